This is an optimization exercise on Yosys and OpenROAD, whose aim is small area, a short achievable clock period and few clock cycles per item, not a production implementation. Where RTL was checked, it was by simulation tests only, not by an equivalence proof against the original. Runs are listed by start time; runs that overlapped did not see each other's results, and the first one shown may already differ from the original design. Not every run is shown, and edits may drop behaviour that the tests do not exercise. Only the layout flow was run in runs 1 to 8, 11, 12, 14 and 15; the RTL was not checked for function there. Power figures rest on the tool's default switching activity, not on a simulated workload.

==> design/flow/design.v <==
module jlfe_xxtea (
    input  wire         clk,
    input  wire         rst,           
    input  wire         cmd_valid,
    output wire         cmd_ready,
    input  wire         cmd_decrypt,   
    input  wire [3:0]   cmd_nm1,       
    input  wire [127:0] cmd_key,       
    input  wire         in_valid,
    output wire         in_ready,
    input  wire [31:0]  in_data,
    output wire         out_valid,
    input  wire         out_ready,
    output wire [31:0]  out_data,
    output wire         out_last
);
    localparam [31:0] DELTA     = 32'h9E3779B9;
    localparam [31:0] SUM_DEC0  = 32'hB54CDA56;    
    localparam [2:0]  LAST_ROUND = 3'd5;
    localparam [1:0] S_IDLE = 2'd0,
                     S_LOAD = 2'd1,
                     S_RUN  = 2'd2,
                     S_OUT  = 2'd3;
    reg  [1:0]   state;
    reg          decrypt;
    reg  [3:0]   nm1;
    reg  [127:0] key;
    reg  [31:0]  v [0:15];
    reg  [3:0]   idx;         
    reg  [2:0]   round;
    reg  [31:0]  sum;
    wire [3:0]  idx_next = (idx == nm1)  ? 4'd0 : idx + 4'd1;
    wire [3:0]  idx_prev = (idx == 4'd0) ? nm1  : idx - 4'd1;
    wire [31:0] y = v[idx_next];
    wire [31:0] z = v[idx_prev];
    wire [31:0] w = v[idx];
    wire [1:0]  e    = sum[3:2];
    wire [1:0]  ksel = idx[1:0] ^ e;
    wire [31:0] kw   = key[32*ksel +: 32];
    wire [31:0] mx = (((z >> 5) ^ (y << 2)) + ((y >> 3) ^ (z << 4)))
                   ^ ((sum ^ y) + (kw ^ z));
    wire [31:0] w_new = decrypt ? (w - mx) : (w + mx);
    wire        round_end = decrypt ? (idx == 4'd0) : (idx == nm1);
    assign cmd_ready = (state == S_IDLE);
    assign in_ready  = (state == S_LOAD);
    assign out_valid = (state == S_OUT);
    assign out_data  = v[idx];
    assign out_last  = (idx == nm1);
    always @(posedge clk) begin
        if (rst) begin
            state <= S_IDLE;
            idx   <= 4'd0;
            round <= 3'd0;
        end else begin
            case (state)
                S_IDLE: begin
                    if (cmd_valid) begin
                        decrypt <= cmd_decrypt;
                        nm1     <= cmd_nm1;
                        key     <= cmd_key;
                        idx     <= 4'd0;
                        state   <= S_LOAD;
                    end
                end
                S_LOAD: begin
                    if (in_valid) begin
                        v[idx] <= in_data;
                        if (idx == nm1) begin
                            state <= S_RUN;
                            round <= 3'd0;
                            if (decrypt) begin
                                idx <= nm1;
                                sum <= SUM_DEC0;
                            end else begin
                                idx <= 4'd0;
                                sum <= DELTA;
                            end
                        end else begin
                            idx <= idx + 4'd1;
                        end
                    end
                end
                S_RUN: begin
                    v[idx] <= w_new;
                    if (round_end) begin
                        if (round == LAST_ROUND) begin
                            state <= S_OUT;
                            idx   <= 4'd0;
                        end else begin
                            round <= round + 3'd1;
                            if (decrypt) begin
                                idx <= nm1;
                                sum <= sum - DELTA;
                            end else begin
                                idx <= 4'd0;
                                sum <= sum + DELTA;
                            end
                        end
                    end else begin
                        idx <= decrypt ? idx_prev : idx_next;
                    end
                end
                S_OUT: begin
                    if (out_ready) begin
                        if (idx == nm1) begin
                            state <= S_IDLE;
                            idx   <= 4'd0;
                        end else begin
                            idx <= idx + 4'd1;
                        end
                    end
                end
            endcase
        end
    end
endmodule
==> design/flow/run.sh <==
#!/bin/bash
# synth_recipe.tcl (not shown) runs the flow's synth.tcl, then flattens the netlist and writes it again
# the make line also repeats each setting of config.mk as NAME=value (left out here)
make -C /OpenROAD-flow-scripts/flow DESIGN_CONFIG=/design/flow/config.mk WORK_HOME=/design/flow/orfs CLKGATE_MAP_FILE= SYNTH_SCRIPT=/design/flow/synth_recipe.tcl finish
==> design/flow/config.mk <==
export PLATFORM = sky130hd
export DESIGN_NAME = jlfe_xxtea
export DESIGN_NICKNAME = jlfe_xxtea
export VERILOG_FILES = /design/flow/design.v
export SDC_FILE = /design/flow/constraint.sdc
export NUM_CORES = 4
export LEC_CHECK = 0
export CAP_MARGIN = 20
export CORE_MARGIN = 2
export CORE_UTILIZATION = 40
export PLACE_DENSITY = 0.6
export SLEW_MARGIN = 20
==> design/flow/constraint.sdc <==
create_clock -name core_clock -period 12.0 [get_ports {clk}]
set_input_delay 2.4000 -clock core_clock [delete_from_list [all_inputs] [get_ports {clk}]]
set_output_delay 2.4000 -clock core_clock [all_outputs]
set_load 0.01 [all_outputs]
==> results of run 1 <==
==> worst max-delay path, delay by kind of cell, from the launching register on <==
kind                       cells  cell delay [ns]
and+or+nand+nor               11             2.92
muxes                          1             0.39
DFF                            1             0.38
buffers and inverters          4             1.07
AOI/OAI and AO/OA             17             4.47
xor gates and xnor gates       5             0.87
adders and majority gates      2             0.81
==> timing repair <==
action                                  4_1_cts  5_1_grt
hold endpoints to repair                      0        0
setup buffers                                 0        5
resized for setup                             0        1
endpoints found under the setup margin        0       16
==> through the flow <==
step           worst slack [ns]  hold slack, ns  area, um2
2_1_floorplan             0.238           0.485      42800
3_3_place_gp              0.748           0.504      47100
3_5_place_dp              0.553           0.518      47100
4_1_cts                   0.426           0.531      49600
5_1_grt                 0.00475           0.590      49700
6_report                  0.661           0.531      49700
==> cell usage in the layout, fill, tap and decap left out, types with 122 or more instances in the layout <==
master,count
a221oi_1,122
a21oi_1,203
ha_1,136
buf_4,130
mux4_2,320
edfxtp_1,677
clkdlybuf4s50_1,205
xor2_1,165
xnor2_1,123
nand2_1,365
==> layout make-up <==
class                           count  share of cell area [%]
Inverter                           60                   0.458
Tap cell                         1403                    3.53
Clock buffer                       91                    4.11
Sequential cell                   690                    41.4
Antenna cell                        2                  0.0101
Timing Repair Buffer              345                    6.48
Multi-Input combinational cell   2378                    43.1
Clock inverter                     52                   0.911
==> worst paths after layout <==
check / slack (ns) / end / depth (start not counted) / start
setup / recovery: 0.66 / v[13][31] / 40 / idx[0]
hold / removal: 0.53 / round[1] / 2 / round[1]
setup reg to reg: 0.66 / v[13][31] / 40 / idx[0]
hold reg to reg: 0.53 / round[1] / 2 / round[1]
==> metal layers <==
metal	GRT usage, %	part of all wire [%]
met5	0	0.0088
met2	40.7	45
met4	9.88	3.9
met3	5.61	11
met1	37.1	40
==> cell usage after synthesis, drive strengths merged, types with 11 or more instances <==
cell type,n
xnor2,125
nand2b,12
xor2,167
clkbuf,146
a221oi,123
edfxtp,677
a21oi,206
o21ai,94
a211oi,68
nor3,97
buf,73
a31oi,79
inv,60
dfxtp,13
nor2,102
o31ai,17
o21a,13
nor2b,23
or2,16
o21bai,11
or3,17
ha,136
mux4,320
mux2i,46
a21o,53
and2,45
nand3,46
and3,73
nand2,367
nand4,14
==> sequential cells by signal, indices dropped and copies added, names as in the netlist, named ones only <==
name,flops
sum,32
decrypt,1
key,128
v,512
round,3
state,2
nm1,4
idx,4
==> kinds of logic after synthesis <==
group,share of synthesized area (%)
simple gates,9.39
compound gates,11.8
flops,48.1
mux,18.0
xor+xnor,6.01
buf+inv,2.57
fa+ha+maj,4.16
==> run notes, run 1 <==
Synth area leaders edfxtp_1, mux4_2, ha_1; Post-Layout Cell Count 5021; CTS Hold Buffers Added 0; Core Box Area 107000 um2; Reg area 20600 um2; Setup TNS Final 0 ns; global-route wire length before repair 211000 um; vias in the first global route 30700; vias after detailed routing 32100; Total GRT Usage 26.5%; Synth-to-Final Area Change 16.1%; routed wire length per instance 29.5 um; gpl congestion 0.970; Worst Hold Class reg2reg; placed cell count 4871; CTS tree done; post-synth top area share 47.5%; Die Span Y 331 um; number of flops mapped to enable cells by yosys 677; H-tree levels 3; # IOs 206; final hold viol count 0; initial antenna violation count 5; vias per inst 6.39; final critical-path required period 11.34 ns; max-slew violations 0; # rows 120; main flop type after synthesis edfxtp_1; Routed Antenna Nets 0; largest net degree at the start of global routing 123; CTS sink cnt 690; Max-Cap Viols 0; cts bufs inserted 79; worst-skew pair later-pin latency 0.66 ns; Synth area leader edfxtp_1; die area 110000 um2; utilization after layout 46.6%; RSZ-0062 raised after global routing no; drt pass-1 iters 6; Max stage delay on crit path 0.86 ns; Yosys Warn Count 1; final wirelength 148000 um; Tcrit/Tclk final 94.5%; Worst setup SP type register; sequential share of the synthesized area 48.1%; Cell variety after synth 101; Mean Syn Cell Area 12.8 um2; nets 3864; die width 331 um; Async S/R FF share, synth 0%; share of layout cells above drive strength 1 18.4%; post-synthesis instance total 3347; Final setup viols 0; Port Buffers 205; WP data arrival 11.72 ns; CP Data Required Time 12.38 ns; post-synthesis net count 3657; DRC Markers 0; maximum root-to-sink buffer count 3; synthesized cell area 42800 um2; grt total ovfl 0; worst slew pin tran 1.13 ns; status no timing/DRC/antenna violations; Slew headroom 24.4%; Worst-path clk slew 0.06 ns; Worst Skew 0.0347 ns; critical path class reg2reg; fillcell total 9496; First DRT Iteration DRCs 4441; Initial Util 40.2%; crit-path max FO 66; multi-input logic area 21400 um2; Synth Register Bits 690; Root Buffer clkbuf_16; fmax 88.2 MHz; Worst path slowest cell a21oi_1; Crit. End Element register; post-DP HPWL 97100 um
Power of run 1 is not shown: the default activity estimate is doubtful for this run.
==> run 2: changes to the inputs <==
==> design/flow/design.v (replaced) <==
module jlfe_xxtea (
    input  wire         clk,
    input  wire         rst,           
    input  wire         cmd_valid,
    output wire         cmd_ready,
    input  wire         cmd_decrypt,   
    input  wire [3:0]   cmd_nm1,       
    input  wire [127:0] cmd_key,       
    input  wire         in_valid,
    output wire         in_ready,
    input  wire [31:0]  in_data,
    output wire         out_valid,
    input  wire         out_ready,
    output wire [31:0]  out_data,
    output wire         out_last
);
    localparam [1:0] S_IDLE = 2'd0,    
                     S_LOAD = 2'd1,    
                     S_PREF = 2'd2,    
                     S_RUN  = 2'd3;    
    reg  [1:0]   state;
    reg          dec;
    reg  [3:0]   nm1;
    reg  [127:0] key;
    reg  [31:0]  v [0:15];
    reg  [3:0]   li;          
    reg  [3:0]   p;           
    reg  [2:0]   m;           
    reg  [31:0]  W;           
    reg  [31:0]  Y;           
    reg  [31:0]  Z;           
    reg          oact;        
    reg  [3:0]   o;           
    reg  [3:0]   onm1;        
    reg  [31:0] sum;
    always @(*) begin
        case (m)
            3'd1:    sum = 32'h9E3779B9;
            3'd2:    sum = 32'h3C6EF372;
            3'd3:    sum = 32'hDAA66D2B;
            3'd4:    sum = 32'h78DDE6E4;
            3'd5:    sum = 32'h1715609D;
            default: sum = 32'hB54CDA56;
        endcase
    end
    wire [1:0]  ksel = p[1:0] ^ sum[3:2];
    wire [31:0] kw   = key[32*ksel +: 32];
    wire [31:0] mx = (((Z >> 5) ^ (Y << 2)) + ((Y >> 3) ^ (Z << 4)))
                   ^ ((sum ^ Y) + (kw ^ Z));
    wire [31:0] w_new = dec ? (W - mx) : (W + mx);
    wire        p_top   = (p == nm1);
    wire        p_bot   = (p == 4'd0);
    wire [3:0]  p_inc   = p_top ? 4'd0 : p + 4'd1;
    wire [3:0]  p_dec   = p_bot ? nm1  : p - 4'd1;
    wire [3:0]  pn      = dec ? p_dec : p_inc;               
    wire [3:0]  pn_inc  = (pn == nm1)  ? 4'd0 : pn + 4'd1;
    wire [3:0]  pn_dec  = (pn == 4'd0) ? nm1  : pn - 4'd1;
    wire [3:0]  pn_nb   = dec ? pn_dec : pn_inc;            
    wire        round_end = dec ? p_bot : p_top;
    wire        last_rnd  = dec ? (m == 3'd1) : (m == 3'd6);
    wire        last_step = (state == S_RUN) && round_end && last_rnd;
    wire [3:0]  p0     = dec ? nm1 : 4'd0;
    wire [3:0]  p0_nb  = dec ? nm1 - 4'd1 : 4'd1;
    wire out_more  = oact && (o != onm1);        
    wire out_fire  = oact && out_ready;
    wire out_free  = !oact || (out_ready && (o == onm1));
    assign cmd_ready = (state == S_IDLE) || last_step;
    wire cmd_fire    = cmd_valid && cmd_ready;
    assign in_ready  = (state == S_LOAD) && (!oact || (li <= o));
    wire in_fire     = in_valid && in_ready;
    wire load_last   = (li == nm1);
    wire go_run = out_free && ((state == S_PREF) ||
                               ((state == S_LOAD) && in_fire && load_last));
    assign out_valid = oact;
    assign out_data  = W;
    assign out_last  = (o == onm1);
    wire        running = (state == S_RUN);
    wire [3:0]  a1 = running ? (last_step ? 4'd0 : pn)
                             : (out_more ? o + 4'd1 : p0);
    wire [3:0]  a2 = running ? pn_nb : p0_nb;
    wire        loading = (state == S_LOAD);
    wire        f1 = running ? (last_step && dec) : (loading && !out_more && (p0 == li));
    wire        f2 = running ? (nm1 == 4'd1)      : (loading && (p0_nb == li));
    wire [31:0] rd1 = f1 ? (running ? w_new : in_data) : v[a1];
    wire [31:0] rd2 = f2 ? (running ? w_new : in_data) : v[a2];
    always @(posedge clk) begin
        if (running)
            v[p] <= w_new;
        else if (in_fire)
            v[li] <= in_data;
        if (running || go_run || out_fire)
            W <= rd1;
        if (running && dec)
            Y <= w_new;
        else if (in_fire && dec && (li == 4'd0))
            Y <= in_data;
        else if ((running || go_run) && !dec)
            Y <= rd2;
        if (running && !dec)
            Z <= w_new;
        else if (in_fire && !dec)
            Z <= in_data;
        else if ((running || go_run) && dec)
            Z <= rd2;
        if (rst) begin
            state <= S_IDLE;
            oact  <= 1'b0;
        end else begin
            if (last_step) begin
                oact <= 1'b1;
                o    <= 4'd0;
                onm1 <= nm1;
            end else if (out_fire) begin
                if (o == onm1)
                    oact <= 1'b0;
                o <= o + 4'd1;
            end
            if (cmd_fire) begin
                dec   <= cmd_decrypt;
                nm1   <= cmd_nm1;
                key   <= cmd_key;
                li    <= 4'd0;
                state <= S_LOAD;
            end else begin
                case (state)
                    S_LOAD: begin
                        if (in_fire) begin
                            li <= li + 4'd1;
                            if (load_last)
                                state <= go_run ? S_RUN : S_PREF;
                        end
                    end
                    S_PREF: begin
                        if (go_run)
                            state <= S_RUN;
                    end
                    S_RUN: begin
                        if (last_step)
                            state <= S_IDLE;
                    end
                    default: ;
                endcase
            end
            if (go_run) begin
                p <= p0;
                m <= dec ? 3'd6 : 3'd1;
            end else if (running) begin
                p <= pn;
                if (round_end)
                    m <= dec ? m - 3'd1 : m + 3'd1;
            end
        end
    end
endmodule
==> run 2 against run 1 <==
  * Core utilization shrank 0.69 points
  * Highest routed layer is now met4
  * Flip-flop and latch count grew 73
  * Largest cell class is now sequential cells
  * Worst setup slack gained 0.42 ns
  * Global-route usage shrank 1.3 points
  * Critical path depth shrank 7
  * Via count grew 7.8%
  * Register-to-register slack gained 0.42 ns
  * Cell count grew 16%
  * Hold slack gained 0.059 ns
==> run notes, run 2 <==
Post-synth top cells edfxtp_1, nand2_1, a21oi_1; largest net degree at the start of global routing 142; Core Box Area 112000 um2; Synth area leader edfxtp_1; most frequent cell after synthesis edfxtp_1; CTS tree done; multi-input logic area 21000 um2; Post-Layout Cell Count 5817; grt total ovfl 0; RSZ-0062 raised after global routing no; post-synth top area share 50.6%; Total GRT Usage 25.3%; Worst path slowest cell a2111oi_0; WP data arrival 11.29 ns; Worst Skew 0.0287 ns; commonest non-fill, non-tap cell in the layout edfxtp_1; Routed Antenna Nets 0; Tcrit/Tclk final 91.0%; fmax 91.6 MHz; Synth Register Bits 763; worst-skew pair later-pin latency 0.67 ns; Post-CTS Resized 0; Slew headroom 19.9%; CTS Hold Buffers Added 0; gpl congestion 0.963; Cell variety after synth 96; number of flops mapped to enable cells by yosys 760; initial antenna violation count 0; crit-path max FO 14; Reg area 22900 um2; commonest non-fill, non-tap cells in the layout edfxtp_1, nand2_1, a21oi_1, mux2i_1, a211oi_1; die area 115000 um2; synthesized cell area 45100 um2; Die Span Y 340 um; critical path class reg2reg; register with the most flip-flops v; CP Data Required Time 12.37 ns; Initial Util 40.2%; post-DP HPWL 99000 um; post-synthesis instance total 4143; maximum root-to-sink buffer count 3; most frequent CP cell ha_1; Synth area leaders edfxtp_1, mux2i_1, nand2_1; Worst setup SP type register; biggest regs v x512, key x128; routed wire length per instance 25.8 um; post-synthesis net count 4434; final hold viol count 0; # rows 123; share of layout cells above drive strength 1 7.69%; Async S/R FF share, synth 0%; Largest register FFs 512; Mean Syn Cell Area 10.9 um2; worst slew pin tran 1.20 ns; max-slew violations 0; die width 340 um; Max stage delay on crit path 0.97 ns; Worst-path clk slew 0.06 ns; final wirelength 150000 um; vias per inst 5.95; drt pass-1 iters 6; fillcell total 10300; post-CTS setup buffer count 0; Root Buffer clkbuf_16; vias in the first global route 32900; Synth-to-Final Area Change 14.3%; Setup TNS Final 0 ns; First DRT Iteration DRCs 3752; placed cell count 5667; Design Area, Final 51500 um2; Worst Hold Class reg2reg; Port Buffers 205; sequential share of the synthesized area 50.8%; final critical-path required period 10.92 ns; Yosys Warn Count 1; Cell Area, Placed 48800 um2; DRC Markers 0; Max-Cap Viols 0; nets 4542; status no timing/DRC/antenna violations; Crit. End Element register; cts bufs inserted 82; H-tree levels 3; global-route wire length before repair 218000 um; CTS sink cnt 763; main flop type after synthesis edfxtp_1; vias after detailed routing 34600; Final setup viols 0; # IOs 206
## run 2: final cells by class
class / instances / share of cell area, %
diodes: 1 / 0.00486
clock buffers: 102 / 4.25
repair buffers: 303 / 5.48
well taps: 1500 / 3.64
multi-input cells: 3039 / 40.8
clock inverters: 47 / 0.981
flip-flops and latches: 763 / 44.4
inverters: 62 / 0.452
## run 2: cells by family after synthesis
logic type      share of synthesized area, %
flops                                   50.8
simple gates                            13.3
xor+xnor                                5.51
compound gates                          15.6
mux                                     8.22
fa+ha+maj                               3.41
buf+inv                                 3.26
## run 2: layer usage
layer  vias up  GRT usage, %  part of all wire [%]
li1      15900             -                     -
met1     17000          33.5                    42
met2      1402          41.8                    47
met3       264          3.64                   6.8
met4         0          9.96                   4.0
met5         -             0                     0
## run 2: stage by stage
step / utilization (%) / hold slack [ns] / setup WS (ns)
CTS: 45.9 / 0.596 / 1.30
floorplan: - / 0.451 / 2.85
global route: 45.9 / 0.651 / 0.386
detailed placement: 43.5 / 0.586 / 1.38
global placement: 43.5 / 0.591 / 1.53
finish: 45.9 / 0.590 / 1.08
## run 2: path summary, 6_finish.rpt
path	cells after the start	to	slack, ns	startpoint
max reg2reg	33	Y[28]	1.08	m[2]
min reg2reg	2	state[1]	0.59	state[1]
min	2	state[1]	0.59	state[1]
max	33	Y[28]	1.08	m[2]
## run 2: worst max-delay path: cells and delay by family, from the launching register on
family	cells	cell delay [ns]
AOI/OAI and AO/OA	13	3.79
and+or+nand+nor	8	2.44
adders and majority gates	3	1.15
xor gates and xnor gates	4	1.06
buffers and inverters	4	0.99
DFF	1	0.61
muxes	1	0.57
Power of run 2 is left out: the tool's default activity adds up to more than one toggle a clock period on the data nets, which glitch-free logic cannot reach.
==> run 3: changes to the inputs <==
--- a/design/flow/design.v
+++ b/design/flow/design.v
@@ -30,23 +30,13 @@
     reg  [31:0]  Y;           
     reg  [31:0]  Z;           
+    reg  [31:0]  KW;          
     reg          oact;        
     reg  [3:0]   o;           
     reg  [3:0]   onm1;        
-    reg  [31:0] sum;
-    always @(*) begin
-        case (m)
-            3'd1:    sum = 32'h9E3779B9;
-            3'd2:    sum = 32'h3C6EF372;
-            3'd3:    sum = 32'hDAA66D2B;
-            3'd4:    sum = 32'h78DDE6E4;
-            3'd5:    sum = 32'h1715609D;
-            default: sum = 32'hB54CDA56;
-        endcase
-    end
-    wire [1:0]  ksel = p[1:0] ^ sum[3:2];
-    wire [31:0] kw   = key[32*ksel +: 32];
-    wire [31:0] mx = (((Z >> 5) ^ (Y << 2)) + ((Y >> 3) ^ (Z << 4)))
-                   ^ ((sum ^ Y) + (kw ^ Z));
-    wire [31:0] w_new = dec ? (W - mx) : (W + mx);
+    reg  [31:0] sum;          
+    wire [31:0] mx_a, mx_b, w_new;
+    xxtea_add32 add_a (.a((Z >> 5) ^ (Y << 2)), .b((Y >> 3) ^ (Z << 4)), .ci(1'b0), .s(mx_a));
+    xxtea_add32 add_b (.a(sum ^ Y), .b(KW ^ Z), .ci(1'b0), .s(mx_b));
+    xxtea_add32 add_w (.a(W), .b(mx_a ^ mx_b ^ {32{dec}}), .ci(dec), .s(w_new));
     wire        p_top   = (p == nm1);
     wire        p_bot   = (p == 4'd0);
@@ -57,7 +47,21 @@
     wire [3:0]  pn_dec  = (pn == 4'd0) ? nm1  : pn - 4'd1;
     wire [3:0]  pn_nb   = dec ? pn_dec : pn_inc;            
+    wire        running   = (state == S_RUN);
     wire        round_end = dec ? p_bot : p_top;
     wire        last_rnd  = dec ? (m == 3'd1) : (m == 3'd6);
     wire        last_step = (state == S_RUN) && round_end && last_rnd;
+    wire [2:0]  m_next = round_end ? (dec ? m - 3'd1 : m + 3'd1) : m;
+    reg  [31:0] sum_n;
+    always @(*) begin
+        case (running ? m_next : (dec ? 3'd6 : 3'd1))
+            3'd1:    sum_n = 32'h9E3779B9;
+            3'd2:    sum_n = 32'h3C6EF372;
+            3'd3:    sum_n = 32'hDAA66D2B;
+            3'd4:    sum_n = 32'h78DDE6E4;
+            3'd5:    sum_n = 32'h1715609D;
+            default: sum_n = 32'hB54CDA56;
+        endcase
+    end
+    wire [1:0]  ksel_n = (running ? pn[1:0] : p0[1:0]) ^ sum_n[3:2];
     wire [3:0]  p0     = dec ? nm1 : 4'd0;
     wire [3:0]  p0_nb  = dec ? nm1 - 4'd1 : 4'd1;
@@ -75,5 +79,4 @@
     assign out_data  = W;
     assign out_last  = (o == onm1);
-    wire        running = (state == S_RUN);
     wire [3:0]  a1 = running ? (last_step ? 4'd0 : pn)
                              : (out_more ? o + 4'd1 : p0);
@@ -91,4 +94,6 @@
         if (running || go_run || out_fire)
             W <= rd1;
+        KW  <= key[32*ksel_n +: 32];
+        sum <= sum_n;
         if (running && dec)
             Y <= w_new;
@@ -147,8 +152,33 @@
             end else if (running) begin
                 p <= pn;
-                if (round_end)
-                    m <= dec ? m - 3'd1 : m + 3'd1;
+                m <= m_next;
             end
         end
     end
 endmodule
+module xxtea_add32 (
+    input  wire [31:0] a,
+    input  wire [31:0] b,
+    input  wire        ci,
+    output wire [31:0] s
+);
+    wire [31:0] p0 = a ^ b;
+    reg  [31:0] g, p, gn, pn;
+    integer d, i;
+    always @(*) begin
+        g = a & b;
+        p = p0;
+        g[0] = g[0] | (p0[0] & ci);
+        for (d = 1; d < 32; d = d * 2) begin
+            gn = g;
+            pn = p;
+            for (i = d; i < 32; i = i + 1) begin
+                gn[i] = g[i] | (p[i] & g[i-d]);
+                pn[i] = p[i] & p[i-d];
+            end
+            g = gn;
+            p = pn;
+        end
+    end
+    assign s = p0 ^ {g[30:0], ci};
+endmodule
==> run 3 against run 2 <==
  * Critical path depth down 16
  * Clock skew up 0.0035 ns
  * Via count down 1.8%
  * Die area down 0.54%
  * Count of clock-buffer cells in the layout up 4
  * Core utilization up 0.52 points
  * Largest cell class unchanged
  * Cell count down 2.2%
  * Worst setup slack better by 3.9 ns
  * Still clean on timing, DRC and antenna
  * Routed wire length up 2.3%
  * Maximum frequency up 55%
==> run notes, run 3 <==
Synth area leader edfxtp_1; Largest register FFs 512; fmax 142 MHz; Post-Layout Cell Count 5688; vias per inst 5.97; Post-synth top cells edfxtp_1, nand2_1, mux2i_1; global-route wire length before repair 223000 um; share of layout cells above drive strength 1 8.81%; worst slew pin tran 1.16 ns; worst-skew pair later-pin latency 0.68 ns; main flop type after synthesis edfxtp_1; H-tree levels 3; CP Data Required Time 12.38 ns; status no timing/DRC/antenna violations; nets 4418; Port Buffers 205; max-slew violations 0; final wirelength 154000 um; Async S/R FF share, synth 0%; cts bufs inserted 87; uppermost layer routed met5; post-CTS setup buffer count 0; DRC Markers 0; post-DP HPWL 101000 um; Max-Cap Viols 0; WP data arrival 7.43 ns; die width 339 um; initial antenna violation count 2; final critical-path required period 7.05 ns; Post-CTS Resized 0; RSZ-0062 raised after global routing no; sequential share of the synthesized area 53.0%; crit-path max FO 70; Slew headroom 22.5%; Worst-path clk slew 0.06 ns; vias after detailed routing 34000; final hold viol count 0; Largest delay share family, worst path compound AO/OA/AOI/OAI gates; Mean Syn Cell Area 11.2 um2; placed cell count 5524; First DRT Iteration DRCs 4215; Die Span Y 339 um; post-synthesis instance total 3998; Yosys Warn Count 2; gpl congestion 0.917; biggest regs v x512, key x128; vias in the first global route 32500; Cell variety after synth 89; utilization after layout 46.4%; most frequent CP cell inv_1; commonest non-fill, non-tap cell in the layout edfxtp_1; Setup TNS Final 0 ns; largest net degree at the start of global routing 81; die area 115000 um2; register with the most flip-flops v; routed wire length per instance 27.0 um; Synth area leaders edfxtp_1, nand2_1, mux2i_1; Critical Path, Cell by Cell inv_1, ha_1, nor3b_1, nor3_1, a211o_1, inv_1, ha_1, inv_1, a211o_1, nor2_1, a221o_1, a21o_4, buf_4, buf_4, a311oi_1, nor4b_1, o22ai_1; Final setup viols 0; Tcrit/Tclk final 58.7%; Synth-to-Final Area Change 15.0%; post-synth top area share 50.9%; critical path class reg2reg; post-synthesis net count 4290; # rows 122; commonest non-fill, non-tap cells in the layout edfxtp_1, nand2_1, mux2i_1, clkdlybuf4s50_1, nand3_1; Core Box Area 111000 um2; Initial Util 40.4%; Crit. End Element register; Met1 Wirelength 63800 um; CTS sink cnt 808; fillcell total 10000; # IOs 206; CTS Hold Buffers Added 0; Synth Register Bits 808; drt pass-1 iters 6; Worst Skew 0.0321 ns; number of flops mapped to enable cells by yosys 760; Worst path slowest cell nor4b_1; CTS tree done; Worst Hold Class reg2reg; DR WL met2 71100 um; Total GRT Usage 26.0%; Buf/Inv on CP 5; maximum root-to-sink buffer count 3; most frequent cell after synthesis edfxtp_1; met3 WL 13600 um; grt total ovfl 0; Root Buffer clkbuf_16; Worst setup SP type register; Max stage delay on crit path 1.01 ns; Routed Antenna Nets 0; synthesized cell area 44800 um2; Inserted Diodes 0
## run 3: cell types whose count changed after synthesis, moves of 45 or more
cell	change
nand2_1	+157
a21oi_1	-130
nor2b_1	-130
a211oi_1	-117
mux2i_1	-60
and2_1	+52
dfxtp_1	+45
## run 3: kinds of logic after synthesis
| group | share of synthesized area, % |
|---|---|
| compound gates | 13.6 |
| xor+xnor | 5.87 |
| fa+ha+maj | 3.45 |
| buf+inv | 3.16 |
| flops | 53.0 |
| mux | 8.44 |
| simple gates | 12.4 |
## run 3: layout make-up
cell class / instances / area (um2) / area share (%)
flip-flops and latches: 808 / 23800 / 46.1
multi-input cells: 2864 / 19900 / 38.7
repair buffers: 294 / 2730 / 5.30
clock buffers: 106 / 2330 / 4.52
well taps: 1488 / 1860 / 3.61
clock inverters: 57 / 639 / 1.24
inverters: 71 / 267 / 0.517
## run 3: layer usage
layer	track usage, %	vias up
met3	4.56	280
li1	-	15200
met4	9.04	4
met2	41.7	1723
met1	35.6	16700
met5	0	-
## run 3: final timing paths
| kind | to | startpoint | cells after the start | slack (ns) |
|---|---|---|---|---|
| worst max-delay path | Z[18] | p[0] | 17 | 4.95 |
| worst min-delay path | KW[9] | key[41] | 1 | 0.55 |
| worst max register to register | Z[18] | p[0] | 17 | 4.95 |
| worst min register to register | KW[9] | key[41] | 1 | 0.55 |
## run 3: metrics by stage
| step | hold slack (ns) | setup slack [ns] | area (um2) |
|---|---|---|---|
| 2_1_floorplan | 0.421 | 3.26 | 44800 |
| 3_3_place_gp | 0.537 | 5.27 | 48600 |
| 3_5_place_dp | 0.542 | 5.16 | 48600 |
| 4_1_cts | 0.553 | 5.08 | 51500 |
| 5_1_grt | 0.576 | 4.43 | 51500 |
| 6_report | 0.554 | 4.95 | 51500 |
Power of run 3 is left out for the same reason.
==> run 4: changes to the inputs <==
--- a/design/flow/config.mk
+++ b/design/flow/config.mk
@@ -10,3 +10,4 @@
 export CORE_UTILIZATION = 40
 export PLACE_DENSITY = 0.6
+export SETUP_SLACK_MARGIN = 5
 export SLEW_MARGIN = 20
==> run 4 against run 3 <==
  * First-iteration DRC count decreased by 5.0%
  * Die area did not move
  * Cell count barely moved
  * Core utilization about the same
  * Critical path type unchanged
  * Largest cell class unchanged
==> run notes, run 4 <==
First DRT Iteration DRCs 4004; # IOs 206; Post-synth top cells edfxtp_1, nand2_1, mux2i_1; CTS sink cnt 808; Worst Hold Class reg2reg; Initial Util 40.4%; WHS 0.555 ns; Routed Antenna Nets 0; Synth-to-Final Area Change 15.1%; Post-Layout Cell Count 5690; Buf/Inv on CP 5; Worst path slowest cell o221ai_1; global-route wire length before repair 223000 um; Worst-path clk slew 0.06 ns; post-CTS setup buffer count 0; Total GRT Usage 26.0%; Worst Hold End KW[9]; drt pass-1 iters 8; number of flops mapped to enable cells by yosys 760; vias in the first global route 32500; Core Box Area 111000 um2; register with the most flip-flops v; Synth area leader edfxtp_1; reg2reg path depth 20; post-synthesis net count 4290; biggest regs v x512, key x128; grt total ovfl 0; Tcrit/Tclk final 56.5%; Max-Cap Viols 0; commonest non-fill, non-tap cell in the layout edfxtp_1; critical path class reg2reg; flop2flop setup slack 5.22 ns; die area 115000 um2; cts bufs inserted 88; Cell variety after synth 89; WP data arrival 7.28 ns; Hold Path Depth 1; worst-skew pair later-pin latency 0.68 ns; Max stage delay on crit path 0.75 ns; nets 4418; routed wire length per instance 27.0 um; r2r endpoint Y[2]; share of layout cells above drive strength 1 8.84%; Crit. End Element register; post-synthesis instance total 3998; Mean Syn Cell Area 11.2 um2; Async S/R FF share, synth 0%; placed cell count 5523; Synth Register Bits 808; die width 339 um; DRC Markers 0; final critical-path required period 6.78 ns; post-DP HPWL 99400 um; Setup TNS Final 0 ns; Die Span Y 339 um; Worst Skew 0.0258 ns; H-tree levels 3; main flop type after synthesis edfxtp_1; Final setup viols 0; sequential share of the synthesized area 53.0%; crit-path max FO 58; vias after detailed routing 34200; fmax 148 MHz; Root Buffer clkbuf_16; final hold viol count 0; # rows 122; CTS tree done; Synth area leaders edfxtp_1, nand2_1, mux2i_1; CP Data Required Time 12.50 ns; status no timing/DRC/antenna violations; Largest delay share family, worst path buffers and inverters; Port Buffers 205; gpl congestion 0.948; synthesized cell area 44800 um2; r2r startpoint p[0]; commonest non-fill, non-tap cells in the layout edfxtp_1, nand2_1, mux2i_1, clkdlybuf4s50_1, nand3_1; vias per inst 6.02; most frequent cell after synthesis edfxtp_1; Slew headroom 19.8%; utilization after layout 46.5%; initial antenna violation count 1; maximum root-to-sink buffer count 3; Largest register FFs 512; hold wc startpoint key[9]; worst slew pin tran 1.20 ns; RSZ-0062 raised after global routing no; Critical Path, Cell by Cell inv_1, ha_1, nor3b_1, nor3_1, a211o_1, inv_1, ha_1, inv_1, a221oi_2, nor3b_4, mux2_4, and2_4, nor2_4, buf_4, buf_6, mux2i_1, mux2i_1, o221ai_1, mux2i_1, a21oi_1; Worst setup SP type register; Yosys Warn Count 2; final wirelength 154000 um; largest net degree at the start of global routing 119; max-slew violations 0; post-synth top area share 50.9%
run 4: through the flow:
stage	area, um2	setup slack [ns]
after floorplan	44800	5.51
after global placement	48600	5.17
after detailed placement	48600	5.06
after CTS	51500	5.16
after global routing	51600	5.01
final	51600	5.22
run 4: cells by family after synthesis:
kind of cell	synth area share, %
AO/OA/AOI/OAI	13.6
AND/OR/NAND/NOR	12.4
buffers and inverters	3.16
flip-flops	53.0
XOR/XNOR	5.87
multiplexers	8.44
adder cells (fa/ha/maj)	3.45
run 4: area by class of cell:
class | count | area [um2]
clock buffer | 117 | 2450
sequential | 808 | 23800
fill | 10000 | 59400
multi-input combinational | 2864 | 20000
clock inverter | 43 | 472
antenna | 6 | 15.0
tap | 1488 | 1860
timing repair buffer | 293 | 2770
inverter | 71 | 267
run 4: worst register-to-register path: cells and delay by family (launching register included):
| family | cells | cell delay [ns] |
|---|---|---|
| AOI/OAI and AO/OA | 4 | 1.54 |
| adders and majority gates | 2 | 0.47 |
| and+or+nand+nor | 5 | 1.32 |
| muxes | 4 | 0.94 |
| DFF | 1 | 0.62 |
| buffers and inverters | 5 | 1.73 |
run 4: what timing repair did:
action	CTS	global route
hold buffers	0	0
pin swaps	0	0
endpoints found under the setup margin	8	51
gates resized for setup	1	7
run 4: how the worst max path moves through the flow:
stage | from | end | cells past startpoint
after detailed placement | Z[0] | v[15][31] | 26
after global routing | Z[0] | Y[29] | 25
after CTS | p[0] | Y[2] | 20
after floorplan | rst | dec | 2
final | p[0] | Y[2] | 20
after global placement | Z[0] | v[13][31] | 26
run 4: layer usage:
layer / GRT usage [%] / up-vias / wire length, um
met5: 0 / - / 0
met4: 9.38 / 0 / 5560
met3: 4.59 / 284 / 14200
met2: 41.4 / 1794 / 70700
met1: 35.6 / 16900 / 63300
li1: - / 15300 / -
Power of run 4 is left out for the same reason.
==> run 5: changes to the inputs <==
--- a/design/flow/design.v
+++ b/design/flow/design.v
@@ -25,5 +25,7 @@
     reg  [31:0]  v [0:15];
     reg  [3:0]   li;          
-    reg  [3:0]   p;           
+    reg  [3:0]   P;           
+    reg  [3:0]   PN;          
+    reg  [3:0]   PNN;         
     reg  [2:0]   m;           
     reg  [31:0]  W;           
@@ -31,25 +33,24 @@
     reg  [31:0]  Z;           
     reg  [31:0]  KW;          
+    reg  [31:0]  S;           
     reg          oact;        
     reg  [3:0]   o;           
     reg  [3:0]   onm1;        
-    reg  [31:0] sum;          
+    wire running = (state == S_RUN);
+    wire loading = (state == S_LOAD);
     wire [31:0] mx_a, mx_b, w_new;
     xxtea_add32 add_a (.a((Z >> 5) ^ (Y << 2)), .b((Y >> 3) ^ (Z << 4)), .ci(1'b0), .s(mx_a));
-    xxtea_add32 add_b (.a(sum ^ Y), .b(KW ^ Z), .ci(1'b0), .s(mx_b));
+    xxtea_add32 add_b (.a(S ^ Y), .b(KW ^ Z), .ci(1'b0), .s(mx_b));
     xxtea_add32 add_w (.a(W), .b(mx_a ^ mx_b ^ {32{dec}}), .ci(dec), .s(w_new));
-    wire        p_top   = (p == nm1);
-    wire        p_bot   = (p == 4'd0);
-    wire [3:0]  p_inc   = p_top ? 4'd0 : p + 4'd1;
-    wire [3:0]  p_dec   = p_bot ? nm1  : p - 4'd1;
-    wire [3:0]  pn      = dec ? p_dec : p_inc;               
-    wire [3:0]  pn_inc  = (pn == nm1)  ? 4'd0 : pn + 4'd1;
-    wire [3:0]  pn_dec  = (pn == 4'd0) ? nm1  : pn - 4'd1;
-    wire [3:0]  pn_nb   = dec ? pn_dec : pn_inc;            
-    wire        running   = (state == S_RUN);
-    wire        round_end = dec ? p_bot : p_top;
-    wire        last_rnd  = dec ? (m == 3'd1) : (m == 3'd6);
-    wire        last_step = (state == S_RUN) && round_end && last_rnd;
-    wire [2:0]  m_next = round_end ? (dec ? m - 3'd1 : m + 3'd1) : m;
+    wire [3:0]  pnn_next  = dec ? ((PNN == 4'd0) ? nm1 : PNN - 4'd1)
+                                : ((PNN == nm1)  ? 4'd0 : PNN + 4'd1);
+    wire        n2 = (nm1 == 4'd1);
+    wire [3:0]  s0 = dec ? nm1 : 4'd0;
+    wire [3:0]  s1 = dec ? nm1 - 4'd1 : 4'd1;
+    wire [3:0]  s2 = dec ? (n2 ? nm1 : nm1 - 4'd2) : (n2 ? 4'd0 : 4'd2);
+    wire        round_end = (P == (dec ? 4'd0 : nm1));
+    wire        last_rnd  = (m == (dec ? 3'd1 : 3'd6));
+    wire        last_step = running && round_end && last_rnd;
+    wire [2:0]  m_next    = round_end ? (dec ? m - 3'd1 : m + 3'd1) : m;
     reg  [31:0] sum_n;
     always @(*) begin
@@ -63,7 +64,5 @@
         endcase
     end
-    wire [1:0]  ksel_n = (running ? pn[1:0] : p0[1:0]) ^ sum_n[3:2];
-    wire [3:0]  p0     = dec ? nm1 : 4'd0;
-    wire [3:0]  p0_nb  = dec ? nm1 - 4'd1 : 4'd1;
+    wire [1:0]  ksel_n = (running ? PN[1:0] : s0[1:0]) ^ sum_n[3:2];
     wire out_more  = oact && (o != onm1);        
     wire out_fire  = oact && out_ready;
@@ -71,29 +70,26 @@
     assign cmd_ready = (state == S_IDLE) || last_step;
     wire cmd_fire    = cmd_valid && cmd_ready;
-    assign in_ready  = (state == S_LOAD) && (!oact || (li <= o));
+    assign in_ready  = loading && (!oact || (li <= o));
     wire in_fire     = in_valid && in_ready;
     wire load_last   = (li == nm1);
-    wire go_run = out_free && ((state == S_PREF) ||
-                               ((state == S_LOAD) && in_fire && load_last));
+    wire go_run = out_free && ((state == S_PREF) || (loading && in_fire && load_last));
     assign out_valid = oact;
     assign out_data  = W;
     assign out_last  = (o == onm1);
-    wire [3:0]  a1 = running ? (last_step ? 4'd0 : pn)
-                             : (out_more ? o + 4'd1 : p0);
-    wire [3:0]  a2 = running ? pn_nb : p0_nb;
-    wire        loading = (state == S_LOAD);
-    wire        f1 = running ? (last_step && dec) : (loading && !out_more && (p0 == li));
-    wire        f2 = running ? (nm1 == 4'd1)      : (loading && (p0_nb == li));
+    wire [3:0]  a1 = running ? PN  : (out_more ? o + 4'd1 : s0);
+    wire [3:0]  a2 = running ? PNN : s1;
+    wire        f1 = running ? (last_step && dec) : (loading && !out_more && (s0 == li));
+    wire        f2 = running ? n2                 : (loading && (s1 == li));
     wire [31:0] rd1 = f1 ? (running ? w_new : in_data) : v[a1];
     wire [31:0] rd2 = f2 ? (running ? w_new : in_data) : v[a2];
     always @(posedge clk) begin
         if (running)
-            v[p] <= w_new;
+            v[P] <= w_new;
         else if (in_fire)
             v[li] <= in_data;
         if (running || go_run || out_fire)
             W <= rd1;
-        KW  <= key[32*ksel_n +: 32];
-        sum <= sum_n;
+        KW <= key[32*ksel_n +: 32];
+        S  <= sum_n;
         if (running && dec)
             Y <= w_new;
@@ -108,4 +104,15 @@
         else if ((running || go_run) && dec)
             Z <= rd2;
+        if (go_run) begin
+            P   <= s0;
+            PN  <= s1;
+            PNN <= s2;
+            m   <= dec ? 3'd6 : 3'd1;
+        end else if (running) begin
+            P   <= PN;
+            PN  <= PNN;
+            PNN <= pnn_next;
+            m   <= m_next;
+        end
         if (rst) begin
             state <= S_IDLE;
@@ -147,11 +154,4 @@
                 endcase
             end
-            if (go_run) begin
-                p <= p0;
-                m <= dec ? 3'd6 : 3'd1;
-            end else if (running) begin
-                p <= pn;
-                m <= m_next;
-            end
         end
     end
--- a/design/flow/config.mk
+++ b/design/flow/config.mk
@@ -10,4 +10,3 @@
 export CORE_UTILIZATION = 40
 export PLACE_DENSITY = 0.6
-export SETUP_SLACK_MARGIN = 5
 export SLEW_MARGIN = 20
==> run 5 against run 4 <==
  * Global-route usage decreased by 0.68 points
  * Critical path depth shrank 11
  * Cell area decreased by 1.3%
  * Highest routed layer is now met5
  * Still clean
  * Critical path type is now reg2out
  * Routed wire length decreased by 4.9%
==> run notes, run 5 <==
initial antenna violation count 4; Yosys Warn Count 2; commonest non-fill, non-tap cells in the layout edfxtp_1, nand2_1, nand3_1, clkdlybuf4s50_1, mux4_2; crit-path max FO 30; Die Span Y 336 um; nets 4178; most frequent cell after synthesis edfxtp_1; grt total ovfl 0; dpl ws 5.38 ns; vias after detailed routing 32500; placed cell count 5275; DRC Markers 0; final hold viol count 0; utilization after layout 46.6%; Worst Setup SP dec; Worst Skew 0.0680 ns; # IOs 206; biggest regs v x512, key x128; CTS sink cnt 816; critical path class reg2out; post-DP HPWL 95400 um; WP data arrival 4.18 ns; final wirelength 146000 um; maximum root-to-sink buffer count 3; Setup TNS Final 0 ns; post-synth top area share 52.2%; Post-synth top cells edfxtp_1, nand2_1, nand3_1; Synth-to-Final Area Change 15.1%; drt pass-1 iters 6; share of layout cells above drive strength 1 11.6%; vias per inst 5.97; die width 336 um; gpl congestion 0.973; RSZ-0062 raised after global routing no; Routed Antenna Nets 0; r2r startpoint Z[0]; Root Buffer clkbuf_16; Async S/R FF share, synth 0%; routed wire length per instance 26.9 um; register with the most flip-flops v; Synth area leaders edfxtp_1, mux4_2, nand2_1; max-slew violations 0; Core Box Area 109000 um2; Crit. End Element output port; largest net degree at the start of global routing 134; Worst Hold Class reg2reg; vias in the first global route 30900; global-route wire length before repair 211000 um; commonest non-fill, non-tap cell in the layout edfxtp_1; worst-skew pair later-pin latency 0.71 ns; Cell variety after synth 99; Peak VDD IR 0.144 mV; Synth area leader edfxtp_1; Initial Util 40.5%; die area 113000 um2; post-CTS setup buffer count 0; First DRT Iteration DRCs 4228; Tcrit/Tclk final 54.9%; pwr dens 190 nW/um2; reg2reg path depth 24; Design Area, Final 50900 um2; final critical-path required period 6.58 ns; status no timing/DRC/antenna violations; cts bufs inserted 90; Max-Cap Viols 0; Inserted Diodes 0; post-synthesis net count 4028; total power 9.66 mW; WHS 0.531 ns; Final setup viols 0; H-tree levels 3; r2r endpoint v[10][31]; main flop type after synthesis edfxtp_1; Post-Layout Cell Count 5446; Synth Register Bits 816; fmax 152 MHz; Mean Syn Cell Area 11.8 um2; Worst setup SP type register; # rows 121; synthesized cell area 44200 um2; number of flops mapped to enable cells by yosys 768; Total GRT Usage 25.3%; Cell Area, Placed 47900 um2; Largest register FFs 512; Post-CTS Resized 0; post-synthesis instance total 3743; CP Data Required Time 9.60 ns; worst slew pin tran 1.29 ns; worst setup path endpoint cmd_ready; Setup WS post-layout 5.42 ns; Leak 18.0 nW; Worst-path clk slew 0.06 ns; Port Buffers 205; CTS tree done; flop2flop setup slack 5.44 ns; sequential share of the synthesized area 54.3%; Slew headroom 14.3%; CTS Hold Buffers Added 0
[run 5: worst min-delay path by stage]
stage | start | endpoint | slack, ns | depth (start not counted)
after floorplan | nm1[2] | onm1[2] | 0.44 | 0
after global placement | PN[1] | P[1] | 0.53 | 2
after detailed placement | oact | oact | 0.54 | 2
after CTS | key[41] | KW[9] | 0.53 | 1
after global routing | key[41] | KW[9] | 0.54 | 1
final | key[41] | KW[9] | 0.53 | 1
[run 5: logic make-up after synthesis]
group,synth area share [%]
and+or+nand+nor,13.0
AOI/OAI and AO/OA,10.7
muxes,9.64
buffers and inverters,3.00
xor gates and xnor gates,5.93
DFF,54.3
adders and majority gates,3.32
[run 5: worst max-delay path, cell delays in order (launching register included)]
cell	delay, ns
edfxtp_1	0.42
buf_4	0.41
buf_4	0.55
inv_2	0.04
buf_4	0.29
nor3_1	0.24
a21oi_1	0.08
or3_1	0.56
o21ai_0	0.25
clkdlybuf4s50_1	0.64
[run 5: power breakdown]
part / internal [mW] / switching (mW)
Combinational: 0.927 / 1.98
Clock: 1.54 / 1.22
Sequential: 3.93 / 0.0599
[run 5: layout make-up]
type / count / area [um2]
inverter: 57 / 214
timing repair buffer: 287 / 2730
multi-input combinational: 2641 / 19100
fill: 9835 / 58400
sequential: 816 / 24000
clock buffer: 111 / 2350
clock inverter: 58 / 593
tap: 1476 / 1850
[run 5: metal layers]
metal,track usage [%],up-vias,part of all wire (%)
li1,-,14400,-
met4,9.31,6,3.8
met1,35.2,16100,41
met5,0,-,0.027
met2,39.5,1759,45
met3,4.81,275,9.8
==> run 6: changes to the inputs <==
--- a/design/flow/design.v
+++ b/design/flow/design.v
@@ -81,6 +81,16 @@
     wire        f1 = running ? (last_step && dec) : (loading && !out_more && (s0 == li));
     wire        f2 = running ? n2                 : (loading && (s1 == li));
-    wire [31:0] rd1 = f1 ? (running ? w_new : in_data) : v[a1];
-    wire [31:0] rd2 = f2 ? (running ? w_new : in_data) : v[a2];
+    wire        a1_odd  = a1[0];
+    wire        a2_odd  = a2[0];
+    wire        a1_zero = (a1 == 4'd0);
+    wire        a2_zero = (a2 == 4'd0);
+    wire [2:0]  ae = (!a1_odd && !a1_zero) ? a1[3:1] : a2[3:1];
+    wire [2:0]  ao = a1_odd ? a1[3:1] : a2[3:1];
+    wire [31:0] r_even = v[{ae, 1'b0}];
+    wire [31:0] r_odd  = v[{ao, 1'b1}];
+    wire [31:0] rd1 = f1 ? (running ? w_new : in_data)
+                         : a1_odd ? r_odd : a1_zero ? v[0] : r_even;
+    wire [31:0] rd2 = f2 ? (running ? w_new : in_data)
+                         : a2_odd ? r_odd : a2_zero ? v[0] : r_even;
     always @(posedge clk) begin
         if (running)
==> design/flow/flow/run.sh (new file) <==
#!/bin/bash
# Standard synthesis and layout; the only change from the standard flow's own layout is
# a larger setup margin for the timing repair passes, so that they keep
# sizing the mixing loop below the clock period.
set -euo pipefail
bash standard.sh synth > synth.log 2>&1
bash standard.sh SETUP_SLACK_MARGIN=8 finish > layout.log 2>&1
==> design/flow/standard.sh (new file) <==
#!/bin/bash
# synth_recipe.tcl (not shown) runs the flow's synth.tcl, then flattens the netlist and writes it again
# the make line also repeats each setting of config.mk as NAME=value (left out here)
make -C /OpenROAD-flow-scripts/flow DESIGN_CONFIG=/design/flow/config.mk WORK_HOME=/design/flow/orfs CLKGATE_MAP_FILE= SYNTH_SCRIPT=/design/flow/synth_recipe.tcl "${@:-finish}"
removed: design/flow/run.sh
==> run 6 against run 5 <==
  * Clock skew shrank 0.038 ns
  * Worst setup slack gained 1.0 ns
  * Global-route usage grew 1.7 points
  * Cell area grew 8.5%
  * Synthesized cell count shrank 4.8%
  * First-iteration DRC count shrank 3.9%
  * Count of clock-buffer cells in the layout is the same
  * Register-to-register slack gained 1.0 ns
  * Via count grew 0.44%
  * Area after synthesis shrank 7.1%
  * Highest routed layer unchanged
==> run notes, run 6 <==
status no timing/DRC/antenna violations; H-tree levels 3; gpl congestion 0.957; r2r endpoint Z[31]; # rows 117; flop2flop setup slack 6.44 ns; vias after detailed routing 32600; routed wire length per instance 27.0 um; cts bufs inserted 86; Die Span Y 324 um; initial antenna violation count 2; Synth-to-Final Area Change 34.5%; drt pass-1 iters 5; die area 105000 um2; Worst Skew 0.0305 ns; WP data arrival 5.98 ns; max-slew violations 0; Buf/Inv on CP 2; Largest register FFs 512; Synth Register Bits 816; die width 324 um; commonest non-fill, non-tap cells in the layout edfxtp_1, nand2_1, buf_4, a21oi_1; biggest regs v x512, key x128; worst setup path endpoint Z[31]; worst slew pin tran 1.16 ns; Critical Path, Cell by Cell xor2_1, ha_1, a21oi_2, nor3b_4, a21oi_2, o41ai_4, nand2b_4, o221ai_1, a21oi_2, o21bai_2, buf_4, a211o_1, a311oi_1, xnor2_1, xnor2_1, ha_1, a21oi_1, o21ai_2, xor2_2, buf_6, and3_4, a211o_1; post-synth top area share 56.2%; number of flops mapped to enable cells by yosys 768; Worst path slowest cell edfxtp_1; Worst Hold Class reg2reg; Largest delay share family, worst path compound AO/OA/AOI/OAI gates; DRC Markers 0; Setup TNS Final 0 ns; Routed Antenna Nets 0; Core Box Area 102000 um2; CP Data Required Time 12.42 ns; final hold viol count 0; sequential share of the synthesized area 58.5%; r2r startpoint Z[9]; grt total ovfl 0; Hold Path Depth 1; post-synthesis net count 3849; Max stage delay on crit path 0.44 ns; Worst Setup SP Z[9]; register with the most flip-flops v; # IOs 206; Cell variety after synth 81; Initial Util 40.4%; vias per inst 5.89; fmax 180 MHz; most frequent CP cell a21oi_2; Yosys Warn Count 2; maximum root-to-sink buffer count 3; commonest non-fill, non-tap cell in the layout edfxtp_1; nets 4381; CTS sink cnt 816; Async S/R FF share, synth 0%; main flop type after synthesis edfxtp_1; Synth area leader edfxtp_1; reg2reg path depth 22; Tcrit/Tclk final 46.4%; Total GRT Usage 27.1%; final critical-path required period 5.56 ns; Root Buffer clkbuf_16; Crit. End Element register; Mean Syn Cell Area 11.5 um2; CTS Hold Buffers Added 0; post-DP HPWL 88600 um; largest net degree at the start of global routing 84; synthesized cell area 41100 um2; worst-skew pair later-pin latency 0.66 ns; vias in the first global route 30700; Worst-path clk slew 0.06 ns; crit-path max FO 6; Max-Cap Viols 0; most frequent cell after synthesis edfxtp_1; Slew headroom 22.9%; post-synthesis instance total 3564; share of layout cells above drive strength 1 25.6%; First DRT Iteration DRCs 4062; Synth area leaders edfxtp_1, nand2_1, ha_1; RSZ-0062 raised after global routing yes; Final setup viols 0; Port Buffers 205; CTS tree done; critical path class reg2reg; global-route wire length before repair 212000 um; final wirelength 150000 um; Post-synth top cells edfxtp_1, nand2_1, a21oi_1; Worst setup SP type register; Crit path depth 22
## run 6: timing repair
action,4_1_cts,5_1_grt
setup buffers,218,95
gates resized for setup,518,214
cloned,41,12
setup endpoints to repair,837,1189
pin swaps,165,153
## run 6: cells by family (layout without fill, tap and decap cells)
kind of cell,Yosys count,in the layout,synth area share (%)
buffers and inverters,245,833,2.50
other,0,2,0
AOI/OAI and AO/OA,833,834,13.3
xor gates and xnor gates,298,298,6.36
adders and majority gates,115,115,3.58
and+or+nand+nor,1172,1187,12.6
DFF,816,816,58.5
muxes,85,85,3.20
## run 6: final cells by class
class,instances,area (um2)
fillers,8347,46500
multi-input cells,2519,19600
inverters,47,179
clock inverters,49,463
clock buffers,111,2420
repair buffers,626,6780
well taps,1368,1710
flip-flops and latches,816,24000
diodes,2,5.00
## run 6: through the flow
stage / hold slack (ns) / worst slack, ns / util, % / instance area, um2 / std cells
after floorplan: 0.425 / 6.83 / - / 41800 / 3564
after global placement: 0.541 / 5.86 / 44.4 / 45200 / 5010
after detailed placement: 0.547 / 5.82 / 44.5 / 45200 / 5010
after CTS: 0.562 / 6.55 / 52.2 / 53100 / 5429
after global routing: 0.566 / 6.32 / 54.3 / 55200 / 5536
final: 0.560 / 6.44 / 54.3 / 55200 / 5538
## run 6: how the worst min path moves through the flow
stage,start,endpoint,slack (ns)
after CTS,key[17],KW[17],0.56
after global placement,key[59],KW[27],0.54
after floorplan,nm1[1],onm1[1],0.42
after global routing,key[17],KW[17],0.57
after detailed placement,key[17],KW[17],0.55
final,key[49],KW[17],0.56
## run 6: metal layers
layer	global-route usage (%)	part of all wire (%)
met5	0	0.0073
met4	10.6	4.3
met3	4.57	9.4
met2	42.5	46
met1	37.4	41
Power of run 6 is not shown: the default activity estimate is doubtful for this run.
==> run 7: changes to the inputs <==
--- a/design/flow/design.v
+++ b/design/flow/design.v
@@ -34,4 +34,7 @@
     reg  [31:0]  KW;          
     reg  [31:0]  S;           
+    reg          wpend;       
+    reg  [3:0]   PP;          
+    reg          cdec;        
     reg          oact;        
     reg  [3:0]   o;           
@@ -70,5 +73,5 @@
     assign cmd_ready = (state == S_IDLE) || last_step;
     wire cmd_fire    = cmd_valid && cmd_ready;
-    assign in_ready  = loading && (!oact || (li <= o));
+    assign in_ready  = loading && !wpend && (!oact || (li <= o));
     wire in_fire     = in_valid && in_ready;
     wire load_last   = (li == nm1);
@@ -79,6 +82,10 @@
     wire [3:0]  a1 = running ? PN  : (out_more ? o + 4'd1 : s0);
     wire [3:0]  a2 = running ? PNN : s1;
-    wire        f1 = running ? (last_step && dec) : (loading && !out_more && (s0 == li));
-    wire        f2 = running ? n2                 : (loading && (s1 == li));
+    wire [31:0] C    = cdec ? Y : Z;
+    wire        f1n  = last_step && dec;
+    wire        f1c  = wpend && (a1 == PP);
+    wire        f1i  = loading && !out_more && (s0 == li);
+    wire        f2c  = wpend && (a2 == PP);
+    wire        f2i  = loading && (s1 == li);
     wire        a1_odd  = a1[0];
     wire        a2_odd  = a2[0];
@@ -89,11 +96,11 @@
     wire [31:0] r_even = v[{ae, 1'b0}];
     wire [31:0] r_odd  = v[{ao, 1'b1}];
-    wire [31:0] rd1 = f1 ? (running ? w_new : in_data)
-                         : a1_odd ? r_odd : a1_zero ? v[0] : r_even;
-    wire [31:0] rd2 = f2 ? (running ? w_new : in_data)
-                         : a2_odd ? r_odd : a2_zero ? v[0] : r_even;
+    wire [31:0] rd1 = f1n ? w_new : f1c ? C : f1i ? in_data
+                    : a1_odd ? r_odd : a1_zero ? v[0] : r_even;
+    wire [31:0] rd2 = f2c ? C : f2i ? in_data
+                    : a2_odd ? r_odd : a2_zero ? v[0] : r_even;
     always @(posedge clk) begin
-        if (running)
-            v[P] <= w_new;
+        if (wpend)
+            v[PP] <= C;
         else if (in_fire)
             v[li] <= in_data;
@@ -102,5 +109,9 @@
         KW <= key[32*ksel_n +: 32];
         S  <= sum_n;
-        if (running && dec)
+        if (running) begin
+            PP   <= P;
+            cdec <= dec;
+        end
+        if (running && (dec || n2))
             Y <= w_new;
         else if (in_fire && dec && (li == 4'd0))
@@ -108,5 +119,5 @@
         else if ((running || go_run) && !dec)
             Y <= rd2;
-        if (running && !dec)
+        if (running && (!dec || n2))
             Z <= w_new;
         else if (in_fire && !dec)
@@ -128,5 +139,7 @@
             state <= S_IDLE;
             oact  <= 1'b0;
+            wpend <= 1'b0;
         end else begin
+            wpend <= running;
             if (last_step) begin
                 oact <= 1'b1;
==> design/flow/run.sh (new file) <==
#!/bin/bash
# synth_recipe.tcl (not shown) runs the flow's synth.tcl, then flattens the netlist and writes it again
# the make line also repeats each setting of config.mk as NAME=value (left out here)
make -C /OpenROAD-flow-scripts/flow DESIGN_CONFIG=/design/flow/config.mk WORK_HOME=/design/flow/orfs CLKGATE_MAP_FILE= SYNTH_SCRIPT=/design/flow/synth_recipe.tcl finish
removed: design/flow/flow/run.sh
removed: design/flow/standard.sh
==> run 7 against run 6 <==
  * Via count decreased by 9.6%
  * Non-clock buffer count decreased by 331
  * Maximum frequency decreased by 9.5%
  * Critical endpoint is now cmd_ready
  * Area after synthesis increased by 3.4%
  * Register-to-register slack got worse by 0.52 ns
  * Cell count decreased by 10%
  * Highest routed layer unchanged
==> run notes, run 7 <==
register with the most flip-flops v; Total GRT Usage 24.2%; maximum root-to-sink buffer count 3; # rows 119; First DRT Iteration DRCs 3720; post-DP HPWL 93300 um; critical path class reg2out; final hold viol count 0; Leak 17.8 nW; WP data arrival 3.75 ns; Peak VDD IR 0.113 mV; Max-Cap Viols 0; commonest non-fill, non-tap cells in the layout edfxtp_1, mux2i_1, clkdlybuf4s50_1, nand2_1, xnor2_1; Worst setup SP type register; Synth-to-Final Area Change 15.8%; Worst Hold Class reg2reg; Post-synth top cells edfxtp_1, mux2i_1, nand2_1; Design Area, Final 49200 um2; max-slew violations 0; fmax 163 MHz; Post-Layout Cell Count 4972; placed cell count 4805; vias after detailed routing 29500; Worst Skew 0.0660 ns; Synth area leaders edfxtp_1, mux2i_1, xnor2_1; largest net degree at the start of global routing 113; final critical-path required period 6.15 ns; Cell Area, Placed 46300 um2; drt pass-1 iters 8; worst-skew pair later-pin latency 0.69 ns; worst slew pin tran 1.13 ns; die area 109000 um2; Largest register FFs 512; Async S/R FF share, synth 0%; vias per inst 5.93; biggest regs v x512, key x128; die width 330 um; Die Span Y 330 um; Synth Register Bits 822; Synth area leader edfxtp_1; dpl ws 5.99 ns; Port Buffers 205; vias in the first global route 28100; total power 7.92 mW; H-tree levels 3; Initial Util 40.3%; final wirelength 134000 um; pwr dens 161 nW/um2; Crit. End Element output port; Slew headroom 24.5%; status no timing/DRC/antenna violations; RSZ-0062 raised after global routing no; CTS Hold Buffers Added 0; grt total ovfl 0; sequential share of the synthesized area 57.0%; Cell variety after synth 93; commonest non-fill, non-tap cell in the layout edfxtp_1; post-synth top area share 54.7%; routed wire length per instance 26.9 um; most frequent cell after synthesis edfxtp_1; synthesized cell area 42500 um2; Final setup viols 0; share of layout cells above drive strength 1 10.4%; hold wc startpoint P[3]; Mean Syn Cell Area 12.8 um2; # IOs 206; DRC Markers 0; r2r startpoint Z[0]; number of flops mapped to enable cells by yosys 773; Post-CTS Resized 0; nets 3793; Worst-path clk slew 0.06 ns; gpl congestion 0.930; Core Box Area 105000 um2; initial antenna violation count 3; CTS tree done; Worst Setup SP nm1[1]; crit-path max FO 10; post-CTS setup buffer count 0; global-route wire length before repair 195000 um; Setup WS post-layout 5.85 ns; post-synthesis net count 3597; Tcrit/Tclk final 51.2%; CTS sink cnt 822; Yosys Warn Count 2; cts bufs inserted 89; post-synthesis instance total 3312; Setup TNS Final 0 ns; main flop type after synthesis edfxtp_1; CP Data Required Time 9.60 ns; Routed Antenna Nets 0; Root Buffer clkbuf_16
==> run 7: final cells by class <==
class / count / area [um2]
Antenna cell: 1 / 2.50
Clock buffer: 115 / 2380
Clock inverter: 48 / 398
Fill cell: 9273 / 56100
Inverter: 100 / 375
Multi-Input combinational cell: 2200 / 17300
Sequential cell: 822 / 24200
Tap cell: 1391 / 1740
Timing Repair Buffer: 295 / 2760
==> run 7: layer usage <==
metal  part of all wire [%]  vias up  global-route usage [%]
li1                       -    13300                       -
met2                     44     1344                    36.4
met4                    2.9        2                    7.57
met3                    8.6      203                    4.76
met1                     44    14600                    35.0
met5                 0.0097        -                       0
==> run 7: through the flow <==
step           util (%)  hold WS [ns]
2_1_floorplan         -         0.421
3_3_place_gp       44.0         0.499
3_5_place_dp       44.0         0.519
4_1_cts            46.6         0.520
5_1_grt            46.7         0.542
6_report           46.7         0.530
==> run 7: where the power goes <==
group,total (mW),switching [mW],internal (mW),leakage (nW)
clock,2.64,1.15,1.49,1.35
combinational,2.00,1.23,0.772,9.02
sequential,3.28,0.0489,3.23,7.40
total,7.92,2.43,5.49,17.8
==> run 7: final timing paths <==
kind / to / slack (ns) / cells after the start
min: PP[3] / 0.53 / 0
max: cmd_ready / 5.85 / 10
max reg2reg: W[29] / 5.92 / 24
min reg2reg: PP[3] / 0.53 / 0
==> run 7: critical path, cell delays in order (launching register included) <==
cell and delay (ns):
edfxtp_1 0.67, inv_1 0.24, nor4b_1 0.31, a31oi_1 0.07, o32ai_1 0.19, nand2_1 0.24, nor3_1 0.27, buf_4 0.23
inv_1 0.09, o21ai_0 0.14, clkdlybuf4s50_1 0.61
==> run 7: cell families (layout without fill, tap and decap cells) <==
family,Yosys count,in the layout,synth area share (%)
simple gates,573,573,6.25
flops,822,822,57.0
fa+ha+maj,115,115,3.46
mux,314,314,8.61
compound gates,891,891,15.4
buf+inv,290,558,3.04
xor+xnor,307,307,6.33
other cells,0,1,0
==> run 8: changes to the inputs <==
--- a/design/flow/config.mk
+++ b/design/flow/config.mk
@@ -8,5 +8,7 @@
 export CAP_MARGIN = 20
 export CORE_MARGIN = 2
-export CORE_UTILIZATION = 40
-export PLACE_DENSITY = 0.6
+export CORE_UTILIZATION = 50
+export CTS_CLUSTER_DIAMETER = 80
+export CTS_CLUSTER_SIZE = 20
+export PLACE_DENSITY = 0.65
 export SLEW_MARGIN = 20
==> run 8 against run 7 <==
  * Critical path depth rose by 14
  * Cell count decreased by 7.2%
  * First-iteration DRC count increased by 4.2%
  * Worst setup slack got worse by 0.19 ns
  * Die area is 20% lower
  * Highest routed layer is now met4
  * Largest power group unchanged
  * Clock power fell by about 30%
  * Global-route usage increased by 5.0 points
==> run notes, run 8 <==
status no timing/DRC/antenna violations; Cell Area, Placed 45900 um2; Synth-to-Final Area Change 12.2%; synthesized cell area 42500 um2; die area 87300 um2; Post-CTS Resized 0; Routed Antenna Nets 0; Worst setup SP type register; Die Span Y 295 um; main flop type after synthesis edfxtp_1; First DRT Iteration DRCs 3876; cts bufs inserted 52; Worst Hold End PP[3]; pwr dens 150 nW/um2; Cell variety after synth 93; die width 295 um; Peak VDD IR 0.116 mV; Hold Path Depth 0; maximum root-to-sink buffer count 3; number of flops mapped to enable cells by yosys 773; CTS Hold Buffers Added 0; Yosys Warn Count 2; Mean Syn Cell Area 12.8 um2; flop2flop setup slack 5.66 ns; vias after detailed routing 30100; CTS sink cnt 822; WP data arrival 6.74 ns; Port Buffers 205; Total GRT Usage 29.2%; max-slew violations 0; routed wire length per instance 28.2 um; Worst Skew 0.0418 ns; placed cell count 4531; vias in the first global route 28800; Worst-path clk slew 0.09 ns; Slew headroom 11.8%; most frequent CP cell o21ai_0; hold wc startpoint P[3]; Post-Layout Cell Count 4613; worst-skew pair later-pin latency 0.66 ns; Async S/R FF share, synth 0%; Largest delay share family, worst path compound AO/OA/AOI/OAI gates; H-tree levels 2; gpl congestion 0.983; Largest register FFs 512; Post-synth top cells edfxtp_1, mux2i_1, nand2_1; Buf/Inv on CP 1; Critical Path, Cell by Cell xor2_1, ha_1, inv_1, fa_1, nor2b_1, o21ai_0, a21oi_1, o21ai_0, nor2_1, o21a_1, or2_2, xnor2_1, ha_1, nand2_1, and3_1, o21ai_0, a2111oi_0, a21oi_1, o21ai_0, nand2_1, a31oi_1, xor2_1, nor2_1, a221o_1; commonest non-fill, non-tap cell in the layout edfxtp_1; nets 3740; Synth area leader edfxtp_1; post-synthesis net count 3597; final hold viol count 0; Tcrit/Tclk final 52.8%; final critical-path required period 6.34 ns; DRC Markers 0; # rows 106; global-route wire length before repair 190000 um; Worst Hold Class reg2reg; most frequent cell after synthesis edfxtp_1; worst slew pin tran 1.32 ns; crit-path max FO 5; r2r endpoint Z[23]; Inserted Diodes 0; Max-Cap Viols 0; Initial Util 50.7%; Setup TNS Final 0 ns; Max stage delay on crit path 0.59 ns; Final setup viols 0; r2r startpoint Z[0]; CP Data Required Time 12.40 ns; final wirelength 130000 um; largest net degree at the start of global routing 127; Core Box Area 83800 um2; Worst path slowest cell a2111oi_0; initial antenna violation count 0; critical path class reg2reg; sequential share of the synthesized area 57.0%; Leak 17.1 nW; fmax 158 MHz; CTS tree done; Root Buffer clkbuf_16; Crit. End Element register; Synth area leaders edfxtp_1, mux2i_1, xnor2_1; biggest regs v x512, key x128; post-DP HPWL 92100 um; grt total ovfl 0; post-synth top area share 54.7%; post-synthesis instance total 3312; Synth Register Bits 822; commonest non-fill, non-tap cells in the layout edfxtp_1, mux2i_1, clkdlybuf4s50_1, nand2_1, xnor2_1; # IOs 206; register with the most flip-flops v; RSZ-0062 raised after global routing no; post-CTS setup buffer count 0; reg2reg path depth 24; Design Area, Final 47600 um2; share of layout cells above drive strength 1 9.11%; utilization after layout 56.8%; vias per inst 6.52; drt pass-1 iters 9
## run 8: cell count changes in the layout (fill, tap and decap cells not counted), sizes merged
cell and delta:
buf -15, diode -1, bufinv -4, clkbuf -55
clkinv -28, inv +1
## run 8: kinds of logic after synthesis
family | after synthesis | share of synthesized area, %
compound gates | 891 | 15.4
fa+ha+maj | 115 | 3.46
buf+inv | 290 | 3.04
simple gates | 573 | 6.25
mux | 314 | 8.61
flops | 822 | 57.0
xor+xnor | 307 | 6.33
## run 8: final cells by class
type | count | area, um2
Multi-Input combinational cell | 2200 | 17300
Clock buffer | 61 | 1410
Inverter | 100 | 375
Clock inverter | 17 | 208
Tap cell | 1134 | 1420
Sequential cell | 822 | 24200
Fill cell | 6790 | 36200
Timing Repair Buffer | 279 | 2700
## run 8: layer usage
metal | part of all wire, % | GRT usage (%) | vias to the layer above
met4 | 3.4 | 9.41 | 0
met2 | 45 | 45.8 | 1734
met5 | 0 | 0 | -
met3 | 8.6 | 3.89 | 274
met1 | 43 | 42.1 | 14900
li1 | - | - | 13100
## run 8: worst max-delay path by stage
stage               slack, ns        end  depth (start not counted)  start
detailed placement       5.96       Z[7]                         13    dec
floorplan                3.25        dec                          2    rst
finish                   5.66      Z[23]                         24   Z[0]
global placement         6.02      Z[23]                         24   Z[0]
CTS                      5.70  cmd_ready                          9    dec
global route             5.39  cmd_ready                          9    dec
## run 8: report_power, final
| group | leakage, nW | internal (mW) | total [mW] | switching [mW] |
|---|---|---|---|---|
| clock network | 0.783 | 0.855 | 1.85 | 0.990 |
| logic | 8.96 | 0.771 | 2.01 | 1.24 |
| registers | 7.40 | 3.22 | 3.28 | 0.0528 |
## run 8: per-stage QoR
stage / power, mW / setup WS [ns] / hold WS (ns)
finish: 7.13 / 5.66 / 0.540
global route: 7.39 / 5.39 / 0.546
CTS: 7.10 / 5.70 / 0.526
detailed placement: 5.28 / 5.96 / 0.509
global placement: 5.25 / 6.02 / 0.499
floorplan: 4.68 / 3.25 / 0.421
==> run 9: changes to the inputs <==
--- a/design/flow/design.v
+++ b/design/flow/design.v
@@ -37,4 +37,8 @@
     reg  [3:0]   PP;          
     reg          cdec;        
+    reg          LS;          
+    reg          cr;          
+    reg          ir;          
+    reg          olast;       
     reg          oact;        
     reg  [3:0]   o;           
@@ -52,7 +56,8 @@
     wire [3:0]  s1 = dec ? nm1 - 4'd1 : 4'd1;
     wire [3:0]  s2 = dec ? (n2 ? nm1 : nm1 - 4'd2) : (n2 ? 4'd0 : 4'd2);
-    wire        round_end = (P == (dec ? 4'd0 : nm1));
+    wire [3:0]  rend      = dec ? 4'd0 : nm1;
+    wire        round_end = (P == rend);
     wire        last_rnd  = (m == (dec ? 3'd1 : 3'd6));
-    wire        last_step = running && round_end && last_rnd;
+    wire        last_step = running && LS;
     wire [2:0]  m_next    = round_end ? (dec ? m - 3'd1 : m + 3'd1) : m;
     reg  [31:0] sum_n;
@@ -71,13 +76,13 @@
     wire out_fire  = oact && out_ready;
     wire out_free  = !oact || (out_ready && (o == onm1));
-    assign cmd_ready = (state == S_IDLE) || last_step;
-    wire cmd_fire    = cmd_valid && cmd_ready;
-    assign in_ready  = loading && !wpend && (!oact || (li <= o));
-    wire in_fire     = in_valid && in_ready;
+    assign cmd_ready = cr;
+    wire cmd_fire    = cmd_valid && cr;
+    assign in_ready  = ir;
+    wire in_fire     = in_valid && ir;
     wire load_last   = (li == nm1);
     wire go_run = out_free && ((state == S_PREF) || (loading && in_fire && load_last));
     assign out_valid = oact;
     assign out_data  = W;
-    assign out_last  = (o == onm1);
+    assign out_last  = olast;
     wire [3:0]  a1 = running ? PN  : (out_more ? o + 4'd1 : s0);
     wire [3:0]  a2 = running ? PNN : s1;
@@ -140,41 +145,57 @@
             oact  <= 1'b0;
             wpend <= 1'b0;
+            LS    <= 1'b0;
+            cr    <= 1'b1;
+            ir    <= 1'b0;
         end else begin
+            state <= nx_state;
+            oact  <= nx_oact;
             wpend <= running;
-            if (last_step) begin
-                oact <= 1'b1;
-                o    <= 4'd0;
-                onm1 <= nm1;
-            end else if (out_fire) begin
-                if (o == onm1)
-                    oact <= 1'b0;
-                o <= o + 4'd1;
-            end
-            if (cmd_fire) begin
-                dec   <= cmd_decrypt;
-                nm1   <= cmd_nm1;
-                key   <= cmd_key;
-                li    <= 4'd0;
-                state <= S_LOAD;
-            end else begin
-                case (state)
-                    S_LOAD: begin
-                        if (in_fire) begin
-                            li <= li + 4'd1;
-                            if (load_last)
-                                state <= go_run ? S_RUN : S_PREF;
-                        end
-                    end
-                    S_PREF: begin
-                        if (go_run)
-                            state <= S_RUN;
-                    end
-                    S_RUN: begin
-                        if (last_step)
-                            state <= S_IDLE;
-                    end
-                    default: ;
-                endcase
-            end
+            LS    <= nx_ls;
+            cr    <= (nx_state == S_IDLE) || nx_ls;
+            ir    <= (nx_state == S_LOAD) && !running && (!nx_oact || (nx_li <= nx_o));
+        end
+        o     <= nx_o;
+        onm1  <= nx_onm1;
+        olast <= (nx_o == nx_onm1);
+        li    <= nx_li;
+        if (cmd_fire) begin
+            dec <= cmd_decrypt;
+            nm1 <= cmd_nm1;
+            key <= cmd_key;
+        end
+    end
+    reg  [1:0]  nx_state;
+    reg         nx_oact;
+    reg  [3:0]  nx_o, nx_onm1, nx_li;
+    wire        nx_ls = running && (PN == rend) && last_rnd;
+    always @(*) begin
+        nx_oact = oact;
+        nx_o    = o;
+        nx_onm1 = onm1;
+        if (last_step) begin
+            nx_oact = 1'b1;
+            nx_o    = 4'd0;
+            nx_onm1 = nm1;
+        end else if (out_fire) begin
+            if (o == onm1)
+                nx_oact = 1'b0;
+            nx_o = o + 4'd1;
+        end
+        nx_li    = in_fire ? li + 4'd1 : li;
+        nx_state = state;
+        if (cmd_fire) begin
+            nx_li    = 4'd0;
+            nx_state = S_LOAD;
+        end else begin
+            case (state)
+                S_LOAD:  if (in_fire && load_last)
+                             nx_state = go_run ? S_RUN : S_PREF;
+                S_PREF:  if (go_run)
+                             nx_state = S_RUN;
+                S_RUN:   if (last_step)
+                             nx_state = S_IDLE;
+                default: ;
+            endcase
         end
     end
--- a/design/flow/config.mk
+++ b/design/flow/config.mk
@@ -8,7 +8,5 @@
 export CAP_MARGIN = 20
 export CORE_MARGIN = 2
-export CORE_UTILIZATION = 50
-export CTS_CLUSTER_DIAMETER = 80
-export CTS_CLUSTER_SIZE = 20
-export PLACE_DENSITY = 0.65
+export CORE_UTILIZATION = 40
+export PLACE_DENSITY = 0.6
 export SLEW_MARGIN = 20
==> run 9 against run 8 <==
  * Core utilization down 9.9 points
  * Hold slack better by 0.0029 ns
  * Flip-flop and latch count up 4
  * Maximum frequency up 1.4%
  * Critical path depth up 1
  * Register-to-register slack better by 0.08 ns
  * Cell count up 10%
  * Area after synthesis down 0.80%
  * First-iteration DRC count down 10%
  * Power up 24%
  * Count of clock-buffer cells in the layout up 53
  * Die area up 24%
  * Critical path type unchanged
  * Critical endpoint is now W[30]
  * Highest routed layer unchanged
==> run notes, run 9 <==
status no timing/DRC/antenna violations; synthesized cell area 42100 um2; max-slew violations 0; main flop type after synthesis edfxtp_1; CTS Hold Buffers Added 0; Tcrit/Tclk final 52.1%; vias per inst 5.85; cts bufs inserted 90; Mean Syn Cell Area 12.4 um2; critical path class reg2reg; dpl ws 5.87 ns; vias in the first global route 27700; Synth-to-Final Area Change 16.8%; Slew headroom 20.9%; Worst Skew 0.0254 ns; Worst setup SP type register; Routed Antenna Nets 0; Port Buffers 205; H-tree levels 3; sequential share of the synthesized area 57.3%; global-route wire length before repair 189000 um; post-synth top area share 54.2%; post-synthesis net count 3690; die width 329 um; crit-path max FO 4; DRC Markers 0; Max-Cap Viols 0; nets 3889; fmax 160 MHz; Yosys Warn Count 2; worst-skew pair later-pin latency 0.66 ns; Largest register FFs 512; Synth Register Bits 826; initial antenna violation count 0; RSZ-0062 raised after global routing no; maximum root-to-sink buffer count 3; Post-synth top cells edfxtp_1, nand2_1, mux2i_1; Crit. End Element register; largest net degree at the start of global routing 78; Core Box Area 105000 um2; routed wire length per instance 25.5 um; Total GRT Usage 23.4%; Setup WS post-layout 5.75 ns; # IOs 206; die area 108000 um2; Die Span Y 329 um; commonest non-fill, non-tap cell in the layout edfxtp_1; First DRT Iteration DRCs 3486; total power 8.81 mW; # rows 119; register with the most flip-flops v; CTS sink cnt 826; Max stage delay on crit path 0.82 ns; vias after detailed routing 29700; Hold Path Depth 0; Root Buffer clkbuf_16; Peak VDD IR 0.110 mV; number of flops mapped to enable cells by yosys 761; Synth area leaders edfxtp_1, mux2i_1, ha_1; Final setup viols 0; gpl congestion 0.943; Post-Layout Cell Count 5072; commonest non-fill, non-tap cells in the layout edfxtp_1, nand2_1, mux2i_1, clkdlybuf4s50_1, xnor2_1; Leak 18.2 nW; grt total ovfl 0; CTS tree done; final critical-path required period 6.25 ns; worst slew pin tran 1.18 ns; Post-CTS Resized 0; CP Data Required Time 12.39 ns; post-DP HPWL 91900 um; biggest regs v x512, key x128; post-synthesis instance total 3405; Worst path slowest cell o41ai_1; most frequent cell after synthesis edfxtp_1; final wirelength 129000 um; drt pass-1 iters 6; WP data arrival 6.64 ns; Synth area leader edfxtp_1; Setup TNS Final 0 ns; Async S/R FF share, synth 0%; placed cell count 4901; Worst Hold Class reg2reg; reg2reg path depth 25; Worst-path clk slew 0.06 ns; share of layout cells above drive strength 1 9.05%; Initial Util 40.2%; final hold viol count 0; post-CTS setup buffer count 0; Cell variety after synth 87; pwr dens 179 nW/um2
run 9: logic make-up (layout without fill, tap and decap cells):
family	Yosys count	in the layout	synth area share (%)
xor gates and xnor gates	314	314	6.59
muxes	336	336	8.99
other	0	1	0
DFF	826	826	57.3
adders and majority gates	115	115	3.49
buffers and inverters	257	532	2.47
and+or+nand+nor	772	772	8.07
AOI/OAI and AO/OA	785	785	13.1
run 9: worst max-delay path, delay by kind of cell (launching register included):
| family | cells | cell delay, ns |
|---|---|---|
| AOI/OAI and AO/OA | 13 | 3.32 |
| adders and majority gates | 3 | 1.04 |
| xor gates and xnor gates | 3 | 0.66 |
| and+or+nand+nor | 5 | 0.44 |
| DFF | 1 | 0.43 |
| buffers and inverters | 1 | 0.09 |
run 9: final cells by class:
type | instances | area (um2)
Clock inverter | 54 | 573
Clock buffer | 114 | 2420
Tap cell | 1391 | 1740
Sequential cell | 826 | 24200
Multi-Input combinational cell | 2322 | 17300
Inverter | 79 | 302
Timing Repair Buffer | 285 | 2710
Fill cell | 9397 | 55600
Antenna cell | 1 | 2.50
run 9: metal layers:
layer	up-vias	wire (um)	GRT usage, %	part of all wire, %
met5	-	0	0	0
met4	0	2580	5.52	2.0
met3	158	11000	4.26	8.5
met2	1389	56100	34.5	43
met1	14700	59500	35.6	46
li1	13400	-	-	-
run 9: power by group:
group | internal [mW] | switching (mW) | total (mW)
logic | 1.02 | 1.66 | 2.68
clock network | 1.65 | 1.16 | 2.81
registers | 3.26 | 0.0594 | 3.32
run 9: path summary, 6_finish.rpt:
check           to  slack [ns]  start
max          W[30]        5.75   Y[0]
min reg2reg  PP[2]        0.54   P[2]
max reg2reg  W[30]        5.75   Y[0]
min          PP[2]        0.54   P[2]
run 9: per-stage QoR:
stage | hold WS (ns) | util, % | instance area [um2]
finish | 0.543 | 46.9 | 49200
global route | 0.544 | 46.9 | 49200
CTS | 0.535 | 46.9 | 49100
detailed placement | 0.516 | 44.0 | 46100
global placement | 0.517 | 43.9 | 46000
floorplan | 0.452 | - | 42100
Testbench counts for the RTL of run 9, summed over its fixed seeds: cycles 25,541, words 3,474.
==> run 10: changes to the inputs <==
==> design/flow/flow/run.sh (new file) <==
#!/bin/bash
# The standard synthesis and layout. The only change: the timing repair
# passes aim for more setup slack than the clock period needs, on the worst
# paths only, so they keep speeding up the mixing loop.
set -euo pipefail
bash standard.sh synth > synth.log 2>&1
bash standard.sh SETUP_SLACK_MARGIN=7 TNS_END_PERCENT=0 SKIP_GATE_CLONING=1 finish > layout.log 2>&1
==> design/flow/standard.sh (new file) <==
#!/bin/bash
# synth_recipe.tcl (not shown) runs the flow's synth.tcl, then flattens the netlist and writes it again
# the make line also repeats each setting of config.mk as NAME=value (left out here)
make -C /OpenROAD-flow-scripts/flow DESIGN_CONFIG=/design/flow/config.mk WORK_HOME=/design/flow/orfs CLKGATE_MAP_FILE= SYNTH_SCRIPT=/design/flow/synth_recipe.tcl "${@:-finish}"
removed: design/flow/run.sh
==> run 10 against run 9 <==
  * Power rose by 1.3%
  * Clock power shrank 3%
  * Worst setup slack better by 1.0 ns
  * Largest power group unchanged
  * Highest routed layer unchanged
  * Global-route usage up 0.25 points
  * Still clean
  * Largest cell class unchanged
  * Area after synthesis unchanged
  * Synthesized cell count is the same
  * Combinational power grew 7.8%
  * Flip-flop and latch count unchanged
  * Sequential power hardly changed
==> run notes, run 10 <==
worst slew pin tran 1.13 ns; Critical Path, Cell by Cell clkdlybuf4s50_1, and2_1, buf_4, nand2b_2, buf_4, a31oi_1, nor2_4, buf_4; Crit. End Element register; die area 108000 um2; most frequent CP cell buf_4; DRC Markers 0; post-synth top area share 54.2%; Initial Util 40.2%; Max stage delay on crit path 0.66 ns; Synth-to-Final Area Change 18.1%; RSZ-0062 raised after global routing yes; WHS 0.551 ns; Largest delay share family, worst path buffers and inverters; worst-skew pair later-pin latency 0.69 ns; Total GRT Usage 23.7%; Tcrit/Tclk final 43.5%; number of flops mapped to enable cells by yosys 761; Inserted Diodes 0; share of layout cells above drive strength 1 10.6%; max-slew violations 0; die width 329 um; Synth Register Bits 826; commonest non-fill, non-tap cell in the layout edfxtp_1; Final setup viols 0; commonest non-fill, non-tap cells in the layout edfxtp_1, nand2_1, mux2i_1, clkdlybuf4s50_1, nor2_1; final critical-path required period 5.22 ns; Port Buffers 205; Buf/Inv on CP 4; fillcell total 9269; CTS sink cnt 826; CTS Hold Buffers Added 0; gpl congestion 0.953; Cell variety after synth 87; vias per inst 5.84; largest net degree at the start of global routing 126; Mean Syn Cell Area 12.4 um2; Worst Hold Class reg2reg; main flop type after synthesis edfxtp_1; Die Span Y 329 um; crit-path max FO 72; Root Buffer clkbuf_16; fmax 192 MHz; cts bufs inserted 90; post-DP HPWL 93200 um; Setup TNS Final 0 ns; vias after detailed routing 29800; WP data arrival 5.57 ns; Largest register FFs 512; final wirelength 130000 um; Slew headroom 24.4%; critical path class in2reg; Worst Skew 0.0636 ns; post-synthesis net count 3690; dpl ws 6.00 ns; routed wire length per instance 25.6 um; CP Data Required Time 12.35 ns; maximum root-to-sink buffer count 3; vias in the first global route 28100; nets 3920; Core Box Area 105000 um2; pwr dens 180 nW/um2; Max-Cap Viols 0; total power 8.93 mW; Routed Antenna Nets 0; Worst setup SP type input pin; Peak VDD IR 0.132 mV; final hold viol count 0; CTS tree done; Async S/R FF share, synth 0%; grt total ovfl 0; # IOs 206; Post-synth top cells edfxtp_1, nand2_1, mux2i_1; Yosys Warn Count 2; Leak 18.4 nW; # rows 119; global-route wire length before repair 191000 um; First DRT Iteration DRCs 3454; most frequent cell after synthesis edfxtp_1; synthesized cell area 42100 um2; Synth area leader edfxtp_1; Worst path slowest cell nor2_4; drt pass-1 iters 6; H-tree levels 3; initial antenna violation count 1; sequential share of the synthesized area 57.3%; post-synthesis instance total 3405; biggest regs v x512, key x128; register with the most flip-flops v; Worst-path clk slew 0.06 ns; Synth area leaders edfxtp_1, mux2i_1, ha_1; status no timing/DRC/antenna violations; Setup WS post-layout 6.78 ns
==> run 10: routing by layer <==
metal	global-route usage [%]	share of wire, %	up-vias
li1	-	-	13500
met1	35.3	45	14800
met2	35.1	44	1363
met3	4.72	8.7	165
met4	6.02	2.4	0
met5	0	0	-
==> run 10: per-stage QoR <==
| stage | utilization (%) | instances | area, um2 |
|---|---|---|---|
| final | 47.5 | 5098 | 49700 |
| after detailed placement | 44.2 | 4904 | 46300 |
| after global routing | 47.5 | 5098 | 49700 |
| after floorplan | - | 3405 | 42200 |
| after CTS | 47.2 | 5089 | 49500 |
| after global placement | 43.9 | 4892 | 46000 |
==> run 10: cell families (layout without fill, tap and decap cells) <==
| kind of cell | after synthesis | in the layout | share of synthesized area, % |
|---|---|---|---|
| flops | 826 | 826 | 57.3 |
| compound gates | 785 | 785 | 13.1 |
| simple gates | 772 | 772 | 8.07 |
| mux | 336 | 336 | 8.99 |
| xor+xnor | 314 | 314 | 6.59 |
| buf+inv | 257 | 559 | 2.47 |
| fa+ha+maj | 115 | 115 | 3.49 |
==> run 10: path summary, 6_finish.rpt <==
| check | start | endpoint | cells after the start | slack, ns |
|---|---|---|---|---|
| worst max-delay path | in_valid | v[14][29] | 8 | 6.78 |
| worst min-delay path | key[10] | KW[10] | 1 | 0.55 |
| worst max register to register | Y[0] | Z[26] | 23 | 6.78 |
| worst min register to register | key[10] | KW[10] | 1 | 0.55 |
==> run 10: worst reg2reg max path, stage by stage, from the launching register on <==
cell and delay (ns):
edfxtp_1 0.43, xor2_1 0.17, ha_1 0.35, o21ai_1 0.15
o21bai_1 0.13, o31a_1 0.34, o31a_1 0.31, and4_4 0.21
or3_4 0.39, xnor2_2 0.16, xnor2_2 0.17, ha_1 0.35
and3_4 0.20, nand2_2 0.07, a21boi_4 0.21, a21o_1 0.12
o41ai_2 0.06, buf_4 0.18, o21ai_1 0.14, a31oi_1 0.13
o21ai_2 0.19, xnor2_2 0.15, o21ai_0 0.12, a31o_1 0.23
==> run 10: final cells by class <==
| class | count | area (um2) | area share [%] |
|---|---|---|---|
| Clock buffer | 118 | 2440 | 4.91 |
| Clock inverter | 46 | 440 | 0.885 |
| Inverter | 79 | 300 | 0.604 |
| Multi-Input combinational cell | 2322 | 17600 | 35.3 |
| Sequential cell | 826 | 24200 | 48.6 |
| Tap cell | 1391 | 1740 | 3.50 |
| Timing Repair Buffer | 316 | 3110 | 6.24 |
==> run 10: report_power, final <==
group          leakage, nW  internal (mW)  switching [mW]
sequential            7.46           3.26          0.0597
clock                 1.39           1.55            1.17
combinational         9.53           1.16            1.74
==> run 10: timing repair <==
item                                    4_1_cts  5_1_grt
pin swaps                                    21       23
endpoints found under the setup margin      150      260
endpoints found under the hold margin         0        0
gates cloned                                  0        0
setup buffers                                21        8
gates resized for setup                      35       24
==> run 11: changes to the inputs <==
--- a/design/flow/design.v
+++ b/design/flow/design.v
@@ -41,4 +41,8 @@
     reg          ir;          
     reg          olast;       
+    reg  [2:0]   AE, AO;      
+    reg  [2:0]   R1, R2;      
+    reg          F1N, F1C, F1I, F2C, F2I;
+    reg  [15:0]  LD;          
     reg          oact;        
     reg  [3:0]   o;           
@@ -85,29 +89,17 @@
     assign out_data  = W;
     assign out_last  = olast;
-    wire [3:0]  a1 = running ? PN  : (out_more ? o + 4'd1 : s0);
-    wire [3:0]  a2 = running ? PNN : s1;
-    wire [31:0] C    = cdec ? Y : Z;
-    wire        f1n  = last_step && dec;
-    wire        f1c  = wpend && (a1 == PP);
-    wire        f1i  = loading && !out_more && (s0 == li);
-    wire        f2c  = wpend && (a2 == PP);
-    wire        f2i  = loading && (s1 == li);
-    wire        a1_odd  = a1[0];
-    wire        a2_odd  = a2[0];
-    wire        a1_zero = (a1 == 4'd0);
-    wire        a2_zero = (a2 == 4'd0);
-    wire [2:0]  ae = (!a1_odd && !a1_zero) ? a1[3:1] : a2[3:1];
-    wire [2:0]  ao = a1_odd ? a1[3:1] : a2[3:1];
-    wire [31:0] r_even = v[{ae, 1'b0}];
-    wire [31:0] r_odd  = v[{ao, 1'b1}];
-    wire [31:0] rd1 = f1n ? w_new : f1c ? C : f1i ? in_data
-                    : a1_odd ? r_odd : a1_zero ? v[0] : r_even;
-    wire [31:0] rd2 = f2c ? C : f2i ? in_data
-                    : a2_odd ? r_odd : a2_zero ? v[0] : r_even;
+    wire [31:0] C      = cdec ? Y : Z;
+    wire [31:0] wdata  = wpend ? C : in_data;      
+    wire [31:0] r_even = v[{AE, 1'b0}];
+    wire [31:0] r_odd  = v[{AO, 1'b1}];
+    wire [31:0] rd1 = F1N ? w_new : F1C ? C : F1I ? in_data
+                    : R1[2] ? r_odd : R1[1] ? v[0] : r_even;
+    wire [31:0] rd2 = F2C ? C : F2I ? in_data
+                    : R2[2] ? r_odd : R2[1] ? v[0] : r_even;
+    integer k;
     always @(posedge clk) begin
-        if (wpend)
-            v[PP] <= C;
-        else if (in_fire)
-            v[li] <= in_data;
+        for (k = 0; k < 16; k = k + 1)
+            if ((wpend && (PP == k)) || (in_valid && LD[k]))
+                v[k] <= wdata;
         if (running || go_run || out_fire)
             W <= rd1;
@@ -154,6 +146,17 @@
             LS    <= nx_ls;
             cr    <= (nx_state == S_IDLE) || nx_ls;
-            ir    <= (nx_state == S_LOAD) && !running && (!nx_oact || (nx_li <= nx_o));
-        end
+            ir    <= nx_ir;
+        end
+        AE  <= nx_ae;
+        AO  <= nx_ao;
+        R1  <= {nx_a1[0], nx_a1 == 4'd0, !nx_a1[0] && (nx_a1 != 4'd0)};
+        R2  <= {nx_a2[0], nx_a2 == 4'd0, !nx_a2[0] && (nx_a2 != 4'd0)};
+        F1N <= nx_ls && dec;
+        F1C <= running && (nx_a1 == P);
+        F2C <= running && (nx_a2 == P);
+        F1I <= nx_loading && !nx_out_more && (nx_s0 == nx_li);
+        F2I <= nx_loading && (nx_s1 == nx_li);
+        for (k = 0; k < 16; k = k + 1)
+            LD[k] <= !rst && nx_ir && (nx_li == k);
         o     <= nx_o;
         onm1  <= nx_onm1;
@@ -170,4 +173,18 @@
     reg  [3:0]  nx_o, nx_onm1, nx_li;
     wire        nx_ls = running && (PN == rend) && last_rnd;
+    wire        nx_loading  = (nx_state == S_LOAD);
+    wire        nx_running  = (nx_state == S_RUN);
+    wire        nx_ir       = nx_loading && !running && (!nx_oact || (nx_li <= nx_o));
+    wire        nx_out_more = nx_oact && (nx_o != nx_onm1);
+    wire        nx_dec      = cmd_fire ? cmd_decrypt : dec;
+    wire [3:0]  nx_nm1      = cmd_fire ? cmd_nm1 : nm1;
+    wire [3:0]  nx_s0       = nx_dec ? nx_nm1 : 4'd0;
+    wire [3:0]  nx_s1       = nx_dec ? nx_nm1 - 4'd1 : 4'd1;
+    wire [3:0]  nx_pn       = go_run ? s1 : running ? PNN : PN;
+    wire [3:0]  nx_pnn      = go_run ? s2 : running ? pnn_next : PNN;
+    wire [3:0]  nx_a1       = nx_running ? nx_pn  : (nx_out_more ? nx_o + 4'd1 : nx_s0);
+    wire [3:0]  nx_a2       = nx_running ? nx_pnn : nx_s1;
+    wire [2:0]  nx_ae       = (!nx_a1[0] && (nx_a1 != 4'd0)) ? nx_a1[3:1] : nx_a2[3:1];
+    wire [2:0]  nx_ao       = nx_a1[0] ? nx_a1[3:1] : nx_a2[3:1];
     always @(*) begin
         nx_oact = oact;
--- a/design/flow/flow/run.sh
+++ b/design/flow/flow/run.sh
@@ -5,3 +5,3 @@
 set -euo pipefail
 bash standard.sh synth > synth.log 2>&1
-bash standard.sh SETUP_SLACK_MARGIN=7 TNS_END_PERCENT=0 SKIP_GATE_CLONING=1 finish > layout.log 2>&1
+bash standard.sh SETUP_SLACK_MARGIN=9 TNS_END_PERCENT=0 SKIP_GATE_CLONING=1 finish > layout.log 2>&1
--- a/design/flow/config.mk
+++ b/design/flow/config.mk
@@ -9,4 +9,6 @@
 export CORE_MARGIN = 2
 export CORE_UTILIZATION = 40
+export CTS_CLUSTER_DIAMETER = 80
+export CTS_CLUSTER_SIZE = 20
 export PLACE_DENSITY = 0.6
 export SLEW_MARGIN = 20
==> run 11 against run 10 <==
  * Critical path type is now reg2reg
  * Core utilization fell by 0.89 points
  * Sequential share of layout area rose by 0.18 points
  * Critical path depth rose by 13
  * Sequential power rose by 6.0%
==> run notes, run 11 <==
cts bufs inserted 54; Buf/Inv on CP 1; routed wire length per instance 26.2 um; initial antenna violation count 7; Post-synth top cells edfxtp_1, nand2_1, nor2_1; Leak 18.1 nW; status no timing/DRC/antenna violations; Routed Antenna Nets 0; vias in the first global route 29000; Peak VDD IR 0.154 mV; Crit. End Element register; most frequent cell after synthesis edfxtp_1; gpl congestion 0.939; final critical-path required period 5.01 ns; crit-path max FO 4; Yosys Warn Count 3; commonest non-fill, non-tap cells in the layout edfxtp_1, nand2_1, nor2_1, clkdlybuf4s50_1, mux2i_1; Max stage delay on crit path 0.43 ns; die area 112000 um2; fillcell total 9749; Synth area leader edfxtp_1; Max-Cap Viols 0; Mean Syn Cell Area 12.2 um2; DRC Markers 0; Critical Path, Cell by Cell buf_4, xor2_2, ha_1, o211ai_1, o21ai_2, nor3_2, o211ai_1, a21o_1, a21o_1, a31oi_4, o21ai_1, xnor2_1, xnor2_2, ha_1, and3_1, nor2b_1, a22o_1, a31oi_4, a31o_4, mux2_2, a21oi_1; worst-skew pair later-pin latency 0.70 ns; synthesized cell area 43700 um2; Async S/R FF share, synth 0%; post-synthesis instance total 3573; biggest regs v x512, key x128; largest net degree at the start of global routing 79; final wirelength 138000 um; Worst-path clk slew 0.09 ns; CTS Hold Buffers Added 0; Core Box Area 109000 um2; post-DP HPWL 93000 um; Die Span Y 335 um; H-tree levels 2; drt pass-1 iters 5; total power 10.9 mW; Worst Hold Class reg2reg; Largest register FFs 512; CTS sink cnt 857; main flop type after synthesis edfxtp_1; Total GRT Usage 23.9%; Worst setup SP type register; global-route wire length before repair 199000 um; CTS tree done; Setup TNS Final 0 ns; Synth Register Bits 857; # IOs 206; Synth-to-Final Area Change 15.8%; post-synthesis net count 3860; Worst Skew 0.0426 ns; commonest non-fill, non-tap cell in the layout edfxtp_1; nets 4108; worst slew pin tran 1.14 ns; grt total ovfl 0; max-slew violations 0; CP Data Required Time 12.54 ns; Worst path slowest cell edfxtp_1; WHS 0.486 ns; Tcrit/Tclk final 41.7%; First DRT Iteration DRCs 3303; register with the most flip-flops v; Root Buffer clkbuf_16; post-synth top area share 51.4%; Port Buffers 205; vias per inst 5.81; share of layout cells above drive strength 1 15.3%; Synth area leaders edfxtp_1, dfxtp_1, mux2i_1; Final setup viols 0; sequential share of the synthesized area 56.3%; die width 335 um; maximum root-to-sink buffer count 3; number of flops mapped to enable cells by yosys 748; # rows 121; WP data arrival 5.55 ns; Initial Util 40.2%; critical path class reg2reg; fmax 200 MHz; Largest delay share family, worst path compound AO/OA/AOI/OAI gates; RSZ-0062 raised after global routing yes; Slew headroom 23.6%; final hold viol count 0; Cell variety after synth 103; vias after detailed routing 30600; pwr dens 216 nW/um2
## run 11: what timing repair did
item | in CTS | in global routing
setup buffers | 84 | 27
pin swaps | 76 | 52
resized for setup | 87 | 55
endpoints found under the setup margin | 1377 | 1421
## run 11: through the flow
stage | setup WS, ns | cells | instance area, um2 | util, %
after floorplan | 6.31 | 3573 | 43800 | -
after global placement | 6.04 | 5068 | 47400 | 43.6
after detailed placement | 6.00 | 5068 | 47400 | 43.6
after CTS | 7.05 | 5234 | 50100 | 46.1
after global routing | 6.82 | 5261 | 50600 | 46.6
final | 6.99 | 5263 | 50600 | 46.6
## run 11: worst paths after layout
check          start      end  slack (ns)  depth (start not counted)
min          onm1[3]  onm1[3]        0.49                          2
max             Y[3]    Y[28]        6.99                         21
max reg2reg     Y[3]    Y[28]        6.99                         21
min reg2reg  onm1[3]  onm1[3]        0.49                          2
## run 11: cell families (layout without fill, tap and decap cells)
| kind of cell | Yosys count | in the layout | synth area share [%] |
|---|---|---|---|
| adders and majority gates | 117 | 117 | 3.42 |
| muxes | 335 | 335 | 9.52 |
| AOI/OAI and AO/OA | 911 | 911 | 13.7 |
| and+or+nand+nor | 752 | 752 | 7.72 |
| buffers and inverters | 285 | 559 | 2.88 |
| DFF | 857 | 857 | 56.3 |
| xor gates and xnor gates | 316 | 316 | 6.40 |
| other | 0 | 2 | 0 |
## run 11: worst min-delay path: cells and delay by family (launching register included)
kind	cells	cell delay [ns]
flip-flops	1	0.34
AND/OR/NAND/NOR	2	0.10
## run 11: metal layers
metal,share of wire [%],vias to the layer above,GRT usage (%)
li1,-,13900,-
met1,43,15100,34.1
met2,45,1348,37.3
met3,9.2,196,4.37
met4,2.9,8,6.79
met5,0.036,-,0
## run 11: area by class of cell
type	count	area, um2	area share [%]
well taps	1414	1770	3.49
diodes	2	5.00	0.00989
inverters	92	353	0.697
multi-input cells	2431	18800	37.1
clock inverters	19	239	0.472
flip-flops and latches	857	24700	48.7
clock buffers	63	1390	2.74
repair buffers	385	3420	6.76
## run 11: report_power, final
part / internal [mW] / switching [mW] / leakage [nW] / total (mW)
clock: 0.867 / 1.06 / 0.778 / 1.92
sequential: 3.40 / 0.116 / 7.72 / 3.52
combinational: 2.26 / 3.22 / 9.59 / 5.48
total: 6.53 / 4.39 / 18.1 / 10.9
==> run 12: changes to the inputs <==
--- a/design/flow/config.mk
+++ b/design/flow/config.mk
@@ -8,7 +8,7 @@
 export CAP_MARGIN = 20
 export CORE_MARGIN = 2
-export CORE_UTILIZATION = 40
+export CORE_UTILIZATION = 55
 export CTS_CLUSTER_DIAMETER = 80
 export CTS_CLUSTER_SIZE = 20
-export PLACE_DENSITY = 0.6
+export PLACE_DENSITY = 0.7
 export SLEW_MARGIN = 20
==> run 12 against run 11 <==
  * Still clean
  * Synthesized cell count unchanged
  * Sequential share of layout area increased by 0.70 points
  * Via count up 0.22%
  * Count of clock-buffer cells in the layout grew 7
  * Core utilization increased by 17 points
  * Critical path depth unchanged
  * Area after synthesis unchanged
  * Clock skew down 0.011 ns
  * Global-route usage is 6.8 points higher
  * Non-clock buffer count down 19
  * Sequential power barely moved
  * Critical path type unchanged
  * Largest cell class unchanged
==> run notes, run 12 <==
uppermost layer routed met4; routed wire length per instance 26.1 um; H-tree levels 2; Worst setup SP type register; r2r startpoint Y[12]; First DRT Iteration DRCs 3524; multi-input logic area 18700 um2; met3 WL 11600 um; Hold Path Depth 2; r2r endpoint Y[31]; Async S/R FF share, synth 0%; gpl congestion 0.956; initial antenna violation count 2; final hold viol count 0; Port Buffers 205; largest net degree at the start of global routing 74; Setup TNS Final 0 ns; pwr dens 215 nW/um2; Worst Hold Class reg2reg; CTS sink cnt 857; nets 4087; utilization after layout 63.3%; Slew headroom 22.6%; RSZ-0062 raised after global routing yes; grt total ovfl 0; most frequent cell after synthesis edfxtp_1; post-synthesis instance total 3573; synthesized cell area 43700 um2; commonest non-fill, non-tap cell in the layout edfxtp_1; reg2reg path depth 21; Worst-path clk slew 0.08 ns; max-slew violations 0; Worst Skew 0.0312 ns; vias after detailed routing 30600; commonest non-fill, non-tap cells in the layout edfxtp_1, nand2_1, nor2_1, clkdlybuf4s50_1, mux2i_1; DR WL met2 58500 um; hold wc startpoint onm1[3]; critical path class reg2reg; Met1 Wirelength 53700 um; final wirelength 128000 um; CTS tree done; Cell variety after synth 103; Routed Antenna Nets 0; Synth-to-Final Area Change 14.1%; register with the most flip-flops v; WHS 0.497 ns; CP Data Required Time 12.37 ns; Reg area 24700 um2; share of layout cells above drive strength 1 14.7%; Mean Syn Cell Area 12.2 um2; vias in the first global route 29200; # rows 103; Worst Hold End onm1[3]; Max-Cap Viols 0; cts bufs inserted 52; Post-synth top cells edfxtp_1, nand2_1, nor2_1; crit-path max FO 4; fmax 198 MHz; Synth area leader edfxtp_1; main flop type after synthesis edfxtp_1; die area 81800 um2; flop2flop setup slack 6.94 ns; Synth Register Bits 857; Peak VDD IR 0.176 mV; Root Buffer clkbuf_16; # IOs 206; final critical-path required period 5.06 ns; die width 286 um; post-synth top area share 51.4%; Yosys Warn Count 3; drt pass-1 iters 6; fillcell total 6154; sequential share of the synthesized area 56.3%; biggest regs v x512, key x128; Die Span Y 286 um; maximum root-to-sink buffer count 3; Final setup viols 0; worst-skew pair later-pin latency 0.66 ns; post-DP HPWL 86500 um; Largest register FFs 512; DRC Markers 0; Core Box Area 78900 um2; Leak 18.0 nW; Tcrit/Tclk final 42.1%; vias per inst 6.28; Crit. End Element register; Initial Util 55.5%; global-route wire length before repair 188000 um; Total GRT Usage 30.7%; number of flops mapped to enable cells by yosys 748; worst slew pin tran 1.16 ns; status no timing/DRC/antenna violations; Synth area leaders edfxtp_1, dfxtp_1, mux2i_1; WP data arrival 5.43 ns; post-synthesis net count 3860
==> run 12: cell types whose count changed in the layout (fill, tap and decap cells not counted), moves of 4 or more <==
| cell | before | now |
|---|---|---|
| a21oi_1 | 185 | 180 |
| buf_4 | 175 | 157 |
| ha_2 | 3 | 7 |
| clkbuf_1 | 9 | 18 |
| a21oi_2 | 36 | 43 |
| ha_4 | 9 | 4 |
==> run 12: cell families (layout without fill, tap and decap cells) <==
| kind of cell | after synthesis | after routing | share of synthesized area [%] |
|---|---|---|---|
| fa+ha+maj | 117 | 117 | 3.42 |
| mux | 335 | 335 | 9.52 |
| compound gates | 911 | 911 | 13.7 |
| simple gates | 752 | 752 | 7.72 |
| flops | 857 | 857 | 56.3 |
| buf+inv | 285 | 543 | 2.88 |
| xor+xnor | 316 | 316 | 6.40 |
| other cells | 0 | 1 | 0 |
==> run 12: worst max path at each step <==
stage          startpoint  slack [ns]     to
2_1_floorplan    in_valid        6.31   Z[0]
3_3_place_gp     in_valid        6.01  R1[1]
3_5_place_dp     in_valid        6.01  R1[1]
4_1_cts              Y[2]        7.10  Z[25]
5_1_grt              Z[9]        6.79  Z[25]
6_report            Y[12]        6.94  Y[31]
==> run 12: final cells by class <==
type                    count  area share, %
flip-flops and latches    857           49.4
clock buffers              70           2.74
multi-input cells        2431           37.4
repair buffers            366           6.58
diodes                      1        0.00501
inverters                  92          0.715
clock inverters            15          0.446
well taps                1050           2.63
==> run 12: what timing repair did <==
item / CTS / global route
endpoints found under the setup margin: 1417 / 1464
setup buffers: 81 / 13
hold buffers: 0 / 0
gates resized for setup: 114 / 19
gates cloned: 0 / 0
pin swaps: 104 / 29
==> run 12: through the flow <==
stage | power (mW) | setup WS (ns) | cells | area [um2]
final | 10.7 | 6.94 | 4882 | 49900
after global routing | 11.3 | 6.79 | 4882 | 49900
after CTS | 10.4 | 7.10 | 4868 | 49700
after detailed placement | 8.01 | 6.01 | 4702 | 46900
after global placement | 8.01 | 6.01 | 4701 | 46900
after floorplan | 6.82 | 6.31 | 3573 | 43800
==> run 12: worst max-delay path, stage by stage (launching register included) <==
cell and delay (ns):
edfxtp_1 0.53, buf_4 0.20, xor2_1 0.13, ha_1 0.34, and4_1 0.26, and3_1 0.25
and3_1 0.21, a221oi_2 0.34, a21oi_2 0.15, a311o_1 0.37, a21o_1 0.20, a21oi_2 0.17
xnor2_2 0.17, ha_1 0.30, nand2_2 0.16, o21ai_2 0.09, a21oi_1 0.16, o221ai_1 0.14
o22ai_2 0.20, xnor2_2 0.16, xnor2_2 0.16, o22ai_1 0.11
==> run 12: power by group <==
group	leakage (nW)	total (mW)	switching [mW]	internal [mW]
Sequential	7.72	3.53	0.133	3.40
Clock	0.770	1.86	0.996	0.864
Combinational	9.48	5.31	3.08	2.24
==> run 12: per-layer routing <==
layer,vias to the layer above,track usage (%)
li1,13800,-
met1,15100,44.7
met2,1522,48.2
met3,193,4.24
met4,0,9.25
met5,-,0
==> run 13: changes to the inputs <==
==> design/flow/design.v: back to that of run 9 <==
--- a/design/flow/config.mk
+++ b/design/flow/config.mk
@@ -8,7 +8,7 @@
 export CAP_MARGIN = 20
 export CORE_MARGIN = 2
-export CORE_UTILIZATION = 55
+export CORE_UTILIZATION = 40
 export CTS_CLUSTER_DIAMETER = 80
 export CTS_CLUSTER_SIZE = 20
-export PLACE_DENSITY = 0.7
+export PLACE_DENSITY = 0.6
 export SLEW_MARGIN = 20
==> run 13 against run 12 <==
  * Clock skew rose by 0.018 ns
  * Critical path depth fell by 1
  * Synthesized cell count fell by 4.7%
  * Flip-flop and latch count fell by 31
  * Still clean
  * Sequential power fell by 5.9%
  * Count of clock-buffer cells in the layout fell by 13
  * Largest power group is now sequential cells
  * Clock power fell by 3%
==> run notes, run 13 <==
status no timing/DRC/antenna violations; Max-Cap Viols 0; post-DP HPWL 93200 um; most frequent cell after synthesis edfxtp_1; switch share 34.8%; vias after detailed routing 29600; CP Data Required Time 12.39 ns; CTS sink cnt 826; post-synthesis net count 3690; share of layout cells above drive strength 1 10.1%; Leak 17.8 nW; flop2flop setup slack 6.88 ns; Async S/R FF share, synth 0%; Setup WS post-layout 6.88 ns; crit-path max FO 5; Worst Hold Class reg2reg; Synth area leader edfxtp_1; Worst-path clk slew 0.09 ns; Max stage delay on crit path 0.51 ns; Cell Int Power 5.28 mW; Setup TNS Final 0 ns; Worst setup SP type register; global-route wire length before repair 189000 um; commonest non-fill, non-tap cells in the layout edfxtp_1, nand2_1, mux2i_1, clkdlybuf4s50_1, xor2_1; grt total ovfl 0; Final setup viols 0; drt pass-1 iters 6; nets 3896; Design Area, Final 48600 um2; Die Span Y 329 um; gpl congestion 0.953; Net Sw Power 2.81 mW; largest net degree at the start of global routing 126; sequential share of power 41.0%; post-synthesis instance total 3405; Port Buffers 205; Synth Register Bits 826; Tcrit/Tclk final 42.7%; RSZ-0062 raised after global routing yes; final wirelength 130000 um; Largest delay share family, worst path compound AO/OA/AOI/OAI gates; main flop type after synthesis edfxtp_1; Slew headroom 23.4%; r2r endpoint W[29]; biggest regs v x512, key x128; CTS tree done; Clock power frac 22.4%; final hold viol count 0; # IOs 206; reg2reg path depth 20; Core Box Area 105000 um2; Root Buffer clkbuf_16; dpl ws 6.00 ns; First DRT Iteration DRCs 3472; post-synth top area share 54.2%; register with the most flip-flops v; WP data arrival 5.51 ns; CTS Hold Buffers Added 0; max-slew violations 0; synthesized cell area 42100 um2; Cell Area, Placed 46300 um2; die width 329 um; final critical-path required period 5.12 ns; Cell variety after synth 87; Total GRT Usage 23.4%; total power 8.09 mW; Worst Setup SP Y[16]; Routed Antenna Nets 0; Worst Skew 0.0489 ns; Logic pwr share 36.6%; placed cell count 4904; r2r startpoint Y[16]; vias in the first global route 27700; cts bufs inserted 51; Crit. End Element register; commonest non-fill, non-tap cell in the layout edfxtp_1; critical path class reg2reg; fmax 195 MHz; Synth area leaders edfxtp_1, mux2i_1, ha_1; Synth-to-Final Area Change 15.2%; Largest register FFs 512; vias per inst 5.89; Post-Layout Cell Count 5022; maximum root-to-sink buffer count 3; Worst path slowest cell edfxtp_1; # rows 119; Post-synth top cells edfxtp_1, nand2_1, mux2i_1; initial antenna violation count 1; Peak VDD IR 0.127 mV; DRC Markers 0; worst-skew pair later-pin latency 0.69 ns; Initial Util 40.2%; hold wc startpoint P[0]; H-tree levels 2; pwr dens 167 nW/um2; number of flops mapped to enable cells by yosys 761; die area 108000 um2; worst slew pin tran 1.14 ns; sequential share of the synthesized area 57.3%; routed wire length per instance 25.8 um; most frequent CP cell a21oi_1; fillcell total 9373; Buf/Inv on CP 1; Inserted Diodes 0; Hold Path Depth 0; Yosys Warn Count 2; Mean Syn Cell Area 12.4 um2; Critical Path, Cell by Cell xor2_1, ha_1, a211o_1, a2111oi_4, a21oi_1, a21o_1, a21oi_1, xnor2_2, ha_1, a21o_1, a21oi_2, a21boi_4, buf_4, nor4_2, a21oi_2, o21ai_2, o21bai_1, a21oi_1, xor2_1, o22ai_1; Worst Hold End PP[0]
==> run 13: cell count changes in the layout (fill, tap and decap cells not counted), sizes merged, moves of 36 or more <==
cell    before  now
dfxtp      109   65
buf        161  125
nand2      294  356
nor2       248  179
mux2        78   18
a211oi      59   19
mux2i      202  286
a32oi        1   64
o211ai      66   13
o21ai      227  139
a21oi      225  175
==> run 13: cells by family (layout without fill, tap and decap cells) <==
kind of cell / after synthesis / in the layout / share of synthesized area (%)
compound gates: 785 / 785 / 13.1
xor+xnor: 314 / 314 / 6.59
fa+ha+maj: 115 / 115 / 3.49
buf+inv: 257 / 483 / 2.47
flops: 826 / 826 / 57.3
mux: 336 / 336 / 8.99
simple gates: 772 / 772 / 8.07
==> run 13: how the worst max path moves through the flow <==
stage,end,slack (ns),cells past startpoint
after floorplan,ir,6.35,11
after global placement,W[30],6.04,25
after detailed placement,W[30],6.00,25
after CTS,Y[28],6.94,22
after global routing,Y[28],6.66,21
final,W[29],6.88,20
==> run 13: what timing repair did <==
item,4_1_cts,5_1_grt
pin swaps,39,34
gates resized for setup,53,29
setup buffers,34,11
setup endpoints to repair,1459,1467
==> run 13: area by class of cell <==
class	instances	area, um2	share of cell area, %
multi-input combinational	2322	17600	36.3
sequential	826	24200	49.7
tap	1391	1740	3.58
clock inverter	16	214	0.441
inverter	79	300	0.618
clock buffer	57	1300	2.67
timing repair buffer	331	3220	6.62
==> run 13: per-layer routing <==
metal / up-vias / global-route usage, % / wire (um)
met4: 0 / 5.22 / 2760
li1: 13400 / - / -
met3: 156 / 3.87 / 10900
met5: - / 0 / 0
met2: 1282 / 35.2 / 56800
met1: 14700 / 35.4 / 59000
==> run 13: per-stage QoR <==
stage	hold slack, ns	util, %
2_1_floorplan	0.452	-
3_3_place_gp	0.529	43.9
3_5_place_dp	0.533	44.2
4_1_cts	0.554	46.1
5_1_grt	0.579	46.3
6_report	0.552	46.3
==> run 13: power groups by stage <==
| stage | clock network [mW] | logic (mW) | registers, mW |
|---|---|---|---|
| 4_1_cts | 1.85 | 2.79 | 3.32 |
| 5_1_grt | 1.93 | 3.18 | 3.33 |
| 3_5_place_dp | 0 | 2.59 | 3.39 |
| 2_1_floorplan | 0 | 1.85 | 3.35 |
| 6_report | 1.81 | 2.96 | 3.32 |
| 3_3_place_gp | 0 | 2.59 | 3.39 |
Testbench counts for the RTL of run 13, summed over its fixed seeds: cycles 25,541, words 3,474.
==> run 14: changes to the inputs <==
==> design/flow/design.v: back to that of run 11 <==
==> design/flow/flow/run.sh (replaced) <==
#!/bin/bash
# The standard synthesis and layout, with two changes: the timing repair
# passes aim for more setup slack than the clock period needs, on the worst
# paths only, so they keep speeding up the mixing loop; and the buffer put
# on every input and output port is a plain buf_1.
set -euo pipefail
bash standard.sh synth > synth.log 2>&1
bash standard.sh SETUP_SLACK_MARGIN=9 TNS_END_PERCENT=0 SKIP_GATE_CLONING=1 \
    "BUFFER_PORTS_ARGS=-buffer_cell sky130_fd_sc_hd__buf_1" finish > layout.log 2>&1
==> run 14 against run 13 <==
  * Still clean
  * Clock power up 6%
  * Synthesized cell count up 4.9%
  * Count of clock-buffer cells in the layout up 5
  * Sequential power increased by 7.2%
  * Power up 33%
  * Worst setup slack gained 0.044 ns
==> run notes, run 14 <==
die width 335 um; Async S/R FF share, synth 0%; Worst path slowest cell edfxtp_1; fmax 197 MHz; post-DP HPWL 94000 um; main flop type after synthesis edfxtp_1; Synth Register Bits 857; Max-Cap Viols 0; Worst Skew 0.0837 ns; crit-path max FO 4; Setup TNS Final 0 ns; final hold viol count 0; max-slew violations 0; maximum root-to-sink buffer count 3; Tcrit/Tclk final 42.3%; Post-Layout Cell Count 5236; post-synthesis net count 3860; DRC Markers 0; commonest non-fill, non-tap cells in the layout edfxtp_1, nand2_1, nor2_1, buf_1, mux2i_1; worst slew pin tran 1.14 ns; CTS tree done; CTS Hold Buffers Added 0; routed wire length per instance 26.3 um; final wirelength 138000 um; register with the most flip-flops v; H-tree levels 2; status no timing/DRC/antenna violations; vias in the first global route 29100; Largest register FFs 512; nets 4079; Initial Util 40.2%; cts bufs inserted 53; Worst-path clk slew 0.09 ns; die area 112000 um2; vias per inst 5.81; # IOs 206; Root Buffer clkbuf_16; commonest non-fill, non-tap cell in the layout edfxtp_1; Net Sw Power 4.33 mW; WHS 0.495 ns; total power 10.7 mW; synthesized cell area 43700 um2; Post-synth top cells edfxtp_1, nand2_1, nor2_1; critical path class reg2reg; Peak VDD IR 0.156 mV; # rows 121; Port Buffers 205; sequential share of the synthesized area 56.3%; Worst setup SP type register; post-synth top area share 51.4%; worst-skew pair later-pin latency 0.73 ns; Mean Syn Cell Area 12.2 um2; switch share 40.4%; vias after detailed routing 30400; Crit. End Element register; Cell variety after synth 103; Yosys Warn Count 3; biggest regs v x512, key x128; global-route wire length before repair 198000 um; initial antenna violation count 22; Logic pwr share 48.8%; pwr dens 219 nW/um2; grt total ovfl 0; sequential share of power 33.2%; Worst Hold Class reg2reg; share of layout cells above drive strength 1 14.1%; Total GRT Usage 24.1%; largest net degree at the start of global routing 74; WP data arrival 5.50 ns; Die Span Y 335 um; Synth area leader edfxtp_1; Clock power frac 17.9%; gpl congestion 0.975; Synth-to-Final Area Change 11.9%; Critical Path, Cell by Cell buf_4, xor2_1, ha_1, and4_1, and3_1, and3_1, a221oi_4, a21oi_2, a311o_1, a21o_1, a21oi_2, xnor2_2, ha_1, nand2_2, o21ai_4, a21oi_1, o221ai_1, o22ai_1, xnor2_1, xnor2_1, a21oi_1; Final setup viols 0; post-synthesis instance total 3573; placed cell count 5073; most frequent cell after synthesis edfxtp_1; Leak 17.4 nW; number of flops mapped to enable cells by yosys 748; Slew headroom 23.4%; Cell Int Power 6.38 mW; Core Box Area 109000 um2; Max stage delay on crit path 0.47 ns; CP Data Required Time 12.43 ns; CTS sink cnt 857; drt pass-1 iters 5; final critical-path required period 5.07 ns; First DRT Iteration DRCs 3210; RSZ-0062 raised after global routing yes; fillcell total 9912; Synth area leaders edfxtp_1, dfxtp_1, mux2i_1; Routed Antenna Nets 0
[run 14: cell count changes in the layout (fill, tap and decap cells not counted), sizes merged, moves of 32 or more]
cell and change:
buf +232, clkdlybuf4s50 -205, o21ai +88, mux2i -84, nor2 +69, a32oi -63
nand2 -62, mux2 +60, o211ai +53, a21oi +50, dfxtp +44, a211oi +40
a31oi -32
[run 14: cell families (layout without fill, tap and decap cells)]
logic type / count (synthesis) / in the layout / share of synthesized area, %
AND/OR/NAND/NOR: 752 / 752 / 7.72
XOR/XNOR: 316 / 316 / 6.40
flip-flops: 857 / 857 / 56.3
AO/OA/AOI/OAI: 911 / 911 / 13.7
multiplexers: 335 / 335 / 9.52
buffers and inverters: 285 / 530 / 2.88
adder cells (fa/ha/maj): 117 / 117 / 3.42
other: 0 / 4 / 0
[run 14: path summary, 6_finish.rpt]
path / start / endpoint / slack [ns] / depth (start not counted)
max: Z[10] / W[31] / 6.93 / 21
min reg2reg: onm1[3] / onm1[3] / 0.49 / 2
min: onm1[3] / onm1[3] / 0.49 / 2
max reg2reg: Z[10] / W[31] / 6.93 / 21
[run 14: layout make-up]
| type | count | area (um2) | area share (%) |
|---|---|---|---|
| antenna | 4 | 10.0 | 0.0204 |
| clock buffer | 62 | 1360 | 2.78 |
| clock inverter | 19 | 267 | 0.544 |
| inverter | 92 | 353 | 0.721 |
| multi-input combinational | 2431 | 18600 | 38.0 |
| sequential | 857 | 24700 | 50.4 |
| tap | 1414 | 1770 | 3.61 |
| timing repair buffer | 357 | 1910 | 3.91 |
[run 14: metrics by stage]
step           instance area, um2  utilization (%)  setup slack (ns)
6_report                    49000             45.0              6.93
2_1_floorplan               43800                -              6.31
3_5_place_dp                46200             42.5              6.32
5_1_grt                     49000             45.0              6.79
4_1_cts                     48700             44.8              7.07
3_3_place_gp                46100             42.5              6.38
[run 14: critical path: cells and delay by family (launching register included)]
family,cells,cell delay [ns]
DFF,1,0.47
and+or+nand+nor,4,0.89
xor gates and xnor gates,4,0.69
adders and majority gates,2,0.67
buffers and inverters,1,0.18
AOI/OAI and AO/OA,10,1.93
[run 14: metal layers]
layer / track usage (%) / part of all wire [%] / up-vias
met4: 7.17 / 3.1 / 30
li1: - / - / 13800
met2: 37.1 / 44 / 1353
met3: 6.94 / 10 / 222
met1: 32.9 / 42 / 15000
met5: 0 / 0.14 / -
[run 14: what timing repair did]
action | CTS | global route
pin swaps | 67 | 13
endpoints found under the setup margin | 1046 | 1002
setup buffers | 68 | 9
hold endpoints to repair | 0 | 0
gates cloned | 0 | 0
gates resized for setup | 84 | 33
[run 14: power by group through the flow]
stage                     combinational [mW]  clock [mW]  sequential [mW]
final                                   5.23        1.92             3.56
after global routing                    5.62        2.06             3.57
after CTS                               4.93        1.96             3.56
after detailed placement                4.44           0             3.63
after global placement                  4.46           0             3.63
after floorplan                         3.31           0             3.51
==> run 15: changes to the inputs <==
--- a/design/flow/design.v
+++ b/design/flow/design.v
@@ -86,4 +86,5 @@
     wire load_last   = (li == nm1);
     wire go_run = out_free && ((state == S_PREF) || (loading && in_fire && load_last));
+    wire pre    = (state == S_PREF) || (loading && load_last);
     assign out_valid = oact;
     assign out_data  = W;
@@ -102,5 +103,5 @@
             if ((wpend && (PP == k)) || (in_valid && LD[k]))
                 v[k] <= wdata;
-        if (running || go_run || out_fire)
+        if (running || out_fire || (pre && !oact))
             W <= rd1;
         KW <= key[32*ksel_n +: 32];
@@ -114,5 +115,5 @@
         else if (in_fire && dec && (li == 4'd0))
             Y <= in_data;
-        else if ((running || go_run) && !dec)
+        else if ((running || pre) && !dec)
             Y <= rd2;
         if (running && (!dec || n2))
@@ -120,16 +121,16 @@
         else if (in_fire && !dec)
             Z <= in_data;
-        else if ((running || go_run) && dec)
+        else if ((running || pre) && dec)
             Z <= rd2;
-        if (go_run) begin
+        if (running) begin
+            P   <= PN;
+            PN  <= PNN;
+            PNN <= pnn_next;
+            m   <= m_next;
+        end else begin
             P   <= s0;
             PN  <= s1;
             PNN <= s2;
             m   <= dec ? 3'd6 : 3'd1;
-        end else if (running) begin
-            P   <= PN;
-            PN  <= PNN;
-            PNN <= pnn_next;
-            m   <= m_next;
         end
         if (rst) begin
@@ -181,6 +182,6 @@
     wire [3:0]  nx_s0       = nx_dec ? nx_nm1 : 4'd0;
     wire [3:0]  nx_s1       = nx_dec ? nx_nm1 - 4'd1 : 4'd1;
-    wire [3:0]  nx_pn       = go_run ? s1 : running ? PNN : PN;
-    wire [3:0]  nx_pnn      = go_run ? s2 : running ? pnn_next : PNN;
+    wire [3:0]  nx_pn       = running ? PNN : s1;
+    wire [3:0]  nx_pnn      = running ? pnn_next : s2;
     wire [3:0]  nx_a1       = nx_running ? nx_pn  : (nx_out_more ? nx_o + 4'd1 : nx_s0);
     wire [3:0]  nx_a2       = nx_running ? nx_pnn : nx_s1;
==> run 15 against run 14 <==
  * Still clean
  * First-iteration DRC count down 10%
  * Cell area down 2.1%
  * Routed wire length down 7.1%
  * Area after synthesis down 1.9%
  * Non-clock buffer count down 25
  * Global-route usage down 1.4 points
  * Maximum frequency down 1.1%
  * Sequential power about the same
  * Register-to-register slack worse by 0.06 ns
  * Sequential share of layout area up 0.91 points
  * Largest power group unchanged
  * Highest routed layer unchanged
==> run notes, run 15 <==
Final setup viols 0; Cell Int Power 6.47 mW; Max stage delay on crit path 0.44 ns; Hold Path Depth 2; commonest non-fill, non-tap cell in the layout edfxtp_1; Setup TNS Final 0 ns; Crit. End Element register; grt total ovfl 0; Tcrit/Tclk final 42.8%; initial antenna violation count 14; gpl congestion 0.909; drt pass-1 iters 7; switch share 40.6%; routed wire length per instance 25.0 um; global-route wire length before repair 188000 um; Peak VDD IR 0.220 mV; Worst setup SP type register; Critical Path, Cell by Cell buf_4, xor2_1, ha_1, a21o_1, a21o_1, a311o_2, nand2b_1, nand2_1, a31oi_1, o21ai_2, a31oi_2, xnor2_2, ha_2, a21o_1, a21o_1, a221o_1, a311oi_1, o21ai_1, a21oi_2, o21ai_1, xor2_1, a22oi_1; Mean Syn Cell Area 12.3 um2; Initial Util 40.2%; CTS tree done; Synth area leaders edfxtp_1, dfxtp_1, mux4_2; commonest non-fill, non-tap cells in the layout edfxtp_1, nand2_1, nor2_1, buf_1, o21ai_0; Yosys Warn Count 3; cts bufs inserted 54; status no timing/DRC/antenna violations; Root Buffer clkbuf_16; synthesized cell area 42900 um2; Post-synth top cells edfxtp_1, nand2_1, nor2_1; Clock power frac 17.5%; post-synth top area share 51.9%; vias per inst 5.77; Worst path slowest cell edfxtp_1; pwr dens 227 nW/um2; Cell variety after synth 86; Async S/R FF share, synth 0%; most frequent cell after synthesis edfxtp_1; hold wc startpoint PN[3]; Synth Register Bits 857; Synth area leader edfxtp_1; Port Buffers 205; RSZ-0062 raised after global routing yes; final critical-path required period 5.13 ns; CTS Hold Buffers Added 0; flop2flop setup slack 6.87 ns; CP Data Required Time 12.40 ns; largest net degree at the start of global routing 91; Net Sw Power 4.42 mW; WP data arrival 5.53 ns; vias after detailed routing 29600; DRC Markers 0; CTS sink cnt 857; sequential share of the synthesized area 57.3%; Worst Skew 0.0440 ns; # rows 120; Worst-path clk slew 0.08 ns; biggest regs v x512, key x128; Largest register FFs 512; First DRT Iteration DRCs 2873; Largest delay share family, worst path compound AO/OA/AOI/OAI gates; worst-skew pair later-pin latency 0.69 ns; Synth-to-Final Area Change 11.8%; number of flops mapped to enable cells by yosys 741; Core Box Area 107000 um2; worst slew pin tran 1.14 ns; Buf/Inv on CP 1; post-synthesis net count 3780; final wirelength 128000 um; share of layout cells above drive strength 1 12.7%; placed cell count 4984; r2r startpoint Z[7]; Worst Hold End P[3]; total power 10.9 mW; post-DP HPWL 87900 um; Leak 16.4 nW; nets 3978; most frequent CP cell a21o_1; Routed Antenna Nets 0; Max-Cap Viols 0; final hold viol count 0; vias in the first global route 28900; maximum root-to-sink buffer count 3; r2r endpoint Z[31]; reg2reg path depth 22; Logic pwr share 49.6%; crit-path max FO 6; fmax 195 MHz; H-tree levels 2; Die Span Y 331 um; Worst Hold Class reg2reg; die area 110000 um2; Slew headroom 23.9%; max-slew violations 0; die width 331 um; sequential share of power 32.8%; critical path class reg2reg; register with the most flip-flops v; post-synthesis instance total 3493; fillcell total 9741; Post-Layout Cell Count 5133; Total GRT Usage 22.7%; main flop type after synthesis edfxtp_1; # IOs 206
==> run 15: cell types whose count changed after synthesis, sizes merged, moves of 19 or more <==
cell / before / now
buf: 88 / 48
clkbuf: 105 / 142
mux2i: 202 / 139
nor2: 248 / 226
o2bb2ai: 7 / 26
==> run 15: tightest hold or removal path, cell delays in order, from the launching register on <==
cell	delay [ns]
dfxtp_1	0.34
nand2_1	0.06
nand2_1	0.04
==> run 15: worst max-delay path by stage <==
stage	slack (ns)	depth (start not counted)	from	end
after CTS	7.00	22	Y[0]	Z[31]
final	6.87	22	Z[7]	Z[31]
after global routing	6.63	21	Z[12]	W[30]
after detailed placement	6.47	23	Z[5]	Z[31]
after floorplan	7.36	23	Y[0]	W[30]
after global placement	6.49	9	in_valid	F1C
==> run 15: area by class of cell <==
type	instances	area, um2	area share (%)
multi-input combinational	2361	17900	37.3
clock buffer	71	1420	2.95
clock inverter	18	216	0.451
sequential	857	24600	51.3
inverter	85	322	0.671
timing repair buffer	332	1730	3.60
antenna	6	15.0	0.0313
tap	1403	1760	3.66
==> run 15: metal layers <==
layer | share of wire [%] | wire length (um) | global-route usage [%]
met5 | 0.048 | 62 | 0
met3 | 6.7 | 8600 | 3.34
met4 | 2.4 | 3050 | 5.76
met1 | 42 | 54000 | 30.6
met2 | 49 | 62400 | 38.2
==> run 15: kinds of logic after synthesis <==
| family | count (synthesis) | share of synthesized area (%) |
|---|---|---|
| adders and majority gates | 117 | 3.48 |
| and+or+nand+nor | 758 | 7.84 |
| buffers and inverters | 275 | 2.57 |
| DFF | 857 | 57.3 |
| xor gates and xnor gates | 318 | 6.62 |
| AOI/OAI and AO/OA | 901 | 13.8 |
| muxes | 267 | 8.39 |
==> run 15: repair_timing <==
item,4_1_cts,5_1_grt
setup buffers,41,13
pin swaps,36,16
endpoints found under the setup margin,1060,981
cloned,0,0
gates resized for setup,39,37
endpoints found under the hold margin,0,0
==> run 15: power groups by stage <==
stage / Sequential, mW / Combinational (mW) / Clock [mW]
2_1_floorplan: 3.54 / 3.67 / 0
3_3_place_gp: 3.65 / 4.85 / 0
3_5_place_dp: 3.65 / 4.85 / 0
4_1_cts: 3.58 / 5.11 / 1.95
5_1_grt: 3.59 / 5.86 / 2.04
6_report: 3.58 / 5.41 / 1.91
==> run 15: through the flow <==
stage / setup WS (ns) / utilization [%] / hold WS (ns) / cell area [um2]
6_report: 6.87 / 44.9 / 0.477 / 48000
5_1_grt: 6.63 / 44.9 / 0.506 / 47900
4_1_cts: 7.00 / 44.6 / 0.481 / 47600
3_5_place_dp: 6.47 / 42.6 / 0.469 / 45500
2_1_floorplan: 7.36 / - / 0.429 / 43000
3_3_place_gp: 6.49 / 42.6 / 0.466 / 45500
==> run 16: changes to the inputs <==
==> design/flow/design.v: back to that of run 9 <==
==> run 16 against run 15 <==
  * Maximum frequency decreased by 0.32%
  * Combinational power fell by 43%
  * Register-to-register slack worse by 0.02 ns
  * Largest power group is now sequential cells
==> run notes, run 16 <==
Cell variety after synth 87; Crit path depth 24; Yosys Warn Count 2; pwr dens 174 nW/um2; vias per inst 6.01; post-synthesis instance total 3405; cts bufs inserted 51; Worst Setup SP Y[4]; sequential share of power 40.2%; gpl congestion 0.942; Buf/Inv on CP 3; Worst Hold Class reg2reg; drt pass-1 iters 6; register with the most flip-flops v; Logic pwr share 37.3%; vias in the first global route 28300; post-synthesis net count 3690; # IOs 206; die width 329 um; First DRT Iteration DRCs 3478; Port Buffers 205; Mean Syn Cell Area 12.4 um2; Cell Int Power 5.33 mW; flop2flop setup slack 6.85 ns; nets 3883; WP data arrival 5.55 ns; H-tree levels 2; final wirelength 136000 um; Synth Register Bits 826; Final setup viols 0; Initial Util 40.2%; DRC Markers 0; Worst-path clk slew 0.09 ns; post-DP HPWL 89400 um; worst-skew pair later-pin latency 0.69 ns; dpl ws 5.87 ns; Root Buffer clkbuf_16; adder-cell share of the synthesized area 3.49%; routed wire length per instance 27.0 um; sequential share of the synthesized area 57.3%; Largest register FFs 512; r2r endpoint Z[28]; fillcell total 9491; Worst Hold End PP[1]; Core Box Area 105000 um2; Leak 17.2 nW; RSZ-0062 raised after global routing yes; crit-path max FO 5; Total GRT Usage 24.4%; final critical-path required period 5.15 ns; Setup TNS Final 0 ns; worst slew pin tran 1.16 ns; post-synth top area share 54.2%; Async S/R FF share, synth 0%; Synth area leaders edfxtp_1, mux2i_1, ha_1; Design Area, Final 47400 um2; r2r startpoint Y[4]; global-route wire length before repair 194000 um; critical path class reg2reg; Max stage delay on crit path 0.55 ns; hold wc startpoint P[1]; switch share 35.5%; Cell Area, Placed 44700 um2; commonest non-fill, non-tap cells in the layout edfxtp_1, nand2_1, mux2i_1, buf_1; Post-Layout Cell Count 5018; mux cell area share after synthesis 8.99%; largest net degree at the start of global routing 124; status no timing/DRC/antenna violations; maximum root-to-sink buffer count 3; share of layout cells above drive strength 1 10.6%; CTS tree done; Crit. End Element register; Tcrit/Tclk final 42.9%; initial antenna violation count 16; placed cell count 4881; Worst path slowest cell edfxtp_1; Worst Skew 0.0374 ns; main flop type after synthesis edfxtp_1; Setup WS post-layout 6.85 ns; max-slew violations 0; Synth-to-Final Area Change 12.5%; Max-Cap Viols 0; CTS sink cnt 826; synthesized cell area 42100 um2; final hold viol count 0; Hold Path Depth 0; Clock power frac 22.4%; Peak VDD IR 0.120 mV; Slew headroom 22.5%; Net Sw Power 2.93 mW; die area 108000 um2; Compound-Gate Fraction of Synth Area 13.1%; # rows 119; commonest non-fill, non-tap cell in the layout edfxtp_1; Routed Antenna Nets 0; Synth area leader edfxtp_1; grt total ovfl 0; fmax 194 MHz; CP Data Required Time 12.40 ns; Worst setup SP type register; biggest regs v x512, key x128; largest family of logic cells by synthesized area compound AO/OA/AOI/OAI gates; Die Span Y 329 um; reg2reg path depth 24; CTS Hold Buffers Added 0; Post-synth top cells edfxtp_1, nand2_1, mux2i_1; number of flops mapped to enable cells by yosys 761; most frequent cell after synthesis edfxtp_1; Largest delay share family, worst path compound AO/OA/AOI/OAI gates; simple-gate area share of the yosys netlist 8.07%; XOR/XNOR Fraction of Synth Area 6.59%; vias after detailed routing 30200; Critical Path, Cell by Cell xor2_1, ha_1, o21ai_2, a21oi_2, a31o_2, o31a_1, and4_4, or3_4, xnor2_4, xnor2_2, ha_4, buf_4, a21oi_4, a21boi_4, a21o_1, o41ai_4, buf_4, buf_6, nand2b_4, a21oi_4, o21ai_2, a31oi_1, xor2_1, a21oi_1
==> run 16: changes by cell type in the layout (fill, tap and decap cells not counted), sizes merged, moves of 36 or more <==
cell and delta:
o21ai -76, dfxtp -51, mux2i +147, nand2 +51, a211oi -48, mux4 -36
o211ai -47, a32oi +59, nor2 -47, mux2 -42
==> run 16: worst max path at each step <==
stage               slack [ns]  endpoint
detailed placement        5.87     W[30]
global route              6.68     Y[28]
finish                    6.85     Z[28]
CTS                       6.82     Z[26]
floorplan                 6.35        ir
global placement          6.11     W[30]
==> run 16: timing repair <==
action / 4_1_cts / 5_1_grt
setup endpoints to repair: 1454 / 1463
setup buffers: 25 / 28
resized for setup: 47 / 75
pin swaps: 32 / 64
==> run 16: cell families (layout without fill, tap and decap cells) <==
logic type | Yosys count | in the layout
AOI/OAI and AO/OA | 785 | 785
and+or+nand+nor | 772 | 772
DFF | 826 | 826
buffers and inverters | 257 | 472
muxes | 336 | 336
adders and majority gates | 115 | 115
xor gates and xnor gates | 314 | 314
other | 0 | 7
==> run 16: final cells by class <==
cell class | count | area (um2) | share of cell area, %
clock buffer | 60 | 1330 | 2.81
sequential | 826 | 24200 | 51.0
multi-input combinational | 2322 | 18000 | 37.9
clock inverter | 15 | 226 | 0.478
timing repair buffer | 318 | 1680 | 3.54
antenna | 7 | 17.5 | 0.0370
inverter | 79 | 300 | 0.633
tap | 1391 | 1740 | 3.67
==> run 16: routing by layer <==
metal,GRT usage (%),wire (um),vias up
met4,8.14,4810,24
met5,0,150,-
met2,37.3,59900,1549
met1,34.4,57600,15000
li1,-,-,13400
met3,5.13,13100,254
==> run 16: stage by stage <==
stage               hold WS (ns)  power (mW)  util [%]
finish                     0.526        8.26      45.2
CTS                        0.528        7.93      44.5
global placement           0.511        5.95      42.6
floorplan                  0.452        5.20         -
detailed placement         0.525        5.95      42.6
global route               0.541        8.59      45.2
==> run 16: power groups by stage <==
stage / logic (mW) / registers (mW) / clock network [mW]
2_1_floorplan: 1.85 / 3.35 / 0
6_report: 3.08 / 3.32 / 1.85
5_1_grt: 3.28 / 3.33 / 1.98
4_1_cts: 2.72 / 3.32 / 1.89
3_5_place_dp: 2.56 / 3.39 / 0
3_3_place_gp: 2.56 / 3.39 / 0
Testbench counts for the RTL of run 16, summed over its fixed seeds: cycles 25,541, words 3,474.
==> run 17: changes to the inputs <==
--- a/design/flow/flow/run.sh
+++ b/design/flow/flow/run.sh
@@ -6,4 +6,4 @@
 set -euo pipefail
 bash standard.sh synth > synth.log 2>&1
-bash standard.sh SETUP_SLACK_MARGIN=9 TNS_END_PERCENT=0 SKIP_GATE_CLONING=1 \
+bash standard.sh SETUP_SLACK_MARGIN=9 TNS_END_PERCENT=5 SKIP_GATE_CLONING=1 \
     "BUFFER_PORTS_ARGS=-buffer_cell sky130_fd_sc_hd__buf_1" finish > layout.log 2>&1
==> run 17 against run 16 <==
  * Global-route usage rose by 1.1 points
  * Die area did not move
  * First-iteration DRC count rose by 23%
  * Critical path depth fell by 1
  * Largest power group is now combinational cells
==> run notes, run 17 <==
Tcrit/Tclk final 42.5%; Max-Cap Viols 0; CP Data Required Time 12.40 ns; pwr dens 183 nW/um2; initial antenna violation count 12; hold wc startpoint P[1]; Largest register FFs 512; grt total ovfl 0; Synth area leaders edfxtp_1, mux2i_1, ha_1; CTS Hold Buffers Added 0; CTS sink cnt 826; sequential share of the synthesized area 57.3%; die area 108000 um2; worst slew pin tran 1.12 ns; status no timing/DRC/antenna violations; commonest non-fill, non-tap cells in the layout edfxtp_1, nand2_1, mux2i_1, buf_1, buf_4; Setup TNS Final 0 ns; DRC Markers 0; nets 3986; vias per inst 6.03; Worst-path clk slew 0.09 ns; register with the most flip-flops v; Slew headroom 24.8%; r2r startpoint Z[7]; Synth-to-Final Area Change 18.3%; most frequent cell after synthesis edfxtp_1; Leak 18.2 nW; Die Span Y 329 um; fillcell total 9232; share of layout cells above drive strength 1 17.1%; Worst setup SP type register; vias in the first global route 28200; CTS tree done; global-route wire length before repair 201000 um; final critical-path required period 5.11 ns; flop2flop setup slack 6.89 ns; # rows 119; Setup WS post-layout 6.89 ns; post-DP HPWL 89800 um; # IOs 206; max-slew violations 0; Synth area leader edfxtp_1; H-tree levels 2; Post-Layout Cell Count 5117; fmax 196 MHz; largest net degree at the start of global routing 78; Mean Syn Cell Area 12.4 um2; die width 329 um; Initial Util 40.2%; synthesized cell area 42100 um2; Async S/R FF share, synth 0%; Port Buffers 205; utilization after layout 47.6%; critical path class reg2reg; post-synthesis net count 3690; number of flops mapped to enable cells by yosys 761; biggest regs v x512, key x128; main flop type after synthesis edfxtp_1; r2r endpoint W[29]; reg2reg path depth 23; Peak VDD IR 0.141 mV; commonest non-fill, non-tap cell in the layout edfxtp_1; worst-skew pair later-pin latency 0.69 ns; RSZ-0062 raised after global routing yes; routed wire length per instance 28.0 um; Synth Register Bits 826; Post-synth top cells edfxtp_1, nand2_1, mux2i_1; final hold viol count 0; vias after detailed routing 30800; dpl ws 5.87 ns; Worst Hold Class reg2reg; Worst path slowest cell edfxtp_1; maximum root-to-sink buffer count 3; First DRT Iteration DRCs 4278; final wirelength 143000 um; Cell variety after synth 87; Routed Antenna Nets 0; Critical Path, Cell by Cell xor2_1, ha_2, o21ai_1, o21bai_1, o31a_1, o31a_1, and4_4, or3_4, xnor2_4, xnor2_4, ha_4, and3_4, nand2_4, a21boi_4, buf_6, nor4_4, a21oi_2, o21ai_2, o21bai_1, a21oi_2, xor2_1, buf_4, o22ai_2; drt pass-1 iters 7; cts bufs inserted 51; crit-path max FO 3; post-synthesis instance total 3405; Worst Skew 0.0262 ns; Root Buffer clkbuf_16; Cell Area, Placed 44700 um2; Total GRT Usage 25.5%; Worst Hold End PP[1]; Final setup viols 0; WP data arrival 5.51 ns; gpl congestion 0.936; Crit. End Element register; post-synth top area share 54.2%; placed cell count 4883; Yosys Warn Count 2; Core Box Area 105000 um2; Hold Path Depth 0; Design Area, Final 49800 um2; Max stage delay on crit path 0.43 ns
[run 17: cell counts after synthesis]
No cell type changed its count.
[run 17: per-layer routing]
layer,up-vias,wire length (um),track usage [%]
met4,18,5420,7.83
met3,256,14500,5.73
li1,13600,-,-
met2,1645,63500,38.8
met1,15400,59900,36.1
met5,-,99,0
[run 17: worst max path at each step]
stage	start	endpoint	slack, ns
detailed placement	Z[0]	W[30]	5.87
floorplan	cmd_valid	ir	6.36
finish	Z[7]	W[29]	6.89
global route	Y[0]	W[29]	6.65
global placement	Y[0]	W[30]	6.01
CTS	Y[0]	W[30]	6.91
[run 17: kinds of logic (layout without fill, tap and decap cells)]
kind of cell,count (synthesis),count (layout),synth area share (%)
XOR/XNOR,314,314,6.59
AO/OA/AOI/OAI,785,785,13.1
adder cells (fa/ha/maj),115,115,3.49
buffers and inverters,257,576,2.47
AND/OR/NAND/NOR,772,772,8.07
other,0,2,0
multiplexers,336,336,8.99
flip-flops,826,826,57.3
[run 17: report_power, final]
| part | switching, mW | leakage [nW] | internal, mW |
|---|---|---|---|
| registers | 0.0568 | 7.47 | 3.26 |
| clock network | 0.999 | 0.729 | 0.809 |
| logic | 2.20 | 10.0 | 1.79 |
[run 17: final cells by class]
class / instances / area [um2] / area share [%]
sequential: 826 / 24200 / 48.5
timing repair buffer: 421 / 3200 / 6.42
inverter: 79 / 309 / 0.620
clock inverter: 15 / 174 / 0.349
multi-input combinational: 2322 / 18900 / 37.9
antenna: 2 / 5.00 / 0.0100
clock buffer: 61 / 1340 / 2.68
tap: 1391 / 1740 / 3.49
[run 17: repair_timing]
action,in CTS,in global routing
resized for setup,263,133
setup buffers,104,51
pin swaps,119,112
endpoints found under the setup margin,1459,1458
[run 17: critical path: cells and delay by family (launching register included)]
family / cells / cell delay [ns]
AO/OA/AOI/OAI: 10 / 1.62
AND/OR/NAND/NOR: 5 / 1.17
buffers and inverters: 2 / 0.29
flip-flops: 1 / 0.43
XOR/XNOR: 4 / 0.75
adder cells (fa/ha/maj): 2 / 0.54
[run 17: through the flow]
stage	hold WS, ns	total power [mW]
2_1_floorplan	0.452	5.20
3_3_place_gp	0.512	5.96
3_5_place_dp	0.520	5.95
4_1_cts	0.533	8.54
5_1_grt	0.549	9.48
6_report	0.537	9.12
==> run 18: changes to the inputs <==
--- a/design/flow/flow/run.sh
+++ b/design/flow/flow/run.sh
@@ -6,4 +6,4 @@
 set -euo pipefail
 bash standard.sh synth > synth.log 2>&1
-bash standard.sh SETUP_SLACK_MARGIN=9 TNS_END_PERCENT=5 SKIP_GATE_CLONING=1 \
+bash standard.sh SETUP_SLACK_MARGIN=9 TNS_END_PERCENT=0 SKIP_GATE_CLONING=1 \
     "BUFFER_PORTS_ARGS=-buffer_cell sky130_fd_sc_hd__buf_1" finish > layout.log 2>&1
--- a/design/flow/config.mk
+++ b/design/flow/config.mk
@@ -11,4 +11,4 @@
 export CTS_CLUSTER_DIAMETER = 80
 export CTS_CLUSTER_SIZE = 20
-export PLACE_DENSITY = 0.6
+export PLACE_DENSITY = 0.72
 export SLEW_MARGIN = 20
==> run 18 against run 17 <==
  * Via count is 1.8% lower
  * First-iteration DRC count is 9.5% lower
  * Critical path depth stayed put
  * Cell area is 5.4% lower
  * Power is 10% lower
  * Routed wire length is 9.9% lower
==> run notes, run 18 <==
share of layout cells above drive strength 1 10.4%; dpl ws 5.96 ns; adder-cell share of the synthesized area 3.49%; Synth area leader edfxtp_1; Final setup viols 0; flop2flop setup slack 6.94 ns; # rows 119; WP data arrival 5.42 ns; main flop type after synthesis edfxtp_1; commonest non-fill, non-tap cells in the layout edfxtp_1, nand2_1, mux2i_1, buf_1, nor2_1; hold wc startpoint P[3]; RSZ-0062 raised after global routing yes; CTS sink cnt 826; utilization after layout 45.0%; Worst Hold End PP[3]; grt total ovfl 0; XOR/XNOR Fraction of Synth Area 6.59%; Synth Register Bits 826; Die Span Y 329 um; Worst Hold Class reg2reg; # IOs 206; fmax 198 MHz; global-route wire length before repair 188000 um; Yosys Warn Count 2; fillcell total 9348; Initial Util 40.2%; routed wire length per instance 25.9 um; Setup TNS Final 0 ns; Synth area leaders edfxtp_1, mux2i_1, ha_1; maximum root-to-sink buffer count 3; Setup WS post-layout 6.94 ns; Max-Cap Viols 0; final wirelength 129000 um; Crit. End Element register; Total GRT Usage 23.2%; worst-skew pair later-pin latency 0.67 ns; max-slew violations 0; number of flops mapped to enable cells by yosys 761; Cell variety after synth 87; drt pass-1 iters 6; nets 3864; die area 108000 um2; Hold Path Depth 0; Synth-to-Final Area Change 12.0%; H-tree levels 2; First DRT Iteration DRCs 3871; r2r endpoint W[17]; post-synthesis instance total 3405; worst slew pin tran 1.10 ns; Core Box Area 105000 um2; post-synth top area share 54.2%; biggest regs v x512, key x128; critical path class reg2reg; Routed Antenna Nets 0; register with the most flip-flops v; Port Buffers 205; pwr dens 173 nW/um2; die width 329 um; gpl congestion 0.951; DRC Markers 0; commonest non-fill, non-tap cell in the layout edfxtp_1; Mean Syn Cell Area 12.4 um2; Async S/R FF share, synth 0%; Root Buffer clkbuf_16; vias after detailed routing 30300; r2r startpoint Y[0]; Compound-Gate Fraction of Synth Area 13.1%; reg2reg path depth 23; sequential share of the synthesized area 57.3%; final hold viol count 0; vias in the first global route 28300; WHS 0.546 ns; Leak 17.1 nW; CTS tree done; Post-synth top cells edfxtp_1, nand2_1, mux2i_1; initial antenna violation count 16; total power 8.16 mW; largest net degree at the start of global routing 124; cts bufs inserted 49; CP Data Required Time 12.37 ns; Slew headroom 26.6%; post-synthesis net count 3690; crit-path max FO 6; Peak VDD IR 0.125 mV; final critical-path required period 5.06 ns; post-DP HPWL 87400 um; mux cell area share after synthesis 8.99%; Largest register FFs 512; Tcrit/Tclk final 42.1%; vias per inst 6.07; largest family of logic cells by synthesized area compound AO/OA/AOI/OAI gates; Worst Skew 0.0453 ns; CTS Hold Buffers Added 0; simple-gate area share of the yosys netlist 8.07%; synthesized cell area 42100 um2; Worst-path clk slew 0.09 ns; Worst setup SP type register; status no timing/DRC/antenna violations; most frequent cell after synthesis edfxtp_1
## run 18: cell counts after synthesis
Identical to the previous run, type by type.
## run 18: cells by family (layout without fill, tap and decap cells)
| logic type | after synthesis | in the layout |
|---|---|---|
| simple gates | 772 | 772 |
| buf+inv | 257 | 451 |
| fa+ha+maj | 115 | 115 |
| xor+xnor | 314 | 314 |
| flops | 826 | 826 |
| mux | 336 | 336 |
| compound gates | 785 | 785 |
| other cells | 0 | 5 |
## run 18: worst max-delay path: stages (launching register included)
cell and delay [ns]:
edfxtp_1 0.45, xor2_1 0.18, ha_2 0.24, inv_1 0.06
fa_2 0.35, nor2b_1 0.13, o21a_1 0.15, o21ai_2 0.09
a211oi_2 0.29, nor2_2 0.08, o21ai_2 0.17, xnor2_1 0.12
xnor2_1 0.30, ha_2 0.37, nand2_1 0.09, nor2_1 0.06
a211oi_2 0.29, nand2_1 0.14, a21oi_1 0.18, o21bai_1 0.12
a21o_1 0.21, a21oi_2 0.20, xor2_2 0.27, o221ai_1 0.22
## run 18: final cells by class
class / instances / area (um2) / area share (%)
sequential: 826 / 24200 / 51.2
tap: 1391 / 1740 / 3.69
multi-input combinational: 2322 / 18000 / 38.1
clock buffer: 63 / 1350 / 2.87
timing repair buffer: 301 / 1550 / 3.29
inverter: 79 / 300 / 0.637
clock inverter: 8 / 91.3 / 0.194
antenna: 5 / 12.5 / 0.0265
## run 18: worst max-delay path by stage
stage,start,end,slack (ns),cells past startpoint
detailed placement,Z[0],W[30],5.96,25
floorplan,cmd_valid,ir,6.35,11
CTS,Y[0],W[30],6.92,22
global route,Y[0],W[17],6.71,23
global placement,Y[0],W[30],6.05,25
finish,Y[0],W[17],6.94,23
## run 18: layer usage
layer  wire, um  track usage [%]  part of all wire (%)
met5        113                0                 0.087
met4       5500             8.69                   4.3
met3      15700             5.77                    12
met2      57600             35.6                    45
met1      50400             31.8                    39
## run 18: timing repair
item	CTS	global route
setup endpoints to repair	1457	1462
pin swaps	38	56
gates resized for setup	59	73
setup buffers	24	12
## run 18: per-stage QoR
step / std cells / instance area, um2
after global placement: 4882 / 44700
after CTS: 4977 / 46600
final: 4995 / 47200
after global routing: 4991 / 47200
after detailed placement: 4882 / 44700
after floorplan: 3405 / 42200
## run 18: power by group
| part | total [mW] | internal, mW | switching (mW) | leakage, nW |
|---|---|---|---|---|
| Sequential | 3.32 | 3.26 | 0.0608 | 7.46 |
| Combinational | 3.09 | 1.23 | 1.87 | 8.95 |
| Clock | 1.75 | 0.802 | 0.947 | 0.706 |
| Total | 8.16 | 5.29 | 2.88 | 17.1 |

port drivers added, routing unchanged:
Ports are ideal in the flow. The routed layouts listed here were re-timed in OpenROAD.
Step 1: set_driving_cell puts a clkbuf_16 on clk and a buf_2 on each other input, an assumption about the parent block.
Step 2, shift: input delay + t, output delay - t, t = (earliest + latest rising clock arrival at the registers) / 2. This alone moves slack from input paths to output paths.
Three values: ideal ports, drivers, drivers and shift; two values: the first two.
run	t (ns)	slack for setup (ns)	worst setup path at the end
run 1	0.716	0.661 / 0.661 / 0.661	register to register
run 2	0.730	1.079 / 1.079 / 1.079	register to register
run 3	0.743	4.950 / 4.950 / 4.950	register to register
run 4	0.742	5.223 / 5.223 / 5.223	register to register
run 5	0.740	5.416 / 5.348 / 5.444	register to register
run 6	0.716	6.437 / 6.437 / 6.437	register to register
run 7	0.728	5.850 / 5.782 / 5.916	register to register
run 8	0.707	5.665 / 5.607 / 5.665	register to register
run 9	0.723	5.749 / 5.749 / 5.749	register to register
run 10	0.727	6.780 / 6.780 / 6.098	input to register
run 11	0.758	6.993 / 6.993 / 6.392	input to register
run 12	0.712	6.945 / 6.945 / 6.460	input to register
run 13	0.743	6.882 / 6.882 / 6.226	input to register
run 14	0.755	6.925 / 6.925 / 6.289	input to register
run 15	0.739	6.870 / 6.870 / 6.575	input to register
run 16	0.742	6.853 / 6.853 / 6.562	input to register
run 17	0.742	6.894 / 6.894 / 6.894	register to register
run 18	0.720	6.944 / 6.944 / 6.578	input to register
After both steps setup and hold are still met in every run listed. For run 10, which loses most, drivers alone change the setup slack by 0.000 ns; drivers and shift together by -0.682 ns.
